This is an optimization exercise on Yosys and OpenROAD, whose aim is small area, a short achievable clock period and few clock cycles, not a production implementation.
At most, simulation tests tie the RTL to the original design; equivalence was not proved.
Runs are listed by start time; runs that overlapped did not see each other's results, and the first one shown may already differ from the original design.
Some runs may be left out. An edit can pass the tests and still lose a function that they never use.
Function not checked in runs 2 to 5, 7 to 13, 16, 17 and 19 to 23: the RTL went through the layout flow alone.

==> flow/design.v <==
module adc_acq (
    input  wire        clk,
    input  wire        rst,        
    input  wire        start,
    input  wire        dev24,      
    input  wire [7:0]  n,          
    input  wire [2:0]  gain,       
    input  wire [30:0] vref_uv,    
    output wire        ready,
    input  wire        s_valid,
    input  wire [23:0] s_data,     
    input  wire        s_timeout,  
    output wire        s_ready,
    output reg         done,
    output reg  [31:0] res_raw,    
    output reg  [31:0] res_uv,     
    output reg         res_to      
);
    localparam [2:0] S_IDLE   = 3'd0,
                     S_SAMPLE = 3'd1,
                     S_DIV1   = 3'd2,
                     S_MUL    = 3'd3,
                     S_DIV2   = 3'd4,
                     S_DONE   = 3'd5;
    reg  [2:0]  state;
    reg         op_dev24;
    reg  [7:0]  op_n;
    reg  [2:0]  op_gain;
    reg  [30:0] op_vref;
    reg  [31:0] acc;
    reg  [7:0]  cnt;
    reg  [31:0] rem;
    reg  [63:0] quo;
    reg  [31:0] dvs;
    reg  [6:0]  step;
    reg         neg;       
    reg  [23:0] avg_mag;   
    assign ready   = (state == S_IDLE) || (state == S_DONE);
    assign s_ready = (state == S_SAMPLE);
    wire [31:0] code = op_dev24 ? {{8{s_data[23]}}, s_data}
                                : {{16{s_data[15]}}, s_data[15:0]};
    wire [31:0] acc_next = acc + code;
    wire [31:0] acc_mag  = acc_next[31] ? (32'd0 - acc_next) : acc_next;
    reg  [22:0] fs16;
    always @(*) begin
        case (op_gain)
            3'd0:    fs16 = 23'd6144000;
            3'd1:    fs16 = 23'd4096000;
            3'd2:    fs16 = 23'd2048000;
            3'd3:    fs16 = 23'd1024000;
            3'd4:    fs16 = 23'd512000;
            3'd5:    fs16 = 23'd256000;
            default: fs16 = 23'd4096000;
        endcase
    end
    wire [29:0] d24 = (op_gain == 3'd7) ? 30'd8388607 : (30'd8388607 << op_gain);
    wire [30:0] factor = op_dev24 ? op_vref : {8'd0, fs16};
    wire [54:0] prod   = avg_mag * factor;
    wire [32:0] rem_sh  = {rem[31:0], quo[63]};
    wire        dv_ge   = rem_sh >= {1'b0, dvs};
    wire [32:0] rem_sub = rem_sh - {1'b0, dvs};
    wire [31:0] quo_lo  = quo[31:0];
    wire [55:0] prod_rnd    = {prod, 1'b0} + 56'd32768;
    wire [31:0] prod_r16    = prod_rnd[47:16];
    wire [31:0] quo_next_lo = {quo[30:0], dv_ge};
    always @(posedge clk) begin
        if (rst) begin
            state <= S_IDLE;
            done  <= 1'b0;
        end else begin
            done <= 1'b0;
            case (state)
                S_IDLE, S_DONE: begin
                    if (start) begin
                        op_dev24 <= dev24;
                        op_n     <= n;
                        op_gain  <= gain;
                        op_vref  <= vref_uv;
                        acc      <= 32'd0;
                        cnt      <= 8'd0;
                        if (n == 8'd0) begin
                            res_raw <= 32'd0;
                            res_uv  <= 32'd0;
                            res_to  <= 1'b0;
                            done    <= 1'b1;
                            state   <= S_DONE;
                        end else begin
                            state <= S_SAMPLE;
                        end
                    end else begin
                        state <= S_IDLE;
                    end
                end
                S_SAMPLE: begin
                    if (s_valid) begin
                        if (s_timeout) begin
                            res_raw <= 32'd0;
                            res_uv  <= 32'd0;
                            res_to  <= 1'b1;
                            done    <= 1'b1;
                            state   <= S_DONE;
                        end else begin
                            acc <= acc_next;
                            cnt <= cnt + 8'd1;
                            if (cnt + 8'd1 == op_n) begin
                                neg   <= acc_next[31];
                                rem   <= 32'd0;
                                quo   <= {acc_mag, 32'd0};
                                dvs   <= {24'd0, op_n};
                                step  <= 7'd0;
                                state <= S_DIV1;
                            end
                        end
                    end
                end
                S_DIV1: begin
                    rem  <= dv_ge ? rem_sub[31:0] : rem_sh[31:0];
                    quo  <= {quo[62:0], dv_ge};
                    step <= step + 7'd1;
                    if (step == 7'd31) begin
                        state <= S_MUL;
                    end
                end
                S_MUL: begin
                    avg_mag <= quo_lo[23:0];
                    res_raw <= neg ? (32'd0 - quo_lo) : quo_lo;
                    state   <= S_DIV2;
                    step    <= 7'd0;
                end
                S_DIV2: begin
                    if (step == 7'd0) begin
                        if (!op_dev24) begin
                            res_uv <= neg ? (32'd0 - prod_r16) : prod_r16;
                            res_to <= 1'b0;
                            done   <= 1'b1;
                            state  <= S_DONE;
                        end else begin
                            rem  <= 32'd0;
                            quo  <= {8'd0, prod, 1'b0} + {34'd0, d24};
                            dvs  <= {1'b0, d24, 1'b0};
                            step <= 7'd1;
                        end
                    end else begin
                        rem  <= dv_ge ? rem_sub[31:0] : rem_sh[31:0];
                        quo  <= {quo[62:0], dv_ge};
                        step <= step + 7'd1;
                        if (step == 7'd64) begin
                            res_uv <= neg ? (32'd0 - quo_next_lo) : quo_next_lo;
                            res_to <= 1'b0;
                            done   <= 1'b1;
                            state  <= S_DONE;
                        end
                    end
                end
                default: state <= S_IDLE;
            endcase
        end
    end
endmodule
==> flow/run.sh <==
#!/bin/bash
# synth_recipe.tcl (not shown) runs the flow's synth.tcl, then flattens the netlist and writes it again
# the make line also repeats each setting of config.mk as NAME=value (left out here)
make -C /OpenROAD-flow-scripts/flow DESIGN_CONFIG=/design/flow/config.mk WORK_HOME=/design/flow/orfs CLKGATE_MAP_FILE= SYNTH_SCRIPT=/design/flow/synth_recipe.tcl finish
==> flow/config.mk <==
export PLATFORM = sky130hd
export DESIGN_NAME = adc_acq
export DESIGN_NICKNAME = adc_acq
export VERILOG_FILES = /design/flow/design.v
export SDC_FILE = /design/flow/constraint.sdc
export NUM_CORES = 4
export LEC_CHECK = 0
export CAP_MARGIN = 20
export CORE_MARGIN = 2
export CORE_UTILIZATION = 40
export SLEW_MARGIN = 20
==> flow/constraint.sdc <==
create_clock -name core_clock -period 11.0 [get_ports {clk}]
set_input_delay 2.2000 -clock core_clock [delete_from_list [all_inputs] [get_ports {clk}]]
set_output_delay 2.2000 -clock core_clock [all_outputs]
set_load 0.01 [all_outputs]
==> results.txt, run 1 <==
CP delay by family, top=adder cells; # placed instances=6482; antenna violations before repair=4; top post-synthesis cells by count=inv_1 (829), nand2_1 (695), fa_1 (639); number of synthesized flops with an enable pin=roughly 290; H-tree depth=2; pre-CTS WS=0.2017 ns; routed len/inst=a little over 20 um; Filler cells=10790; clk_skew=roughly 0.051 ns; Vias=between 30000 and 40000; Cell Count, Final, Fillers Out=6559; M1 WL=roughly 60000 um; clock-pin slew on the worst setup and hold paths=~0.070 ns; CP Depth=31; Port Buffers=139; Seq/Total Area, Yosys=19.78%; Syn Nets=around 5900; grt ovf=0; Worst-Skew Late Latency=0.64 ns; Critical Path Max Stage Delay=0.64 ns; area of the core=110700 um2; first-pass GRT wire length=213600 um; GRT Total Usage=24.27%; worst min path class=flop to flop; library cells used by synthesis=98; Die X-Extent=337.9 um; worst slew pin tran=1.160 ns; Worst setup EP type=flop; normalized max-slew margin=22.69%; WP data arrival=10.80 ns; Async S/R FF share, synth=0%; Worst Reg-to-Reg Cells=31; IO Count=between 100 and 150; Syn Inst Count=4963; endpoints failing setup=0; CP Max Fanout=18; # DRC=0; max-slew violation count=0; achievable frequency=~0.095 GHz; Max Root-Sink Buffers=3; Hold Violations, Final=0; cts hold-fix bufs=0; status=complete, no violations; setup ws final=0.5020 ns; Most Frequent Cell on Critical Path=fa_1; hold path cells=0; startpoint types=flop; Synth Area per Inst=around 9.0 um2; final setup TNS=0 ns; Top Layer Used=met5; Final Core Density=44.76%; fraction of layout cells with a size suffix above 1=5.958%; pin count of the biggest net entering global routing=67; DRT iter0 DRCs=2654; CP max-delay cell=fa_1; maxcap violations=0; met2 WL post-DR=between 60000 and 70000 um; CTS tree=built; DR pass1 iterations=6; clk sinks=about 300; Root Driver=clkbuf_16; count leader, synth=inv_1; Rows=122; Area contributors post-synth=fa_1 (29%), edfxtp_1 (20%), ha_1 (7.5%); # nets final=6018; Top FF cell, synth=edfxtp_1; CP Buf/Inv Count=5; period utilisation layout=~95%; Yosys top cell area share=between 20% and 30%; Req. time, crit path=around 11 ns; Synth area leader=fa_1; vias per std cell=5.382; Area Overhead vs Synth=11.10%; fin crit period=around 10 ns; Die ar.=around 110000 um2; number of buffers created by CTS=39; Ys Warns=1; Crit Path Category=flop to flop; routed wl met3=~9500 um; DP HPWL=between 100000 and 150000 um; chip height=337.9 um; final WL=135300 um; register bit total from synthesis=295; Detail Route Antenna Nets=0; vias in the first global route=between 30000 and 40000; synthesized area=44590 um2; initial core utilization=40.29%; Final Wtd Congestion=between 0.9 and 1
## path summary, 6_finish.rpt
| kind | start | end | slack, ns |
|---|---|---|---|
| max reg2reg | op_gain[1] | res_uv[22] | 0.50 |
| min reg2reg | quo[0] | avg_mag[0] | 0.51 |
| min | quo[0] | avg_mag[0] | 0.51 |
| max | op_gain[1] | res_uv[22] | 0.50 |
## state kept, by name, summed over array words and instances (netlist names)
name,count
op_vref,31
step,7
res_uv,32
op_gain,3
acc,32
op_n,8
res_to,1
neg,1
avg_mag,24
quo,64
op_dev24,1
res_raw,32
rem,32
state,3
dvs,15
done,1
cnt,8
## metal layers
layer / track usage, % / up-vias
li1: - / 16179
met5: 0 / -
met4: 7.584 / 6
met2: 38.75 / 1182
met3: 3.604 / 203
met1: 33.95 / 17732
## per-stage QoR
stage,cell area (um2),hold slack [ns]
2_1_floorplan,44590,0.4206
3_3_place_gp,48100,0.4875
3_5_place_dp,48100,0.4861
4_1_cts,49410,0.4999
5_1_grt,49540,0.5161
6_report,49540,0.5100
## final cells by class
type	count	area (um2)	share of cell area [%]
multi-input combinational	3574	31790	64.17
sequential	295	8818	17.80
inverter	831	3119	6.296
timing repair buffer	299	2638	5.324
tap	1488	1862	3.758
clock buffer	43	991.0	2.000
clock inverter	27	317.8	0.6415
antenna	2	5.005	0.01010
## worst register-to-register path, delay by kind of cell (launching register included)
family / cells / cell delay, ns
AOI/OAI and AO/OA: 6 / 1.70
and+or+nand+nor: 8 / 1.94
DFF: 1 / 0.50
buffers and inverters: 5 / 0.39
adders and majority gates: 9 / 4.43
xor gates and xnor gates: 2 / 0.92
muxes: 1 / 0.28
## what timing repair did
action / CTS / global route
setup endpoints to repair: 0 / 29
setup buffers: 0 / 4
gates resized for setup: 0 / 12
## cell families after synthesis
kind of cell               synth area share, %
AOI/OAI and AO/OA                        9.849
DFF                                      19.78
adders and majority gates                36.18
buffers and inverters                    9.271
and+or+nand+nor                          18.30
xor gates and xnor gates                 6.269
muxes                                   0.3564
## cells in the final DEF, fill, tap and decap left out, drive strengths merged, types with 18 or more instances in the layout
| cell type | n |
|---|---|
| inv | 834 |
| nand2 | 696 |
| fa | 639 |
| edfxtp | 291 |
| ha | 267 |
| nor2 | 249 |
| and2 | 212 |
| xnor2 | 200 |
| and3 | 194 |
| a21oi | 179 |
| buf | 160 |
| o21ai | 150 |
| clkdlybuf4s50 | 139 |
| xor2 | 114 |
| nand3 | 63 |
| nor3 | 59 |
| a21o | 58 |
| clkbuf | 43 |
| a31oi | 34 |
| nand4 | 32 |
| o22ai | 30 |
| or3 | 30 |
| a211oi | 28 |
| nand2b | 25 |
| o31ai | 24 |
| nor4 | 24 |
| nor2b | 23 |
| o21bai | 19 |
| o21a | 18 |
Testbench counts, summed over its fixed seeds: cycles 169,886.
Power of run 1 is not shown: default switching activity piles up to over one toggle a cycle in this logic, so the estimate is an artifact.
==> inputs of run 2 (changes only) <==
==> flow/design.v (replaced) <==
module adc_acq (
    input  wire        clk,
    input  wire        rst,        
    input  wire        start,
    input  wire        dev24,      
    input  wire [7:0]  n,          
    input  wire [2:0]  gain,       
    input  wire [30:0] vref_uv,    
    output reg         ready,
    input  wire        s_valid,
    input  wire [23:0] s_data,     
    input  wire        s_timeout,  
    output reg         s_ready,
    output reg         done,
    output wire [31:0] res_raw,    
    output wire [31:0] res_uv,     
    output reg         res_to      
);
    localparam K     = 2;           
    localparam NSTEP = 24 / K;      
    localparam [2:0] S_IDLE  = 3'd0,
                     S_SAMP  = 3'd1,
                     S_FLUSH = 3'd2,
                     S_DIV   = 3'd3,
                     S_HLAST = 3'd4,
                     S_F1    = 3'd5,
                     S_F2    = 3'd6,
                     S_ABORT = 3'd7;
    localparam [22:0] M = 23'h7fffff;
    reg  [2:0]  state;
    reg         op_dev24;
    reg  [7:0]  nd;         
    reg  [7:0]  cnt;        
    reg  [2:0]  gcnt;       
    reg  [36:0] V;          
    reg  [23:0] sreg;       
    reg  [31:0] acc;        
    reg  [59:0] P;          
    reg         neg;        
    reg         hv;         
    reg         first;      
    assign res_raw = acc;
    assign res_uv  = P[31:0];
    wire take = s_valid & s_ready;
    reg  [36:0] v16;
    always @(*) begin
        case (gain)
            3'd0:    v16 = 37'd12000 * M;
            3'd1:    v16 = 37'd8000  * M;
            3'd2:    v16 = 37'd4000  * M;
            3'd3:    v16 = 37'd2000  * M;
            3'd4:    v16 = 37'd1000  * M;
            3'd5:    v16 = 37'd500   * M;
            default: v16 = 37'd8000  * M;
        endcase
    end
    wire        do_negs = (state == S_DIV) & first & neg;      
    wire        do_fin  = (state == S_HLAST);                  
    wire        inv     = (do_negs | do_fin) & neg;
    wire [31:0] add_a   = (do_fin ? {8'd0, acc[23:0]} : acc) ^ {32{inv}};
    wire [31:0] add_b   = {{8{sreg[23]}}, sreg};
    wire [31:0] add_o   = add_a + add_b + {31'd0, inv};
    reg  [7:0]  dr;
    reg  [23:0] dq;
    reg  [8:0]  dt;
    integer j;
    always @(*) begin
        dr = acc[31:24];
        dq = acc[23:0];
        for (j = 0; j < K; j = j + 1) begin
            dt = {dr, dq[23]};
            if (dt >= {1'b0, nd}) begin
                dt = dt - {1'b0, nd};
                dq = {dq[22:0], 1'b1};
            end else begin
                dq = {dq[22:0], 1'b0};
            end
            dr = dt[7:0];
        end
    end
    wire div_step = (state == S_DIV) & ~(first & neg) & (gcnt == 3'd0);
    reg  [59:0] hsum;
    integer b;
    always @(*) begin
        hsum = {P[59-K:0], {K{1'b0}}};
        for (b = 0; b < K; b = b + 1)
            if (acc[b]) hsum = hsum + ({23'd0, V} << b);
    end
    wire [30:0] wh = P[59:29];
    wire [22:0] wl = P[28:6];
    wire [31:0] fs = {1'b0, wh} + {9'd0, wl} + {10'd0, 22'h3fffff} + {31'd0, P[5]};
    wire [8:0]  sh = fs[31:23];
    wire [23:0] cc = {1'b0, fs[22:0]} + {15'd0, sh} + 24'd1;
    wire [10:0] tp = {2'b00, sh} + {10'd0, cc[23]} - {10'd0, neg};
    wire [10:0] tps = P[10:0];    
    wire [31:0] q  = {1'b0, wh} + {{21{tps[10]}}, tps};
    wire [31:0] uv = q ^ {32{neg}};
    always @(posedge clk) begin
        if (take & ~s_timeout)
            sreg <= (op_dev24 ? s_data : {{8{s_data[15]}}, s_data[15:0]});
        else
            sreg <= 24'd0;
        if (ready) begin
            V    <= dev24 ? {6'd0, vref_uv} : v16;
            gcnt <= dev24 ? ((gain == 3'd7) ? 3'd6 : (3'd6 - gain)) : 3'd0;
        end else if (gcnt != 3'd0) begin
            V    <= {V[35:0], 1'b0};
            gcnt <= gcnt - 3'd1;
        end
        if (ready || state == S_ABORT)
            acc <= 32'd0;
        else if (div_step)
            acc <= {dr, dq};
        else if (state == S_SAMP || state == S_FLUSH || do_negs || do_fin)
            acc <= add_o;
        hv <= div_step;
        if (hv)
            P <= hsum;
        else if (state == S_F1)
            P[10:0] <= tp;
        else if (state == S_F2)
            P[31:0] <= uv;
        else
            P <= 60'd0;
        if (state == S_FLUSH) neg <= add_o[31];
        if (state == S_DIV && !div_step && first && neg) first <= 1'b0;
        if (div_step) first <= 1'b0;
        done <= 1'b0;
        if (rst) begin
            state   <= S_IDLE;
            ready   <= 1'b1;
            s_ready <= 1'b0;
            done    <= 1'b0;
        end else begin
            case (state)
                S_IDLE: begin
                    if (start) begin
                        op_dev24 <= dev24;
                        nd       <= n;
                        cnt      <= n;
                        res_to   <= 1'b0;
                        ready    <= 1'b0;
                        if (n == 8'd0) begin
                            state <= S_ABORT;
                        end else begin
                            state   <= S_SAMP;
                            s_ready <= 1'b1;
                        end
                    end
                end
                S_SAMP: begin
                    if (take) begin
                        if (s_timeout) begin
                            res_to  <= 1'b1;
                            s_ready <= 1'b0;
                            state   <= S_ABORT;
                        end else begin
                            cnt <= cnt - 8'd1;
                            if (cnt == 8'd1) begin
                                s_ready <= 1'b0;
                                state   <= S_FLUSH;
                            end
                        end
                    end
                end
                S_FLUSH: begin
                    cnt   <= NSTEP[7:0];
                    first <= 1'b1;
                    state <= S_DIV;
                end
                S_DIV: begin
                    if (div_step) begin
                        cnt <= cnt - 8'd1;
                        if (cnt == 8'd1) state <= S_HLAST;
                    end
                end
                S_HLAST: state <= S_F1;
                S_F1:    state <= S_F2;
                S_F2, S_ABORT: begin
                    done  <= 1'b1;
                    ready <= 1'b1;
                    state <= S_IDLE;
                end
                default: state <= S_IDLE;
            endcase
        end
    end
endmodule
--- a/flow/config.mk
+++ b/flow/config.mk
@@ -5,6 +5,7 @@
 export SDC_FILE = /design/flow/constraint.sdc
 export NUM_CORES = 4
 export LEC_CHECK = 0
+export ABC_CLOCK_PERIOD_IN_PS = 3000
 export CAP_MARGIN = 20
 export CORE_MARGIN = 2
 export CORE_UTILIZATION = 40
==> results.txt, run 2 <==
endpoints failing setup=0; number of flip-flops in the largest register=60; Req. time, crit path=between 10 and 15 ns; CTS tree=built; fraction of layout cells with a size suffix above 1=4.813%; ant diodes=0; RR Startpoint=P[29]; Die X-Extent=229.6 um; worst min path class=flop to flop; library cells used by synthesis=89; Root Driver=clkbuf_16; CP Max Fanout=8; DR pass1 iterations=7; DRT iter0 DRCs=1429; chip height=229.6 um; vias in the first global route=18744; Crit Path Category=flop to flop; Min-Delay Startpoint=s_ready; status=complete, no violations; Area Overhead vs Synth=11.65%; commonest non-fill, non-tap cell in the layout=nand2_1; H-tree depth=4; maxcap violations=0; Vias=about 19000; pin count of the biggest net entering global routing=58; Syn Nets=2852; routed len/inst=21.18 um; Detail Route Antenna Nets=0; number of buffers created by CTS=17; normalized max-slew margin=34.55%; Rows=82; count leader, synth=nand2_1; cts hold-fix bufs=0; reg-to-reg slack, setup=3.09 ns; Critical Path Max Stage Delay=~0.57 ns; postcts setup bufs=0; Die ar.=52720 um2; top post-synthesis cells by count=nand2_1 (244), a21oi_1 (237), ha_1 (218); Synth Area per Inst=between 7 and 8 um2; Top FF cell, synth=edfxtp_1; number of synthesized flops with an enable pin=108; startpoint types=flop; Synth area leader=edfxtp_1; register bit total from synthesis=183; GRT Total Usage=26.16%; antenna violations before repair=1; max-slew violation count=0; unrepaired setup endpoints after global routing=false; Area contributors post-synth=edfxtp_1 (16%), ha_1 (13%), xnor2_1 (7.7%); combinational family with the most area after synthesis=compound AO/OA/AOI/OAI gates; Port Buffers=139; Yosys top cell area share=15.93%; Final Wtd Congestion=0.9706; period utilisation layout=71.92%; biggest regs=P x60, V x37, acc x32; final WL=69670 um; achievable frequency=about 0.13 GHz; Ys Warns=1; Max Root-Sink Buffers=2; Hold Violations, Final=0; # nets final=2903; largest reg by FF count=P; Seq/Total Area, Yosys=between 20% and 30%; Syn Inst Count=2554; first-pass GRT wire length=107000 um; clock-pin slew on the worst setup and hold paths=0.09 ns; xor/xnor share of the synthesized area=10.63%; vias per std cell=between 5 and 6; most frequent cells in the layout=nand2_1 (243), a21oi_1 (237), ha_1 (218); DP HPWL=between 50000 and 60000 um; CP max-delay cell=o31ai_2; area of the core=50170 um2; WP data arrival=8.31 ns; Cell Count, Final, Fillers Out=3290; Worst setup EP type=flop; post-synthesis compound-gate area fraction=25.25%; fin crit period=7.911 ns; clk_skew=0.02186 ns; grt ovf=0; quantity of gates resized following cts=0; IO Count=140; synthesized area=20360 um2; final setup TNS=0 ns; initial core utilization=40.58%; post-synthesis adder-cell area fraction=14.28%; simple-gate share of the synthesized area=about 18%; # placed instances=approximately 3300; worst slew pin tran=0.9781 ns; post-synthesis mux area share=2.348%; Async S/R FF share, synth=0%; # DRC=0; Worst-Skew Late Latency=0.52 ns; Critical path origin=P[29]; clk sinks=183
-- run 2: final timing paths --
check                                to  cells past startpoint
worst max-delay path               P[9]                     34
worst min-delay path            s_ready                      2
worst max register to register     P[9]                     34
worst min register to register  s_ready                      2
-- run 2: metrics by stage --
step | utilization, % | worst slack (ns) | instance area, um2 | hold slack (ns)
after global routing | 45.31 | 2.524 | 22730 | 0.5442
after global placement | 44.12 | 3.534 | 22140 | 0.5123
final | 45.31 | 3.089 | 22730 | 0.5228
after floorplan | - | 4.094 | 20360 | 0.4916
after detailed placement | 44.14 | 3.317 | 22150 | 0.5144
after CTS | 45.31 | 3.275 | 22730 | 0.5255
-- run 2: layout make-up --
class                      count  area, um2
fill                        5061      27440
multi-input combinational   2079      14410
sequential                   183       4748
timing repair buffer         155       1511
tap                          672      840.8
inverter                     169      635.6
clock buffer                  18      450.4
clock inverter                14      135.1
-- run 2: cell families after synthesis --
| family | count (synthesis) |
|---|---|
| XOR/XNOR | 247 |
| adder cells (fa/ha/maj) | 228 |
| multiplexers | 44 |
| flip-flops | 183 |
| buffers and inverters | 292 |
| AND/OR/NAND/NOR | 764 |
| AO/OA/AOI/OAI | 796 |
-- run 2: worst max-delay path, delay by kind of cell, from the launching register on --
family / cells / cell delay, ns
adder cells (fa/ha/maj): 6 / 1.59
flip-flops: 1 / 0.49
AND/OR/NAND/NOR: 8 / 1.75
AO/OA/AOI/OAI: 14 / 3.37
buffers and inverters: 5 / 0.40
XOR/XNOR: 1 / 0.20
-- run 2: routing by layer --
| metal | vias to the layer above | GRT usage (%) | wire length [um] |
|---|---|---|---|
| met1 | 9297 | 31.57 | 29590 |
| met4 | 2 | 12.84 | 3360 |
| met5 | - | 0 | 10 |
| li1 | 9379 | - | - |
| met2 | 564 | 44.75 | 33440 |
| met3 | 133 | 4.619 | 3274 |
Power of run 2 is not shown: the default activity estimate is doubtful for this run.
==> inputs of run 3 (changes only) <==
--- a/flow/design.v
+++ b/flow/design.v
@@ -17,7 +17,9 @@
     output reg         res_to      
 );
     localparam K     = 2;           
-    localparam NSTEP = 24 / K;      
+    localparam NS24  = (24 + K - 1) / K;    
+    localparam NS16  = (16 + K - 1) / K;    
+    localparam SH16  = 24 - NS16 * K;       
     localparam [2:0] S_IDLE  = 3'd0,
                      S_SAMP  = 3'd1,
                      S_FLUSH = 3'd2,
@@ -25,7 +27,7 @@
                      S_HLAST = 3'd4,
                      S_F1    = 3'd5,
                      S_F2    = 3'd6,
-                     S_ABORT = 3'd7;
+                     S_F3    = 3'd7;
     localparam [22:0] M = 23'h7fffff;
     reg  [2:0]  state;
     reg         op_dev24;
@@ -39,6 +41,7 @@
     reg         neg;        
     reg         hv;         
     reg         first;      
+    reg         abort;      
     assign res_raw = acc;
     assign res_uv  = P[31:0];
     wire take = s_valid & s_ready;
@@ -59,7 +62,9 @@
     wire        inv     = (do_negs | do_fin) & neg;
     wire [31:0] add_a   = (do_fin ? {8'd0, acc[23:0]} : acc) ^ {32{inv}};
     wire [31:0] add_b   = {{8{sreg[23]}}, sreg};
-    wire [31:0] add_o   = add_a + add_b + {31'd0, inv};
+    wire [31:0] add_o;
+    wire        add_co;
+    bk_add #(32) u_acc (.a(add_a), .b(add_b), .ci(inv), .s(add_o), .co(add_co));
     reg  [7:0]  dr;
     reg  [23:0] dq;
     reg  [8:0]  dt;
@@ -79,25 +84,37 @@
         end
     end
     wire div_step = (state == S_DIV) & ~(first & neg) & (gcnt == 3'd0);
-    reg  [59:0] hsum;
-    integer b;
-    always @(*) begin
-        hsum = {P[59-K:0], {K{1'b0}}};
-        for (b = 0; b < K; b = b + 1)
-            if (acc[b]) hsum = hsum + ({23'd0, V} << b);
-    end
+    wire [39:0] h_p  = {P[37:0], 2'b00};
+    wire [39:0] h_x0 = acc[0] ? {3'd0, V} : 40'd0;
+    wire [39:0] h_x1 = acc[1] ? {2'd0, V, 1'b0} : 40'd0;
+    wire [39:0] h_s  = h_p ^ h_x0 ^ h_x1;
+    wire [39:0] h_c  = (h_p & h_x0) | (h_p & h_x1) | (h_x0 & h_x1);
+    wire [39:0] h_lo;
+    wire        h_co;
+    bk_add #(40) u_hor (.a(h_s), .b({h_c[38:0], 1'b0}), .ci(1'b0), .s(h_lo), .co(h_co));
+    wire [19:0] h_up  = P[57:38];
+    wire [19:0] h_upi = h_up + 20'd1;
+    wire [59:0] hsum  = {(h_co | h_c[39]) ? h_upi : h_up, h_lo};
     wire [30:0] wh = P[59:29];
-    wire [22:0] wl = P[28:6];
-    wire [31:0] fs = {1'b0, wh} + {9'd0, wl} + {10'd0, 22'h3fffff} + {31'd0, P[5]};
-    wire [8:0]  sh = fs[31:23];
-    wire [23:0] cc = {1'b0, fs[22:0]} + {15'd0, sh} + 24'd1;
-    wire [10:0] tp = {2'b00, sh} + {10'd0, cc[23]} - {10'd0, neg};
-    wire [10:0] tps = P[10:0];    
-    wire [31:0] q  = {1'b0, wh} + {{21{tps[10]}}, tps};
+    wire [22:0] f_a = wh[22:0];
+    wire [22:0] f_b = P[28:6];
+    wire [22:0] f_k = 23'h3fffff;
+    wire [22:0] f_s = f_a ^ f_b ^ f_k;
+    wire [22:0] f_c = (f_a & f_b) | (f_a & f_k) | (f_b & f_k);
+    wire [22:0] f_x;
+    wire        f_co;
+    bk_add #(23) u_f1 (.a(f_s), .b({f_c[21:0], 1'b0}), .ci(P[5]), .s(f_x), .co(f_co));
+    wire [24:0] x  = {f_c[22] & f_co, f_c[22] ^ f_co, f_x};
+    wire [1:0]  xh = P[24:23];
+    wire [8:0]  sh = {1'b0, wh[30:23]} + {7'd0, xh};
+    wire [23:0] cc = {1'b0, P[22:0]} + {15'd0, sh} + 24'd1;
+    wire [10:0] e  = {2'b00, sh} + {10'd0, cc[23]} - {10'd0, neg};
+    wire [10:0] es = P[10:0];
+    wire [31:0] q  = {1'b0, wh} + {{21{es[10]}}, es};
     wire [31:0] uv = q ^ {32{neg}};
     always @(posedge clk) begin
         if (take & ~s_timeout)
-            sreg <= (op_dev24 ? s_data : {{8{s_data[15]}}, s_data[15:0]});
+            sreg <= (op_dev24 ? s_data : ({{8{s_data[15]}}, s_data[15:0]} << SH16));
         else
             sreg <= 24'd0;
         if (ready) begin
@@ -107,7 +124,7 @@
             V    <= {V[35:0], 1'b0};
             gcnt <= gcnt - 3'd1;
         end
-        if (ready || state == S_ABORT)
+        if (ready || abort)
             acc <= 32'd0;
         else if (div_step)
             acc <= {dr, dq};
@@ -117,8 +134,10 @@
         if (hv)
             P <= hsum;
         else if (state == S_F1)
-            P[10:0] <= tp;
+            P[24:0] <= x;
         else if (state == S_F2)
+            P[10:0] <= e;
+        else if (state == S_F3 && !abort)
             P[31:0] <= uv;
         else
             P <= 60'd0;
@@ -127,6 +146,7 @@
         if (div_step) first <= 1'b0;
         done <= 1'b0;
         if (rst) begin
+            abort   <= 1'b0;
             state   <= S_IDLE;
             ready   <= 1'b1;
             s_ready <= 1'b0;
@@ -141,7 +161,8 @@
                         res_to   <= 1'b0;
                         ready    <= 1'b0;
                         if (n == 8'd0) begin
-                            state <= S_ABORT;
+                            abort <= 1'b1;
+                            state <= S_F3;
                         end else begin
                             state   <= S_SAMP;
                             s_ready <= 1'b1;
@@ -153,7 +174,8 @@
                         if (s_timeout) begin
                             res_to  <= 1'b1;
                             s_ready <= 1'b0;
-                            state   <= S_ABORT;
+                            abort   <= 1'b1;
+                            state   <= S_F3;
                         end else begin
                             cnt <= cnt - 8'd1;
                             if (cnt == 8'd1) begin
@@ -164,7 +186,7 @@
                     end
                 end
                 S_FLUSH: begin
-                    cnt   <= NSTEP[7:0];
+                    cnt   <= op_dev24 ? NS24[7:0] : NS16[7:0];
                     first <= 1'b1;
                     state <= S_DIV;
                 end
@@ -176,7 +198,9 @@
                 end
                 S_HLAST: state <= S_F1;
                 S_F1:    state <= S_F2;
-                S_F2, S_ABORT: begin
+                S_F2:    state <= S_F3;
+                S_F3: begin
+                    abort <= 1'b0;
                     done  <= 1'b1;
                     ready <= 1'b1;
                     state <= S_IDLE;
@@ -186,3 +210,47 @@
         end
     end
 endmodule
+module bk_add #(parameter W = 32) (input [W-1:0] a, input [W-1:0] b, input ci, output [W-1:0] s, output co);
+    localparam L = $clog2(W);
+    wire [W-1:0] p0 = a ^ b;
+    wire [W-1:0] g0 = a & b;
+    wire [W-1:0] gp [0:2*L];
+    wire [W-1:0] pp [0:2*L];
+    genvar i, l;
+    generate
+        for (i = 0; i < W; i = i + 1) begin: init
+            if (i == 0) begin
+                assign gp[0][i] = g0[0] | (p0[0] & ci);
+                assign pp[0][i] = 1'b0;
+            end else begin
+                assign gp[0][i] = g0[i];
+                assign pp[0][i] = p0[i];
+            end
+        end
+        for (l = 0; l < L; l = l + 1) begin: up
+            for (i = 0; i < W; i = i + 1) begin: b
+                if (((i + 1) % (2 << l)) == 0) begin
+                    assign gp[l+1][i] = gp[l][i] | (pp[l][i] & gp[l][i - (1 << l)]);
+                    assign pp[l+1][i] = pp[l][i] & pp[l][i - (1 << l)];
+                end else begin
+                    assign gp[l+1][i] = gp[l][i];
+                    assign pp[l+1][i] = pp[l][i];
+                end
+            end
+        end
+        for (l = L - 1; l >= 1; l = l - 1) begin: dn
+            for (i = 0; i < W; i = i + 1) begin: b
+                if (((i + 1) % (1 << l)) == ((1 << (l - 1))) && (i + 1) > (1 << l)) begin
+                    assign gp[2*L-l][i] = gp[2*L-l-1][i] | (pp[2*L-l-1][i] & gp[2*L-l-1][i - (1 << (l-1))]);
+                    assign pp[2*L-l][i] = pp[2*L-l-1][i] & pp[2*L-l-1][i - (1 << (l-1))];
+                end else begin
+                    assign gp[2*L-l][i] = gp[2*L-l-1][i];
+                    assign pp[2*L-l][i] = pp[2*L-l-1][i];
+                end
+            end
+        end
+    endgenerate
+    wire [W-1:0] c = gp[2*L-1];    
+    assign s = p0 ^ {c[W-2:0], ci};
+    assign co = c[W-1];
+endmodule
==> results.txt, run 3 <==
Vias=between 10000 and 15000; IO Count=140; Worst-Skew Late Latency=0.48 ns; library cells used by synthesis=71; count leader, synth=ha_1; DRT iter0 DRCs=885; clk sinks=between 150 and 200; Worst setup EP type=flop; biggest regs=P x60, V x37, acc x32; fraction of layout cells with a size suffix above 1=4.582%; top post-synthesis cells by count=ha_1 (193), inv_1 (162), nor2_1 (138); Rows=76; Cell Count, Final, Fillers Out=2593; final setup TNS=0 ns; unrepaired setup endpoints after global routing=false; startpoint types=flop; area of the core=43270 um2; Hold Violations, Final=0; Detail Route Antenna Nets=0; period utilisation layout=57.57%; final WL=50850 um; Async S/R FF share, synth=0%; Ys Warns=4; most frequent cells in the layout=ha_1 (193), inv_1 (162), clkdlybuf4s50_1 (139); Final Wtd Congestion=0.9321; Area contributors post-synth=edfxtp_1 (18%), ha_1 (14%), fa_1 (9.9%); clock-pin slew on the worst setup and hold paths=around 0.08 ns; pin count of the biggest net entering global routing=68; achievable frequency=0.1579 GHz; Root Driver=clkbuf_16; H-tree depth=4; Synth area leader=edfxtp_1; WP data arrival=~6.7 ns; quantity of gates resized following cts=0; largest reg by FF count=P; cts hold-fix bufs=0; Final Core Density=46.21%; Die ar.=45680 um2; Synth Area per Inst=9.141 um2; Crit Path Category=flop to flop; vias in the first global route=14375; initial core utilization=about two fifths; GRT Total Usage=approximately 23%; antenna violations before repair=0; CTS tree=built; grt ovf=0; normalized max-slew margin=31.52%; worst slew pin tran=between 1 and 1.5 ns; # nets final=2347; # DRC=0; DP HPWL=about 40000 um; first-pass GRT wire length=80030 um; Yosys top cell area share=18.43%; Req. time, crit path=11.37 ns; Top FF cell, synth=edfxtp_1; fin crit period=6.332 ns; postcts setup bufs=0; Seq/Total Area, Yosys=27.08%; DR pass1 iterations=5; Syn Inst Count=1925; routed len/inst=19.61 um; status=complete, no violations; Max Root-Sink Buffers=2; CP Max Fanout=32; endpoints failing setup=0; commonest non-fill, non-tap cell in the layout=ha_1; number of buffers created by CTS=17; maxcap violations=0; # placed instances=~2600; clk_skew=0.01854 ns; Port Buffers=139; number of synthesized flops with an enable pin=around 110; vias per std cell=5.470; number of flip-flops in the largest register=60; register bit total from synthesis=~180; chip height=approximately 210 um; max-slew violation count=0; Post-DP Area=19370 um2; Area Overhead vs Synth=13.62%; synthesized area=between 15000 and 20000 um2; ant diodes=0; worst min path class=flop to flop; Syn Nets=2277; finished layout cell area=between 15000 and 20000 um2; Die X-Extent=between 200 and 250 um
==> run 3: cell count changes in the layout (fill, tap and decap cells not counted), moves of 33 or more <==
| cell | previous run | this run |
|---|---|---|
| and2_1 | 35 | 81 |
| nand2_1 | 243 | 118 |
| fa_1 | 8 | 87 |
| xnor2_1 | 178 | 111 |
| nor3_1 | 67 | 34 |
| a21oi_1 | 237 | 129 |
| o21ai_0 | 158 | 88 |
| a21o_1 | 91 | 44 |
==> run 3: through the flow <==
step           worst slack [ns]  hold slack (ns)
3_5_place_dp              4.757           0.5111
6_report                  4.668           0.5230
3_3_place_gp              4.967           0.5026
4_1_cts                   4.667           0.5222
2_1_floorplan             5.722           0.4790
5_1_grt                   4.179           0.5383
==> run 3: worst paths after layout <==
check,startpoint,to,slack (ns),cells after the start
max,state[1],acc[31],4.67,22
min,first,first,0.52,2
max reg2reg,state[1],acc[31],4.67,22
min reg2reg,first,first,0.52,2
==> run 3: cells by family after synthesis <==
| logic type | count (synthesis) | synth area share, % |
|---|---|---|
| compound gates | 452 | 16.86 |
| xor+xnor | 177 | 8.810 |
| fa+ha+maj | 280 | 23.62 |
| buf+inv | 272 | 6.499 |
| flops | 184 | 27.08 |
| mux | 42 | 2.496 |
| simple gates | 518 | 14.63 |
==> run 3: routing by layer <==
layer / GRT usage, % / vias to the layer above / wire, um
met4: 7.208 / 0 / 1380
met3: 4.936 / 69 / 2540
met5: 0 / - / 0
met1: 28.75 / 6898 / 22050
li1: - / 6884 / -
met2: 39.39 / 333 / 24880
==> run 3: final cells by class <==
type / count / area, um2
Clock buffer: 20 / 457.9
Clock inverter: 12 / 146.4
Fill cell: 4194 / 23270
Inverter: 163 / 611.8
Multi-Input combinational cell: 1469 / 11720
Sequential cell: 184 / 4767
Tap cell: 585 / 732.0
Timing Repair Buffer: 160 / 1560
==> run 3: critical path: stages, from the launching register on <==
cell      delay, ns
dfxtp_1        0.76
nor2_1         0.21
nand2_1        0.37
o21ai_0        0.18
nand2_2        0.10
buf_4          0.44
xnor2_1        0.22
ha_1           0.32
nor2b_1        0.14
o31a_1         0.25
o41a_1         0.35
a31oi_2        0.35
o31ai_1        0.21
a221o_1        0.37
nor3_1         0.24
o311ai_1       0.20
o41ai_1        0.39
fa_1           0.26
xnor2_1        0.13
xnor2_1        0.15
xnor2_1        0.15
o21ai_0        0.13
a211oi_1       0.27
Power of run 3 is not shown: the default activity estimate is doubtful for this run.
==> inputs of run 4 (changes only) <==
==> flow/design.v (replaced) <==
module adc_acq (
    input  wire        clk,
    input  wire        rst,        
    input  wire        start,
    input  wire        dev24,      
    input  wire [7:0]  n,          
    input  wire [2:0]  gain,       
    input  wire [30:0] vref_uv,    
    output reg         ready,
    input  wire        s_valid,
    input  wire [23:0] s_data,     
    input  wire        s_timeout,  
    output reg         s_ready,
    output reg         done,
    output wire [31:0] res_raw,    
    output wire [31:0] res_uv,     
    output reg         res_to      
);
    localparam [22:0] M = 23'h7fffff;
    reg         flush;      
    reg         negc;       
    reg         div;        
    reg         hv;         
    reg         fin;        
    reg         f1, f2, f3;
    reg         abort;      
    reg         inv;        
    reg         gz;         
    reg         op_dev24;
    reg  [7:0]  nd;         
    reg  [7:0]  cnt;        
    reg  [2:0]  gcnt;       
    reg  [36:0] V;          
    reg  [23:0] sreg;       
    reg  [31:0] acc;        
    reg  [59:0] P;          
    reg         neg;        
    assign res_raw = acc;
    assign res_uv  = P[31:0];
    wire take = s_valid & s_ready;
    reg  [36:0] v16;
    always @(*) begin
        case (gain)
            3'd0:    v16 = 37'd12000 * M;
            3'd1:    v16 = 37'd8000  * M;
            3'd2:    v16 = 37'd4000  * M;
            3'd3:    v16 = 37'd2000  * M;
            3'd4:    v16 = 37'd1000  * M;
            3'd5:    v16 = 37'd500   * M;
            default: v16 = 37'd8000  * M;
        endcase
    end
    wire [31:0] add_a = (fin ? {8'd0, acc[23:0]} : acc) ^ {32{inv}};
    wire [31:0] add_b = {{8{sreg[23]}}, sreg};
    wire [31:0] add_o;
    wire        add_co;
    bk_add #(32) u_acc (.a(add_a), .b(add_b), .ci(inv), .s(add_o), .co(add_co));
    wire [8:0]  d_t1  = {acc[31:24], acc[23]};
    wire [9:0]  d_s1  = {1'b0, d_t1} - {2'b00, nd};
    wire        d_q1  = ~d_s1[9];
    wire [8:0]  d_t2a = {d_t1[7:0], acc[22]};
    wire [9:0]  d_s2a = {1'b0, d_t2a} - {2'b00, nd};
    wire [8:0]  d_t2b = {d_s1[7:0], acc[22]};
    wire [9:0]  d_s2b = {1'b0, d_t2b} - {2'b00, nd};
    wire [8:0]  d_t2  = d_q1 ? d_t2b : d_t2a;
    wire [9:0]  d_s2  = d_q1 ? d_s2b : d_s2a;
    wire        d_q2  = ~d_s2[9];
    wire [7:0]  d_r2  = d_q2 ? d_s2[7:0] : d_t2[7:0];
    wire [31:0] divout = {d_r2, acc[21:0], d_q1, d_q2};
    wire        div_step = div & gz;
    wire [39:0] h_p  = {P[37:0], 2'b00};
    wire [39:0] h_x0 = acc[0] ? {3'd0, V} : 40'd0;
    wire [39:0] h_x1 = acc[1] ? {2'd0, V, 1'b0} : 40'd0;
    wire [39:0] h_s  = h_p ^ h_x0 ^ h_x1;
    wire [39:0] h_c  = (h_p & h_x0) | (h_p & h_x1) | (h_x0 & h_x1);
    wire [39:0] h_lo;
    wire        h_co;
    bk_add #(40) u_hor (.a(h_s), .b({h_c[38:0], 1'b0}), .ci(1'b0), .s(h_lo), .co(h_co));
    wire [19:0] h_up  = P[57:38];
    wire [19:0] h_upi = h_up + 20'd1;
    wire [59:0] hsum  = {(h_co | h_c[39]) ? h_upi : h_up, h_lo};
    wire [30:0] wh = P[59:29];
    wire [22:0] f_a = wh[22:0];
    wire [22:0] f_b = P[28:6];
    wire [22:0] f_k = 23'h3fffff;
    wire [22:0] f_s = f_a ^ f_b ^ f_k;
    wire [22:0] f_c = (f_a & f_b) | (f_a & f_k) | (f_b & f_k);
    wire [22:0] f_x;
    wire        f_co;
    bk_add #(23) u_f1 (.a(f_s), .b({f_c[21:0], 1'b0}), .ci(P[5]), .s(f_x), .co(f_co));
    wire [24:0] x  = {f_c[22] & f_co, f_c[22] ^ f_co, f_x};
    wire [8:0]  sh  = {1'b0, wh[30:23]} + {7'd0, P[24:23]};
    wire [23:0] cc  = {1'b0, P[22:0]} + {15'd0, sh} + 24'd1;
    wire [9:0]  shn = {1'b0, sh} - {9'd0, neg};
    wire [31:0] q  = {1'b0, wh} + {{22{P[9]}}, P[9:0]} + {31'd0, P[10]};
    wire [31:0] uv = q ^ {32{neg}};
    wire [2:0] gcnt_nx = ready ? (dev24 ? ((gain == 3'd7) ? 3'd6 : (3'd6 - gain)) : 3'd0)
                               : ((gcnt != 3'd0) ? gcnt - 3'd1 : 3'd0);
    wire       last_div = div_step & (cnt == 8'd1);
    always @(posedge clk) begin
        if (take & ~s_timeout)
            sreg <= op_dev24 ? s_data : {s_data[15:0], 8'd0};
        else
            sreg <= 24'd0;
        gcnt <= gcnt_nx;
        gz   <= (gcnt_nx == 3'd0);
        if (ready)
            V <= dev24 ? {6'd0, vref_uv} : v16;
        else if (gcnt != 3'd0)
            V <= {V[35:0], 1'b0};
        if (ready) begin
            op_dev24 <= dev24;
            nd       <= n;
        end
        if (ready | abort)
            acc <= 32'd0;
        else if (div_step)
            acc <= divout;
        else
            acc <= add_o;
        if (hv)
            P <= hsum;
        else if (f1)
            P[24:0] <= x;
        else if (f2)
            P[10:0] <= {cc[23], shn};
        else if (f3)
            P[31:0] <= uv;
        else
            P <= 60'd0;
        if (flush) neg <= add_o[31];
        inv <= (flush & add_o[31]) | (last_div & neg);
        if (ready)
            cnt <= n;
        else if (take & ~s_timeout)
            cnt <= cnt - 8'd1;
        else if (flush)
            cnt <= op_dev24 ? 8'd12 : 8'd8;
        else if (div_step)
            cnt <= cnt - 8'd1;
        if (ready)
            res_to <= 1'b0;
        else if (take & s_timeout)
            res_to <= 1'b1;
        if (rst) begin
            ready   <= 1'b1;
            s_ready <= 1'b0;
            done    <= 1'b0;
            flush   <= 1'b0;
            negc    <= 1'b0;
            div     <= 1'b0;
            hv      <= 1'b0;
            fin     <= 1'b0;
            f1      <= 1'b0;
            f2      <= 1'b0;
            f3      <= 1'b0;
            abort   <= 1'b0;
        end else begin
            ready   <= ready ? ~start : (f3 | abort);
            s_ready <= (ready & start & (n != 8'd0)) |
                       (s_ready & ~(take & (s_timeout | (cnt == 8'd1))));
            flush   <= take & ~s_timeout & (cnt == 8'd1);
            negc    <= flush & add_o[31];
            div     <= (flush & ~add_o[31]) | negc | (div & ~last_div);
            hv      <= div_step;
            fin     <= last_div;
            f1      <= fin;
            f2      <= f1;
            f3      <= f2;
            abort   <= (ready & start & (n == 8'd0)) | (take & s_timeout);
            done    <= f3 | abort;
        end
    end
endmodule
module bk_add #(parameter W = 32) (
    input  wire [W-1:0] a,
    input  wire [W-1:0] b,
    input  wire         ci,
    output wire [W-1:0] s,
    output wire         co
);
    localparam L = $clog2(W);
    wire [W-1:0] p0 = a ^ b;
    wire [W-1:0] g0 = a & b;
    wire [W-1:0] gp [0:2*L];
    wire [W-1:0] pp [0:2*L];
    genvar i, l;
    generate
        for (i = 0; i < W; i = i + 1) begin : init
            if (i == 0) begin : b0
                assign gp[0][i] = g0[0] | (p0[0] & ci);
                assign pp[0][i] = 1'b0;
            end else begin : bi
                assign gp[0][i] = g0[i];
                assign pp[0][i] = p0[i];
            end
        end
        for (l = 0; l < L; l = l + 1) begin : up
            for (i = 0; i < W; i = i + 1) begin : b
                if (((i + 1) % (2 << l)) == 0) begin : n
                    assign gp[l+1][i] = gp[l][i] | (pp[l][i] & gp[l][i - (1 << l)]);
                    assign pp[l+1][i] = pp[l][i] & pp[l][i - (1 << l)];
                end else begin : w
                    assign gp[l+1][i] = gp[l][i];
                    assign pp[l+1][i] = pp[l][i];
                end
            end
        end
        for (l = L - 1; l >= 1; l = l - 1) begin : dn
            for (i = 0; i < W; i = i + 1) begin : b
                if (((i + 1) % (1 << l)) == (1 << (l - 1)) && (i + 1) > (1 << l)) begin : n
                    assign gp[2*L-l][i] = gp[2*L-l-1][i] | (pp[2*L-l-1][i] & gp[2*L-l-1][i - (1 << (l-1))]);
                    assign pp[2*L-l][i] = pp[2*L-l-1][i] & pp[2*L-l-1][i - (1 << (l-1))];
                end else begin : w
                    assign gp[2*L-l][i] = gp[2*L-l-1][i];
                    assign pp[2*L-l][i] = pp[2*L-l-1][i];
                end
            end
        end
    endgenerate
    wire [W-1:0] c = gp[2*L-1];    
    assign s  = p0 ^ {c[W-2:0], ci};
    assign co = c[W-1];
endmodule
--- a/flow/config.mk
+++ b/flow/config.mk
@@ -5,8 +5,8 @@
 export SDC_FILE = /design/flow/constraint.sdc
 export NUM_CORES = 4
 export LEC_CHECK = 0
-export ABC_CLOCK_PERIOD_IN_PS = 3000
 export CAP_MARGIN = 20
 export CORE_MARGIN = 2
 export CORE_UTILIZATION = 40
+export SETUP_SLACK_MARGIN = 5
 export SLEW_MARGIN = 20
==> results.txt, run 4 <==
Root Driver=clkbuf_16; register bit total from synthesis=roughly 190; Synth Area per Inst=9.046 um2; achievable frequency=between 0.15 and 0.2 GHz; Min-Delay Startpoint=res_to; sequential cell area=roughly 4800 um2; largest reg by FF count=P; Req. time, crit path=11.35 ns; chip height=211.0 um; Critical path origin=inv; hold path cells=2; IO Count=140; Port Buffers=139; most frequent cells in the layout=inv_1 (210), nand2_1 (189), ha_1 (180); WP data arrival=approximately 5.5 ns; Syn Inst Count=1894; quantity of gates resized following cts=0; maxcap violations=0; DR pass1 iterations=5; worst slew pin tran=0.9890 ns; Area contributors post-synth=edfxtp_1 (18%), ha_1 (13%), fa_1 (10%); area of the core=42130 um2; fraction of layout cells with a size suffix above 1=4.093%; Syn Nets=~2200; # nets final=roughly 2300; GRT Total Usage=22.70%; final setup TNS=0 ns; normalized max-slew margin=between 30 and 40%; area occupied by multi-input gates=11010 um2; Reg2Reg Capture Point=div; Vias=between 10000 and 15000; H-tree depth=4; antenna violations before repair=2; number of flip-flops in the largest register=60; startpoint types=flop; endpoints failing setup=0; Crit Path Category=flop to flop; grt ovf=0; biggest regs=P x60, V x37, acc x32; RR Startpoint=inv; unrepaired setup endpoints after global routing=false; library cells used by synthesis=79; Yosys top cell area share=18.23%; final WL=49680 um; Max Root-Sink Buffers=2; vias in the first global route=13557; postcts setup bufs=0; Worst-Skew Late Latency=0.47 ns; status=complete, no violations; Seq/Total Area, Yosys=approximately 28%; DRT iter0 DRCs=986; clk_skew=0.01740 ns; fin crit period=just over 5 ns; number of buffers created by CTS=17; Hold Violations, Final=0; vias per std cell=5.471; routed len/inst=19.71 um; clock-pin slew on the worst setup and hold paths=0.08 ns; Async S/R FF share, synth=0%; period utilisation layout=46.44%; top post-synthesis cells by count=inv_1 (210), nand2_1 (189), ha_1 (180); Die ar.=between 40000 and 50000 um2; max-slew violation count=0; reg-to-reg slack, setup=a little under 6 ns; # DRC=0; cts hold-fix bufs=0; number of synthesized flops with an enable pin=roughly 100; Ys Warns=4; worst min path class=flop to flop; pin count of the biggest net entering global routing=71; commonest non-fill, non-tap cell in the layout=inv_1; Filler cells=3997; first-pass GRT wire length=77470 um; Final Wtd Congestion=0.9201; CP Max Fanout=32; Area Overhead vs Synth=13.47%; Die X-Extent=211.0 um; count leader, synth=inv_1; initial core utilization=between 40% and 50%; Detail Route Antenna Nets=0; clk sinks=189; CTS tree=built; Top FF cell, synth=edfxtp_1; Synth area leader=edfxtp_1; Worst setup EP type=flop; synthesized area=17130 um2; Rows=between 70 and 80; DP HPWL=39140 um; Worst Reg-to-Reg Cells=17; Worst Hold Endpoint=res_to
run 4: layout make-up:
| class | instances | share of cell area [%] |
|---|---|---|
| multi-input cells | 1393 | 56.64 |
| flip-flops and latches | 189 | 24.83 |
| repair buffers | 153 | 7.838 |
| inverters | 212 | 4.093 |
| well taps | 539 | 3.469 |
| clock buffers | 18 | 2.207 |
| clock inverters | 14 | 0.8945 |
| diodes | 2 | 0.02574 |
run 4: metrics by stage:
step           hold WS (ns)  worst slack (ns)  utilization (%)  std cells  instance area (um2)
6_report             0.4526             5.891            46.14       2520                19440
2_1_floorplan        0.4216             6.531                -       1894                17130
3_5_place_dp         0.4424             5.887            44.62       2484                18800
4_1_cts              0.4556             5.859            46.05       2516                19400
3_3_place_gp         0.4255             6.112            44.58       2483                18780
5_1_grt              0.4824             5.451            46.14       2520                19440
run 4: kinds of logic after synthesis:
| group | Yosys count | share of synthesized area (%) |
|---|---|---|
| compound gates | 403 | 15.74 |
| xor+xnor | 177 | 9.048 |
| fa+ha+maj | 267 | 23.31 |
| buf+inv | 312 | 7.595 |
| flops | 189 | 28.16 |
| mux | 35 | 2.110 |
| simple gates | 511 | 14.04 |
run 4: per-layer routing:
layer  wire length (um)  vias up  global-route usage [%]
met4               1307        0                   7.868
met1              23840     6625                   32.36
met2              21840      397                   34.70
met3               2688       73                   3.910
met5                  0        -                       0
li1                   -     6691                       -
run 4: worst max-delay path by stage:
stage,to,slack (ns),cells after the start
after floorplan,P[31],6.53,19
after detailed placement,div,5.89,17
after global placement,div,6.11,17
final,div,5.89,17
after CTS,div,5.86,17
after global routing,div,5.45,17
run 4: worst max-delay path, cell delays in order, from the launching register on:
cell and delay [ns]:
dfxtp_2 0.97, xor2_1 0.26, ha_1 0.28, a21oi_1 0.19
nand2_1 0.13, a31o_2 0.29, a311oi_1 0.62, o21ba_2 0.24
o21a_1 0.13, o311ai_0 0.21, o41ai_1 0.41, fa_1 0.26
xnor2_1 0.08, xnor2_1 0.17, xnor2_1 0.25, inv_1 0.09
a221oi_1 0.32, nor2_1 0.06
Power of run 4 is not shown: the default activity estimate is doubtful for this run.
==> inputs of run 5 (changes only) <==
==> flow/flow/run.sh (new file) <==
#!/bin/bash
# Standard layout, with the timing repair aiming for 7.2 ns of setup slack
# (a 3.8 ns path at the 11 ns clock) and the port buffers made from buf_4.
set -euo pipefail
export SETUP_SLACK_MARGIN=7.2
export BUFFER_PORTS_ARGS="-buffer_cell sky130_fd_sc_hd__buf_4"
bash standard.sh > standard.log 2>&1
==> flow/standard.sh (new file) <==
#!/bin/bash
# synth_recipe.tcl (not shown) runs the flow's synth.tcl, then flattens the netlist and writes it again
# the make line also repeats each setting of config.mk as NAME=value (left out here)
make -C /OpenROAD-flow-scripts/flow DESIGN_CONFIG=/design/flow/config.mk WORK_HOME=/design/flow/orfs CLKGATE_MAP_FILE= SYNTH_SCRIPT=/design/flow/synth_recipe.tcl "${@:-finish}"
--- a/flow/config.mk
+++ b/flow/config.mk
@@ -8,5 +8,4 @@
 export CAP_MARGIN = 20
 export CORE_MARGIN = 2
 export CORE_UTILIZATION = 40
-export SETUP_SLACK_MARGIN = 5
 export SLEW_MARGIN = 20
removed: flow/run.sh
==> results.txt, run 5 <==
Req. time, crit path=11.22 ns; final setup TNS=0 ns; routed len/inst=20.57 um; CP Max Fanout=5; Detail Route Antenna Nets=0; number of buffers created by CTS=17; area occupied by multi-input gates=12120 um2; crit-path cells=buf_12 > buf_8 > nand2_4 > fa_1 > inv_1 > ha_1 > nand4_1 > nor3_2 > a221o_1 > o21bai_4 > a21oi_4 > inv_2 > a311o_1 > a21o_1 > fa_2 > xnor2_1 > nor2_1; fin crit period=4.048 ns; CTS tree=built; area of the core=between 40000 and 50000 um2; DR pass1 iterations=5; Ys Warns=4; library cells used by synthesis=79; Rows=between 70 and 80; Port Buffers=139; ant diodes=0; max-slew violation count=0; first-pass GRT wire length=81760 um; achievable frequency=0.2470 GHz; endpoints failing setup=0; unrepaired setup endpoints after global routing=true; Root Driver=clkbuf_16; hold path cells=2; Yosys top cell area share=18.23%; DRT iter0 DRCs=894; register bit total from synthesis=189; WP data arrival=4.26 ns; fraction of layout cells with a size suffix above 1=23.47%; Die ar.=roughly 45000 um2; H-tree depth=4; maxcap violations=0; chip height=roughly 210 um; Worst-Skew Late Latency=0.48 ns; GRT Total Usage=about a quarter; most frequent cells in the layout=buf_4 (217), inv_1 (199), nand2_1 (177); number of flip-flops in the largest register=60; Area Overhead vs Synth=24.12%; clk_skew=around 0.014 ns; clk sinks=189; Critical Path Max Stage Delay=just under 0.5 ns; biggest regs=P x60, V x37, acc x32; Hold Violations, Final=0; status=complete, no violations; commonest non-fill, non-tap cell in the layout=buf_4; sequential cell area=4850 um2; pin count of the biggest net entering global routing=56; startpoint types=flop; normalized max-slew margin=25.19%; worst slew pin tran=1.118 ns; RR Startpoint=acc[0]; largest reg by FF count=P; antenna violations before repair=1; CP max-delay cell=fa_1; cts hold-fix bufs=0; Crit Path Category=flop to flop; reg-to-reg slack, setup=6.95 ns; Min-Delay Startpoint=res_to; Worst Hold Endpoint=res_to; Async S/R FF share, synth=0%; Area contributors post-synth=edfxtp_1 (18%), ha_1 (13%), fa_1 (10%); grt ovf=0; top post-synthesis cells by count=inv_1 (210), nand2_1 (189), ha_1 (180); synthesized area=17130 um2; period utilisation layout=36.80%; Syn Inst Count=1894; Synth area leader=edfxtp_1; # nets final=around 2400; Worst setup EP type=flop; initial core utilization=40.67%; number of synthesized flops with an enable pin=104; DP HPWL=38370 um; Vias=approximately 14000; Final Wtd Congestion=0.8964; Reg2Reg Capture Point=P[39]; worst min path class=flop to flop; Max Root-Sink Buffers=2; # DRC=0; Synth Area per Inst=9.046 um2; Seq/Total Area, Yosys=28.16%; vias in the first global route=14506; final WL=53770 um; Die X-Extent=211.0 um; Syn Nets=around 2200; vias per std cell=5.480; Top FF cell, synth=edfxtp_1; Filler cells=3961; Worst Reg-to-Reg Cells=17; IO Count=140; count leader, synth=inv_1; clock-pin slew on the worst setup and hold paths=0.08 ns
## run 5: kinds of logic (layout without fill, tap and decap cells)
group | count (synthesis) | count (layout) | share of synthesized area, %
DFF | 189 | 189 | 28.16
xor gates and xnor gates | 177 | 177 | 9.048
and+or+nand+nor | 511 | 511 | 14.04
muxes | 35 | 35 | 2.110
buffers and inverters | 312 | 493 | 7.595
adders and majority gates | 267 | 267 | 23.31
AOI/OAI and AO/OA | 403 | 403 | 15.74
## run 5: worst max-delay path by stage
stage	endpoint	slack, ns	start	cells past startpoint
2_1_floorplan	P[31]	7.10	acc[1]	19
3_3_place_gp	acc[28]	6.00	nd[1]	17
3_5_place_dp	acc[31]	5.97	nd[1]	17
4_1_cts	P[34]	7.02	acc[0]	16
5_1_grt	P[39]	6.83	acc[0]	17
6_report	P[39]	6.95	acc[0]	17
## run 5: critical path, delay by kind of cell, from the launching register on
kind            cells  cell delay (ns)
compound gates      5             1.36
fa+ha+maj           3             1.13
simple gates        4             0.32
buf+inv             4             0.37
flops               1             0.43
xor+xnor            1             0.16
## run 5: what timing repair did
item,4_1_cts,5_1_grt
endpoints found under the setup margin,65,59
resized for setup,109,126
setup buffers,61,33
cloned,5,0
pin swaps,51,59
## run 5: layout make-up
type / count / share of cell area [%]
Multi-Input combinational cell: 1393 / 56.99
Clock buffer: 21 / 2.265
Tap cell: 539 / 3.171
Timing Repair Buffer: 249 / 10.44
Clock inverter: 11 / 0.5883
Sequential cell: 189 / 22.80
Inverter: 212 / 3.742
## run 5: metrics by stage
| step | hold slack, ns | utilization (%) | setup WS [ns] | std cells | area, um2 |
|---|---|---|---|---|---|
| 2_1_floorplan | 0.4296 | - | 7.099 | 1894 | 17320 |
| 3_3_place_gp | 0.4484 | 44.04 | 5.997 | 2482 | 18560 |
| 3_5_place_dp | 0.4452 | 44.04 | 5.971 | 2482 | 18560 |
| 4_1_cts | 0.4824 | 48.47 | 7.020 | 2580 | 20420 |
| 5_1_grt | 0.5080 | 50.47 | 6.833 | 2614 | 21270 |
| 6_report | 0.4696 | 50.47 | 6.952 | 2614 | 21270 |
## run 5: routing by layer
metal / wire length [um] / track usage, % / up-vias
met5: 12 / 0 / -
met4: 1914 / 9.373 / 2
met3: 3184 / 5.233 / 101
met2: 26400 / 41.57 / 414
met1: 22260 / 29.70 / 6953
li1: - / - / 6855
Power of run 5 is not shown: the default activity estimate is doubtful for this run.
==> inputs of run 6 (changes only) <==
--- a/flow/design.v
+++ b/flow/design.v
@@ -179,7 +179,7 @@
     output wire [W-1:0] s,
     output wire         co
 );
-    localparam L = $clog2(W);
+    localparam L = (W <= 2) ? 1 : (W <= 4) ? 2 : (W <= 8) ? 3 : (W <= 16) ? 4 : (W <= 32) ? 5 : 6;
     wire [W-1:0] p0 = a ^ b;
     wire [W-1:0] g0 = a & b;
     wire [W-1:0] gp [0:2*L];
==> results.txt, run 6 <==
final setup TNS=0 ns; count leader, synth=inv_1; Top FF cell, synth=edfxtp_1; worst slew pin tran=roughly 1.1 ns; vias in the first global route=14506; Critical Path Max Stage Delay=0.49 ns; xor/xnor share of the synthesized area=9.048%; library cells used by synthesis=79; combinational family with the most area after synthesis=adder cells; DRT iter0 DRCs=894; Port Buffers=139; ant diodes=0; number of synthesized flops with an enable pin=104; Rows=75; initial core utilization=40.67%; CP Max Fanout=5; register bit total from synthesis=between 150 and 200; Syn Inst Count=about 1900; CP Buf/Inv Count=4; fin crit period=4.048 ns; crit-path cells=buf_12 > buf_8 > nand2_4 > fa_1 > inv_1 > ha_1 > nand4_1 > nor3_2 > a221o_1 > o21bai_4 > a21oi_4 > inv_2 > a311o_1 > a21o_1 > fa_2 > xnor2_1 > nor2_1; startpoint types=flop; maxcap violations=0; Vias=approximately 14000; clk_skew=0.01369 ns; Die ar.=44510 um2; Area contributors post-synth=edfxtp_1 (18%), ha_1 (13%), fa_1 (10%); Final Wtd Congestion=0.8964; post-synthesis adder-cell area fraction=about a quarter; vias per std cell=roughly 5.5; GRT Total Usage=about a quarter; Seq/Total Area, Yosys=28.16%; first-pass GRT wire length=about 82000 um; pin count of the biggest net entering global routing=56; antenna violations before repair=1; area of the core=42130 um2; Worst Reg-to-Reg Cells=17; number of flip-flops in the largest register=60; Yosys top cell area share=between 10% and 20%; Die X-Extent=211.0 um; post-synthesis compound-gate area fraction=15.74%; achievable frequency=roughly 0.25 GHz; DR pass1 iterations=5; top post-synthesis cells by count=inv_1 (210), nand2_1 (189), ha_1 (180); IO Count=140; # nets final=2401; CTS tree=built; Detail Route Antenna Nets=0; Ys Warns=4; WP data arrival=4.26 ns; most frequent cells in the layout=buf_4 (217), inv_1 (199), nand2_1 (177); H-tree depth=4; Syn Nets=2233; Worst setup EP type=flop; final WL=between 50000 and 60000 um; CP Depth=17; post-synthesis mux area share=2.110%; simple-gate share of the synthesized area=14.04%; worst min path class=flop to flop; Root Driver=clkbuf_16; Crit Path Category=flop to flop; biggest regs=P x60, V x37, acc x32; # DRC=0; Max Root-Sink Buffers=2; chip height=211.0 um; Req. time, crit path=between 10 and 15 ns; CP max-delay cell=fa_1; hold path cells=2; routed len/inst=20.57 um; Synth Area per Inst=9.046 um2; clock-pin slew on the worst setup and hold paths=0.08 ns; Area Overhead vs Synth=24.12%; Hold Violations, Final=0; largest reg by FF count=P; max-slew violation count=0; cts hold-fix bufs=0; status=complete, no violations; DP HPWL=38370 um; endpoints failing setup=0; number of buffers created by CTS=17; Filler cells=3961; unrepaired setup endpoints after global routing=true; synthesized area=17130 um2; commonest non-fill, non-tap cell in the layout=buf_4; Synth area leader=edfxtp_1; period utilisation layout=a little under two fifths; CP delay by family, top=compound AO/OA/AOI/OAI gates; Worst-Skew Late Latency=0.48 ns; Async S/R FF share, synth=0%; clk sinks=roughly 190; normalized max-slew margin=roughly 25%; grt ovf=0; fraction of layout cells with a size suffix above 1=23.47%
## run 6: stage by stage
stage	hold slack [ns]	utilization, %	setup WS, ns	instance area (um2)	std cells
floorplan	0.4296	-	7.099	17320	1894
global placement	0.4484	44.04	5.997	18560	2482
detailed placement	0.4452	44.04	5.971	18560	2482
CTS	0.4824	48.47	7.020	20420	2580
global route	0.5080	50.47	6.833	21270	2614
finish	0.4696	50.47	6.952	21270	2614
## run 6: logic make-up (layout without fill, tap and decap cells)
logic type / count (synthesis) / in the layout
AO/OA/AOI/OAI: 403 / 403
XOR/XNOR: 177 / 177
adder cells (fa/ha/maj): 267 / 267
buffers and inverters: 312 / 493
flip-flops: 189 / 189
multiplexers: 35 / 35
AND/OR/NAND/NOR: 511 / 511
## run 6: per-layer routing
layer / vias up / wire (um) / global-route usage [%]
li1: 6855 / - / -
met3: 101 / 3184 / 5.233
met5: - / 12 / 0
met1: 6953 / 22260 / 29.70
met2: 414 / 26400 / 41.57
met4: 2 / 1914 / 9.373
## run 6: layout make-up
type / instances / area, um2 / share of cell area [%]
multi-input combinational: 1393 / 12120 / 56.99
clock inverter: 11 / 125.1 / 0.5883
clock buffer: 21 / 481.7 / 2.265
timing repair buffer: 249 / 2220 / 10.44
inverter: 212 / 795.8 / 3.742
sequential: 189 / 4850 / 22.80
tap: 539 / 674.4 / 3.171
## run 6: worst min-delay path: cells and delay by family (launching register included)
kind	cells	cell delay [ns]
AO/OA/AOI/OAI	1	0.05
buffers and inverters	1	0.05
flip-flops	1	0.33
## run 6: repair_timing
item | 4_1_cts | 5_1_grt
setup buffers | 61 | 33
gates cloned | 5 | 0
pin swaps | 51 | 59
endpoints found under the setup margin | 65 | 59
gates resized for setup | 109 | 126
hold endpoints to repair | 0 | 0
## run 6: final timing paths
check	endpoint	slack, ns	from
setup / recovery	P[39]	6.95	acc[0]
hold / removal	res_to	0.47	res_to
setup reg to reg	P[39]	6.95	acc[0]
hold reg to reg	res_to	0.47	res_to
Testbench counts for the RTL of run 6, summed over its fixed seeds: cycles 89,512.
Power of run 6 is not shown: the default activity estimate is doubtful for this run.
==> inputs of run 7 (changes only) <==
--- a/flow/design.v
+++ b/flow/design.v
@@ -18,13 +18,12 @@
 );
     localparam [22:0] M = 23'h7fffff;
     reg         flush;      
-    reg         negc;       
+    reg         first;      
     reg         div;        
     reg         hv;         
     reg         fin;        
     reg         f1, f2, f3;
     reg         abort;      
-    reg         inv;        
     reg         gz;         
     reg         op_dev24;
     reg  [7:0]  nd;         
@@ -50,24 +49,22 @@
             default: v16 = 37'd8000  * M;
         endcase
     end
+    wire        inv   = neg & (first | fin);
     wire [31:0] add_a = (fin ? {8'd0, acc[23:0]} : acc) ^ {32{inv}};
     wire [31:0] add_b = {{8{sreg[23]}}, sreg};
     wire [31:0] add_o;
     wire        add_co;
     bk_add #(32) u_acc (.a(add_a), .b(add_b), .ci(inv), .s(add_o), .co(add_co));
-    wire [8:0]  d_t1  = {acc[31:24], acc[23]};
-    wire [9:0]  d_s1  = {1'b0, d_t1} - {2'b00, nd};
-    wire        d_q1  = ~d_s1[9];
-    wire [8:0]  d_t2a = {d_t1[7:0], acc[22]};
-    wire [9:0]  d_s2a = {1'b0, d_t2a} - {2'b00, nd};
-    wire [8:0]  d_t2b = {d_s1[7:0], acc[22]};
-    wire [9:0]  d_s2b = {1'b0, d_t2b} - {2'b00, nd};
-    wire [8:0]  d_t2  = d_q1 ? d_t2b : d_t2a;
-    wire [9:0]  d_s2  = d_q1 ? d_s2b : d_s2a;
-    wire        d_q2  = ~d_s2[9];
-    wire [7:0]  d_r2  = d_q2 ? d_s2[7:0] : d_t2[7:0];
+    wire [8:0]  d_t1 = {acc[31:24], acc[23]};
+    wire [9:0]  d_s1 = {1'b0, d_t1} - {2'b00, nd};
+    wire        d_q1 = ~d_s1[9];
+    wire [7:0]  d_r1 = d_q1 ? d_s1[7:0] : d_t1[7:0];
+    wire [8:0]  d_t2 = {d_r1, acc[22]};
+    wire [9:0]  d_s2 = {1'b0, d_t2} - {2'b00, nd};
+    wire        d_q2 = ~d_s2[9];
+    wire [7:0]  d_r2 = d_q2 ? d_s2[7:0] : d_t2[7:0];
     wire [31:0] divout = {d_r2, acc[21:0], d_q1, d_q2};
-    wire        div_step = div & gz;
+    wire        div_step = div & gz & ~(first & neg);
     wire [39:0] h_p  = {P[37:0], 2'b00};
     wire [39:0] h_x0 = acc[0] ? {3'd0, V} : 40'd0;
     wire [39:0] h_x1 = acc[1] ? {2'd0, V, 1'b0} : 40'd0;
@@ -92,7 +89,11 @@
     wire [8:0]  sh  = {1'b0, wh[30:23]} + {7'd0, P[24:23]};
     wire [23:0] cc  = {1'b0, P[22:0]} + {15'd0, sh} + 24'd1;
     wire [9:0]  shn = {1'b0, sh} - {9'd0, neg};
-    wire [31:0] q  = {1'b0, wh} + {{22{P[9]}}, P[9:0]} + {31'd0, P[10]};
+    wire [10:0] q_lo  = {1'b0, wh[9:0]} + {1'b0, P[9:0]} + {10'd0, P[10]};
+    wire [21:0] q_up  = {1'b0, wh[30:10]};
+    wire [21:0] q_upi = q_up + 22'd1;
+    wire [21:0] q_upd = q_up - 22'd1;
+    wire [31:0] q     = {(q_lo[10] & ~P[9]) ? q_upi : (~q_lo[10] & P[9]) ? q_upd : q_up, q_lo[9:0]};
     wire [31:0] uv = q ^ {32{neg}};
     wire [2:0] gcnt_nx = ready ? (dev24 ? ((gain == 3'd7) ? 3'd6 : (3'd6 - gain)) : 3'd0)
                                : ((gcnt != 3'd0) ? gcnt - 3'd1 : 3'd0);
@@ -129,7 +130,6 @@
         else
             P <= 60'd0;
         if (flush) neg <= add_o[31];
-        inv <= (flush & add_o[31]) | (last_div & neg);
         if (ready)
             cnt <= n;
         else if (take & ~s_timeout)
@@ -147,7 +147,7 @@
             s_ready <= 1'b0;
             done    <= 1'b0;
             flush   <= 1'b0;
-            negc    <= 1'b0;
+            first   <= 1'b0;
             div     <= 1'b0;
             hv      <= 1'b0;
             fin     <= 1'b0;
@@ -160,8 +160,8 @@
             s_ready <= (ready & start & (n != 8'd0)) |
                        (s_ready & ~(take & (s_timeout | (cnt == 8'd1))));
             flush   <= take & ~s_timeout & (cnt == 8'd1);
-            negc    <= flush & add_o[31];
-            div     <= (flush & ~add_o[31]) | negc | (div & ~last_div);
+            first   <= flush | (first & ~neg & ~div_step);
+            div     <= flush | (div & ~last_div);
             hv      <= div_step;
             fin     <= last_div;
             f1      <= fin;
==> flow/flow/run.sh (replaced) <==
#!/bin/bash
# Standard layout, with the timing repair aiming for 7.2 ns of setup slack
# (a 3.8 ns path at the 11 ns clock) and the port buffers made from buf_2.
set -euo pipefail
export SETUP_SLACK_MARGIN=7.2
export BUFFER_PORTS_ARGS="-buffer_cell sky130_fd_sc_hd__buf_2"
bash standard.sh > standard.log 2>&1
--- a/flow/config.mk
+++ b/flow/config.mk
@@ -7,5 +7,6 @@
 export LEC_CHECK = 0
 export CAP_MARGIN = 20
 export CORE_MARGIN = 2
-export CORE_UTILIZATION = 40
+export CORE_UTILIZATION = 60
+export CTS_BUF_LIST = sky130_fd_sc_hd__clkbuf_2 sky130_fd_sc_hd__clkbuf_4 sky130_fd_sc_hd__clkbuf_8
 export SLEW_MARGIN = 20
==> results.txt, run 7 <==
commonest non-fill, non-tap cell in the layout=inv_1; Root Driver=clkbuf_8; area of the core=27780 um2; Max Root-Sink Buffers=2; Hold Violations, Final=0; endpoints failing setup=0; Synth area leader=edfxtp_1; grt ovf=0; synthesized area=between 15000 and 20000 um2; register bit total from synthesis=188; Area Overhead vs Synth=20.71%; worst min path class=flop to flop; H-tree depth=4; Ys Warns=4; routed len/inst=around 21 um; area occupied by multi-input gates=11910 um2; GRT Total Usage=34.17%; RR Startpoint=acc[0]; number of flip-flops in the largest register=60; top post-synthesis cells by count=inv_1 (222), nand2_1 (177), ha_1 (161); Top FF cell, synth=edfxtp_1; library cells used by synthesis=75; clk sinks=188; most frequent cells in the layout=inv_1 (212), nand2_1 (162), buf_2 (139); Min-Delay Startpoint=res_to; achievable frequency=between 0.2 and 0.25 GHz; Area contributors post-synth=edfxtp_1 (18%), ha_1 (12%), fa_1 (10%); worst slew pin tran=1.084 ns; Req. time, crit path=~11 ns; WP data arrival=4.44 ns; fraction of layout cells with a size suffix above 1=25.58%; vias per std cell=about 6.0; DP HPWL=36350 um; final WL=51940 um; Final Wtd Congestion=0.9034; biggest regs=P x60, V x37, acc x32; normalized max-slew margin=27.72%; fin crit period=4.164 ns; period utilisation layout=37.86%; Filler cells=2070; clk_skew=around 0.017 ns; cts hold-fix bufs=0; Die X-Extent=171.8 um; DR pass1 iterations=6; maxcap violations=0; chip height=~170 um; first-pass GRT wire length=75960 um; unrepaired setup endpoints after global routing=true; Async S/R FF share, synth=0%; clock-pin slew on the worst setup and hold paths=0.12 ns; IO Count=140; Syn Nets=2195; count leader, synth=inv_1; DRT iter0 DRCs=1671; max-slew violation count=0; status=complete, no violations; Port Buffers=139; Seq/Total Area, Yosys=between 20 and 30%; Worst-Skew Late Latency=0.52 ns; Rows=61; Synth Area per Inst=9.005 um2; vias in the first global route=13582; number of buffers created by CTS=17; Crit Path Category=flop to flop; Vias=14739; pin count of the biggest net entering global routing=77; largest reg by FF count=P; Syn Inst Count=1875; final setup TNS=0 ns; initial core utilization=60.78%; startpoint types=flop; ant diodes=0; antenna violations before repair=1; Critical path origin=acc[0]; CP Max Fanout=4; Yosys top cell area share=18.50%; # nets final=2367; Worst setup EP type=flop; # DRC=0; Detail Route Antenna Nets=0; number of synthesized flops with an enable pin=104; Die ar.=29500 um2; CTS tree=built; sequential cell area=approximately 4800 um2
run 7: changes by cell type after synthesis, moves of 9 or more:
cell,before,now
o21ai_0,63,72
inv_1,210,222
nor2_1,127,115
mux2i_1,26,37
ha_1,180,161
o21bai_1,17,6
nand2_1,189,177
nor2b_1,11,20
xor2_1,62,34
xnor2_1,115,133
run 7: through the flow:
step / hold WS, ns / area, um2 / util, % / worst slack (ns) / instances
after floorplan: 0.4487 / 17200 / - / 6.882 / 1875
after global placement: 0.4335 / 17790 / 64.03 / 6.383 / 2292
after detailed placement: 0.4476 / 17790 / 64.03 / 6.274 / 2292
after CTS: 0.4721 / 19290 / 69.45 / 6.820 / 2399
after global routing: 0.4958 / 20380 / 73.37 / 6.687 / 2438
final: 0.4727 / 20380 / 73.37 / 6.836 / 2438
run 7: layout make-up:
class	instances	area share, %
Clock inverter	15	0.8165
Tap cell	378	2.320
Multi-Input combinational cell	1355	58.44
Inverter	224	4.144
Clock buffer	17	1.148
Sequential cell	188	23.74
Timing Repair Buffer	261	9.386
run 7: cells by family after synthesis:
kind of cell	Yosys count	share of synthesized area [%]
adder cells (fa/ha/maj)	248	22.25
flip-flops	188	28.45
XOR/XNOR	167	8.663
AO/OA/AOI/OAI	386	15.16
AND/OR/NAND/NOR	500	14.01
multiplexers	52	3.194
buffers and inverters	334	8.270
run 7: timing repair:
action | in CTS | in global routing
endpoints found under the setup margin | 65 | 62
pin swaps | 74 | 113
setup buffers | 70 | 37
gates cloned | 5 | 1
gates resized for setup | 108 | 152
run 7: worst paths after layout:
path              endpoint  slack [ns]  cells after the start
setup / recovery     P[39]        6.84                     19
hold reg to reg     res_to        0.47                      2
setup reg to reg     P[39]        6.84                     19
hold / removal      res_to        0.47                      2
run 7: layer usage:
| metal | routed length (um) | vias up | global-route usage, % | part of all wire, % |
|---|---|---|---|---|
| met2 | 22940 | 725 | 50.25 | 44 |
| met3 | 4991 | 91 | 7.938 | 9.6 |
| li1 | - | 6750 | - | - |
| met4 | 1160 | 2 | 9.171 | 2.2 |
| met1 | 22840 | 7171 | 50.43 | 44 |
| met5 | 10 | - | 0 | 0.019 |
run 7: critical path, cell delays in order (launching register included):
cell      delay (ns)
dfxtp_4         0.39
buf_6           0.10
buf_12          0.12
nand2_4         0.04
fa_1            0.51
inv_1           0.04
ha_2            0.17
fa_2            0.37
a211oi_4        0.25
o21ai_2         0.11
a41oi_2         0.22
o31a_1          0.30
o22ai_4         0.10
or2_4           0.26
a21o_1          0.21
nand3_1         0.09
nand2_1         0.08
fa_2            0.36
xnor2_2         0.13
nor2_1          0.06
Power of run 7 is not shown: the default activity estimate is doubtful for this run.
==> inputs of run 8 (changes only) <==
--- a/flow/design.v
+++ b/flow/design.v
@@ -19,6 +19,7 @@
     localparam [22:0] M = 23'h7fffff;
     reg         flush;      
     reg         first;      
+    reg         inv;        
     reg         div;        
     reg         hv;         
     reg         fin;        
@@ -49,7 +50,6 @@
             default: v16 = 37'd8000  * M;
         endcase
     end
-    wire        inv   = neg & (first | fin);
     wire [31:0] add_a = (fin ? {8'd0, acc[23:0]} : acc) ^ {32{inv}};
     wire [31:0] add_b = {{8{sreg[23]}}, sreg};
     wire [31:0] add_o;
@@ -130,6 +130,7 @@
         else
             P <= 60'd0;
         if (flush) neg <= add_o[31];
+        inv <= (flush & add_o[31]) | (last_div & neg);
         if (ready)
             cnt <= n;
         else if (take & ~s_timeout)
--- a/flow/config.mk
+++ b/flow/config.mk
@@ -7,6 +7,6 @@
 export LEC_CHECK = 0
 export CAP_MARGIN = 20
 export CORE_MARGIN = 2
-export CORE_UTILIZATION = 60
-export CTS_BUF_LIST = sky130_fd_sc_hd__clkbuf_2 sky130_fd_sc_hd__clkbuf_4 sky130_fd_sc_hd__clkbuf_8
+export CORE_UTILIZATION = 40
+export CTS_BUF_LIST = sky130_fd_sc_hd__clkbuf_4 sky130_fd_sc_hd__clkbuf_8
 export SLEW_MARGIN = 20
==> results.txt, run 8 <==
status=complete, no violations; pin count of the biggest net entering global routing=71; achievable frequency=0.2385 GHz; Worst setup EP type=flop; Syn Inst Count=approximately 1900; worst slew pin tran=0.9991 ns; clock-pin slew on the worst setup and hold paths=0.12 ns; Yosys top cell area share=18.61%; synthesized area=16780 um2; Synth Area per Inst=9.057 um2; Crit Path Category=flop to flop; routed len/inst=roughly 20 um; WP data arrival=approximately 4.5 ns; Vias=13985; register bit total from synthesis=189; CP Max Fanout=6; DP HPWL=36200 um; number of buffers created by CTS=17; DRT iter0 DRCs=roughly 980; Detail Route Antenna Nets=0; CTS tree=built; final WL=50440 um; first-pass GRT wire length=77200 um; initial core utilization=about two fifths; Synth area leader=edfxtp_1; clk sinks=around 190; xor/xnor share of the synthesized area=8.715%; DR pass1 iterations=5; Area Overhead vs Synth=17.73%; count leader, synth=inv_1; antenna violations before repair=0; biggest regs=P x60, V x37, acc x32; clk_skew=0.01904 ns; final setup TNS=0 ns; vias per std cell=roughly 5.5; Die X-Extent=roughly 210 um; area of the core=41670 um2; GRT Total Usage=between 20% and 30%; endpoints failing setup=0; Port Buffers=139; Worst-Skew Late Latency=0.53 ns; startpoint types=flop; simple-gate share of the synthesized area=14.37%; Final Wtd Congestion=0.9035; # DRC=0; combinational family with the most area after synthesis=adder cells; most frequent cells in the layout=inv_1 (210), nand2_1 (157), ha_1 (147); Area contributors post-synth=edfxtp_1 (19%), ha_1 (12%), fa_1 (10%); maxcap violations=0; Hold Violations, Final=0; Req. time, crit path=11.30 ns; IO Count=140; number of synthesized flops with an enable pin=104; Rows=75; worst min path class=flop to flop; Top FF cell, synth=edfxtp_1; chip height=208.8 um; Die ar.=about 44000 um2; max-slew violation count=0; largest reg by FF count=P; post-synthesis adder-cell area fraction=22.44%; number of flip-flops in the largest register=60; library cells used by synthesis=82; fin crit period=4.194 ns; Syn Nets=2173; Root Driver=clkbuf_8; fraction of layout cells with a size suffix above 1=22.15%; ant diodes=0; commonest non-fill, non-tap cell in the layout=inv_1; post-synthesis mux area share=between 2 and 3%; vias in the first global route=13979; grt ovf=0; normalized max-slew margin=33.32%; Async S/R FF share, synth=0%; Max Root-Sink Buffers=2; Seq/Total Area, Yosys=28.75%; period utilisation layout=between 30% and 40%; unrepaired setup endpoints after global routing=true; Ys Warns=4; post-synthesis compound-gate area fraction=14.70%; top post-synthesis cells by count=inv_1 (216), nand2_1 (163), ha_1 (161); H-tree depth=4; # nets final=2307; Filler cells=3980
[run 8: cell count changes after synthesis, sizes merged, moves of 5 or more]
cell,previous run,this run
xnor2,133,113
xor2,34,54
nand2,177,163
a21oi,125,117
buf,48,56
clkbuf,62,54
nand2b,16,23
mux2i,37,31
nor3b,1,7
a21o,33,28
and3,28,23
[run 8: kinds of logic after synthesis]
| kind of cell | count (synthesis) |
|---|---|
| AO/OA/AOI/OAI | 378 |
| XOR/XNOR | 167 |
| adder cells (fa/ha/maj) | 249 |
| buffers and inverters | 331 |
| flip-flops | 189 |
| multiplexers | 42 |
| AND/OR/NAND/NOR | 497 |
[run 8: path summary, 6_finish.rpt]
| path | start | to | slack, ns | depth (start not counted) |
|---|---|---|---|---|
| worst min register to register | res_to | res_to | 0.46 | 2 |
| worst min-delay path | res_to | res_to | 0.46 | 2 |
| worst max-delay path | acc[0] | P[38] | 6.81 | 16 |
| worst max register to register | acc[0] | P[38] | 6.81 | 16 |
[run 8: layout make-up]
type                            count  area, um2  area share [%]
Timing Repair Buffer              222       1572           7.954
Multi-Input combinational cell   1336      11430           57.83
Clock buffer                       17      234.0           1.184
Tap cell                          539      674.4           3.413
Inverter                          221      829.5           4.199
Clock inverter                     15      172.7          0.8739
Sequential cell                   189       4850           24.55
[run 8: through the flow]
| stage | area (um2) | hold slack [ns] | std cells | util (%) | worst slack (ns) |
|---|---|---|---|---|---|
| 2_1_floorplan | 17010 | 0.4487 | 1853 | - | 6.894 |
| 3_3_place_gp | 17790 | 0.4342 | 2430 | 42.70 | 6.368 |
| 3_5_place_dp | 17790 | 0.4422 | 2430 | 42.70 | 6.313 |
| 4_1_cts | 19040 | 0.4611 | 2507 | 45.70 | 6.845 |
| 5_1_grt | 19760 | 0.4867 | 2539 | 47.42 | 6.662 |
| 6_report | 19760 | 0.4561 | 2539 | 47.42 | 6.806 |
[run 8: timing repair]
item,4_1_cts,5_1_grt
setup buffers,41,30
pin swaps,61,51
endpoints found under the setup margin,62,61
gates cloned,4,1
gates resized for setup,103,83
hold buffers,0,0
[run 8: per-layer routing]
layer / up-vias / track usage (%) / part of all wire (%)
met2: 435 / 38.55 / 49
li1: 6598 / - / -
met4: 0 / 8.399 / 3.4
met5: - / 0 / 0
met1: 6868 / 28.71 / 42
met3: 84 / 4.599 / 6.2
[run 8: worst max-delay path, stage by stage (launching register included)]
cell and delay, ns:
dfxtp_4 0.37, buf_12 0.15, buf_12 0.15, and2_1 0.15, fa_1 0.50, ha_4 0.30, nor3_2 0.05, or3_4 0.41
nor4b_4 0.21, a211o_2 0.18, a31o_4 0.26, a31oi_4 0.14, o21bai_4 0.16, a21oi_2 0.08, o21bai_1 0.23, fa_2 0.49
and2_1 0.15
Power of run 8 is not shown: the default activity estimate is doubtful for this run.
==> inputs of run 9 (changes only) <==
--- a/flow/config.mk
+++ b/flow/config.mk
@@ -10,3 +10,4 @@
 export CORE_UTILIZATION = 40
 export CTS_BUF_LIST = sky130_fd_sc_hd__clkbuf_4 sky130_fd_sc_hd__clkbuf_8
 export SLEW_MARGIN = 20
+export TNS_END_PERCENT = 0
==> results.txt, run 9 <==
synthesized area=16780 um2; DP HPWL=35650 um; Critical path origin=acc[0]; maxcap violations=0; achievable frequency=between 0.2 and 0.25 GHz; clock-pin slew on the worst setup and hold paths=0.11 ns; Max Root-Sink Buffers=2; ant diodes=0; count leader, synth=inv_1; Synth Area per Inst=9.057 um2; worst slew pin tran=0.8554 ns; Area contributors post-synth=edfxtp_1 (19%), ha_1 (12%), fa_1 (10%); Syn Inst Count=between 1500 and 2000; number of flip-flops in the largest register=60; final setup TNS=0 ns; Min-Delay Startpoint=res_to; max-slew violation count=0; clk_skew=a little under 0.02 ns; DRT iter0 DRCs=859; Final Core Density=44.87%; fraction of layout cells with a size suffix above 1=15.75%; routed len/inst=19.09 um; Crit Path Category=flop to flop; clk sinks=189; largest reg by FF count=P; Worst-Skew Late Latency=0.54 ns; Final Wtd Congestion=between 0.9 and 1; Synth area leader=edfxtp_1; unrepaired setup endpoints after global routing=true; Root Driver=clkbuf_8; fin crit period=4.165 ns; number of buffers created by CTS=17; final WL=approximately 48000 um; period utilisation layout=37.86%; Req. time, crit path=11.36 ns; startpoint types=flop; grt ovf=0; H-tree depth=4; RR Startpoint=acc[0]; commonest non-fill, non-tap cell in the layout=inv_1; Port Buffers=about 140; initial core utilization=about two fifths; chip height=208.8 um; worst min path class=flop to flop; CTS tree=built; CP Max Fanout=7; Detail Route Antenna Nets=0; biggest regs=P x60, V x37, acc x32; Worst setup EP type=flop; Yosys top cell area share=18.61%; Ys Warns=4; area of the core=about 42000 um2; antenna violations before repair=0; number of synthesized flops with an enable pin=104; Async S/R FF share, synth=0%; pin count of the biggest net entering global routing=between 70 and 80; vias per std cell=5.420; top post-synthesis cells by count=inv_1 (216), nand2_1 (163), ha_1 (161); WP data arrival=roughly 4.5 ns; GRT Total Usage=21.86%; Hold Violations, Final=0; most frequent cells in the layout=inv_1 (216), nand2_1 (159), ha_1 (156); normalized max-slew margin=42.84%; Top FF cell, synth=edfxtp_1; vias in the first global route=13545; first-pass GRT wire length=74130 um; endpoints failing setup=0; Seq/Total Area, Yosys=28.75%; Die X-Extent=208.8 um; Syn Nets=~2200; # DRC=0; DR pass1 iterations=5; register bit total from synthesis=189; Area Overhead vs Synth=11.40%; Vias=13523; status=complete, no violations; library cells used by synthesis=82; Die ar.=43610 um2; # nets final=2263; IO Count=140; Rows=75
## run 9: cell types whose count changed in the layout (fill, tap and decap cells not counted), moves of 6 or more
cell,before,now
ha_4,11,3
buf_4,55,31
buf_6,12,1
a21oi_1,95,109
o21ai_0,54,71
o21ai_1,14,6
a21oi_2,18,8
fa_1,71,81
fa_2,16,6
ha_1,147,156
inv_1,210,216
o21ai_2,10,2
## run 9: cell type report
| class | count | area [um2] |
|---|---|---|
| Clock inverter | 11 | 156.4 |
| Sequential cell | 189 | 4846 |
| Multi-Input combinational cell | 1334 | 10820 |
| Tap cell | 539 | 674.4 |
| Clock buffer | 21 | 270.3 |
| Fill cell | 4051 | 22970 |
| Timing Repair Buffer | 180 | 1100 |
| Inverter | 221 | 829.5 |
## run 9: kinds of logic after synthesis
kind of cell | count (synthesis) | share of synthesized area [%]
compound gates | 378 | 14.70
flops | 189 | 28.75
buf+inv | 331 | 8.432
fa+ha+maj | 249 | 22.44
xor+xnor | 167 | 8.715
simple gates | 497 | 14.37
mux | 42 | 2.587
## run 9: path summary, 6_finish.rpt
path	end	cells after the start	slack, ns
worst max-delay path	P[30]	17	6.84
worst min-delay path	res_to	2	0.45
worst max register to register	P[30]	17	6.84
worst min register to register	res_to	2	0.45
## run 9: repair_timing
item                       in CTS  in global routing
gates resized for setup        20                 33
cloned                          1                  0
setup buffers                  21                  8
hold endpoints to repair        0                  0
hold buffers                    0                  0
setup endpoints to repair      59                 62
pin swaps                      11                 26
## run 9: critical path, cell delays in order (launching register included)
cell	delay (ns)
dfxtp_4	0.48
nand2_4	0.06
fa_1	0.49
inv_1	0.04
ha_2	0.17
fa_2	0.40
a211oi_4	0.24
o21ai_2	0.13
nor4b_2	0.17
a211o_2	0.36
a31o_4	0.31
nand2_2	0.08
nand2_2	0.06
a21o_1	0.16
a21o_1	0.17
fa_2	0.52
nand2_1	0.05
o31ai_1	0.10
## run 9: per-stage QoR
stage                     instances  hold slack [ns]  cell area (um2)  worst slack (ns)
after floorplan                1853           0.4487            16910             6.893
after global placement         2431           0.4341            17730             6.158
after detailed placement       2431           0.4450            17730             6.102
after CTS                      2485           0.4608            18440             6.747
after global routing           2495           0.4878            18700             6.695
final                          2495           0.4533            18700             6.835
## run 9: per-layer routing
| layer | wire length, um | track usage, % |
|---|---|---|
| met1 | 20610 | 27.76 |
| met2 | 23390 | 37.87 |
| met3 | 2475 | 3.742 |
| met4 | 1146 | 6.798 |
| met5 | 0 | 0 |
Power of run 9 is not shown: the default activity estimate is doubtful for this run.
==> inputs of run 10 (changes only) <==
--- a/flow/design.v
+++ b/flow/design.v
@@ -23,7 +23,7 @@
     reg         div;        
     reg         hv;         
     reg         fin;        
-    reg         f1, f2, f3;
+    reg         f1, f2;
     reg         abort;      
     reg         gz;         
     reg         op_dev24;
@@ -86,14 +86,17 @@
     wire        f_co;
     bk_add #(23) u_f1 (.a(f_s), .b({f_c[21:0], 1'b0}), .ci(P[5]), .s(f_x), .co(f_co));
     wire [24:0] x  = {f_c[22] & f_co, f_c[22] ^ f_co, f_x};
-    wire [8:0]  sh  = {1'b0, wh[30:23]} + {7'd0, P[24:23]};
-    wire [23:0] cc  = {1'b0, P[22:0]} + {15'd0, sh} + 24'd1;
-    wire [9:0]  shn = {1'b0, sh} - {9'd0, neg};
-    wire [10:0] q_lo  = {1'b0, wh[9:0]} + {1'b0, P[9:0]} + {10'd0, P[10]};
+    wire [8:0]  sh   = {1'b0, wh[30:23]} + {7'd0, P[24:23]};
+    wire [9:0]  shn  = {2'b00, wh[30:23]} + {8'd0, P[24:23]} - {9'd0, neg};
+    wire [9:0]  c_lo = {1'b0, P[8:0]} + {1'b0, sh} + 10'd1;
+    wire        c    = c_lo[9] & (&P[22:9]);
+    wire [10:0] q_l0 = {1'b0, wh[9:0]} + {1'b0, shn};
+    wire [10:0] q_l1 = {1'b0, wh[9:0]} + {1'b0, shn} + 11'd1;
+    wire [10:0] q_lo = c ? q_l1 : q_l0;
     wire [21:0] q_up  = {1'b0, wh[30:10]};
     wire [21:0] q_upi = q_up + 22'd1;
     wire [21:0] q_upd = q_up - 22'd1;
-    wire [31:0] q     = {(q_lo[10] & ~P[9]) ? q_upi : (~q_lo[10] & P[9]) ? q_upd : q_up, q_lo[9:0]};
+    wire [31:0] q     = {(q_lo[10] & ~shn[9]) ? q_upi : (~q_lo[10] & shn[9]) ? q_upd : q_up, q_lo[9:0]};
     wire [31:0] uv = q ^ {32{neg}};
     wire [2:0] gcnt_nx = ready ? (dev24 ? ((gain == 3'd7) ? 3'd6 : (3'd6 - gain)) : 3'd0)
                                : ((gcnt != 3'd0) ? gcnt - 3'd1 : 3'd0);
@@ -124,8 +127,6 @@
         else if (f1)
             P[24:0] <= x;
         else if (f2)
-            P[10:0] <= {cc[23], shn};
-        else if (f3)
             P[31:0] <= uv;
         else
             P <= 60'd0;
@@ -154,10 +155,9 @@
             fin     <= 1'b0;
             f1      <= 1'b0;
             f2      <= 1'b0;
-            f3      <= 1'b0;
             abort   <= 1'b0;
         end else begin
-            ready   <= ready ? ~start : (f3 | abort);
+            ready   <= ready ? ~start : (f2 | abort);
             s_ready <= (ready & start & (n != 8'd0)) |
                        (s_ready & ~(take & (s_timeout | (cnt == 8'd1))));
             flush   <= take & ~s_timeout & (cnt == 8'd1);
@@ -167,9 +167,8 @@
             fin     <= last_div;
             f1      <= fin;
             f2      <= f1;
-            f3      <= f2;
             abort   <= (ready & start & (n == 8'd0)) | (take & s_timeout);
-            done    <= f3 | abort;
+            done    <= f2 | abort;
         end
     end
 endmodule
==> results.txt, run 10 <==
status=complete, no violations; post-synthesis mux area share=2.807%; final WL=50100 um; Syn Inst Count=roughly 1900; fin crit period=between 4 and 5 ns; Synth Area per Inst=9.132 um2; top post-synthesis cells by count=inv_1 (190), ha_1 (187), nor2_1 (140); Rows=75; Port Buffers=roughly 140; number of flip-flops in the largest register=60; # nets final=2330; CP delay by family, top=compound AO/OA/AOI/OAI gates; IO Count=140; Area Overhead vs Synth=12.45%; # DRC=0; vias per std cell=5.481; Top FF cell, synth=dfxtp_1; max-slew violation count=0; commonest non-fill, non-tap cell in the layout=inv_1; Die X-Extent=between 200 and 250 um; register bit total from synthesis=between 150 and 200; period utilisation layout=between 40% and 50%; Max Root-Sink Buffers=2; post-synthesis compound-gate area fraction=14.48%; clock-pin slew on the worst setup and hold paths=0.11 ns; initial core utilization=40.62%; Seq/Total Area, Yosys=a little over a quarter; Die ar.=44460 um2; clk_skew=0.01802 ns; WP data arrival=5.16 ns; unrepaired setup endpoints after global routing=true; GRT Total Usage=22.49%; DR pass1 iterations=6; endpoints failing setup=0; pin count of the biggest net entering global routing=77; xor/xnor share of the synthesized area=a little under a tenth; simple-gate share of the synthesized area=15.19%; first-pass GRT wire length=76930 um; area of the core=~42000 um2; post-synthesis adder-cell area fraction=23.85%; Final Wtd Congestion=~0.88; CP Max Fanout=4; clk sinks=188; H-tree depth=4; biggest regs=P x60, V x37, acc x32; DRT iter0 DRCs=967; achievable frequency=0.2050 GHz; worst slew pin tran=1.096 ns; chip height=around 210 um; maxcap violations=0; Req. time, crit path=11.28 ns; Async S/R FF share, synth=0%; Crit Path Category=flop to flop; area occupied by multi-input gates=11570 um2; Critical Path Max Stage Delay=0.47 ns; routed len/inst=19.75 um; CP Buf/Inv Count=8; final setup TNS=0 ns; library cells used by synthesis=79; Yosys top cell area share=15.79%; Most Frequent Cell on Critical Path=inv_2; Worst-Skew Late Latency=0.53 ns; vias in the first global route=13721; grt ovf=0; most frequent cells in the layout=inv_1 (184), ha_1 (179), buf_2 (139); Filler cells=4055; largest reg by FF count=P; CP max-delay cell=edfxtp_1; reg-to-reg slack, setup=6.12 ns; CTS tree=built; startpoint types=flop; number of synthesized flops with an enable pin=90; cts hold-fix bufs=0; Vias=~14000; sequential cell area=between 4000 and 5000 um2; ant diodes=0; Ys Warns=4; normalized max-slew margin=26.93%; Root Driver=clkbuf_8; combinational family with the most area after synthesis=adder cells; DP HPWL=38020 um; Area contributors post-synth=edfxtp_1 (16%), ha_1 (14%), dfxtp_1 (11%); Hold Violations, Final=0; Worst setup EP type=flop; count leader, synth=inv_1; Detail Route Antenna Nets=0; fraction of layout cells with a size suffix above 1=between 15 and 20%; synthesized area=17110 um2; Syn Nets=between 2000 and 2500; number of buffers created by CTS=17; antenna violations before repair=1; worst min path class=flop to flop; Synth area leader=edfxtp_1
[run 10: worst register-to-register path: cells and delay by family (launching register included)]
family          cells  cell delay, ns
compound gates      8            1.21
xor+xnor            3            0.51
fa+ha+maj           4            1.03
buf+inv             8            0.90
flops               1            0.47
simple gates        5            0.52
[run 10: through the flow]
stage / utilization [%] / hold WS [ns] / worst slack (ns) / std cells / cell area (um2)
after floorplan: - / 0.4487 / 6.483 / 1874 / 17200
after CTS: 45.32 / 0.4912 / 6.211 / 2528 / 19090
final: 45.67 / 0.4867 / 6.122 / 2536 / 19240
after global routing: 45.67 / 0.5110 / 5.949 / 2536 / 19240
after detailed placement: 43.15 / 0.4728 / 5.598 / 2461 / 18180
after global placement: 43.15 / 0.4571 / 5.744 / 2461 / 18180
[run 10: kinds of logic after synthesis]
family                   count (synthesis)
buffers and inverters                  295
adder cells (fa/ha/maj)                274
flip-flops                             188
AO/OA/AOI/OAI                          378
AND/OR/NAND/NOR                        515
multiplexers                            46
XOR/XNOR                               178
[run 10: worst paths after layout]
path | start | to | depth (start not counted)
worst max-delay path | P[52] | P[30] | 28
worst min-delay path | res_to | res_to | 2
worst max register to register | P[52] | P[30] | 28
worst min register to register | res_to | res_to | 2
[run 10: metal layers]
layer | global-route usage, % | up-vias | wire, um
met5 | 0 | - | 16
met4 | 7.188 | 2 | 1169
met3 | 4.044 | 71 | 3052
met2 | 34.96 | 460 | 22250
met1 | 31.73 | 6727 | 23610
li1 | - | 6641 | -
[run 10: cell type report]
type | instances | area share [%]
Clock buffer | 18 | 1.255
Multi-Input combinational cell | 1392 | 60.10
Tap cell | 539 | 3.504
Sequential cell | 188 | 24.28
Timing Repair Buffer | 194 | 6.079
Clock inverter | 14 | 1.040
Inverter | 191 | 3.745
[run 10: timing repair]
action                                 4_1_cts  5_1_grt
setup endpoints to repair                   74       78
pin swaps                                   18       13
setup buffers                               34        7
gates cloned                                 1        1
gates resized for setup                     35       20
endpoints found under the hold margin        0        0
Power of run 10 is not shown: the default activity estimate is doubtful for this run.
==> inputs of run 11 (changes only) <==
==> flow/flow/run.sh (replaced) <==
#!/bin/bash
# Standard layout, with the timing repair aiming for 7.5 ns of setup slack
# (a 3.5 ns path at the 11 ns clock) and the port buffers made from buf_1.
set -euo pipefail
export SETUP_SLACK_MARGIN=7.5
export BUFFER_PORTS_ARGS="-buffer_cell sky130_fd_sc_hd__buf_1"
bash standard.sh > standard.log 2>&1
==> results.txt, run 11 <==
Critical Path Max Stage Delay=0.47 ns; Worst-Skew Late Latency=0.54 ns; Syn Nets=about 2200; pin count of the biggest net entering global routing=around 70; grt ovf=0; Top FF cell, synth=dfxtp_1; Crit Path Category=flop to flop; GRT Total Usage=between 20% and 30%; area of the core=between 40000 and 50000 um2; RR Startpoint=P[24]; Final Core Density=a little under half; final setup TNS=0 ns; Ys Warns=4; Async S/R FF share, synth=0%; final WL=49910 um; clock-pin slew on the worst setup and hold paths=between 0.1 and 0.15 ns; vias per std cell=approximately 5.5; number of buffers created by CTS=17; Worst Reg-to-Reg Cells=20; maxcap violations=0; first-pass GRT wire length=76820 um; Reg2Reg Capture Point=P[28]; Die X-Extent=210.8 um; initial core utilization=40.62%; Area contributors post-synth=edfxtp_1 (16%), ha_1 (14%), dfxtp_1 (11%); achievable frequency=0.2019 GHz; antenna violations before repair=1; top post-synthesis cells by count=inv_1 (190), ha_1 (187), nor2_1 (140); fraction of layout cells with a size suffix above 1=9.023%; IO Count=140; Die ar.=44460 um2; number of synthesized flops with an enable pin=90; normalized max-slew margin=between 20% and 30%; Syn Inst Count=1874; hold path cells=2; Seq/Total Area, Yosys=27.26%; Root Driver=clkbuf_8; most frequent cells in the layout=inv_1 (184), ha_1 (180), nor2_1 (139), buf_1 (139), xnor2_1 (123); worst slew pin tran=1.106 ns; routed len/inst=19.69 um; Rows=75; Worst Hold Endpoint=res_to; vias in the first global route=between 10000 and 15000; Hold Violations, Final=0; CP max-delay cell=o41a_1; endpoints failing setup=0; Req. time, crit path=11.29 ns; CTS tree=built; biggest regs=P x60, V x37, acc x32; Yosys top cell area share=15.79%; clk_skew=0.01610 ns; fin crit period=between 4 and 5 ns; max-slew violation count=0; period utilisation layout=45.02%; Final Wtd Congestion=approximately 0.89; status=complete, no violations; largest reg by FF count=P; number of flip-flops in the largest register=60; CP Max Fanout=5; clk sinks=188; cts hold-fix bufs=0; WP data arrival=5.24 ns; # DRC=0; register bit total from synthesis=188; Critical path origin=P[24]; reg-to-reg slack, setup=6.05 ns; H-tree depth=4; Vias=13845; Min-Delay Startpoint=res_to; CP delay by family, top=compound AO/OA/AOI/OAI gates; worst min path class=flop to flop; # nets final=between 2000 and 2500; Synth Area per Inst=about 9 um2; Worst setup EP type=flop; commonest non-fill, non-tap cell in the layout=inv_1; DP HPWL=37890 um; CP Buf/Inv Count=5; library cells used by synthesis=79; DRT iter0 DRCs=around 980; Synth area leader=edfxtp_1; Area Overhead vs Synth=11.41%; chip height=210.8 um; DR pass1 iterations=5; Port Buffers=139; Detail Route Antenna Nets=0; Max Root-Sink Buffers=2; startpoint types=flop; count leader, synth=inv_1; crit-path cells=inv_1 > ha_4 > inv_1 > ha_1 > a21o_1 > a21oi_4 > o311a_1 > xnor2_1 > ha_1 > or2_2 > o41a_1 > buf_4 > a311oi_4 > nor3_4 > buf_6 > nor3_4 > buf_4 > nor2_2 > or3_1 > a32o_1; unrepaired setup endpoints after global routing=true; synthesized area=17110 um2
[run 11: cell types whose count changed in the layout (fill, tap and decap cells not counted), moves of 2 or more]
cell / previous run / this run
buf_2: 139 / 0
mux2i_2: 2 / 0
ha_2: 5 / 3
buf_1: 0 / 139
buf_4: 49 / 45
mux2i_1: 28 / 30
[run 11: worst register-to-register path, stage by stage, from the launching register on]
cell	delay (ns)
dfxtp_4	0.43
inv_1	0.13
ha_4	0.32
inv_1	0.05
ha_1	0.28
a21o_1	0.16
a21oi_4	0.08
o311a_1	0.30
xnor2_1	0.14
ha_1	0.25
or2_2	0.33
o41a_1	0.47
buf_4	0.19
a311oi_4	0.30
nor3_4	0.11
buf_6	0.15
nor3_4	0.21
buf_4	0.18
nor2_2	0.04
or3_1	0.37
a32o_1	0.25
[run 11: through the flow]
step	instances	setup WS [ns]	hold WS, ns	area [um2]
after floorplan	1874	6.483	0.4487	17200
after global placement	2461	5.720	0.4579	18010
after detailed placement	2461	5.574	0.4530	18010
after CTS	2527	6.228	0.4783	18940
after global routing	2534	5.934	0.5009	19060
final	2535	6.048	0.4840	19070
[run 11: cell type report]
cell class,instances,area (um2)
clock inverters,14,170.2
multi-input cells,1392,11580
repair buffers,192,997.2
inverters,191,723.2
clock buffers,18,247.7
fillers,4102,23070
diodes,1,2.502
well taps,539,674.4
flip-flops and latches,188,4672
[run 11: how the worst max path moves through the flow]
stage                     endpoint  depth (start not counted)
final                        P[28]                         20
after detailed placement     P[28]                         24
after global placement     acc[25]                         20
after CTS                    P[28]                         20
after global routing         P[28]                         26
after floorplan              P[28]                         19
[run 11: logic make-up (layout without fill, tap and decap cells)]
family          Yosys count  count (layout)  synth area share [%]
mux                      46              46                 2.807
fa+ha+maj               274             274                 23.85
buf+inv                 295             415                 7.230
simple gates            515             515                 15.19
other cells               0               1                     0
compound gates          378             379                 14.48
xor+xnor                178             178                 9.190
flops                   188             188                 27.26
[run 11: per-layer routing]
| metal | vias up | track usage (%) | wire (um) | part of all wire, % |
|---|---|---|---|---|
| met3 | 81 | 3.895 | 3016 | 6.0 |
| met5 | - | 0 | 16 | 0.032 |
| met4 | 2 | 7.552 | 1476 | 3.0 |
| met2 | 407 | 34.77 | 21980 | 44 |
| met1 | 6715 | 31.84 | 23410 | 47 |
| li1 | 6640 | - | - | - |
[run 11: repair_timing]
| item | in CTS | in global routing |
|---|---|---|
| pin swaps | 21 | 17 |
| setup buffers | 32 | 7 |
| gates resized for setup | 42 | 15 |
| setup endpoints to repair | 94 | 101 |
| cloned | 2 | 0 |
Power of run 11 is not shown: the default activity estimate is doubtful for this run.
==> inputs of run 12 (changes only) <==
--- a/flow/design.v
+++ b/flow/design.v
@@ -23,7 +23,7 @@
     reg         div;        
     reg         hv;         
     reg         fin;        
-    reg         f1, f2;
+    reg         f1, f2, f3;
     reg         abort;      
     reg         gz;         
     reg         op_dev24;
@@ -38,18 +38,7 @@
     assign res_raw = acc;
     assign res_uv  = P[31:0];
     wire take = s_valid & s_ready;
-    reg  [36:0] v16;
-    always @(*) begin
-        case (gain)
-            3'd0:    v16 = 37'd12000 * M;
-            3'd1:    v16 = 37'd8000  * M;
-            3'd2:    v16 = 37'd4000  * M;
-            3'd3:    v16 = 37'd2000  * M;
-            3'd4:    v16 = 37'd1000  * M;
-            3'd5:    v16 = 37'd500   * M;
-            default: v16 = 37'd8000  * M;
-        endcase
-    end
+    wire [36:0] v16 = (gain == 3'd0) ? 37'd375 * M : 37'd125 * M;
     wire [31:0] add_a = (fin ? {8'd0, acc[23:0]} : acc) ^ {32{inv}};
     wire [31:0] add_b = {{8{sreg[23]}}, sreg};
     wire [31:0] add_o;
@@ -90,15 +79,28 @@
     wire [9:0]  shn  = {2'b00, wh[30:23]} + {8'd0, P[24:23]} - {9'd0, neg};
     wire [9:0]  c_lo = {1'b0, P[8:0]} + {1'b0, sh} + 10'd1;
     wire        c    = c_lo[9] & (&P[22:9]);
-    wire [10:0] q_l0 = {1'b0, wh[9:0]} + {1'b0, shn};
-    wire [10:0] q_l1 = {1'b0, wh[9:0]} + {1'b0, shn} + 11'd1;
-    wire [10:0] q_lo = c ? q_l1 : q_l0;
+    wire [10:0] q_lo  = {1'b0, wh[9:0]} + {1'b0, P[9:0]} + {10'd0, P[10]};
     wire [21:0] q_up  = {1'b0, wh[30:10]};
     wire [21:0] q_upi = q_up + 22'd1;
     wire [21:0] q_upd = q_up - 22'd1;
-    wire [31:0] q     = {(q_lo[10] & ~shn[9]) ? q_upi : (~q_lo[10] & shn[9]) ? q_upd : q_up, q_lo[9:0]};
+    wire [31:0] q     = {(q_lo[10] & ~P[9]) ? q_upi : (~q_lo[10] & P[9]) ? q_upd : q_up, q_lo[9:0]};
     wire [31:0] uv = q ^ {32{neg}};
-    wire [2:0] gcnt_nx = ready ? (dev24 ? ((gain == 3'd7) ? 3'd6 : (3'd6 - gain)) : 3'd0)
+    reg  [2:0] gsh;    
+    always @(*) begin
+        case ({dev24, gain})
+            4'b0000: gsh = 3'd5;
+            4'b0001: gsh = 3'd6;
+            4'b0010: gsh = 3'd5;
+            4'b0011: gsh = 3'd4;
+            4'b0100: gsh = 3'd3;
+            4'b0101: gsh = 3'd2;
+            4'b0110: gsh = 3'd6;
+            4'b0111: gsh = 3'd6;
+            4'b1111: gsh = 3'd6;
+            default: gsh = 3'd6 - gain;
+        endcase
+    end
+    wire [2:0] gcnt_nx = ready ? gsh
                                : ((gcnt != 3'd0) ? gcnt - 3'd1 : 3'd0);
     wire       last_div = div_step & (cnt == 8'd1);
     always @(posedge clk) begin
@@ -127,6 +129,8 @@
         else if (f1)
             P[24:0] <= x;
         else if (f2)
+            P[10:0] <= {c, shn};
+        else if (f3)
             P[31:0] <= uv;
         else
             P <= 60'd0;
@@ -155,9 +159,10 @@
             fin     <= 1'b0;
             f1      <= 1'b0;
             f2      <= 1'b0;
+            f3      <= 1'b0;
             abort   <= 1'b0;
         end else begin
-            ready   <= ready ? ~start : (f2 | abort);
+            ready   <= ready ? ~start : (f3 | abort);
             s_ready <= (ready & start & (n != 8'd0)) |
                        (s_ready & ~(take & (s_timeout | (cnt == 8'd1))));
             flush   <= take & ~s_timeout & (cnt == 8'd1);
@@ -167,8 +172,9 @@
             fin     <= last_div;
             f1      <= fin;
             f2      <= f1;
+            f3      <= f2;
             abort   <= (ready & start & (n == 8'd0)) | (take & s_timeout);
-            done    <= f2 | abort;
+            done    <= f3 | abort;
         end
     end
 endmodule
==> flow/flow/run.sh (replaced) <==
#!/bin/bash
# Standard layout, with the timing repair aiming for 7.2 ns of setup slack
# (a 3.8 ns path at the 11 ns clock) and the port buffers made from buf_2.
set -euo pipefail
export SETUP_SLACK_MARGIN=7.2
export BUFFER_PORTS_ARGS="-buffer_cell sky130_fd_sc_hd__buf_2"
bash standard.sh > standard.log 2>&1
==> results.txt, run 12 <==
routed len/inst=between 15 and 20 um; antenna violations before repair=0; reg-to-reg slack, setup=6.90 ns; Worst setup EP type=flop; Worst Reg-to-Reg Cells=18; fraction of layout cells with a size suffix above 1=14.99%; Area contributors post-synth=edfxtp_1 (18%), ha_1 (13%), fa_1 (10%); clk_skew=0.02130 ns; area of the core=41950 um2; endpoints failing setup=0; DP HPWL=37990 um; grt ovf=0; maxcap violations=0; unrepaired setup endpoints after global routing=true; Syn Inst Count=1885; clock-pin slew on the worst setup and hold paths=0.12 ns; number of buffers created by CTS=17; worst slew pin tran=1.094 ns; vias per std cell=5.387; # nets final=2336; Synth area leader=edfxtp_1; # DRC=0; achievable frequency=between 0.2 and 0.25 GHz; Hold Violations, Final=0; Top FF cell, synth=edfxtp_1; hold path cells=2; Syn Nets=2226; period utilisation layout=37.27%; initial core utilization=40.44%; number of flip-flops in the largest register=60; Vias=13720; final WL=49750 um; Die ar.=about 44000 um2; status=complete, no violations; ant diodes=0; Seq/Total Area, Yosys=28.44%; Root Driver=clkbuf_8; Worst Hold Endpoint=res_to; # placed instances=2470; clk sinks=around 190; commonest non-fill, non-tap cell in the layout=inv_1; Req. time, crit path=11.28 ns; startpoint types=flop; CTS tree=built; final setup TNS=0 ns; largest reg by FF count=P; cts hold-fix bufs=0; Filler cells=between 4000 and 5000; Area Overhead vs Synth=11.92%; DRT iter0 DRCs=between 800 and 900; Cell Count, Final, Fillers Out=2547; IO Count=between 100 and 150; CP Max Fanout=10; GRT Total Usage=a little under a quarter; top post-synthesis cells by count=inv_1 (232), ha_1 (181), nand2_1 (181); Final Core Density=a little under half; Min-Delay Startpoint=res_to; Async S/R FF share, synth=0%; count leader, synth=inv_1; Worst-Skew Late Latency=0.54 ns; number of synthesized flops with an enable pin=104; Die X-Extent=209.9 um; worst min path class=flop to flop; biggest regs=P x60, V x37, acc x32; chip height=209.9 um; Rows=75; Detail Route Antenna Nets=0; Port Buffers=139; library cells used by synthesis=75; DR pass1 iterations=5; Ys Warns=4; normalized max-slew margin=26.82%; register bit total from synthesis=189; Yosys top cell area share=18.41%; pin count of the biggest net entering global routing=between 70 and 80; max-slew violation count=0; Crit Path Category=flop to flop; H-tree depth=4; Synth Area per Inst=8.999 um2; Reg2Reg Capture Point=P[19]; Max Root-Sink Buffers=2; most frequent cells in the layout=inv_1 (223), nand2_1 (179), ha_1 (178); fin crit period=4.099 ns; first-pass GRT wire length=76170 um; synthesized area=16960 um2; vias in the first global route=about 14000; WP data arrival=roughly 4.4 ns; Final Wtd Congestion=just under 1; RR Startpoint=acc[1]
## run 12: final cells by class
class	instances	area [um2]	share of cell area (%)
sequential	189	4851	25.55
multi-input combinational	1359	10960	57.71
tap	539	674.4	3.552
inverter	233	878.3	4.626
clock buffer	18	241.5	1.272
timing repair buffer	195	1249	6.577
clock inverter	14	135.1	0.7117
## run 12: metal layers
layer	global-route usage, %	part of all wire, %
met1	28.90	43
met2	38.22	48
met3	4.663	5.8
met4	7.483	2.9
met5	0	0
## run 12: cells by family after synthesis
kind of cell               count (synthesis)  synth area share [%]
and+or+nand+nor                          502                 13.95
AOI/OAI and AO/OA                        388                 15.08
buffers and inverters                    337                 8.231
adders and majority gates                270                 23.79
DFF                                      189                 28.44
xor gates and xnor gates                 172                 8.880
muxes                                     27                 1.615
## run 12: worst max-delay path by stage
stage / from / to / slack, ns
floorplan: acc[1] / P[19] / 6.94
global placement: nd[1] / acc[26] / 6.48
detailed placement: inv / acc[31] / 6.41
CTS: acc[1] / P[19] / 7.00
global route: acc[1] / inv / 6.76
finish: acc[1] / P[19] / 6.90
## run 12: timing repair
item / 4_1_cts / 5_1_grt
gates cloned: 0 / 1
setup buffers: 35 / 8
pin swaps: 22 / 11
gates resized for setup: 52 / 10
endpoints found under the setup margin: 63 / 59
## run 12: through the flow
stage / setup WS, ns / instance area (um2) / hold slack, ns
final: 6.901 / 18990 / 0.4565
after global routing: 6.756 / 18990 / 0.4924
after CTS: 6.996 / 18840 / 0.4531
after detailed placement: 6.406 / 17940 / 0.4362
after global placement: 6.478 / 17930 / 0.4372
after floorplan: 6.939 / 17050 / 0.4487
## run 12: critical path, cell delays in order, from the launching register on
cell and delay, ns:
dfxtp_4 0.43, buf_4 0.16, clkbuf_16 0.17, and2_1 0.14, ha_1 0.18, ha_2 0.18
fa_2 0.38, a211oi_4 0.27, o21ai_2 0.12, and2_4 0.16, a21oi_2 0.11, nor2b_1 0.07
nand2_1 0.06, or4b_4 0.46, a21o_1 0.21, fa_2 0.35, xor2_2 0.17, a22oi_1 0.15
o21ai_1 0.08
Power of run 12 is not shown: the default activity estimate is doubtful for this run.
==> inputs of run 13 (changes only) <==
==> flow/design.v: back to that of run 8 <==
==> flow/flow/run.sh (replaced) <==
#!/bin/bash
# Standard layout, with the timing repair aiming for 7.5 ns of setup slack
# (a 3.5 ns path at the 11 ns clock) and the port buffers made from buf_1.
set -euo pipefail
export SETUP_SLACK_MARGIN=7.5
export BUFFER_PORTS_ARGS="-buffer_cell sky130_fd_sc_hd__buf_1"
bash standard.sh > standard.log 2>&1
==> results.txt, run 13 <==
CTS tree=built; setup ws final=between 6 and 7 ns; worst slew pin tran=1.002 ns; Ys Warns=4; normalized max-slew margin=around 33%; Filler cells=around 4100; Area Overhead vs Synth=9.685%; Final Wtd Congestion=0.8895; Critical Path Max Stage Delay=roughly 0.56 ns; CP max-delay cell=fa_1; area of the core=41670 um2; pre-CTS WS=6.057 ns; Async S/R FF share, synth=0%; GRT Total Usage=21.56%; clock-pin slew on the worst setup and hold paths=approximately 0.1 ns; Worst setup EP type=flop; count leader, synth=inv_1; register bit total from synthesis=about 190; Syn Nets=2173; # nets final=2261; unrepaired setup endpoints after global routing=true; Worst-Skew Late Latency=0.54 ns; ant diodes=0; Synth area leader=edfxtp_1; Final Core Density=44.18%; Req. time, crit path=11.29 ns; Port Buffers=139; first-pass GRT wire length=72880 um; H-tree depth=4; DP HPWL=35600 um; number of synthesized flops with an enable pin=roughly 100; Die ar.=43610 um2; Area contributors post-synth=edfxtp_1 (19%), ha_1 (12%), fa_1 (10%); chip height=208.8 um; Vias=around 13000; largest reg by FF count=P; WP data arrival=4.44 ns; biggest regs=P x60, V x37, acc x32; final setup TNS=0 ns; # placed instances=2430; crit-path cells=nand2_1 > fa_1 > inv_1 > fa_2 > a211oi_4 > o21ai_2 > nor4b_2 > a211o_2 > a31o_4 > a31oi_4 > o21bai_1 > a21oi_1 > o21bai_1 > fa_2 > xnor2_1 > nor2_1; Root Driver=clkbuf_8; Yosys top cell area share=18.61%; Top FF cell, synth=edfxtp_1; initial core utilization=40.28%; Rows=75; period utilisation layout=37.77%; antenna violations before repair=0; number of flip-flops in the largest register=60; most frequent cells in the layout=inv_1 (216), nand2_1 (161), ha_1 (156); startpoint types=flop; achievable frequency=approximately 0.24 GHz; Die X-Extent=208.8 um; grt ovf=0; max-slew violation count=0; endpoints failing setup=0; CP Max Fanout=5; Crit Path Category=flop to flop; fraction of layout cells with a size suffix above 1=8.141%; library cells used by synthesis=between 80 and 90; commonest non-fill, non-tap cell in the layout=inv_1; worst min path class=flop to flop; Detail Route Antenna Nets=0; DRT iter0 DRCs=887; number of buffers created by CTS=17; DR pass1 iterations=7; Synth Area per Inst=9.057 um2; vias in the first global route=13298; Hold Violations, Final=0; Cell Count, Final, Fillers Out=approximately 2500; Seq/Total Area, Yosys=about 29%; fin crit period=around 4.2 ns; final WL=47380 um; Syn Inst Count=1853; synthesized area=16780 um2; Max Root-Sink Buffers=2; status=complete, no violations; # DRC=0; IO Count=140; clk_skew=0.02733 ns; vias per std cell=5.376; routed len/inst=19.01 um; clk sinks=189; top post-synthesis cells by count=inv_1 (216), nand2_1 (163), ha_1 (161); maxcap violations=0; pin count of the biggest net entering global routing=71
run 13: cell types whose count changed after synthesis, moves of 8 or more:
cell      previous run  this run
a211oi_1            31        23
a21oi_1            104       116
ha_1               181       161
inv_1              232       216
mux2_2               3        11
nand2_1            181       163
run 13: final cells by class:
class                           count  area (um2)  share of cell area, %
Tap cell                          539       674.4                  3.664
Timing Repair Buffer              178       877.1                  4.765
Inverter                          221       829.5                  4.507
Clock inverter                     10       100.1                 0.5438
Clock buffer                       21       282.8                  1.536
Sequential cell                   189        4847                  26.33
Multi-Input combinational cell   1334       10800                  58.65
run 13: cell families (layout without fill, tap and decap cells):
family                     count (synthesis)  in the layout  synth area share (%)
buffers and inverters                    331            430                 8.432
DFF                                      189            189                 28.75
adders and majority gates                249            249                 22.44
muxes                                     42             42                 2.587
and+or+nand+nor                          497            497                 14.37
AOI/OAI and AO/OA                        378            379                 14.70
xor gates and xnor gates                 167            167                 8.715
run 13: final timing paths:
check,from,endpoint,slack (ns),cells after the start
hold reg to reg,res_to,res_to,0.45,2
setup / recovery,acc[0],P[39],6.84,16
hold / removal,res_to,res_to,0.45,2
setup reg to reg,acc[0],P[39],6.84,16
run 13: critical path, delay by kind of cell (launching register included):
family                   cells  cell delay, ns
AO/OA/AOI/OAI                8            1.57
AND/OR/NAND/NOR              3            0.33
XOR/XNOR                     1            0.14
adder cells (fa/ha/maj)      3            1.35
buffers and inverters        1            0.06
flip-flops                   1            0.45
run 13: metrics by stage:
step,area [um2],hold slack [ns]
4_1_cts,18200,0.4653
3_3_place_gp,17540,0.4378
2_1_floorplan,16910,0.4487
6_report,18410,0.4543
3_5_place_dp,17540,0.4438
5_1_grt,18410,0.4903
run 13: timing repair:
| item | 4_1_cts | 5_1_grt |
|---|---|---|
| hold endpoints to repair | 0 | 0 |
| resized for setup | 21 | 25 |
| gates cloned | 0 | 1 |
| setup buffers | 22 | 7 |
| endpoints found under the setup margin | 92 | 97 |
| pin swaps | 8 | 17 |
| hold buffers | 0 | 0 |
run 13: per-layer routing:
metal  global-route usage [%]  wire length (um)
met1                    26.88             20320
met2                    37.48             23050
met3                    4.614              2862
met4                    6.256              1153
met5                        0                 0
Power of run 13 is not shown: the default activity estimate is doubtful for this run.
==> inputs of run 14 (changes only) <==
--- a/flow/design.v
+++ b/flow/design.v
@@ -31,27 +31,16 @@
     reg  [7:0]  cnt;        
     reg  [2:0]  gcnt;       
     reg  [36:0] V;          
-    reg  [23:0] sreg;       
     reg  [31:0] acc;        
     reg  [59:0] P;          
     reg         neg;        
     assign res_raw = acc;
     assign res_uv  = P[31:0];
     wire take = s_valid & s_ready;
-    reg  [36:0] v16;
-    always @(*) begin
-        case (gain)
-            3'd0:    v16 = 37'd12000 * M;
-            3'd1:    v16 = 37'd8000  * M;
-            3'd2:    v16 = 37'd4000  * M;
-            3'd3:    v16 = 37'd2000  * M;
-            3'd4:    v16 = 37'd1000  * M;
-            3'd5:    v16 = 37'd500   * M;
-            default: v16 = 37'd8000  * M;
-        endcase
-    end
+    wire [36:0] v16 = (gain == 3'd0) ? 37'd375 * M : 37'd125 * M;
     wire [31:0] add_a = (fin ? {8'd0, acc[23:0]} : acc) ^ {32{inv}};
-    wire [31:0] add_b = {{8{sreg[23]}}, sreg};
+    wire [23:0] smp   = P[59:36] & {24{s_ready | flush}};
+    wire [31:0] add_b = {{8{smp[23]}}, smp};
     wire [31:0] add_o;
     wire        add_co;
     bk_add #(32) u_acc (.a(add_a), .b(add_b), .ci(inv), .s(add_o), .co(add_co));
@@ -86,23 +75,35 @@
     wire        f_co;
     bk_add #(23) u_f1 (.a(f_s), .b({f_c[21:0], 1'b0}), .ci(P[5]), .s(f_x), .co(f_co));
     wire [24:0] x  = {f_c[22] & f_co, f_c[22] ^ f_co, f_x};
-    wire [8:0]  sh  = {1'b0, wh[30:23]} + {7'd0, P[24:23]};
-    wire [23:0] cc  = {1'b0, P[22:0]} + {15'd0, sh} + 24'd1;
-    wire [9:0]  shn = {1'b0, sh} - {9'd0, neg};
+    wire [8:0]  sh   = {1'b0, wh[30:23]} + {7'd0, P[24:23]};
+    wire [9:0]  shn  = {2'b00, wh[30:23]} + {8'd0, P[24:23]} - {9'd0, neg};
+    wire [9:0]  c_lo = {1'b0, P[8:0]} + {1'b0, sh} + 10'd1;
+    wire        c    = c_lo[9] & (&P[22:9]);
     wire [10:0] q_lo  = {1'b0, wh[9:0]} + {1'b0, P[9:0]} + {10'd0, P[10]};
     wire [21:0] q_up  = {1'b0, wh[30:10]};
     wire [21:0] q_upi = q_up + 22'd1;
     wire [21:0] q_upd = q_up - 22'd1;
     wire [31:0] q     = {(q_lo[10] & ~P[9]) ? q_upi : (~q_lo[10] & P[9]) ? q_upd : q_up, q_lo[9:0]};
     wire [31:0] uv = q ^ {32{neg}};
-    wire [2:0] gcnt_nx = ready ? (dev24 ? ((gain == 3'd7) ? 3'd6 : (3'd6 - gain)) : 3'd0)
+    reg  [2:0] gsh;    
+    always @(*) begin
+        case ({dev24, gain})
+            4'b0000: gsh = 3'd5;
+            4'b0001: gsh = 3'd6;
+            4'b0010: gsh = 3'd5;
+            4'b0011: gsh = 3'd4;
+            4'b0100: gsh = 3'd3;
+            4'b0101: gsh = 3'd2;
+            4'b0110: gsh = 3'd6;
+            4'b0111: gsh = 3'd6;
+            4'b1111: gsh = 3'd6;
+            default: gsh = 3'd6 - gain;
+        endcase
+    end
+    wire [2:0] gcnt_nx = ready ? gsh
                                : ((gcnt != 3'd0) ? gcnt - 3'd1 : 3'd0);
     wire       last_div = div_step & (cnt == 8'd1);
     always @(posedge clk) begin
-        if (take & ~s_timeout)
-            sreg <= op_dev24 ? s_data : {s_data[15:0], 8'd0};
-        else
-            sreg <= 24'd0;
         gcnt <= gcnt_nx;
         gz   <= (gcnt_nx == 3'd0);
         if (ready)
@@ -124,9 +125,11 @@
         else if (f1)
             P[24:0] <= x;
         else if (f2)
-            P[10:0] <= {cc[23], shn};
+            P[10:0] <= {c, shn};
         else if (f3)
             P[31:0] <= uv;
+        else if (take & ~s_timeout)    
+            P <= {op_dev24 ? s_data : {s_data[15:0], 8'd0}, 36'd0};
         else
             P <= 60'd0;
         if (flush) neg <= add_o[31];
==> flow/flow/run.sh (replaced) <==
#!/bin/bash
# Standard layout, with the timing repair aiming for 7.2 ns of setup slack
# (a 3.8 ns path at the 11 ns clock) and the port buffers made from buf_2.
set -euo pipefail
export SETUP_SLACK_MARGIN=7.2
export BUFFER_PORTS_ARGS="-buffer_cell sky130_fd_sc_hd__buf_2"
bash standard.sh > standard.log 2>&1
==> results.txt, run 14 <==
routed wl met3=3153 um; register bit total from synthesis=165; Hold Violations, Final=0; Die X-Extent=207.2 um; clock-pin slew on the worst setup and hold paths=0.09 ns; worst min path class=flop to flop; clk sinks=165; Crit Path Category=flop to flop; pin count of the biggest net entering global routing=50; Root Driver=clkbuf_8; unrepaired setup endpoints after global routing=true; CP delay by family, top=simple AND/OR/NAND/NOR gates; DRT iter0 DRCs=1042; initial core utilization=40.44%; Critical Path Max Stage Delay=between 0.5 and 0.6 ns; ant diodes=0; maxcap violations=0; fraction of layout cells with a size suffix above 1=around 16%; chip height=between 200 and 250 um; DR pass1 iterations=7; Syn Inst Count=roughly 1900; Yosys top cell area share=approximately a fifth; met2 WL post-DR=23070 um; Vias=13723; CP Max Fanout=21; Rows=74; clk_skew=0.02145 ns; # nets final=2322; vias in the first global route=13490; WP data arrival=4.38 ns; worst slew pin tran=1.108 ns; vias per std cell=5.433; normalized max-slew margin=25.96%; fin crit period=4.102 ns; commonest non-fill, non-tap cell in the layout=inv_1; number of synthesized flops with an enable pin=about 100; achievable frequency=0.2438 GHz; Most Frequent Cell on Critical Path=fa_1; Top Layer Used=met4; Ys Warns=4; routed len/inst=20.22 um; biggest regs=P x60, V x37, acc x32; count leader, synth=inv_1; Die ar.=42930 um2; Worst setup EP type=flop; crit-path cells=buf_4 > buf_16 > and2_1 > fa_1 > ha_4 > and4_1 > and3_1 > nand2_1 > or4_4 > nand2_2 > a21oi_2 > o21ai_1 > fa_1 > a22o_1; Max Root-Sink Buffers=2; Syn Nets=2200; area of the core=40830 um2; CP max-delay cell=or4_4; most frequent cells in the layout=inv_1 (229), ha_1 (180), nand2_1 (178); DP HPWL=roughly 40000 um; endpoints failing setup=0; final WL=51070 um; status=complete, no violations; Min Hold Slack=0.4649 ns; Final Wtd Congestion=slightly above 0.9; top post-synthesis cells by count=inv_1 (233), ha_1 (181), nand2_1 (179); Synth area leader=edfxtp_1; Port Buffers=~140; Req. time, crit path=11.28 ns; Seq/Total Area, Yosys=26.31%; grt ovf=0; synthesized area=16510 um2; IO Count=between 100 and 150; M1 WL=23750 um; library cells used by synthesis=around 80; final setup TNS=0 ns; H-tree depth=4; Area contributors post-synth=edfxtp_1 (19%), ha_1 (14%), fa_1 (11%); number of buffers created by CTS=17; largest reg by FF count=P; max-slew violation count=0; CTS tree=built; Synth Area per Inst=8.883 um2; cts hold-fix bufs=0; startpoint types=flop; # DRC=0; period utilisation layout=37.30%; GRT Total Usage=23.60%; antenna violations before repair=0; Area Overhead vs Synth=12.59%; CP Buf/Inv Count=2; Top FF cell, synth=edfxtp_1; number of flip-flops in the largest register=60; Async S/R FF share, synth=0%; first-pass GRT wire length=78460 um; Worst-Skew Late Latency=0.52 ns; Detail Route Antenna Nets=0
[run 14: final timing paths]
check	cells after the start	start	slack, ns	end
worst max-delay path	14	acc[0]	6.90	P[38]
worst min-delay path	2	res_to	0.46	res_to
worst max register to register	14	acc[0]	6.90	P[38]
worst min register to register	2	res_to	0.46	res_to
[run 14: worst register-to-register path, delay by kind of cell, from the launching register on]
kind | cells | cell delay [ns]
simple gates | 6 | 1.39
buf+inv | 2 | 0.31
compound gates | 3 | 0.50
flops | 1 | 0.39
fa+ha+maj | 3 | 1.25
[run 14: repair_timing]
item,CTS,global route
gates resized for setup,35,28
setup buffers,28,27
endpoints found under the setup margin,70,60
gates cloned,0,1
pin swaps,11,19
[run 14: through the flow]
| step | instances | instance area (um2) | util (%) | setup slack, ns |
|---|---|---|---|---|
| 2_1_floorplan | 1859 | 16590 | - | 7.067 |
| 3_3_place_gp | 2438 | 17460 | 42.76 | 6.281 |
| 3_5_place_dp | 2438 | 17460 | 42.76 | 6.199 |
| 4_1_cts | 2498 | 18290 | 44.78 | 6.869 |
| 5_1_grt | 2526 | 18590 | 45.53 | 6.709 |
| 6_report | 2526 | 18590 | 45.53 | 6.898 |
[run 14: kinds of logic (layout without fill, tap and decap cells)]
| family | Yosys count | count (layout) | synth area share [%] |
|---|---|---|---|
| compound gates | 386 | 386 | 15.49 |
| xor+xnor | 171 | 171 | 9.070 |
| fa+ha+maj | 269 | 269 | 24.38 |
| buf+inv | 337 | 471 | 8.532 |
| flops | 165 | 165 | 26.31 |
| simple gates | 502 | 503 | 14.40 |
| mux | 29 | 29 | 1.826 |
[run 14: area by class of cell]
| class | count | area [um2] |
|---|---|---|
| sequential | 165 | 4374 |
| tap | 532 | 665.6 |
| inverter | 234 | 888.4 |
| fill | 3971 | 22240 |
| timing repair buffer | 205 | 1296 |
| clock inverter | 8 | 98.84 |
| multi-input combinational | 1358 | 10960 |
| clock buffer | 24 | 305.3 |
[run 14: routing by layer]
metal	GRT usage [%]	up-vias
li1	-	6596
met1	33.21	6647
met4	7.143	0
met5	0	-
met2	37.07	421
met3	4.018	59
Testbench counts for the RTL of run 14, summed over its fixed seeds: cycles 89,746.
Power of run 14 is not shown: the default activity estimate is doubtful for this run.
==> inputs of run 15 (changes only) <==
==> flow/flow/run.sh (replaced) <==
#!/bin/bash
# Standard layout, with the timing repair aiming for 7.5 ns of setup slack
# (a 3.5 ns path at the 11 ns clock) and the port buffers made from buf_1.
set -euo pipefail
export SETUP_SLACK_MARGIN=7.5
export BUFFER_PORTS_ARGS="-buffer_cell sky130_fd_sc_hd__buf_1"
bash standard.sh > standard.log 2>&1
==> results.txt, run 15 <==
routed len/inst=20.24 um; GRT Total Usage=between 20% and 30%; Detail Route Antenna Nets=0; CTS tree=built; area of the core=approximately 40000 um2; Top FF cell, synth=edfxtp_1; Seq/Total Area, Yosys=26.31%; library cells used by synthesis=slightly below 80; CP max-delay cell=or4_4; normalized max-slew margin=approximately 23%; fraction of layout cells with a size suffix above 1=about 11%; Area Overhead vs Synth=13.04%; Port Buffers=139; synthesized area=16510 um2; status=complete, no violations; Synth Area per Inst=8.883 um2; CP Max Fanout=4; commonest non-fill, non-tap cell in the layout=inv_1; cts hold-fix bufs=0; # DRC=0; DRT iter0 DRCs=around 1100; top post-synthesis cells by count=inv_1 (233), ha_1 (181), nand2_1 (179); Cell Count, Final, Fillers Out=2543; unrepaired setup endpoints after global routing=true; Root Driver=clkbuf_8; # placed instances=2438; clk sinks=165; H-tree depth=4; number of flip-flops in the largest register=60; Area contributors post-synth=edfxtp_1 (19%), ha_1 (14%), fa_1 (11%); period utilisation layout=36.52%; Vias=~14000; Ys Warns=4; achievable frequency=0.2490 GHz; Rows=74; Hold Violations, Final=0; clk_skew=0.01625 ns; worst min path class=flop to flop; Final Wtd Congestion=around 0.90; register bit total from synthesis=165; CP Buf/Inv Count=2; count leader, synth=inv_1; Worst Reg-to-Reg Cells=16; vias in the first global route=between 10000 and 15000; number of buffers created by CTS=17; largest reg by FF count=P; hold path cells=2; Async S/R FF share, synth=0%; Worst setup EP type=flop; Die ar.=approximately 43000 um2; Synth area leader=edfxtp_1; fin crit period=4.017 ns; Final Core Density=45.72%; Yosys top cell area share=between 10% and 20%; startpoint types=flop; ant diodes=0; Syn Inst Count=about 1900; antenna violations before repair=1; Die X-Extent=207.2 um; endpoints failing setup=0; crit-path cells=inv_1 > ha_1 > inv_1 > fa_2 > a211oi_2 > nor2_1 > or4_4 > a31oi_4 > a21oi_2 > o41ai_2 > o21a_1 > o21ai_2 > fa_2 > ha_4 > nand2_1 > o221ai_1; most frequent cells in the layout=inv_1 (224), nand2_1 (178), ha_1 (175); chip height=207.2 um; max-slew violation count=0; Crit Path Category=flop to flop; Critical Path Max Stage Delay=0.55 ns; CP delay by family, top=adder cells; Syn Nets=2200; # nets final=2339; final setup TNS=0 ns; initial core utilization=40.44%; WP data arrival=4.27 ns; pin count of the biggest net entering global routing=50; IO Count=between 100 and 150; vias per std cell=5.491; DP HPWL=between 30000 and 40000 um; biggest regs=P x60, V x37, acc x32; pre-CTS WS=6.216 ns; DR pass1 iterations=7; final WL=51480 um; CP Depth=16; number of synthesized flops with an enable pin=104; Worst-Skew Late Latency=about 0.53 ns; first-pass GRT wire length=78940 um; worst slew pin tran=1.159 ns; Max Root-Sink Buffers=2; Req. time, crit path=approximately 11 ns; grt ovf=0; clock-pin slew on the worst setup and hold paths=0.10 ns; setup ws final=6.983 ns; maxcap violations=0
==> run 15: changes by cell type in the layout (fill, tap and decap cells not counted), sizes merged <==
cell and delta:
clkbuf -6, a211oi +1, clkinvlp +1, buf +16, clkinv +5
==> run 15: what timing repair did <==
item,in CTS,in global routing
gates cloned,1,1
pin swaps,20,30
setup buffers,28,43
setup endpoints to repair,79,101
resized for setup,49,44
hold endpoints to repair,0,0
==> run 15: per-stage QoR <==
step	hold slack [ns]	instance area (um2)
floorplan	0.4487	16590
global placement	0.4518	17290
detailed placement	0.4472	17290
CTS	0.4681	18140
global route	0.4941	18670
finish	0.4651	18670
==> run 15: worst paths after layout <==
check	to	from	slack, ns
setup / recovery	P[23]	P[7]	6.98
setup reg to reg	P[23]	P[7]	6.98
hold / removal	res_to	res_to	0.47
hold reg to reg	res_to	res_to	0.47
==> run 15: area by class of cell <==
type                       count  area, um2
clock buffer                  18      247.7
clock inverter                14      150.1
fill                        3970      22170
inverter                     234      890.9
multi-input combinational   1359      11110
sequential                   165       4379
tap                          532      665.6
timing repair buffer         221       1225
==> run 15: kinds of logic (layout without fill, tap and decap cells) <==
family,count (synthesis),after routing,synth area share (%)
buffers and inverters,337,487,8.532
and+or+nand+nor,502,503,14.40
xor gates and xnor gates,171,171,9.070
AOI/OAI and AO/OA,386,387,15.49
muxes,29,29,1.826
DFF,165,165,26.31
adders and majority gates,269,269,24.38
==> run 15: layer usage <==
layer | track usage, % | part of all wire, %
met5 | 0 | 0
met4 | 7.562 | 2.5
met3 | 3.623 | 6.0
met2 | 37.02 | 45
met1 | 33.49 | 46
==> run 15: worst reg2reg max path, stage by stage, from the launching register on <==
cell,delay (ns)
dfxtp_2,0.41
inv_1,0.10
ha_1,0.29
inv_1,0.05
fa_2,0.41
a211oi_2,0.20
nor2_1,0.09
or4_4,0.55
a31oi_4,0.20
a21oi_2,0.09
o41ai_2,0.28
o21a_1,0.22
o21ai_2,0.07
fa_2,0.38
ha_4,0.24
nand2_1,0.05
o221ai_1,0.10
Power of run 15 is not shown: the default activity estimate is doubtful for this run.
==> inputs of run 16 (changes only) <==
--- a/flow/design.v
+++ b/flow/design.v
@@ -105,7 +105,7 @@
     wire       last_div = div_step & (cnt == 8'd1);
     always @(posedge clk) begin
         gcnt <= gcnt_nx;
-        gz   <= (gcnt_nx == 3'd0);
+        gz   <= (gcnt_nx <= 3'd1);    
         if (ready)
             V <= dev24 ? {6'd0, vref_uv} : v16;
         else if (gcnt != 3'd0)
--- a/flow/config.mk
+++ b/flow/config.mk
@@ -5,6 +5,7 @@
 export SDC_FILE = /design/flow/constraint.sdc
 export NUM_CORES = 4
 export LEC_CHECK = 0
+export ABC_AREA = 1
 export CAP_MARGIN = 20
 export CORE_MARGIN = 2
 export CORE_UTILIZATION = 40
==> results.txt, run 16 <==
Crit Path Category=flop to output port; Detail Route Antenna Nets=0; Req. time, crit path=around 8.8 ns; Worst-Skew Late Latency=0.53 ns; library cells used by synthesis=roughly 60; WP data arrival=1.45 ns; DP HPWL=44590 um; biggest regs=P x60, V x37, acc x32; CP delay by family, top=buffers and inverters; Seq/Total Area, Yosys=24.81%; Ys Warns=4; number of flip-flops in the largest register=60; Die X-Extent=around 210 um; Synth area leader=edfxtp_1; Filler cells=4419; CP max-delay cell=dfxtp_4; Max Root-Sink Buffers=2; first-pass GRT wire length=88420 um; DR pass1 iterations=5; Hold Violations, Final=0; clock-pin slew on the worst setup and hold paths=around 0.10 ns; final WL=58750 um; period utilisation layout=33.16%; initial core utilization=between 40 and 50%; Syn Nets=about 2700; normalized max-slew margin=33.23%; CP Max Fanout=10; antenna violations before repair=0; Rows=76; Worst setup EP type=output port; count leader, synth=nand2_1; crit-path cells=buf_6 > buf_16 > buf_4 > buf_6; Top FF cell, synth=edfxtp_1; top post-synthesis cells by count=nand2_1 (550), inv_1 (389), nor2_1 (186); startpoint types=flop; fin crit period=between 3 and 4 ns; Root Driver=clkbuf_8; unrepaired setup endpoints after global routing=true; cts hold-fix bufs=0; ant diodes=0; largest reg by FF count=P; maxcap violations=0; pin count of the biggest net entering global routing=55; clk sinks=~170; Area Overhead vs Synth=14.65%; DRT iter0 DRCs=between 1000 and 1500; chip height=213.2 um; Critical Path Max Stage Delay=0.38 ns; achievable frequency=0.2741 GHz; worst slew pin tran=1.002 ns; routed len/inst=19.11 um; endpoints failing setup=0; CP Buf/Inv Count=4; worst min path class=flop to flop; commonest non-fill, non-tap cell in the layout=nand2_1; Most Frequent Cell on Critical Path=buf_6; Area contributors post-synth=edfxtp_1 (18%), ha_1 (13%), nand2_1 (12%); vias in the first global route=15736; fraction of layout cells with a size suffix above 1=10.97%; Vias=about 16000; clk_skew=about 0.021 ns; area of the core=between 40000 and 50000 um2; Syn Inst Count=2336; # nets final=approximately 2800; H-tree depth=4; Final Wtd Congestion=0.9738; vias per std cell=about 5.3; most frequent cells in the layout=nand2_1 (525), inv_1 (373), nor2_1 (177); status=complete, no violations; Async S/R FF share, synth=0%; Synth Area per Inst=7.497 um2; register bit total from synthesis=165; # DRC=0; Die ar.=45470 um2; IO Count=140; number of synthesized flops with an enable pin=104; synthesized area=17510 um2; Yosys top cell area share=17.83%; max-slew violation count=0; grt ovf=0; CTS tree=built; Port Buffers=139; GRT Total Usage=25.70%; number of buffers created by CTS=17; final setup TNS=0 ns
==> run 16: changes by cell type in the layout (fill, tap and decap cells not counted), moves of 15 or more <==
cell	change
a21oi_1	-16
and2_1	-30
inv_1	+149
mux2i_1	-19
nand2_1	+347
nand2_2	+21
nand2b_1	-18
nand3_1	+106
nor2_1	+65
nor2b_1	-22
nor3_1	-15
xnor2_1	-54
xor2_1	+23
==> run 16: layer usage <==
layer / track usage (%) / share of wire, %
met5: 0 / 0
met4: 8.836 / 3.0
met3: 3.250 / 5.9
met2: 43.84 / 48
met1: 33.57 / 43
==> run 16: cell families (layout without fill, tap and decap cells) <==
| group | count (synthesis) | in the layout | synth area share, % |
|---|---|---|---|
| adder cells (fa/ha/maj) | 272 | 272 | 23.20 |
| flip-flops | 165 | 165 | 24.81 |
| AO/OA/AOI/OAI | 299 | 299 | 10.40 |
| buffers and inverters | 500 | 653 | 11.67 |
| AND/OR/NAND/NOR | 959 | 959 | 22.87 |
| XOR/XNOR | 141 | 141 | 7.051 |
==> run 16: layout make-up <==
cell class              count  area (um2)  area share, %
clock buffers              19       249.0          1.240
clock inverters            13       136.4         0.6793
inverters                 398        1516          7.553
multi-input cells        1671       11720          58.37
flip-flops and latches    165        4374          21.79
well taps                 585       732.0          3.646
repair buffers            223        1351          6.730
==> run 16: what timing repair did <==
action                     CTS  global route
resized for setup           97            86
setup buffers               35            33
pin swaps                   23            46
setup endpoints to repair   74            71
gates cloned                 4             1
==> run 16: final timing paths <==
path | slack (ns) | start | cells after the start | to
min reg2reg | 0.46 | res_to | 2 | res_to
max reg2reg | 7.35 | acc[1] | 16 | P[19]
min | 0.46 | res_to | 2 | res_to
max | 7.35 | acc[0] | 4 | res_raw[0]
==> run 16: worst reg2reg max path: cells and delay by family (launching register included) <==
kind            cells  cell delay, ns
fa+ha+maj           3            1.10
xor+xnor            1            0.23
compound gates      5            0.88
simple gates        3            0.27
flops               1            0.43
buf+inv             4            0.48
==> run 16: through the flow <==
step                hold WS [ns]  instances  util, %  worst slack [ns]  area, um2
floorplan                 0.4469       2336        -             7.462      17540
global placement          0.4425       2969    42.43             6.222      18320
detailed placement        0.4467       2969    42.43             6.157      18320
CTS                       0.4612       3040    45.06             7.427      19450
global route              0.4918       3074    46.51             7.223      20080
finish                    0.4631       3074    46.51             7.352      20080
Power of run 16 is not shown: the default activity estimate is doubtful for this run.
==> inputs of run 17 (changes only) <==
==> flow/flow/run.sh (replaced) <==
#!/bin/bash
# Standard layout, with the timing repair aiming for 7.5 ns of setup slack
# (a 3.5 ns path at the 11 ns clock) and the port buffers made from buf_2.
set -euo pipefail
export SETUP_SLACK_MARGIN=7.5
export BUFFER_PORTS_ARGS="-buffer_cell sky130_fd_sc_hd__buf_2"
bash standard.sh > standard.log 2>&1
==> results.txt, run 17 <==
vias per std cell=5.213; Reg2Reg Capture Point=P[38]; top post-synthesis cells by count=nand2_1 (550), inv_1 (389), nor2_1 (186); IO Count=140; Worst setup EP type=flop; Worst Reg-to-Reg Cells=19; Ys Warns=4; Die ar.=45470 um2; Worst Hold Endpoint=res_to; max-slew violation count=0; unrepaired setup endpoints after global routing=true; # placed instances=between 2000 and 3000; DRT iter0 DRCs=1080; Port Buffers=139; Worst-Skew Late Latency=around 0.54 ns; WP data arrival=4.00 ns; count leader, synth=nand2_1; # DRC=0; Cell Count, Final, Fillers Out=3062; Min Hold Slack=0.4590 ns; fin crit period=3.706 ns; cts hold-fix bufs=0; CP Max Fanout=5; # nets final=between 2000 and 3000; normalized max-slew margin=33.43%; Syn Nets=2680; RR Startpoint=acc[1]; Syn Inst Count=2336; number of buffers created by CTS=17; initial core utilization=40.57%; area of the core=43170 um2; Seq/Total Area, Yosys=between 20 and 25%; Die X-Extent=213.2 um; final setup TNS=0 ns; endpoints failing setup=0; fraction of layout cells with a size suffix above 1=15.59%; DP HPWL=44800 um; Async S/R FF share, synth=0%; final WL=59020 um; achievable frequency=0.2698 GHz; number of synthesized flops with an enable pin=104; pin count of the biggest net entering global routing=55; Synth Area per Inst=7.497 um2; period utilisation layout=between 30% and 40%; Critical path origin=acc[1]; most frequent cells in the layout=nand2_1 (524), inv_1 (372), nor2_1 (179); Crit Path Category=flop to flop; clk_skew=0.01648 ns; biggest regs=P x60, V x37, acc x32; maxcap violations=0; Yosys top cell area share=between 10% and 20%; clk sinks=165; library cells used by synthesis=59; vias in the first global route=15584; Synth area leader=edfxtp_1; Final Wtd Congestion=roughly 0.93; worst slew pin tran=0.9986 ns; reg-to-reg slack, setup=between 7 and 8 ns; Max Root-Sink Buffers=2; register bit total from synthesis=165; worst min path class=flop to flop; Req. time, crit path=11.30 ns; H-tree depth=4; Rows=76; antenna violations before repair=0; Top FF cell, synth=edfxtp_1; commonest non-fill, non-tap cell in the layout=nand2_1; routed len/inst=19.28 um; number of flip-flops in the largest register=60; clock-pin slew on the worst setup and hold paths=0.11 ns; Area Overhead vs Synth=15.20%; synthesized area=between 15000 and 20000 um2; Root Driver=clkbuf_8; Vias=15962; grt ovf=0; Min-Delay Startpoint=res_to; DR pass1 iterations=5; first-pass GRT wire length=88840 um; chip height=approximately 210 um; status=complete, no violations; largest reg by FF count=P; Detail Route Antenna Nets=0; startpoint types=flop; Hold Violations, Final=0; GRT Total Usage=about a quarter; Area contributors post-synth=edfxtp_1 (18%), ha_1 (13%), nand2_1 (12%); hold path cells=2; CTS tree=built
run 17: cell counts after synthesis:
No cell type changed its count.
run 17: worst max-delay path by stage:
stage / end / slack [ns]
finish: P[38] / 7.29
global route: P[38] / 7.12
CTS: P[12] / 7.39
detailed placement: P[54] / 6.16
global placement: P[53] / 6.21
floorplan: P[39] / 7.46
run 17: cells by family (layout without fill, tap and decap cells):
group                      after synthesis  in the layout  synth area share (%)
other                                    0              1                     0
and+or+nand+nor                        959            959                 22.87
buffers and inverters                  500            640                 11.67
xor gates and xnor gates               141            141                 7.051
adders and majority gates              272            272                 23.20
AOI/OAI and AO/OA                      299            299                 10.40
DFF                                    165            165                 24.81
run 17: layout make-up:
type	count	area, um2
Tap cell	585	732.0
Antenna cell	1	2.502
Clock inverter	14	143.9
Inverter	398	1510
Sequential cell	165	4370
Timing Repair Buffer	210	1469
Fill cell	4400	23000
Multi-Input combinational cell	1671	11700
Clock buffer	18	247.7
run 17: per-layer routing:
layer | vias to the layer above | track usage [%] | share of wire, %
met5 | - | 0 | 0
met1 | 7590 | 34.27 | 43
li1 | 7733 | - | -
met4 | 0 | 10.42 | 3.7
met2 | 533 | 43.78 | 47
met3 | 106 | 2.942 | 5.5
run 17: what timing repair did:
action	4_1_cts	5_1_grt
endpoints found under the hold margin	0	0
setup buffers	20	34
resized for setup	77	84
gates cloned	3	3
setup endpoints to repair	75	70
pin swaps	19	34
run 17: per-stage QoR:
| step | utilization (%) | setup WS [ns] | cell area (um2) |
|---|---|---|---|
| after floorplan | - | 7.462 | 17540 |
| after global placement | 42.83 | 6.211 | 18490 |
| after detailed placement | 42.83 | 6.158 | 18490 |
| after CTS | 44.98 | 7.388 | 19420 |
| after global routing | 46.73 | 7.119 | 20170 |
| final | 46.73 | 7.294 | 20170 |
run 17: worst max-delay path, cell delays in order (launching register included):
cell      delay, ns
dfxtp_4        0.44
buf_12         0.13
buf_16         0.11
nand2_1        0.08
fa_1           0.54
inv_2          0.05
ha_4           0.28
nand4_1        0.17
nor3_2         0.25
nand2_2        0.09
nand2_4        0.14
nand2_4        0.06
nand2_4        0.11
inv_1          0.05
o21bai_1       0.16
nand3_1        0.09
nand2_1        0.09
fa_2           0.43
nand2_1        0.08
o21ai_1        0.09
Power of run 17 is not shown: the default activity estimate is doubtful for this run.
==> inputs of run 18 (changes only) <==
--- a/flow/design.v
+++ b/flow/design.v
@@ -105,7 +105,7 @@
     wire       last_div = div_step & (cnt == 8'd1);
     always @(posedge clk) begin
         gcnt <= gcnt_nx;
-        gz   <= (gcnt_nx <= 3'd1);    
+        gz   <= (gcnt_nx == 3'd0);
         if (ready)
             V <= dev24 ? {6'd0, vref_uv} : v16;
         else if (gcnt != 3'd0)
==> flow/flow/run.sh (replaced) <==
#!/bin/bash
# Standard layout, with the timing repair aiming for 7.5 ns of setup slack
# (a 3.5 ns path at the 11 ns clock) and the port buffers made from buf_1.
set -euo pipefail
export SETUP_SLACK_MARGIN=7.5
export BUFFER_PORTS_ARGS="-buffer_cell sky130_fd_sc_hd__buf_1"
bash standard.sh > standard.log 2>&1
==> results.txt, run 18 <==
status=complete, no violations; commonest non-fill, non-tap cell in the layout=nand2_1; vias in the first global route=15325; clk_skew=0.02048 ns; clk sinks=165; number of buffers created by CTS=17; final WL=57870 um; largest reg by FF count=P; Cell Count, Final, Fillers Out=around 3000; ant diodes=0; Yosys top cell area share=about 18%; area of the core=43170 um2; final setup TNS=0 ns; Rows=76; initial core utilization=40.70%; CP Max Fanout=4; register bit total from synthesis=165; # placed instances=~3000; Vias=15937; Area Overhead vs Synth=12.46%; Worst-Skew Late Latency=approximately 0.51 ns; Async S/R FF share, synth=0%; Syn Nets=2682; WP data arrival=between 1 and 1.5 ns; clock-pin slew on the worst setup and hold paths=about 0.10 ns; CTS tree=built; chip height=roughly 210 um; biggest regs=P x60, V x37, acc x32; Syn Inst Count=2341; cts hold-fix bufs=0; worst min path class=flop to flop; top post-synthesis cells by count=nand2_1 (564), inv_1 (388), nor2_1 (182); synthesized area=17570 um2; grt ovf=0; Port Buffers=~140; Area contributors post-synth=edfxtp_1 (18%), ha_1 (13%), nand2_1 (12%); Root Driver=clkbuf_8; antenna violations before repair=0; Detail Route Antenna Nets=0; Seq/Total Area, Yosys=24.72%; Die ar.=45620 um2; vias per std cell=around 5.2; normalized max-slew margin=36.65%; achievable frequency=0.2727 GHz; Hold Violations, Final=0; Worst setup EP type=output port; fraction of layout cells with a size suffix above 1=8.852%; endpoints failing setup=0; Synth area leader=edfxtp_1; number of flip-flops in the largest register=60; Crit Path Category=flop to output port; pin count of the biggest net entering global routing=49; DR pass1 iterations=6; Top FF cell, synth=edfxtp_1; number of synthesized flops with an enable pin=about 100; count leader, synth=nand2_1; Final Wtd Congestion=0.9457; maxcap violations=0; Die X-Extent=213.6 um; IO Count=140; startpoint types=flop; worst slew pin tran=0.9492 ns; DRT iter0 DRCs=1200; Synth Area per Inst=7.506 um2; H-tree depth=4; routed len/inst=18.92 um; Req. time, crit path=8.80 ns; unrepaired setup endpoints after global routing=true; max-slew violation count=0; Max Root-Sink Buffers=2; # nets final=2802; first-pass GRT wire length=87020 um; period utilisation layout=~33%; most frequent cells in the layout=nand2_1 (550), inv_1 (381), nor2_1 (177); Ys Warns=4; DP HPWL=about 45000 um; # DRC=0; library cells used by synthesis=between 50 and 60; GRT Total Usage=approximately 25%; fin crit period=3.667 ns
[run 18: cell types whose count changed after synthesis, sizes merged, moves of 4 or more]
cell,before,now
a21oi,95,89
nand4,34,27
o211ai,7,11
nand2,554,571
nand3b,3,9
o21ai,90,84
or2,6,12
clkbuf,43,37
xor2,85,90
buf,59,71
[run 18: logic make-up after synthesis]
kind of cell,count (synthesis),synth area share (%)
fa+ha+maj,269,22.91
simple gates,973,23.23
xor+xnor,143,7.128
flops,165,24.72
buf+inv,504,12.00
compound gates,287,10.01
[run 18: layer usage]
| metal | GRT usage [%] | vias to the layer above | share of wire (%) | wire (um) |
|---|---|---|---|---|
| li1 | - | 7713 | - | - |
| met1 | 32.80 | 7641 | 43 | 24740 |
| met2 | 42.71 | 472 | 48 | 27640 |
| met3 | 3.061 | 111 | 5.7 | 3284 |
| met4 | 9.842 | 0 | 3.8 | 2208 |
| met5 | 0 | - | 0 | 0 |
[run 18: path summary, 6_finish.rpt]
path | startpoint | to | slack [ns] | cells after the start
worst max register to register | acc[1] | P[39] | 7.41 | 19
worst min-delay path | res_to | res_to | 0.47 | 2
worst max-delay path | P[30] | res_uv[30] | 7.33 | 2
worst min register to register | res_to | res_to | 0.47 | 2
[run 18: layout make-up]
class	count	area [um2]
timing repair buffer	209	1225
tap	585	732.0
sequential	165	4364
inverter	396	1499
clock buffer	19	249.0
clock inverter	13	175.2
multi-input combinational	1672	11520
fill	4463	23410
[run 18: repair_timing]
item,CTS,global route
hold endpoints to repair,0,0
gates resized for setup,21,84
setup endpoints to repair,63,63
gates cloned,2,3
pin swaps,3,29
setup buffers,17,38
[run 18: metrics by stage]
step                      hold slack (ns)  setup WS (ns)  util, %  cell area, um2
after global placement             0.4427          7.080    42.41           18310
after detailed placement           0.4575          7.046    42.41           18310
after floorplan                    0.4469          7.502        -           17610
after global routing               0.4926          7.261    45.77           19760
final                              0.4653          7.334    45.77           19760
after CTS                          0.4715          7.356    44.05           19020
[run 18: worst max-delay path: stages (launching register included)]
cell and delay [ns]:
edfxtp_1 0.58, buf_4 0.18, buf_1 0.20
Testbench counts for the RTL of run 18, summed over its fixed seeds: cycles 89,746.
Power of run 18 is not shown: the default activity estimate is doubtful for this run.
==> inputs of run 19 (changes only) <==
--- a/flow/design.v
+++ b/flow/design.v
@@ -105,7 +105,7 @@
     wire       last_div = div_step & (cnt == 8'd1);
     always @(posedge clk) begin
         gcnt <= gcnt_nx;
-        gz   <= (gcnt_nx == 3'd0);
+        gz   <= (gcnt_nx <= 3'd1);    
         if (ready)
             V <= dev24 ? {6'd0, vref_uv} : v16;
         else if (gcnt != 3'd0)
@@ -123,9 +123,9 @@
         if (hv)
             P <= hsum;
         else if (f1)
-            P[24:0] <= x;
+            P[28:0] <= {4'd0, x};               
         else if (f2)
-            P[10:0] <= {c, shn};
+            P[28:0] <= {18'd0, c, shn};
         else if (f3)
             P[31:0] <= uv;
         else if (take & ~s_timeout)    
==> results.txt, run 19 <==
number of buffers created by CTS=17; Detail Route Antenna Nets=0; pin count of the biggest net entering global routing=53; top post-synthesis cells by count=nand2_1 (534), inv_1 (385), ha_1 (187); Rows=between 70 and 80; DP HPWL=42570 um; Yosys top cell area share=approximately 15%; Filler cells=4477; RR Startpoint=acc[1]; post-synthesis compound-gate area fraction=10.40%; vias per std cell=5.183; Min Hold Slack=~0.48 ns; number of flip-flops in the largest register=60; vias in the first global route=15164; WP data arrival=3.91 ns; Max Root-Sink Buffers=2; maxcap violations=0; combinational family with the most area after synthesis=adder cells; Final Wtd Congestion=0.9439; library cells used by synthesis=58; clk_skew=0.01797 ns; clock-pin slew on the worst setup and hold paths=about 0.11 ns; hold path cells=2; cts hold-fix bufs=0; number of synthesized flops with an enable pin=86; Crit Path Category=flop to flop; area of the core=42980 um2; post-synthesis adder-cell area fraction=around a quarter; xor/xnor share of the synthesized area=a little under 7%; Worst setup EP type=flop; fraction of layout cells with a size suffix above 1=8.650%; Synth area leader=edfxtp_1; fin crit period=3.623 ns; endpoints failing setup=0; Worst Hold Endpoint=res_to; antenna violations before repair=0; Die ar.=45110 um2; final WL=56180 um; period utilisation layout=32.93%; post-synthesis mux area share=0%; max-slew violation count=0; unrepaired setup endpoints after global routing=true; chip height=between 200 and 250 um; DRT iter0 DRCs=1120; normalized max-slew margin=40.99%; most frequent cells in the layout=nand2_1 (511), inv_1 (371), nor2_1 (173); # nets final=about 2800; routed len/inst=18.50 um; first-pass GRT wire length=roughly 85000 um; commonest non-fill, non-tap cell in the layout=nand2_1; worst min path class=flop to flop; Area Overhead vs Synth=11.96%; achievable frequency=between 0.2 and 0.3 GHz; Min-Delay Startpoint=res_to; GRT Total Usage=24.68%; clk sinks=165; simple-gate share of the synthesized area=between 20% and 30%; final setup TNS=0 ns; register bit total from synthesis=165; Synth Area per Inst=around 7.5 um2; Req. time, crit path=11.29 ns; Seq/Total Area, Yosys=23.97%; Async S/R FF share, synth=0%; Worst-Skew Late Latency=between 0.5 and 0.6 ns; CP Max Fanout=8; synthesized area=17370 um2; IO Count=140; CTS tree=built; Die X-Extent=212.4 um; Syn Nets=2674; worst slew pin tran=0.8842 ns; largest reg by FF count=P; status=complete, no violations; Hold Violations, Final=0; Root Driver=clkbuf_8; DR pass1 iterations=5; Syn Inst Count=2327; biggest regs=P x60, V x37, acc x32; reg-to-reg slack, setup=7.38 ns; H-tree depth=4; initial core utilization=around two fifths; pre-CTS WS=roughly 6.8 ns; Port Buffers=139; Vias=15737; Worst Reg-to-Reg Cells=20; # DRC=0; Ys Warns=4; Top FF cell, synth=edfxtp_1; Area contributors post-synth=edfxtp_1 (15%), ha_1 (13%), nand2_1 (12%); startpoint types=flop; grt ovf=0; setup ws final=around 7.4 ns; Reg2Reg Capture Point=P[37]; count leader, synth=nand2_1; ant diodes=0
## run 19: cell count changes in the layout (fill, tap and decap cells not counted), sizes merged, moves of 5 or more
cell | previous run | this run
xor2 | 90 | 85
o22ai | 12 | 4
clkinvlp | 6 | 1
ha | 181 | 187
buf | 205 | 193
dfxtp | 61 | 79
edfxtp | 104 | 86
a21oi | 89 | 104
nand2 | 571 | 540
nand3 | 144 | 156
a21boi | 5 | 11
## run 19: layout make-up
type                    count  area (um2)  area share, %
multi-input cells        1665       11540          59.34
clock inverters            14       113.9         0.5854
repair buffers            197        1154          5.932
clock buffers              18       247.7          1.274
flip-flops and latches    165        4179          21.49
inverters                 392        1481          7.617
well taps                 585       732.0          3.764
## run 19: how the worst max path moves through the flow
stage | startpoint | endpoint | slack (ns) | cells after the start
detailed placement | acc[1] | P[49] | 6.79 | 19
finish | acc[1] | P[37] | 7.38 | 20
global placement | acc[1] | P[47] | 6.93 | 19
CTS | acc[1] | P[31] | 7.39 | 21
global route | acc[0] | P[38] | 7.15 | 19
floorplan | acc[0] | P[39] | 7.50 | 22
## run 19: what timing repair did
action	4_1_cts	5_1_grt
setup buffers	15	23
setup endpoints to repair	78	78
pin swaps	9	47
gates resized for setup	38	78
cloned	1	5
## run 19: routing by layer
metal,up-vias,global-route usage [%],routed length (um)
li1,7678,-,-
met1,7489,31.29,23430
met2,458,41.82,26960
met3,112,3.323,3162
met4,0,11.12,2628
met5,-,0,0
## run 19: kinds of logic after synthesis
group | after synthesis
simple gates | 957
flops | 165
compound gates | 296
fa+ha+maj | 275
xor+xnor | 137
buf+inv | 497
## run 19: metrics by stage
stage,cells,util (%),area (um2)
detailed placement,2960,42.28,18170
CTS,3008,43.84,18840
floorplan,2327,-,17400
finish,3036,45.25,19450
global route,3036,45.25,19450
global placement,2960,42.28,18170
## run 19: worst max-delay path: stages, from the launching register on
cell and delay [ns]:
dfxtp_4 0.39, buf_12 0.14, buf_16 0.14, nand2_1 0.07, inv_2 0.04, fa_1 0.57, ha_4 0.21, buf_4 0.14
a21o_1 0.16, nand2_1 0.09, nand2_1 0.06, nand2_1 0.08, nand2_1 0.08, a21oi_2 0.16, nand2_4 0.11, inv_2 0.06
o21bai_1 0.07, buf_4 0.14, fa_2 0.33, xnor2_1 0.18, o22ai_1 0.12
Power of run 19 is not shown: the default activity estimate is doubtful for this run.
==> inputs of run 20 (changes only) <==
--- a/flow/design.v
+++ b/flow/design.v
@@ -23,7 +23,7 @@
     reg         div;        
     reg         hv;         
     reg         fin;        
-    reg         f1, f2, f3;
+    reg         f1, f2;
     reg         abort;      
     reg         gz;         
     reg         op_dev24;
@@ -74,16 +74,23 @@
     wire [22:0] f_x;
     wire        f_co;
     bk_add #(23) u_f1 (.a(f_s), .b({f_c[21:0], 1'b0}), .ci(P[5]), .s(f_x), .co(f_co));
-    wire [24:0] x  = {f_c[22] & f_co, f_c[22] ^ f_co, f_x};
-    wire [8:0]  sh   = {1'b0, wh[30:23]} + {7'd0, P[24:23]};
-    wire [9:0]  shn  = {2'b00, wh[30:23]} + {8'd0, P[24:23]} - {9'd0, neg};
-    wire [9:0]  c_lo = {1'b0, P[8:0]} + {1'b0, sh} + 10'd1;
-    wire        c    = c_lo[9] & (&P[22:9]);
-    wire [10:0] q_lo  = {1'b0, wh[9:0]} + {1'b0, P[9:0]} + {10'd0, P[10]};
+    wire [1:0]  xh  = {f_c[22] & f_co, f_c[22] ^ f_co};
+    wire [8:0]  sh0 = {1'b0, wh[30:23]};
+    wire [8:0]  sh1 = sh0 + 9'd1;
+    wire [8:0]  sh2 = sh0 + 9'd2;
+    wire [8:0]  sh  = xh[1] ? sh2 : xh[0] ? sh1 : sh0;
+    wire [18:0] f1v = {sh, &f_x[22:9], f_x[8:0]};
+    wire [8:0]  sv   = P[18:10];
+    wire [9:0]  c_lo = {1'b0, P[8:0]} + {1'b0, sv} + 10'd1;
+    wire        c    = c_lo[9] & P[9];
+    wire [9:0]  shn  = {1'b0, sv} - {9'd0, neg};
+    wire [10:0] q_l0  = {1'b0, wh[9:0]} + {1'b0, shn};
+    wire [10:0] q_l1  = {1'b0, wh[9:0]} + {1'b0, shn} + 11'd1;
+    wire [10:0] q_lo  = c ? q_l1 : q_l0;
     wire [21:0] q_up  = {1'b0, wh[30:10]};
     wire [21:0] q_upi = q_up + 22'd1;
     wire [21:0] q_upd = q_up - 22'd1;
-    wire [31:0] q     = {(q_lo[10] & ~P[9]) ? q_upi : (~q_lo[10] & P[9]) ? q_upd : q_up, q_lo[9:0]};
+    wire [31:0] q     = {(q_lo[10] & ~shn[9]) ? q_upi : (~q_lo[10] & shn[9]) ? q_upd : q_up, q_lo[9:0]};
     wire [31:0] uv = q ^ {32{neg}};
     reg  [2:0] gsh;    
     always @(*) begin
@@ -123,10 +130,8 @@
         if (hv)
             P <= hsum;
         else if (f1)
-            P[28:0] <= {4'd0, x};               
+            P[28:0] <= {10'd0, f1v};            
         else if (f2)
-            P[28:0] <= {18'd0, c, shn};
-        else if (f3)
             P[31:0] <= uv;
         else if (take & ~s_timeout)    
             P <= {op_dev24 ? s_data : {s_data[15:0], 8'd0}, 36'd0};
@@ -157,10 +162,9 @@
             fin     <= 1'b0;
             f1      <= 1'b0;
             f2      <= 1'b0;
-            f3      <= 1'b0;
             abort   <= 1'b0;
         end else begin
-            ready   <= ready ? ~start : (f3 | abort);
+            ready   <= ready ? ~start : (f2 | abort);
             s_ready <= (ready & start & (n != 8'd0)) |
                        (s_ready & ~(take & (s_timeout | (cnt == 8'd1))));
             flush   <= take & ~s_timeout & (cnt == 8'd1);
@@ -170,9 +174,8 @@
             fin     <= last_div;
             f1      <= fin;
             f2      <= f1;
-            f3      <= f2;
             abort   <= (ready & start & (n == 8'd0)) | (take & s_timeout);
-            done    <= f3 | abort;
+            done    <= f2 | abort;
         end
     end
 endmodule
==> results.txt, run 20 <==
status=complete, no violations; clock-pin slew on the worst setup and hold paths=0.11 ns; DR pass1 iterations=6; CP Buf/Inv Count=7; area occupied by multi-input gates=11330 um2; Crit Path Category=flop to flop; finished layout cell area=19190 um2; clk_skew=0.02830 ns; area of the core=41950 um2; sequential cell area=4194 um2; DP HPWL=43220 um; biggest regs=P x60, V x37, acc x32; Area Overhead vs Synth=12.86%; Root Driver=clkbuf_8; period utilisation layout=36.72%; Critical Path Max Stage Delay=0.49 ns; unrepaired setup endpoints after global routing=true; endpoints failing setup=0; GRT Total Usage=roughly a quarter; fraction of layout cells with a size suffix above 1=9.963%; clk sinks=164; Top FF cell, synth=edfxtp_1; Worst-Skew Late Latency=0.54 ns; hold path cells=2; largest reg by FF count=P; final setup TNS=0 ns; Port Buffers=139; reg-to-reg slack, setup=6.96 ns; Worst Reg-to-Reg Cells=26; Syn Inst Count=2275; final WL=56120 um; Cell Count, Final, Fillers Out=between 2000 and 3000; routed len/inst=roughly 19 um; RR Startpoint=P[29]; register bit total from synthesis=164; Post-DP Area=17800 um2; Reg2Reg Capture Point=P[13]; Ys Warns=4; Async S/R FF share, synth=0%; number of synthesized flops with an enable pin=86; Syn Nets=2597; startpoint types=flop; CP max-delay cell=edfxtp_1; cts hold-fix bufs=0; normalized max-slew margin=34.38%; CP Max Fanout=4; pin count of the biggest net entering global routing=63; number of buffers created by CTS=17; vias per std cell=5.307; first-pass GRT wire length=84320 um; ant diodes=0; Area contributors post-synth=edfxtp_1 (15%), ha_1 (12%), nand2_1 (11%); Final Wtd Congestion=0.9611; initial core utilization=40.54%; Max Root-Sink Buffers=2; commonest non-fill, non-tap cell in the layout=nand2_1; WP data arrival=around 4.5 ns; Yosys top cell area share=15.19%; top post-synthesis cells by count=nand2_1 (517), inv_1 (378), nor2_1 (177); synthesized area=~17000 um2; number of flip-flops in the largest register=60; worst min path class=flop to flop; Min-Delay Startpoint=res_to; chip height=210.2 um; Die X-Extent=210.2 um; vias in the first global route=14800; grt ovf=0; Detail Route Antenna Nets=0; CP delay by family, top=adder cells; count leader, synth=nand2_1; H-tree depth=4; Vias=15697; Hold Violations, Final=0; IO Count=140; worst slew pin tran=a little under 1 ns; # DRC=0; maxcap violations=0; Die ar.=between 40000 and 50000 um2; # nets final=2728; antenna violations before repair=2; Filler cells=4204; CTS tree=built; Synth Area per Inst=7.475 um2; Req. time, crit path=11.44 ns; library cells used by synthesis=59; most frequent cells in the layout=nand2_1 (511), inv_1 (366), nor2_1 (173); Synth area leader=edfxtp_1; Seq/Total Area, Yosys=24.37%; Worst Hold Endpoint=res_to; # placed instances=approximately 2900; DRT iter0 DRCs=approximately 1300; fin crit period=4.039 ns; achievable frequency=0.2476 GHz; Worst setup EP type=flop; Rows=75; max-slew violation count=0
[run 20: cell count changes after synthesis, sizes merged, moves of 14 or more]
| cell | before | now |
|---|---|---|
| a21oi | 104 | 90 |
| ha | 187 | 165 |
| nand3 | 156 | 103 |
| nor3 | 16 | 32 |
| o21ai | 80 | 120 |
| xor2 | 85 | 102 |
[run 20: repair_timing]
| action | in CTS | in global routing |
|---|---|---|
| gates resized for setup | 57 | 83 |
| pin swaps | 16 | 27 |
| endpoints found under the setup margin | 92 | 83 |
| setup buffers | 23 | 33 |
| gates cloned | 0 | 2 |
[run 20: area by class of cell]
class / count / area share, %
Multi-Input combinational cell: 1629 / 59.02
Inverter: 384 / 7.608
Tap cell: 539 / 3.514
Clock inverter: 15 / 0.7888
Timing Repair Buffer: 210 / 5.998
Sequential cell: 164 / 21.85
Clock buffer: 17 / 1.219
[run 20: kinds of logic after synthesis]
group,after synthesis,share of synthesized area [%]
simple gates,905,22.57
buf+inv,482,11.57
compound gates,324,11.60
fa+ha+maj,250,22.15
flops,164,24.37
xor+xnor,149,7.674
mux,1,0.06622
[run 20: how the worst max path moves through the flow]
| stage | slack (ns) | start | endpoint | cells past startpoint |
|---|---|---|---|---|
| after detailed placement | 6.07 | inv | acc[31] | 19 |
| after floorplan | 7.23 | P[29] | P[15] | 28 |
| after CTS | 6.77 | P[29] | P[17] | 27 |
| after global routing | 6.74 | acc[0] | P[38] | 23 |
| after global placement | 6.16 | inv | acc[31] | 19 |
| final | 6.96 | P[29] | P[13] | 26 |
[run 20: layer usage]
layer / part of all wire, % / routed length (um) / global-route usage [%] / vias up
met1: 45 / 25000 / 34.35 / 7482
met2: 45 / 25520 / 39.85 / 553
li1: - / - / - / 7562
met5: 0.023 / 13 / 0 / -
met3: 6.8 / 3817 / 3.948 / 98
met4: 3.2 / 1770 / 8.608 / 2
[run 20: through the flow]
| stage | util, % | setup WS (ns) | hold slack, ns |
|---|---|---|---|
| 3_3_place_gp | 42.43 | 6.160 | 0.4422 |
| 4_1_cts | 44.18 | 6.775 | 0.4578 |
| 6_report | 45.75 | 6.961 | 0.4539 |
| 5_1_grt | 45.75 | 6.738 | 0.4762 |
| 2_1_floorplan | - | 7.225 | 0.4469 |
| 3_5_place_dp | 42.43 | 6.074 | 0.4440 |
[run 20: worst register-to-register path: cells and delay by family, from the launching register on]
family | cells | cell delay, ns
AOI/OAI and AO/OA | 10 | 1.25
adders and majority gates | 5 | 1.27
buffers and inverters | 7 | 0.53
DFF | 1 | 0.49
and+or+nand+nor | 4 | 0.40
Power of run 20 is not shown: the default activity estimate is doubtful for this run.
==> inputs of run 21 (changes only) <==
--- a/flow/design.v
+++ b/flow/design.v
@@ -65,7 +65,8 @@
     wire [19:0] h_up  = P[57:38];
     wire [19:0] h_upi = h_up + 20'd1;
     wire [59:0] hsum  = {(h_co | h_c[39]) ? h_upi : h_up, h_lo};
-    wire [30:0] wh = P[59:29];
+    wire [30:0] wh  = P[59:29];
+    wire [30:0] wh2 = V[30:0];                 
     wire [22:0] f_a = wh[22:0];
     wire [22:0] f_b = P[28:6];
     wire [22:0] f_k = 23'h3fffff;
@@ -74,20 +75,18 @@
     wire [22:0] f_x;
     wire        f_co;
     bk_add #(23) u_f1 (.a(f_s), .b({f_c[21:0], 1'b0}), .ci(P[5]), .s(f_x), .co(f_co));
-    wire [1:0]  xh  = {f_c[22] & f_co, f_c[22] ^ f_co};
-    wire [8:0]  sh0 = {1'b0, wh[30:23]};
+    wire [11:0] f1v = {f_c[22] & f_co, f_c[22] ^ f_co, &f_x[22:9], f_x[8:0]};
+    wire [8:0]  sh0 = {1'b0, wh2[30:23]};
     wire [8:0]  sh1 = sh0 + 9'd1;
     wire [8:0]  sh2 = sh0 + 9'd2;
-    wire [8:0]  sh  = xh[1] ? sh2 : xh[0] ? sh1 : sh0;
-    wire [18:0] f1v = {sh, &f_x[22:9], f_x[8:0]};
-    wire [8:0]  sv   = P[18:10];
+    wire [8:0]  sv  = P[11] ? sh2 : P[10] ? sh1 : sh0;
     wire [9:0]  c_lo = {1'b0, P[8:0]} + {1'b0, sv} + 10'd1;
     wire        c    = c_lo[9] & P[9];
     wire [9:0]  shn  = {1'b0, sv} - {9'd0, neg};
-    wire [10:0] q_l0  = {1'b0, wh[9:0]} + {1'b0, shn};
-    wire [10:0] q_l1  = {1'b0, wh[9:0]} + {1'b0, shn} + 11'd1;
+    wire [10:0] q_l0  = {1'b0, wh2[9:0]} + {1'b0, shn};
+    wire [10:0] q_l1  = {1'b0, wh2[9:0]} + {1'b0, shn} + 11'd1;
     wire [10:0] q_lo  = c ? q_l1 : q_l0;
-    wire [21:0] q_up  = {1'b0, wh[30:10]};
+    wire [21:0] q_up  = {1'b0, wh2[30:10]};
     wire [21:0] q_upi = q_up + 22'd1;
     wire [21:0] q_upd = q_up - 22'd1;
     wire [31:0] q     = {(q_lo[10] & ~shn[9]) ? q_upi : (~q_lo[10] & shn[9]) ? q_upd : q_up, q_lo[9:0]};
@@ -117,6 +116,8 @@
             V <= dev24 ? {6'd0, vref_uv} : v16;
         else if (gcnt != 3'd0)
             V <= {V[35:0], 1'b0};
+        else if (f1)
+            V <= {6'd0, wh};
         if (ready) begin
             op_dev24 <= dev24;
             nd       <= n;
@@ -130,9 +131,9 @@
         if (hv)
             P <= hsum;
         else if (f1)
-            P[28:0] <= {10'd0, f1v};            
+            P <= {48'd0, f1v};
         else if (f2)
-            P[31:0] <= uv;
+            P <= {28'd0, uv};
         else if (take & ~s_timeout)    
             P <= {op_dev24 ? s_data : {s_data[15:0], 8'd0}, 36'd0};
         else
--- a/flow/config.mk
+++ b/flow/config.mk
@@ -10,5 +10,6 @@
 export CORE_MARGIN = 2
 export CORE_UTILIZATION = 40
 export CTS_BUF_LIST = sky130_fd_sc_hd__clkbuf_4 sky130_fd_sc_hd__clkbuf_8
+export PLACE_DENSITY = 0.8
 export SLEW_MARGIN = 20
 export TNS_END_PERCENT = 0
==> results.txt, run 21 <==
biggest regs=P x60, V x37, acc x32; Worst-Skew Late Latency=0.50 ns; pin count of the biggest net entering global routing=65; Die X-Extent=209.2 um; IO Count=140; commonest non-fill, non-tap cell in the layout=nand2_1; final WL=53840 um; Area contributors post-synth=dfxtp_1 (13%), nand2_1 (12%), ha_1 (12%); chip height=209.2 um; clock-pin slew on the worst setup and hold paths=0.11 ns; most frequent cells in the layout=nand2_1 (542), inv_1 (389), nor2_1 (167); synthesized area=16840 um2; final setup TNS=0 ns; Port Buffers=139; status=complete, no violations; number of buffers created by CTS=17; Syn Inst Count=2339; CP max-delay cell=edfxtp_1; endpoints failing setup=0; Top FF cell, synth=dfxtp_1; normalized max-slew margin=30.92%; met3 capacity usage during global routing=5.140%; H-tree depth=4; worst slew pin tran=1.023 ns; unrepaired setup endpoints after global routing=true; DR pass1 iterations=6; largest reg by FF count=P; Die ar.=43770 um2; grt ovf=0; period utilisation layout=42.34%; # DRC=0; Syn Nets=around 2700; pre-CTS WS=6.168 ns; Filler cells=4094; first-pass GRT wire length=slightly above 80000 um; Seq/Total Area, Yosys=a little under a quarter; Critical Path Max Stage Delay=roughly 0.49 ns; clk sinks=between 150 and 200; met2 GRT Util=roughly two fifths; DRT iter0 DRCs=1874; max-slew violation count=0; Yosys top cell area share=between 10% and 20%; fraction of layout cells with a size suffix above 1=7.181%; Final Wtd Congestion=0.9403; GRT Total Usage=24.25%; Vias=16495; Root Driver=clkbuf_8; CTS tree=built; Area Overhead vs Synth=10.48%; number of flip-flops in the largest register=60; Hold Violations, Final=0; maxcap violations=0; antenna violations before repair=0; Synth area leader=dfxtp_1; grt met1 use=31.40%; CP Max Fanout=5; number of synthesized flops with an enable pin=55; startpoint types=flop; count leader, synth=nand2_1; routed len/inst=18.01 um; achievable frequency=0.2147 GHz; Detail Route Antenna Nets=0; ant diodes=0; Most Frequent Cell on Critical Path=nand2_1; register bit total from synthesis=164; Crit Path Category=flop to flop; Max Root-Sink Buffers=2; Req. time, crit path=approximately 11 ns; Cell Count, Final, Fillers Out=2990; clk_skew=~0.018 ns; grt peak-use layer=met2; # placed instances=2918; worst min path class=flop to flop; vias per std cell=between 5 and 6; initial core utilization=between 40 and 50%; vias in the first global route=15329; # nets final=2759; area of the core=41760 um2; WP data arrival=5.10 ns; Async S/R FF share, synth=0%; top post-synthesis cells by count=nand2_1 (554), inv_1 (392), nor2_1 (169); DP HPWL=41140 um; fin crit period=between 4 and 5 ns; Ys Warns=4; Rows=75; library cells used by synthesis=just over 60; Synth Area per Inst=slightly above 7 um2; Worst setup EP type=flop; setup ws final=6.342 ns
## run 21: cell count changes after synthesis, moves of 9 or more
cell | before | now
xor2_1 | 102 | 93
nand3_1 | 95 | 105
edfxtp_1 | 86 | 55
o221ai_1 | 7 | 18
nand2_1 | 517 | 554
dfxtp_1 | 78 | 109
a21oi_1 | 87 | 101
a22oi_1 | 0 | 18
inv_1 | 378 | 392
o22a_1 | 20 | 1
## run 21: cell type report
class / count / area, um2 / share of cell area, %
inverters: 403 / 1530 / 8.222
clock buffers: 17 / 234.0 / 1.257
flip-flops and latches: 164 / 3849 / 20.68
repair buffers: 190 / 977.2 / 5.251
well taps: 539 / 674.4 / 3.624
clock inverters: 15 / 137.6 / 0.7395
multi-input cells: 1662 / 11210 / 60.23
## run 21: repair_timing
item	CTS	global route
cloned	0	1
resized for setup	37	49
hold buffers	0	0
pin swaps	11	38
endpoints found under the setup margin	88	86
setup buffers	22	17
## run 21: critical path, delay by kind of cell (launching register included)
kind	cells	cell delay (ns)
xor gates and xnor gates	1	0.20
adders and majority gates	3	0.80
DFF	1	0.49
AOI/OAI and AO/OA	2	0.48
and+or+nand+nor	18	2.02
buffers and inverters	5	0.61
## run 21: stage by stage
step	hold slack [ns]	area [um2]	utilization [%]
2_1_floorplan	0.4469	16890	-
3_3_place_gp	0.4397	17580	42.11
4_1_cts	0.4619	18260	43.73
6_report	0.4580	18610	44.57
3_5_place_dp	0.4448	17580	42.11
5_1_grt	0.4805	18610	44.57
## run 21: cell families (layout without fill, tap and decap cells)
group | Yosys count | in the layout | synth area share (%)
compound gates | 346 | 346 | 12.29
fa+ha+maj | 249 | 249 | 22.28
xor+xnor | 137 | 137 | 7.168
buf+inv | 514 | 625 | 12.46
simple gates | 928 | 929 | 22.97
mux | 1 | 1 | 0.06685
flops | 164 | 164 | 22.76
## run 21: worst paths after layout
check / startpoint / cells after the start / endpoint / slack [ns]
setup / recovery: V[23] / 29 / P[15] / 6.34
hold / removal: res_to / 2 / res_to / 0.46
setup reg to reg: V[23] / 29 / P[15] / 6.34
hold reg to reg: res_to / 2 / res_to / 0.46
## run 21: per-layer routing
layer  up-vias  wire [um]
met5         -          0
met4         0       2128
met3       163       5873
met2       935      24620
met1      7688      21220
li1       7709          -
Power of run 21 is not shown: the default activity estimate is doubtful for this run.
==> inputs of run 22 (changes only) <==
--- a/flow/design.v
+++ b/flow/design.v
@@ -23,7 +23,7 @@
     reg         div;        
     reg         hv;         
     reg         fin;        
-    reg         f1, f2;
+    reg         f1, f2, f3;
     reg         abort;      
     reg         gz;         
     reg         op_dev24;
@@ -65,8 +65,8 @@
     wire [19:0] h_up  = P[57:38];
     wire [19:0] h_upi = h_up + 20'd1;
     wire [59:0] hsum  = {(h_co | h_c[39]) ? h_upi : h_up, h_lo};
-    wire [30:0] wh  = P[59:29];
-    wire [30:0] wh2 = V[30:0];                 
+    wire [30:0] wh  = P[59:29];                
+    wire [30:0] whv = V[30:0];                 
     wire [22:0] f_a = wh[22:0];
     wire [22:0] f_b = P[28:6];
     wire [22:0] f_k = 23'h3fffff;
@@ -75,21 +75,16 @@
     wire [22:0] f_x;
     wire        f_co;
     bk_add #(23) u_f1 (.a(f_s), .b({f_c[21:0], 1'b0}), .ci(P[5]), .s(f_x), .co(f_co));
-    wire [11:0] f1v = {f_c[22] & f_co, f_c[22] ^ f_co, &f_x[22:9], f_x[8:0]};
-    wire [8:0]  sh0 = {1'b0, wh2[30:23]};
-    wire [8:0]  sh1 = sh0 + 9'd1;
-    wire [8:0]  sh2 = sh0 + 9'd2;
-    wire [8:0]  sv  = P[11] ? sh2 : P[10] ? sh1 : sh0;
-    wire [9:0]  c_lo = {1'b0, P[8:0]} + {1'b0, sv} + 10'd1;
-    wire        c    = c_lo[9] & P[9];
-    wire [9:0]  shn  = {1'b0, sv} - {9'd0, neg};
-    wire [10:0] q_l0  = {1'b0, wh2[9:0]} + {1'b0, shn};
-    wire [10:0] q_l1  = {1'b0, wh2[9:0]} + {1'b0, shn} + 11'd1;
-    wire [10:0] q_lo  = c ? q_l1 : q_l0;
-    wire [21:0] q_up  = {1'b0, wh2[30:10]};
+    wire [24:0] x  = {f_c[22] & f_co, f_c[22] ^ f_co, f_x};
+    wire [8:0]  sh   = {1'b0, whv[30:23]} + {7'd0, P[24:23]};
+    wire [9:0]  shn  = {2'b00, whv[30:23]} + {8'd0, P[24:23]} - {9'd0, neg};
+    wire [9:0]  c_lo = {1'b0, P[8:0]} + {1'b0, sh} + 10'd1;
+    wire        c    = c_lo[9] & (&P[22:9]);
+    wire [10:0] q_lo  = {1'b0, whv[9:0]} + {1'b0, P[9:0]} + {10'd0, P[10]};
+    wire [21:0] q_up  = {1'b0, whv[30:10]};
     wire [21:0] q_upi = q_up + 22'd1;
     wire [21:0] q_upd = q_up - 22'd1;
-    wire [31:0] q     = {(q_lo[10] & ~shn[9]) ? q_upi : (~q_lo[10] & shn[9]) ? q_upd : q_up, q_lo[9:0]};
+    wire [31:0] q     = {(q_lo[10] & ~P[9]) ? q_upi : (~q_lo[10] & P[9]) ? q_upd : q_up, q_lo[9:0]};
     wire [31:0] uv = q ^ {32{neg}};
     reg  [2:0] gsh;    
     always @(*) begin
@@ -131,8 +126,10 @@
         if (hv)
             P <= hsum;
         else if (f1)
-            P <= {48'd0, f1v};
+            P <= {35'd0, x};
         else if (f2)
+            P <= {49'd0, c, shn};
+        else if (f3)
             P <= {28'd0, uv};
         else if (take & ~s_timeout)    
             P <= {op_dev24 ? s_data : {s_data[15:0], 8'd0}, 36'd0};
@@ -163,9 +160,10 @@
             fin     <= 1'b0;
             f1      <= 1'b0;
             f2      <= 1'b0;
+            f3      <= 1'b0;
             abort   <= 1'b0;
         end else begin
-            ready   <= ready ? ~start : (f2 | abort);
+            ready   <= ready ? ~start : (f3 | abort);
             s_ready <= (ready & start & (n != 8'd0)) |
                        (s_ready & ~(take & (s_timeout | (cnt == 8'd1))));
             flush   <= take & ~s_timeout & (cnt == 8'd1);
@@ -175,8 +173,9 @@
             fin     <= last_div;
             f1      <= fin;
             f2      <= f1;
+            f3      <= f2;
             abort   <= (ready & start & (n == 8'd0)) | (take & s_timeout);
-            done    <= f2 | abort;
+            done    <= f3 | abort;
         end
     end
 endmodule
--- a/flow/config.mk
+++ b/flow/config.mk
@@ -10,6 +10,5 @@
 export CORE_MARGIN = 2
 export CORE_UTILIZATION = 40
 export CTS_BUF_LIST = sky130_fd_sc_hd__clkbuf_4 sky130_fd_sc_hd__clkbuf_8
-export PLACE_DENSITY = 0.8
 export SLEW_MARGIN = 20
 export TNS_END_PERCENT = 0
==> results.txt, run 22 <==
Max Root-Sink Buffers=2; post-synthesis adder-cell area fraction=23.49%; Area Overhead vs Synth=12.78%; Rows=76; Detail Route Antenna Nets=0; achievable frequency=0.2701 GHz; commonest non-fill, non-tap cell in the layout=nand2_1; DP HPWL=44160 um; Top FF cell, synth=dfxtp_1; area of the core=42890 um2; fraction of layout cells with a size suffix above 1=a little under a tenth; number of buffers created by CTS=17; Async S/R FF share, synth=0%; routed len/inst=18.76 um; Seq/Total Area, Yosys=22.27%; library cells used by synthesis=62; DRT iter0 DRCs=1313; Root Driver=clkbuf_8; Req. time, crit path=roughly 11 ns; register bit total from synthesis=165; ant diodes=0; cts hold-fix bufs=0; status=complete, no violations; final WL=between 50000 and 60000 um; reg-to-reg slack, setup=around 7.4 ns; Final Wtd Congestion=0.8841; startpoint types=input port; initial core utilization=40.34%; vias per std cell=5.231; Crit Path Category=input port to flop; simple-gate share of the synthesized area=23.19%; post-synthesis mux area share=0%; Ys Warns=4; synthesized area=~17000 um2; # nets final=between 2000 and 3000; clk_skew=0.01729 ns; maxcap violations=0; most frequent cells in the layout=nand2_1 (516), inv_1 (400), ha_1 (176); Die ar.=44930 um2; count leader, synth=nand2_1; Hold Violations, Final=0; Synth area leader=ha_1; period utilisation layout=33.66%; combinational family with the most area after synthesis=adder cells; Syn Inst Count=about 2400; worst slew pin tran=1.029 ns; CTS tree=built; antenna violations before repair=0; top post-synthesis cells by count=nand2_1 (533), inv_1 (407), ha_1 (184); # DRC=0; IO Count=between 100 and 150; pin count of the biggest net entering global routing=57; Yosys top cell area share=13.31%; DR pass1 iterations=6; vias in the first global route=around 16000; Worst-Skew Late Latency=0.52 ns; first-pass GRT wire length=87680 um; Die X-Extent=roughly 210 um; clock-pin slew on the worst setup and hold paths=0.11 ns; WP data arrival=between 3 and 4 ns; GRT Total Usage=25.73%; max-slew violation count=0; worst min path class=flop to flop; number of synthesized flops with an enable pin=55; post-synthesis compound-gate area fraction=11.33%; unrepaired setup endpoints after global routing=true; endpoints failing setup=0; chip height=212.0 um; Port Buffers=139; Worst setup EP type=flop; Syn Nets=2714; Vias=16207; largest reg by FF count=P; biggest regs=P x60, V x37, acc x32; grt ovf=0; normalized max-slew margin=31.34%; clk sinks=about 170; H-tree depth=4; Synth Area per Inst=roughly 7.3 um2; xor/xnor share of the synthesized area=7.138%; final setup TNS=0 ns; CP Max Fanout=25; Area contributors post-synth=ha_1 (13%), dfxtp_1 (13%), nand2_1 (12%); number of flip-flops in the largest register=60; fin crit period=3.702 ns
[run 22: logic make-up (layout without fill, tap and decap cells)]
| family | count (synthesis) | in the layout |
|---|---|---|
| AOI/OAI and AO/OA | 327 | 327 |
| adders and majority gates | 272 | 272 |
| DFF | 165 | 165 |
| buffers and inverters | 524 | 667 |
| xor gates and xnor gates | 141 | 141 |
| and+or+nand+nor | 941 | 941 |
[run 22: what timing repair did]
item	4_1_cts	5_1_grt
pin swaps	11	28
setup endpoints to repair	69	59
cloned	3	4
gates resized for setup	52	48
setup buffers	20	42
[run 22: metrics by stage]
step / std cells / utilization, % / cell area (um2) / setup WS [ns] / hold WS, ns
after floorplan: 2370 / - / 17350 / 7.511 / 0.4406
after global placement: 2997 / 42.11 / 18060 / 6.620 / 0.4522
after detailed placement: 2997 / 42.11 / 18060 / 6.451 / 0.4553
after CTS: 3052 / 44.02 / 18880 / 7.402 / 0.4728
after global routing: 3098 / 45.50 / 19510 / 7.266 / 0.4997
final: 3098 / 45.50 / 19510 / 7.298 / 0.4736
[run 22: per-layer routing]
layer	wire length, um	global-route usage [%]	vias up	share of wire (%)
met3	4532	5.377	66	7.8
li1	-	-	7846	-
met1	25270	34.02	7723	43
met5	0	0	-	0
met2	27220	42.91	572	47
met4	1097	6.289	0	1.9
[run 22: path summary, 6_finish.rpt]
kind / start / endpoint / cells past startpoint
min reg2reg: div / div / 2
max reg2reg: acc[0] / P[38] / 19
min: div / div / 2
max: dev24 / V[11] / 4
[run 22: worst max-delay path, stage by stage]
cell	delay (ns)
buf_1	0.23
inv_1	0.47
o21ai_0	0.79
o221ai_1	0.23
[run 22: layout make-up]
class,count,area (um2)
Clock buffer,17,234.0
Clock inverter,15,186.4
Fill cell,4362,23370
Inverter,415,1589
Multi-Input combinational cell,1681,11560
Sequential cell,165,3887
Tap cell,585,732.0
Timing Repair Buffer,219,1319
Timing Repair inverter,1,7.507
Power of run 22 is not shown: the default activity estimate is doubtful for this run.
==> inputs of run 23 (changes only) <==
--- a/flow/config.mk
+++ b/flow/config.mk
@@ -9,6 +9,6 @@
 export CAP_MARGIN = 20
 export CORE_MARGIN = 2
 export CORE_UTILIZATION = 40
-export CTS_BUF_LIST = sky130_fd_sc_hd__clkbuf_4 sky130_fd_sc_hd__clkbuf_8
+export CTS_BUF_LIST = sky130_fd_sc_hd__clkbuf_8 sky130_fd_sc_hd__clkbuf_16
 export SLEW_MARGIN = 20
 export TNS_END_PERCENT = 0
==> results.txt, run 23 <==
IO Count=140; ant diodes=0; number of flip-flops in the largest register=60; initial core utilization=40.34%; clk sinks=around 170; fin crit period=~3.6 ns; status=complete, no violations; first-pass GRT wire length=87860 um; WP data arrival=around 3.8 ns; Crit Path Category=input port to flop; synthesized area=17300 um2; sequential cell area=3890 um2; Area Overhead vs Synth=13.71%; CTS tree=built; area occupied by multi-input gates=approximately 12000 um2; routed len/inst=roughly 19 um; vias in the first global route=15762; library cells used by synthesis=62; Worst-Skew Late Latency=0.47 ns; Root Driver=clkbuf_16; startpoint types=input port; vias per std cell=between 5 and 6; normalized max-slew margin=27.38%; area of the core=42890 um2; # DRC=0; Syn Nets=~2700; number of buffers created by CTS=17; endpoints failing setup=0; Die ar.=approximately 45000 um2; final WL=58140 um; Async S/R FF share, synth=0%; largest reg by FF count=P; CP max-delay cell=o21ai_1; max-slew violation count=0; CP Max Fanout=25; clock-pin slew on the worst setup and hold paths=0.08 ns; final setup TNS=0 ns; worst slew pin tran=1.088 ns; commonest non-fill, non-tap cell in the layout=nand2_1; Hold Violations, Final=0; worst min path class=flop to flop; grt ovf=0; count leader, synth=nand2_1; H-tree depth=4; achievable frequency=0.2753 GHz; Synth Area per Inst=~7.3 um2; pin count of the biggest net entering global routing=57; Ys Warns=4; Final Wtd Congestion=0.8841; maxcap violations=0; GRT Total Usage=25.78%; CP delay by family, top=buffers and inverters; period utilisation layout=33.02%; most frequent cells in the layout=nand2_1 (512), inv_1 (397), ha_1 (177); Die X-Extent=212.0 um; DRT iter0 DRCs=between 1000 and 1500; number of synthesized flops with an enable pin=55; Critical Path Max Stage Delay=approximately 0.56 ns; Detail Route Antenna Nets=0; Rows=76; CP Buf/Inv Count=2; Port Buffers=139; antenna violations before repair=0; crit-path cells=buf_1 > clkinvlp_4 > o21ai_1 > o221ai_1; chip height=212.0 um; Max Root-Sink Buffers=2; Worst setup EP type=flop; # nets final=2839; Top FF cell, synth=dfxtp_1; cts hold-fix bufs=0; biggest regs=P x60, V x37, acc x32; Area contributors post-synth=ha_1 (13%), dfxtp_1 (13%), nand2_1 (12%); DR pass1 iterations=5; Synth area leader=ha_1; top post-synthesis cells by count=nand2_1 (533), inv_1 (407), ha_1 (184); unrepaired setup endpoints after global routing=true; Filler cells=4351; Vias=roughly 16000; Syn Inst Count=2370; fraction of layout cells with a size suffix above 1=9.569%; register bit total from synthesis=165; clk_skew=0.01241 ns; Req. time, crit path=11.18 ns; Seq/Total Area, Yosys=22.27%; Yosys top cell area share=13.31%; DP HPWL=roughly 44000 um
==> run 23: area by class of cell <==
class / instances / area share (%)
clock buffers: 17 / 2.162
clock inverters: 15 / 0.9476
inverters: 415 / 8.115
multi-input cells: 1681 / 58.75
flip-flops and latches: 165 / 19.77
well taps: 585 / 3.720
repair buffers: 214 / 6.493
repair inverters: 1 / 0.03816
==> run 23: repair_timing <==
| action | 4_1_cts | 5_1_grt |
|---|---|---|
| pin swaps | 12 | 34 |
| gates cloned | 3 | 2 |
| gates resized for setup | 50 | 61 |
| endpoints found under the setup margin | 69 | 57 |
| setup buffers | 18 | 41 |
==> run 23: cells by family after synthesis <==
group	Yosys count	synth area share, %
AO/OA/AOI/OAI	327	11.33
XOR/XNOR	141	7.138
adder cells (fa/ha/maj)	272	23.49
buffers and inverters	524	12.58
flip-flops	165	22.27
AND/OR/NAND/NOR	941	23.19
==> run 23: worst min-delay path, cell delays in order, from the launching register on <==
cell,delay (ns)
dfxtp_1,0.32
nand2_1,0.06
a21oi_1,0.05
==> run 23: worst paths after layout <==
| check | from | to | slack (ns) | cells past startpoint |
|---|---|---|---|---|
| max reg2reg | acc[1] | P[39] | 7.39 | 19 |
| max | dev24 | V[11] | 7.37 | 4 |
| min reg2reg | div | div | 0.47 | 2 |
| min | div | div | 0.47 | 2 |
==> run 23: through the flow <==
stage               hold slack, ns  utilization (%)  instance area [um2]  worst slack, ns  cells
finish                      0.4689            45.87                19670            7.368   3093
global route                0.4943            45.87                19670            7.272   3093
CTS                         0.4677            44.47                19070            7.407   3050
detailed placement          0.4553            42.11                18060            6.451   2997
global placement            0.4522            42.11                18060            6.620   2997
floorplan                   0.4406                -                17350            7.511   2370
==> run 23: per-layer routing <==
metal	global-route usage, %	vias to the layer above	part of all wire, %
li1	-	7830	-
met1	34.31	7756	44
met2	42.91	585	47
met3	4.904	84	6.7
met4	6.654	0	2.3
met5	0	-	0
Power of run 23 is not shown: the default activity estimate is doubtful for this run.
==> inputs of run 24 (changes only) <==
--- a/flow/design.v
+++ b/flow/design.v
@@ -34,6 +34,7 @@
     reg  [31:0] acc;        
     reg  [59:0] P;          
     reg         neg;        
+    reg  [1:0]  dg;         
     assign res_raw = acc;
     assign res_uv  = P[31:0];
     wire take = s_valid & s_ready;
@@ -55,8 +56,8 @@
     wire [31:0] divout = {d_r2, acc[21:0], d_q1, d_q2};
     wire        div_step = div & gz & ~(first & neg);
     wire [39:0] h_p  = {P[37:0], 2'b00};
-    wire [39:0] h_x0 = acc[0] ? {3'd0, V} : 40'd0;
-    wire [39:0] h_x1 = acc[1] ? {2'd0, V, 1'b0} : 40'd0;
+    wire [39:0] h_x0 = dg[0] ? {3'd0, V} : 40'd0;
+    wire [39:0] h_x1 = dg[1] ? {2'd0, V, 1'b0} : 40'd0;
     wire [39:0] h_s  = h_p ^ h_x0 ^ h_x1;
     wire [39:0] h_c  = (h_p & h_x0) | (h_p & h_x1) | (h_x0 & h_x1);
     wire [39:0] h_lo;
@@ -117,6 +118,7 @@
             op_dev24 <= dev24;
             nd       <= n;
         end
+        dg <= {d_q1, d_q2};
         if (ready | abort)
             acc <= 32'd0;
         else if (div_step)
==> results.txt, run 24 <==
CP Buf/Inv Count=2; maxcap violations=0; # placed instances=3012; Ys Warns=4; period utilisation layout=32.19%; vias per std cell=5.299; number of buffers created by CTS=17; largest reg by FF count=P; CP Max Fanout=56; count leader, synth=nand2_1; final WL=~58000 um; Area contributors post-synth=ha_1 (13%), dfxtp_1 (13%), nand2_1 (12%); Syn Nets=2725; Synth area leader=ha_1; cts hold-fix bufs=0; worst min path class=flop to flop; Min-Delay Startpoint=div; Top FF cell, synth=dfxtp_1; CP max-delay cell=clkbuf_8; grt ovf=0; pin count of the biggest net entering global routing=57; H-tree depth=4; Area Overhead vs Synth=13.56%; register bit total from synthesis=167; reg-to-reg slack, setup=about 7.5 ns; Rows=76; normalized max-slew margin=36.60%; Worst Reg-to-Reg Cells=19; DRT iter0 DRCs=~1300; most frequent cells in the layout=nand2_1 (534), inv_1 (393), ha_1 (177); Detail Route Antenna Nets=0; IO Count=between 100 and 150; status=complete, no violations; Syn Inst Count=2381; CP delay by family, top=buffers and inverters; final setup TNS=0 ns; Async S/R FF share, synth=0%; Final Wtd Congestion=0.9202; DP HPWL=approximately 45000 um; biggest regs=P x60, V x37, acc x32; DR pass1 iterations=6; routed len/inst=18.78 um; achievable frequency=0.2824 GHz; top post-synthesis cells by count=nand2_1 (550), inv_1 (400), ha_1 (184); fin crit period=3.541 ns; first-pass GRT wire length=87950 um; Vias=16432; startpoint types=flop; commonest non-fill, non-tap cell in the layout=nand2_1; library cells used by synthesis=62; crit-path cells=clkbuf_8 > buf_1; Critical Path Max Stage Delay=roughly 0.36 ns; Worst setup EP type=output port; number of flip-flops in the largest register=60; Hold Violations, Final=0; CTS tree=built; GRT Total Usage=25.85%; WP data arrival=1.34 ns; worst slew pin tran=0.9499 ns; Reg2Reg Capture Point=P[38]; # DRC=0; max-slew violation count=0; Req. time, crit path=8.80 ns; Crit Path Category=flop to output port; RR Startpoint=dg[0]; number of synthesized flops with an enable pin=55; chip height=212.2 um; Synth Area per Inst=7.282 um2; Yosys top cell area share=13.28%; Seq/Total Area, Yosys=22.46%; clk sinks=~170; Cell Count, Final, Fillers Out=3101; Port Buffers=139; Worst-Skew Late Latency=0.47 ns; unrepaired setup endpoints after global routing=true; antenna violations before repair=1; fraction of layout cells with a size suffix above 1=8.549%; # nets final=between 2000 and 3000; Die X-Extent=212.2 um; clk_skew=~0.011 ns; vias in the first global route=15715; Worst Hold Endpoint=div; initial core utilization=40.43%; Die ar.=45030 um2; endpoints failing setup=0; synthesized area=~17000 um2; Max Root-Sink Buffers=2; Root Driver=clkbuf_16; area of the core=42890 um2; clock-pin slew on the worst setup and hold paths=0.07 ns; hold path cells=2
## run 24: layer usage
layer  vias up  routed length, um  track usage (%)
met2       658              26970            42.57
met5         -                  0                0
met1      7850              25280            34.85
met3        72               4722            4.564
met4         0               1251            6.994
li1       7852                  -                -
## run 24: worst max-delay path by stage
stage	start	slack, ns	to	depth (start not counted)
2_1_floorplan	dg[1]	7.51	P[26]	21
3_3_place_gp	dg[0]	6.47	P[40]	19
3_5_place_dp	dg[0]	6.43	P[46]	19
4_1_cts	s_ready	7.39	acc[31]	23
5_1_grt	nd[2]	7.32	acc[30]	23
6_report	ready	7.46	ready	2
## run 24: area by class of cell
cell class | count | area [um2]
timing repair buffer | 210 | 1234
tap | 585 | 732.0
antenna | 1 | 2.502
clock buffer | 17 | 425.4
multi-input combinational | 1695 | 11630
sequential | 167 | 3918
fill | 4361 | 23200
clock inverter | 15 | 192.7
inverter | 411 | 1556
## run 24: logic make-up after synthesis
kind of cell	share of synthesized area, %
compound gates	11.16
xor+xnor	7.173
fa+ha+maj	23.44
buf+inv	12.21
flops	22.46
simple gates	23.56
## run 24: through the flow
step | worst slack (ns) | instance area (um2) | hold slack (ns) | utilization (%)
2_1_floorplan | 7.509 | 17360 | 0.4469 | -
3_3_place_gp | 6.472 | 18140 | 0.4597 | 42.31
3_5_place_dp | 6.426 | 18140 | 0.4682 | 42.31
4_1_cts | 7.388 | 19170 | 0.4785 | 44.70
5_1_grt | 7.319 | 19690 | 0.5111 | 45.90
6_report | 7.459 | 19690 | 0.4820 | 45.91
## run 24: repair_timing
action | in CTS | in global routing
setup endpoints to repair | 64 | 56
resized for setup | 45 | 70
setup buffers | 21 | 30
hold endpoints to repair | 0 | 0
gates cloned | 3 | 2
pin swaps | 3 | 30
## run 24: worst reg2reg max path: cells and delay by family (launching register included)
kind	cells	cell delay, ns
and+or+nand+nor	10	1.14
buffers and inverters	4	0.36
adders and majority gates	3	1.31
AOI/OAI and AO/OA	2	0.23
DFF	1	0.38
Testbench counts for the RTL of run 24, summed over its fixed seeds: cycles 89,574.
Power of run 24 is not shown: the default activity estimate is doubtful for this run.
==> inputs of run 25 (changes only) <==
==> flow/flow/run.sh (replaced) <==
#!/bin/bash
# Standard layout, with the timing repair aiming for 8.0 ns of setup slack
# (a 3.0 ns path at the 11 ns clock) and the port buffers made from buf_1.
set -euo pipefail
export SETUP_SLACK_MARGIN=8.0
export BUFFER_PORTS_ARGS="-buffer_cell sky130_fd_sc_hd__buf_1"
bash standard.sh > standard.log 2>&1
==> results.txt, run 25 <==
# DRC=0; Vias=16535; number of buffers created by CTS=17; most frequent cells in the layout=nand2_1 (525), inv_1 (388), ha_1 (169); routed wl met3=4190 um; Filler cells=around 4300; Worst setup EP type=flop; register bit total from synthesis=167; largest reg by FF count=P; startpoint types=flop; Syn Inst Count=2381; number of flip-flops in the largest register=60; Most Frequent Cell on Critical Path=nand2_2; normalized max-slew margin=32.28%; Rows=76; number of synthesized flops with an enable pin=55; Req. time, crit path=11.41 ns; WP data arrival=3.91 ns; Area Overhead vs Synth=15.63%; Seq/Total Area, Yosys=22.46%; Die X-Extent=roughly 210 um; clk sinks=167; worst min path class=flop to flop; Hold Violations, Final=0; clk_skew=0.01139 ns; routed len/inst=18.96 um; initial core utilization=40.43%; CP Max Fanout=4; status=complete, no violations; finished layout cell area=20050 um2; crit-path cells=buf_12 > buf_16 > nand2_2 > fa_1 > inv_1 > fa_2 > nand2_2 > nand2_1 > nand4_1 > nand2_2 > nand2_2 > nand2_4 > inv_4 > nor2_4 > nor2_4 > nor2_2 > nor2_2 > fa_1 > or2_4 > nand2_1; Top FF cell, synth=dfxtp_1; fraction of layout cells with a size suffix above 1=10.29%; IO Count=140; Root Driver=clkbuf_16; grt ovf=0; max-slew violation count=0; CP Depth=20; Syn Nets=approximately 2700; vias per std cell=5.329; CP delay by family, top=simple AND/OR/NAND/NOR gates; Worst-Skew Late Latency=0.47 ns; final WL=a little under 60000 um; Port Buffers=139; area of the core=42890 um2; worst slew pin tran=1.013 ns; commonest non-fill, non-tap cell in the layout=nand2_1; fin crit period=3.498 ns; chip height=roughly 210 um; Worst Reg-to-Reg Cells=20; CTS tree=built; M1 WL=26100 um; period utilisation layout=31.80%; Post-DP Area=18150 um2; Cell Count, Final, Fillers Out=slightly above 3000; Synth area leader=ha_1; Area contributors post-synth=ha_1 (13%), dfxtp_1 (13%), nand2_1 (12%); GRT Total Usage=about a quarter; Max Root-Sink Buffers=2; Yosys top cell area share=13.28%; pin count of the biggest net entering global routing=52; biggest regs=P x60, V x37, acc x32; library cells used by synthesis=a little over 60; H-tree depth=4; Die ar.=about 45000 um2; hold path cells=2; # nets final=2849; antenna violations before repair=1; DP HPWL=about 44000 um; Critical Path Max Stage Delay=0.51 ns; Ys Warns=4; clock-pin slew on the worst setup and hold paths=0.07 ns; Async S/R FF share, synth=0%; first-pass GRT wire length=approximately 90000 um; DR pass1 iterations=8; achievable frequency=roughly 0.29 GHz; endpoints failing setup=0; CP Buf/Inv Count=4; synthesized area=17340 um2; unrepaired setup endpoints after global routing=true; vias in the first global route=16335; ant diodes=0; count leader, synth=nand2_1; # placed instances=3010; final setup TNS=0 ns; Top Layer Used=met5; Synth Area per Inst=7.282 um2; CP max-delay cell=fa_1; met2 WL post-DR=27310 um; Detail Route Antenna Nets=0; DRT iter0 DRCs=1293; Crit Path Category=flop to flop; maxcap violations=0; top post-synthesis cells by count=nand2_1 (550), inv_1 (400), ha_1 (184); Final Wtd Congestion=0.9234
-- run 25: cell count changes in the layout (fill, tap and decap cells not counted), sizes merged --
cell	before	now
buf	207	212
bufbuf	0	1
bufinv	2	0
inv	408	410
diode	1	0
clkinvlp	2	4
nand2	555	554
clkinv	14	10
-- run 25: layer usage --
metal  global-route usage (%)  up-vias
li1                         -     7856
met4                    6.168        2
met2                    43.70      637
met5                        0        -
met3                    4.638       84
met1                    35.91     7956
-- run 25: repair_timing --
item	4_1_cts	5_1_grt
hold buffers	0	0
pin swaps	47	29
cloned	7	1
setup buffers	42	11
endpoints found under the setup margin	196	203
resized for setup	121	56
-- run 25: final cells by class --
class                      count  area, um2  share of cell area (%)
inverter                     411       1567                   7.814
multi-input combinational   1694      11880                   59.26
timing repair buffer         214       1371                   6.840
clock buffer                  19      464.2                   2.315
clock inverter                13      108.9                  0.5430
sequential                   167       3925                   19.58
tap                          585      732.0                   3.651
-- run 25: worst min-delay path: cells and delay by family, from the launching register on --
family | cells | cell delay [ns]
flip-flops | 1 | 0.32
AO/OA/AOI/OAI | 1 | 0.06
buffers and inverters | 1 | 0.05
-- run 25: final timing paths --
kind           from      to  slack (ns)
max           dg[1]   P[26]        7.50
min          res_to  res_to        0.47
max reg2reg   dg[1]   P[26]        7.50
min reg2reg  res_to  res_to        0.47
-- run 25: cells by family (layout without fill, tap and decap cells) --
| kind of cell | Yosys count | in the layout | share of synthesized area (%) |
|---|---|---|---|
| simple gates | 961 | 961 | 23.56 |
| buf+inv | 520 | 657 | 12.21 |
| compound gates | 319 | 319 | 11.16 |
| fa+ha+maj | 272 | 272 | 23.44 |
| flops | 167 | 167 | 22.46 |
| xor+xnor | 142 | 142 | 7.173 |
-- run 25: metrics by stage --
step / setup slack (ns) / util, % / hold WS, ns
2_1_floorplan: 7.690 / - / 0.4469
3_3_place_gp: 6.625 / 42.33 / 0.4409
3_5_place_dp: 6.534 / 42.33 / 0.4428
4_1_cts: 7.546 / 45.94 / 0.4541
5_1_grt: 7.328 / 46.75 / 0.5261
6_report: 7.502 / 46.75 / 0.4687
Power of run 25 is not shown: the default activity estimate is doubtful for this run.
==> inputs of run 26 (changes only) <==
==> flow/flow/run.sh (replaced) <==
#!/bin/bash
# Standard layout, with the timing repair aiming for 7.5 ns of setup slack
# (a 3.5 ns path at the 11 ns clock) and the port buffers made from buf_1.
set -euo pipefail
export SETUP_SLACK_MARGIN=7.5
export BUFFER_PORTS_ARGS="-buffer_cell sky130_fd_sc_hd__buf_1"
bash standard.sh > standard.log 2>&1
--- a/flow/config.mk
+++ b/flow/config.mk
@@ -8,7 +8,8 @@
 export ABC_AREA = 1
 export CAP_MARGIN = 20
 export CORE_MARGIN = 2
-export CORE_UTILIZATION = 40
+export CORE_UTILIZATION = 50
 export CTS_BUF_LIST = sky130_fd_sc_hd__clkbuf_8 sky130_fd_sc_hd__clkbuf_16
+export PLACE_DENSITY = 0.7
 export SLEW_MARGIN = 20
 export TNS_END_PERCENT = 0
==> results.txt, run 26 <==
DRT iter0 DRCs=between 1500 and 2000; met3 capacity usage during global routing=4.877%; Req. time, crit path=roughly 11 ns; pin count of the biggest net entering global routing=56; Synth area leader=ha_1; vias per std cell=5.603; WP data arrival=roughly 4 ns; Rows=68; commonest non-fill, non-tap cell in the layout=nand2_1; startpoint types=flop; DR pass1 iterations=6; final WL=55930 um; clk sinks=167; chip height=190.2 um; synthesized area=17340 um2; number of synthesized flops with an enable pin=55; DP HPWL=42110 um; Detail Route Antenna Nets=0; max-slew violation count=0; Synth Area per Inst=roughly 7.3 um2; maxcap violations=0; Max Root-Sink Buffers=2; Top FF cell, synth=dfxtp_1; grt peak-use layer=met2; top post-synthesis cells by count=nand2_1 (550), inv_1 (400), ha_1 (184); initial core utilization=50.44%; Syn Inst Count=2381; grt ovf=0; Port Buffers=139; antenna violations before repair=3; biggest regs=P x60, V x37, acc x32; Critical path origin=dg[1]; final setup TNS=0 ns; grt met1 use=40.43%; routed len/inst=around 19 um; unrepaired setup endpoints after global routing=true; Final Wtd Congestion=0.9621; normalized max-slew margin=between 40% and 50%; Seq/Total Area, Yosys=22.46%; Root Driver=clkbuf_16; area of the core=around 34000 um2; Worst-Skew Late Latency=around 0.47 ns; Syn Nets=2725; GRT Total Usage=a little under a third; count leader, synth=nand2_1; achievable frequency=about 0.28 GHz; worst min path class=flop to flop; endpoints failing setup=0; met2 GRT Util=49.33%; Vias=16614; Hold Violations, Final=0; Crit Path Category=flop to flop; first-pass GRT wire length=85220 um; period utilisation layout=32.88%; most frequent cells in the layout=nand2_1 (533), inv_1 (392), ha_1 (172); # nets final=approximately 2800; number of buffers created by CTS=17; number of flip-flops in the largest register=60; largest reg by FF count=P; Worst setup EP type=flop; clk_skew=0.01633 ns; Ys Warns=4; clock-pin slew on the worst setup and hold paths=0.08 ns; cts hold-fix bufs=0; H-tree depth=4; fin crit period=3.617 ns; status=complete, no violations; worst slew pin tran=0.8554 ns; Die ar.=36180 um2; Min-Delay Startpoint=res_to; Area contributors post-synth=ha_1 (13%), dfxtp_1 (13%), nand2_1 (12%); library cells used by synthesis=62; CTS tree=built; Yosys top cell area share=a little over an eighth; register bit total from synthesis=167; Die X-Extent=approximately 190 um; vias in the first global route=around 16000; CP Max Fanout=18; # DRC=0; Async S/R FF share, synth=0%; fraction of layout cells with a size suffix above 1=8.689%; Area Overhead vs Synth=12.70%; RR Startpoint=dg[1]; IO Count=140
==> run 26: cell count changes in the layout (fill, tap and decap cells not counted), moves of 4 or more <==
| cell | previous run | this run |
|---|---|---|
| nand2_1 | 525 | 533 |
| nand2_4 | 15 | 9 |
| buf_16 | 5 | 1 |
| o21ai_0 | 83 | 87 |
| buf_12 | 10 | 6 |
| inv_1 | 388 | 392 |
| inv_2 | 11 | 7 |
| a21oi_1 | 93 | 97 |
==> run 26: final timing paths <==
path | endpoint | slack (ns) | cells past startpoint
max | P[30] | 7.38 | 17
min | res_to | 0.45 | 2
max reg2reg | P[30] | 7.38 | 17
min reg2reg | res_to | 0.45 | 2
==> run 26: cell type report <==
class                           instances  area (um2)
Inverter                              411        1562
Sequential cell                       167        3920
Clock buffer                           17       425.4
Tap cell                              455       569.3
Timing Repair Buffer                  205        1180
Multi-Input combinational cell       1694       11730
Fill cell                            3239       14830
Clock inverter                         15       155.1
Antenna cell                            1       2.502
==> run 26: logic make-up (layout without fill, tap and decap cells) <==
family	Yosys count	in the layout	share of synthesized area (%)
AO/OA/AOI/OAI	319	319	11.16
XOR/XNOR	142	142	7.173
adder cells (fa/ha/maj)	272	272	23.44
buffers and inverters	520	648	12.21
flip-flops	167	167	22.46
other	0	1	0
AND/OR/NAND/NOR	961	961	23.56
==> run 26: what timing repair did <==
item / in CTS / in global routing
gates resized for setup: 23 / 109
cloned: 2 / 3
setup buffers: 8 / 37
setup endpoints to repair: 59 / 57
pin swaps: 2 / 38
==> run 26: per-layer routing <==
metal | vias up | part of all wire [%]
met5 | - | 0.043
met4 | 4 | 3.4
met3 | 129 | 8.8
met2 | 771 | 46
met1 | 7880 | 42
li1 | 7830 | -
==> run 26: stage by stage <==
step | area [um2] | util, % | setup WS, ns | hold slack [ns] | cells
after floorplan | 17360 | - | 7.509 | 0.4469 | 2381
after global placement | 17980 | 52.30 | 6.587 | 0.4394 | 2882
after detailed placement | 17980 | 52.30 | 6.485 | 0.4435 | 2882
after CTS | 18750 | 54.55 | 7.294 | 0.4552 | 2924
after global routing | 19540 | 56.84 | 7.255 | 0.4781 | 2964
final | 19540 | 56.85 | 7.383 | 0.4543 | 2965
==> run 26: critical path: stages, from the launching register on <==
cell and delay [ns]:
dfxtp_4 0.38, bufbuf_16 0.32, nand2_1 0.10, fa_1 0.51
inv_1 0.05, ha_1 0.33, a21oi_1 0.19, o21ai_0 0.14
a21oi_2 0.21, nand2_4 0.13, inv_4 0.09, nor2_4 0.04
nor2_4 0.12, buf_4 0.13, o21bai_4 0.06, a21oi_2 0.16
fa_2 0.45, o21ai_1 0.13
Power of run 26 is not shown: the default activity estimate is doubtful for this run.
==> inputs of run 27 (changes only) <==
--- a/flow/config.mk
+++ b/flow/config.mk
@@ -8,8 +8,8 @@
 export ABC_AREA = 1
 export CAP_MARGIN = 20
 export CORE_MARGIN = 2
-export CORE_UTILIZATION = 50
+export CORE_UTILIZATION = 40
 export CTS_BUF_LIST = sky130_fd_sc_hd__clkbuf_8 sky130_fd_sc_hd__clkbuf_16
-export PLACE_DENSITY = 0.7
+export CTS_CLUSTER_SIZE = 30
 export SLEW_MARGIN = 20
 export TNS_END_PERCENT = 0
==> results.txt, run 27 <==
DR pass1 iterations=6; max-slew violation count=0; worst slew pin tran=0.9499 ns; Syn Nets=~2700; library cells used by synthesis=62; Syn Inst Count=2381; # DRC=0; finished layout cell area=19690 um2; Synth area leader=ha_1; Yosys top cell area share=13.28%; Detail Route Antenna Nets=0; largest reg by FF count=P; DRT iter0 DRCs=1303; first-pass GRT wire length=87950 um; Die ar.=45030 um2; Worst-Skew Late Latency=0.47 ns; endpoints failing setup=0; initial core utilization=40.43%; commonest non-fill, non-tap cell in the layout=nand2_1; most frequent cells in the layout=nand2_1 (534), inv_1 (393), ha_1 (177); Seq/Total Area, Yosys=between 20 and 25%; Rows=76; grt peak-use layer=met2; vias in the first global route=about 16000; Critical Path Max Stage Delay=between 0.3 and 0.4 ns; Hold Violations, Final=0; DP HPWL=roughly 45000 um; crit-path cells=clkbuf_8 > buf_1; cts hold-fix bufs=0; clk sinks=around 170; pin count of the biggest net entering global routing=57; synthesized area=approximately 17000 um2; number of buffers created by CTS=17; Post-DP Area=18140 um2; normalized max-slew margin=36.60%; clock-pin slew on the worst setup and hold paths=about 0.070 ns; Max Root-Sink Buffers=2; Async S/R FF share, synth=0%; routed len/inst=18.78 um; IO Count=140; count leader, synth=nand2_1; Vias=16432; Final Wtd Congestion=roughly 0.92; CTS tree=built; unrepaired setup endpoints after global routing=true; CP max-delay cell=clkbuf_8; register bit total from synthesis=roughly 170; final WL=58220 um; reg-to-reg slack, setup=roughly 7.5 ns; achievable frequency=0.2824 GHz; fraction of layout cells with a size suffix above 1=under 10%; period utilisation layout=roughly 32%; startpoint types=flop; grt met1 use=34.85%; Crit Path Category=flop to output port; RR Startpoint=dg[0]; Filler cells=~4400; Port Buffers=~140; Ys Warns=4; number of synthesized flops with an enable pin=55; Min-Delay Startpoint=div; Die X-Extent=212.2 um; H-tree depth=4; Critical path origin=ready; vias per std cell=5.299; final setup TNS=0 ns; status=complete, no violations; WP data arrival=between 1 and 1.5 ns; # nets final=2846; met2 GRT Util=42.57%; Worst setup EP type=output port; antenna violations before repair=1; chip height=around 210 um; area of the core=about 43000 um2; Top FF cell, synth=dfxtp_1; fin crit period=3.541 ns; Area contributors post-synth=ha_1 (13%), dfxtp_1 (13%), nand2_1 (12%); GRT Total Usage=25.85%; Req. time, crit path=8.80 ns; clk_skew=about 0.011 ns; number of flip-flops in the largest register=60; worst min path class=flop to flop; grt ovf=0; Root Driver=clkbuf_16; Area Overhead vs Synth=13.56%; Synth Area per Inst=7.282 um2; maxcap violations=0; met3 capacity usage during global routing=4.564%; top post-synthesis cells by count=nand2_1 (550), inv_1 (400), ha_1 (184); CP Max Fanout=56; biggest regs=P x60, V x37, acc x32
==> run 27: changes by cell type in the layout (fill, tap and decap cells not counted), sizes merged <==
cell      before  now
buf          202  207
inv          410  408
nand2        554  555
clkinvlp       4    2
clkinv        12   14
bufinv         0    2
bufbuf         1    0
clkbuf        19   20
==> run 27: kinds of logic (layout without fill, tap and decap cells) <==
logic type / count (synthesis) / after routing / synth area share [%]
adder cells (fa/ha/maj): 272 / 272 / 23.44
flip-flops: 167 / 167 / 22.46
AND/OR/NAND/NOR: 961 / 962 / 23.56
AO/OA/AOI/OAI: 319 / 319 / 11.16
XOR/XNOR: 142 / 142 / 7.173
other: 0 / 1 / 0
buffers and inverters: 520 / 653 / 12.21
==> run 27: metrics by stage <==
stage                     util, %  instances  hold slack [ns]  setup WS [ns]
after detailed placement    42.31       3012           0.4682          6.426
after global routing        45.90       3100           0.5111          7.319
after global placement      42.31       3012           0.4597          6.472
after floorplan                 -       2381           0.4469          7.509
after CTS                   44.70       3068           0.4785          7.388
final                       45.91       3101           0.4820          7.459
==> run 27: worst max-delay path, delay by kind of cell, from the launching register on <==
family | cells | cell delay (ns)
buffers and inverters | 2 | 0.55
flip-flops | 1 | 0.32
==> run 27: cell type report <==
class,count,area [um2],share of cell area (%)
Multi-Input combinational cell,1695,11630,59.06
Sequential cell,167,3918,19.90
Inverter,411,1556,7.905
Timing Repair Buffer,210,1234,6.266
Tap cell,585,732.0,3.718
Clock buffer,17,425.4,2.161
Clock inverter,15,192.7,0.9786
Antenna cell,1,2.502,0.01271
==> run 27: timing repair <==
item                       CTS  global route
setup buffers               21            30
setup endpoints to repair   64            56
gates resized for setup     45            70
pin swaps                    3            30
gates cloned                 3             2
==> run 27: routing by layer <==
layer / vias to the layer above / share of wire [%]
li1: 7852 / -
met1: 7850 / 43
met2: 658 / 46
met3: 72 / 8.1
met4: 0 / 2.1
met5: - / 0
==> run 27: path summary, 6_finish.rpt <==
| check | depth (start not counted) | endpoint |
|---|---|---|
| max reg2reg | 19 | P[38] |
| max | 2 | ready |
| min reg2reg | 2 | div |
| min | 2 | div |
Power of run 27 is not shown: the default activity estimate is doubtful for this run.
==> inputs of run 28 (changes only) <==
--- a/flow/config.mk
+++ b/flow/config.mk
@@ -9,7 +9,6 @@
 export CAP_MARGIN = 20
 export CORE_MARGIN = 2
 export CORE_UTILIZATION = 40
-export CTS_BUF_LIST = sky130_fd_sc_hd__clkbuf_8 sky130_fd_sc_hd__clkbuf_16
-export CTS_CLUSTER_SIZE = 30
+export CTS_BUF_LIST = sky130_fd_sc_hd__clkbuf_8
 export SLEW_MARGIN = 20
 export TNS_END_PERCENT = 0
==> results.txt, run 28 <==
status=complete, no violations; Hold Violations, Final=0; largest reg by FF count=P; Die X-Extent=about 210 um; Yosys top cell area share=13.28%; GRT Total Usage=25.95%; DRT iter0 DRCs=~1400; library cells used by synthesis=62; Synth Area per Inst=roughly 7.3 um2; clock-pin slew on the worst setup and hold paths=0.10 ns; Worst Reg-to-Reg Cells=19; Final Wtd Congestion=0.9202; Seq/Total Area, Yosys=between 20% and 30%; Area contributors post-synth=ha_1 (13%), dfxtp_1 (13%), nand2_1 (12%); Worst setup EP type=flop; DR pass1 iterations=7; Critical Path Max Stage Delay=about 0.6 ns; DP HPWL=44930 um; fin crit period=between 3 and 4 ns; maxcap violations=0; Syn Inst Count=approximately 2400; max-slew violation count=0; endpoints failing setup=0; area of the core=42890 um2; most frequent cells in the layout=nand2_1 (526), inv_1 (392), ha_1 (170); CP delay by family, top=adder cells; clk_skew=between 0.015 and 0.02 ns; vias per std cell=approximately 5.3; Critical path origin=dg[1]; routed len/inst=roughly 19 um; Final Core Density=46.09%; chip height=212.2 um; CTS tree=built; count leader, synth=nand2_1; number of buffers created by CTS=17; CP Max Fanout=5; Detail Route Antenna Nets=0; Die ar.=45030 um2; RR Startpoint=dg[1]; commonest non-fill, non-tap cell in the layout=nand2_1; pin count of the biggest net entering global routing=between 50 and 60; achievable frequency=between 0.2 and 0.3 GHz; Reg2Reg Capture Point=P[31]; # nets final=approximately 2800; Synth area leader=ha_1; Filler cells=4346; crit-path cells=buf_12 > buf_12 > nand2_2 > fa_1 > inv_2 > ha_4 > nand4_1 > nor3_2 > nand2_2 > nand2_4 > inv_4 > nor2_4 > nor2_4 > o21bai_4 > a21oi_2 > fa_2 > xnor2_2 > nand2_1 > nand2_1; worst slew pin tran=just under 1 ns; Max Root-Sink Buffers=2; Vias=16525; synthesized area=around 17000 um2; Top FF cell, synth=dfxtp_1; number of flip-flops in the largest register=60; Root Driver=clkbuf_8; # DRC=0; grt ovf=0; period utilisation layout=roughly a third; final setup TNS=0 ns; Worst-Skew Late Latency=0.52 ns; Syn Nets=2725; unrepaired setup endpoints after global routing=true; WP data arrival=between 3 and 4 ns; register bit total from synthesis=167; biggest regs=P x60, V x37, acc x32; Crit Path Category=flop to flop; Min Hold Slack=0.4866 ns; CP max-delay cell=fa_1; antenna violations before repair=2; Worst Setup EP=P[31]; CP Depth=19; Port Buffers=approximately 140; vias in the first global route=between 15000 and 20000; normalized max-slew margin=34.65%; H-tree depth=4; Rows=between 70 and 80; worst min path class=flop to flop; fraction of layout cells with a size suffix above 1=9.770%; Ys Warns=4; initial core utilization=40.43%; ant diodes=0; number of synthesized flops with an enable pin=55; first-pass GRT wire length=88420 um; clk sinks=167; Area Overhead vs Synth=14.01%; Req. time, crit path=11.40 ns; reg-to-reg slack, setup=between 7 and 8 ns; top post-synthesis cells by count=nand2_1 (550), inv_1 (400), ha_1 (184); IO Count=140; startpoint types=flop; CP Buf/Inv Count=4; final WL=a little under 60000 um; Async S/R FF share, synth=0%
-- run 28: cell counts after synthesis --
No cell type changed its count.
-- run 28: metrics by stage --
| stage | area, um2 | cells | setup slack [ns] |
|---|---|---|---|
| after global routing | 19770 | 3103 | 7.336 |
| after detailed placement | 18140 | 3012 | 6.426 |
| final | 19770 | 3103 | 7.505 |
| after floorplan | 17360 | 2381 | 7.509 |
| after global placement | 18140 | 3012 | 6.472 |
| after CTS | 19150 | 3076 | 7.481 |
-- run 28: layout make-up --
cell class                 instances  area, um2  share of cell area, %
inverter                         411       1558                  7.881
timing repair buffer             213       1321                  6.684
clock inverter                    15      192.7                 0.9748
multi-input combinational       1695      11810                  59.73
clock buffer                      17      234.0                  1.184
sequential                       167       3923                  19.84
tap                              585      732.0                  3.703
-- run 28: layer usage --
layer / vias up / wire length [um] / global-route usage, %
li1: 7853 / - / -
met1: 7934 / 25600 / 34.88
met2: 644 / 27420 / 42.65
met3: 90 / 4644 / 4.594
met4: 4 / 1574 / 7.504
met5: - / 22 / 0
-- run 28: tightest hold or removal path, cell delays in order, from the launching register on --
cell and delay, ns:
dfxtp_1 0.32, o21ai_0 0.07, a21oi_1 0.06
-- run 28: what timing repair did --
action / 4_1_cts / 5_1_grt
gates cloned: 4 / 3
pin swaps: 13 / 47
gates resized for setup: 69 / 89
hold endpoints to repair: 0 / 0
hold buffers: 0 / 0
setup buffers: 28 / 24
endpoints found under the setup margin: 64 / 54
-- run 28: worst min path at each step --
stage,depth (start not counted),slack [ns],to,startpoint
5_1_grt,2,0.51,res_to,res_to
4_1_cts,2,0.48,div,div
3_3_place_gp,2,0.46,div,div
6_report,2,0.49,div,div
3_5_place_dp,2,0.47,div,div
2_1_floorplan,2,0.45,done,abort
-- run 28: cells by family (layout without fill, tap and decap cells) --
| family | Yosys count | in the layout | synth area share [%] |
|---|---|---|---|
| flops | 167 | 167 | 22.46 |
| simple gates | 961 | 962 | 23.56 |
| buf+inv | 520 | 656 | 12.21 |
| compound gates | 319 | 319 | 11.16 |
| xor+xnor | 142 | 142 | 7.173 |
| fa+ha+maj | 272 | 272 | 23.44 |
Power of run 28 is not shown: the default activity estimate is doubtful for this run.
==> inputs of run 29 (changes only) <==
--- a/flow/config.mk
+++ b/flow/config.mk
@@ -10,5 +10,6 @@
 export CORE_MARGIN = 2
 export CORE_UTILIZATION = 40
 export CTS_BUF_LIST = sky130_fd_sc_hd__clkbuf_8
+export GPL_ROUTABILITY_DRIVEN = 0
 export SLEW_MARGIN = 20
 export TNS_END_PERCENT = 0
==> results.txt, run 29 <==
status=complete, no violations; most frequent cells in the layout=nand2_1 (533), inv_1 (395), ha_1 (172); Crit Path Category=flop to flop; largest reg by FF count=P; Root Driver=clkbuf_8; antenna violations before repair=6; max-slew violation count=0; synthesized area=around 17000 um2; top post-synthesis cells by count=nand2_1 (550), inv_1 (400), ha_1 (184); Rows=76; cts hold-fix bufs=0; Syn Nets=about 2700; # placed instances=3012; fraction of layout cells with a size suffix above 1=8.845%; vias in the first global route=15529; Worst-Skew Late Latency=between 0.5 and 0.6 ns; worst min path class=flop to flop; Critical path origin=dg[1]; startpoint types=flop; clock-pin slew on the worst setup and hold paths=0.11 ns; Detail Route Antenna Nets=0; Hold Violations, Final=0; Seq/Total Area, Yosys=between 20 and 25%; Worst Setup EP=P[38]; library cells used by synthesis=62; register bit total from synthesis=167; Area Overhead vs Synth=12.38%; number of flip-flops in the largest register=60; Yosys top cell area share=13.28%; DRT iter0 DRCs=1360; GRT Total Usage=25.35%; final WL=57480 um; Syn Inst Count=2381; endpoints failing setup=0; WP data arrival=around 4 ns; Vias=16273; worst slew pin tran=1.023 ns; fin crit period=3.564 ns; Area contributors post-synth=ha_1 (13%), dfxtp_1 (13%), nand2_1 (12%); DP HPWL=44110 um; unrepaired setup endpoints after global routing=true; IO Count=140; Worst Reg-to-Reg Cells=19; chip height=212.2 um; final setup TNS=0 ns; # DRC=0; clk sinks=167; Max Root-Sink Buffers=2; commonest non-fill, non-tap cell in the layout=nand2_1; Cell Count, Final, Fillers Out=3097; number of synthesized flops with an enable pin=55; routed len/inst=18.56 um; clk_skew=0.02286 ns; RR Startpoint=dg[1]; Top FF cell, synth=dfxtp_1; Req. time, crit path=11.41 ns; number of buffers created by CTS=17; Reg2Reg Capture Point=P[38]; H-tree depth=4; grt ovf=0; pin count of the biggest net entering global routing=56; reg-to-reg slack, setup=7.44 ns; Die ar.=45030 um2; Port Buffers=around 140; Synth Area per Inst=7.282 um2; first-pass GRT wire length=86820 um; normalized max-slew margin=31.75%; Die X-Extent=212.2 um; DR pass1 iterations=6; Async S/R FF share, synth=0%; area of the core=42890 um2; initial core utilization=between 40% and 50%; vias per std cell=5.254; Synth area leader=ha_1; maxcap violations=0; CP Max Fanout=7; count leader, synth=nand2_1; period utilisation layout=32.40%; # nets final=2841; biggest regs=P x60, V x37, acc x32; CTS tree=built; achievable frequency=0.2806 GHz; Worst setup EP type=flop; Ys Warns=4
-- run 29: cell counts after synthesis --
Identical to the previous run, type by type.
-- run 29: worst max-delay path, cell delays in order (launching register included) --
cell and delay (ns):
dfxtp_4 0.41, buf_12 0.15, buf_12 0.12, nand2_1 0.07, fa_1 0.61, inv_1 0.06
ha_1 0.28, nand2_1 0.08, nor2_2 0.15, nand2_2 0.10, nor3b_4 0.25, nand2_4 0.07
nand2_4 0.07, inv_1 0.05, o21bai_2 0.16, nand3_1 0.11, nand2_1 0.10, fa_2 0.44
nand2_1 0.09, o21ai_1 0.07
-- run 29: worst min path at each step --
stage                       from     end  slack (ns)  cells after the start
after floorplan            abort    done        0.45                      2
after global placement       div     div        0.46                      2
after detailed placement     div     div        0.48                      2
after CTS                    div     div        0.49                      2
after global routing      res_to  res_to        0.51                      2
final                     res_to  res_to        0.48                      2
-- run 29: area by class of cell --
type / instances / area, um2
clock buffer: 17 / 234.0
fill: 4397 / 23400
sequential: 167 / 3928
inverter: 411 / 1559
clock inverter: 15 / 116.4
tap: 585 / 732.0
antenna: 2 / 5.005
timing repair buffer: 206 / 1216
multi-input combinational: 1694 / 11700
-- run 29: per-stage QoR --
stage / cell area [um2] / hold slack, ns / util, % / setup slack, ns
2_1_floorplan: 17360 / 0.4469 / - / 7.509
3_3_place_gp: 18140 / 0.4603 / 42.31 / 6.465
3_5_place_dp: 18140 / 0.4755 / 42.31 / 6.445
4_1_cts: 18810 / 0.4901 / 43.85 / 7.437
5_1_grt: 19480 / 0.5059 / 45.43 / 7.274
6_report: 19480 / 0.4831 / 45.43 / 7.436
-- run 29: kinds of logic (layout without fill, tap and decap cells) --
logic type / count (synthesis) / count (layout) / synth area share (%)
other cells: 0 / 2 / 0
xor+xnor: 142 / 142 / 7.173
fa+ha+maj: 272 / 272 / 23.44
simple gates: 961 / 961 / 23.56
compound gates: 319 / 319 / 11.16
buf+inv: 520 / 649 / 12.21
flops: 167 / 167 / 22.46
-- run 29: repair_timing --
| item | CTS | global route |
|---|---|---|
| pin swaps | 3 | 36 |
| gates resized for setup | 48 | 83 |
| cloned | 3 | 3 |
| setup endpoints to repair | 63 | 54 |
| setup buffers | 15 | 30 |
-- run 29: layer usage --
metal	global-route usage, %	share of wire [%]
met5	0	0.12
met4	5.537	1.8
met3	5.362	8.1
met2	41.71	46
met1	34.14	44
Power of run 29 is not shown: the default activity estimate is doubtful for this run.

-- afterwards: timing with drivers on the ports --
How much do the figures lean on ideal ports? The routed layouts below were timed once more, with nothing changed but the port constraints.
Step 1: set_driving_cell puts a clkbuf_16 on clk and a buf_2 on each other input, an assumption about the parent block.
Step 2 adds t to the input delays and takes it off the output delays; t is the mean of the earliest and latest rising clock arrival at the registers after step 1. Input paths then give back, and output paths get back, about the clock's delay inside the block.
Slacks: ideal ports / drivers / drivers and shift; pairs: ideal ports / drivers.
run | shift t [ns] | setup WS [ns] | hold slack, ns | worst data-port slew with drivers (ns) | pins driven straight from the clock port
run 1 | 0.680 | 0.502 / 0.502 / 0.502 | 0.510 / 0.510 / 0.510 | 0.11 | 1
run 2 | 0.562 | 3.089 / 3.089 / 3.089 | 0.523 / 0.523 / 0.523 | 0.04 | 1
run 3 | 0.530 | 4.668 / 4.668 / 4.668 | 0.523 / 0.523 / 0.523 | 0.06 | 1
run 4 | 0.524 | 5.891 / 5.891 / 5.891 | 0.453 / 0.453 / 0.453 | 0.10 | 1
run 5 | 0.526 | 6.952 / 6.952 / 6.952 | 0.470 / 0.470 / 0.470 | 0.04 | 1
run 6 | 0.526 | 6.952 / 6.952 / 6.952 | 0.470 / 0.470 / 0.470 | 0.04 | 1
run 7 | 0.566 | 6.836 / 6.836 / 6.836 | 0.473 / 0.473 / 0.473 | 0.04 | 1
run 8 | 0.568 | 6.806 / 6.806 / 6.806 | 0.456 / 0.456 / 0.456 | 0.05 | 1
run 9 | 0.578 | 6.835 / 6.835 / 6.835 | 0.453 / 0.453 / 0.453 | 0.03 | 1
run 10 | 0.571 | 6.122 / 6.122 / 6.122 | 0.487 / 0.487 / 0.487 | 0.07 | 1
run 11 | 0.575 | 6.048 / 6.048 / 6.048 | 0.484 / 0.484 / 0.484 | 0.07 | 1
run 12 | 0.581 | 6.901 / 6.901 / 6.901 | 0.457 / 0.457 / 0.457 | 0.04 | 1
run 13 | 0.577 | 6.845 / 6.845 / 6.790 | 0.454 / 0.454 / 0.454 | 0.04 | 1
run 14 | 0.558 | 6.898 / 6.898 / 6.481 | 0.465 / 0.465 / 0.465 | 0.05 | 1
run 15 | 0.575 | 6.983 / 6.983 / 6.457 | 0.465 / 0.465 / 0.465 | 0.05 | 1
run 16 | 0.572 | 7.352 / 7.305 / 6.904 | 0.463 / 0.463 / 0.463 | 0.04 | 1
run 17 | 0.581 | 7.294 / 7.264 / 6.992 | 0.459 / 0.459 / 0.459 | 0.04 | 1
run 18 | 0.558 | 7.334 / 7.280 / 7.238 | 0.465 / 0.465 / 0.465 | 0.05 | 1
run 19 | 0.583 | 7.377 / 7.365 / 7.071 | 0.482 / 0.482 / 0.482 | 0.07 | 1
run 20 | 0.581 | 6.961 / 6.961 / 6.813 | 0.454 / 0.454 / 0.454 | 0.05 | 1
run 21 | 0.538 | 6.342 / 6.342 / 6.342 | 0.458 / 0.458 / 0.458 | 0.06 | 1
run 22 | 0.567 | 7.298 / 7.295 / 6.763 | 0.474 / 0.474 / 0.474 | 0.06 | 1
run 23 | 0.516 | 7.368 / 7.386 / 6.888 | 0.469 / 0.469 / 0.469 | 0.05 | 1
run 24 | 0.518 | 7.459 / 7.403 / 7.286 | 0.482 / 0.482 / 0.482 | 0.10 | 1
run 25 | 0.522 | 7.502 / 7.502 / 7.108 | 0.469 / 0.469 / 0.469 | 0.08 | 1
run 26 | 0.512 | 7.383 / 7.383 / 7.246 | 0.454 / 0.454 / 0.454 | 0.08 | 1
run 27 | 0.518 | 7.459 / 7.403 / 7.286 | 0.482 / 0.482 / 0.482 | 0.10 | 1
run 28 | 0.564 | 7.505 / 7.487 / 7.254 | 0.487 / 0.487 / 0.487 | 0.11 | 1
run 29 | 0.572 | 7.436 / 7.436 / 7.269 | 0.483 / 0.483 / 0.483 | 0.10 | 1
After both steps every run listed still meets setup and hold. The setup slack of run 22, which loses most, moves by -0.003 ns with the drivers and by -0.535 ns with both steps.
